From an optimization exercise on the open Yosys and OpenROAD flow, aimed at small area; shortcuts taken in it are not production practice.
Only simulation tests tie the RTL to the original design; equivalence was not proved.
Runs are listed by start time; runs that overlapped did not see each other's results, and the first one shown may already differ from the original design.
The series may have gaps, and a smaller design here may also do less where the tests do not look.
The flow treats the clock pin as an ideal source, which a real chip does not have.

<file path="flow/run.sh">
#!/bin/bash
# synth_recipe.tcl (not shown) runs the flow's synth.tcl, then flattens the netlist and writes it again
# the make line also repeats each setting of config.mk as NAME=value (left out here)
make -C /OpenROAD-flow-scripts/flow DESIGN_CONFIG=/design/flow/config.mk WORK_HOME=/design/flow/orfs CLKGATE_MAP_FILE= SYNTH_SCRIPT=/design/flow/synth_recipe.tcl finish
</file>
<file path="flow/config.mk">
export PLATFORM = sky130hd
export DESIGN_NAME = iotkv_core
export DESIGN_NICKNAME = iotkv_core
export VERILOG_FILES = /design/flow/design.v
export SDC_FILE = /design/flow/constraint.sdc
export NUM_CORES = 4
export LEC_CHECK = 0
export CAP_MARGIN = 20
export CORE_MARGIN = 2
export CORE_UTILIZATION = 40
export SLEW_MARGIN = 20
</file>
<file path="flow/constraint.sdc">
create_clock -name core_clock -period 15.0 [get_ports {clk}]
set_input_delay 3.0000 -clock core_clock [delete_from_list [all_inputs] [get_ports {clk}]]
set_output_delay 3.0000 -clock core_clock [all_outputs]
set_load 0.01 [all_outputs]
</file>
<file path="flow/design.v">
module iotkv_event_queue #(
    parameter integer NENQ = 5
) (
    input  wire               clk,
    input  wire               rst,
    input  wire               deq,             
    input  wire [NENQ-1:0]    enq_valid,
    input  wire [NENQ*12-1:0] enq_data,        
    output wire [11:0]        head,
    output wire               empty,
    output reg  [15:0]        drop_count
);
    localparam [3:0] QCAP = 4'd10;
    reg [11:0] q_buf [0:QCAP-1];
    reg [3:0]  q_head;
    reg [3:0]  q_tail;
    reg [3:0]  q_count;
    assign head  = q_buf[q_head];
    assign empty = (q_count == 4'd0);
    reg [3:0]  n_head;
    reg [3:0]  n_tail;
    reg [3:0]  n_count;
    reg [2:0]  n_drops;
    reg [QCAP-1:0] wr_en;
    reg [11:0] wr_data [0:QCAP-1];
    integer i, k;
    always @(*) begin
        n_head  = q_head;
        n_tail  = q_tail;
        n_count = q_count;
        n_drops = 3'd0;
        for (k = 0; k < QCAP; k = k + 1) begin
            wr_en[k]   = 1'b0;
            wr_data[k] = 12'h000;
        end
        if (deq && q_count != 4'd0) begin
            n_head  = (q_head == QCAP - 4'd1) ? 4'd0 : q_head + 4'd1;
            n_count = q_count - 4'd1;
        end
        for (i = 0; i < NENQ; i = i + 1) begin
            if (enq_valid[i]) begin
                if (n_count == QCAP) begin
                    n_drops = n_drops + 3'd1;
                end else begin
                    for (k = 0; k < QCAP; k = k + 1) begin
                        if (n_tail == k[3:0]) begin
                            wr_en[k]   = 1'b1;
                            wr_data[k] = enq_data[12*i +: 12];
                        end
                    end
                    n_tail  = (n_tail == QCAP - 4'd1) ? 4'd0 : n_tail + 4'd1;
                    n_count = n_count + 4'd1;
                end
            end
        end
    end
    always @(posedge clk) begin
        for (k = 0; k < QCAP; k = k + 1)
            if (wr_en[k]) q_buf[k] <= wr_data[k];
    end
    wire [16:0] drop_sum = {1'b0, drop_count} + {14'd0, n_drops};
    always @(posedge clk) begin
        if (rst) begin
            q_head     <= 4'd0;
            q_tail     <= 4'd0;
            q_count    <= 4'd0;
            drop_count <= 16'd0;
        end else begin
            q_head     <= n_head;
            q_tail     <= n_tail;
            q_count    <= n_count;
            drop_count <= drop_sum[16] ? 16'hFFFF : drop_sum[15:0];
        end
    end
endmodule
module iotkv_debounce #(
    parameter [3:0] N_LIMIT = 4'd15
) (
    input  wire clk,
    input  wire rst,
    input  wire sample_en,       
    input  wire s,               
    output reg  edge_valid,      
    output reg  edge_level       
);
    reg       confirmed;
    reg       pending;
    reg       armed;
    reg [3:0] countdown;
    reg       n_confirmed;
    reg       n_pending;
    reg       n_armed;
    reg [3:0] n_countdown;
    always @(*) begin
        n_confirmed = confirmed;
        n_pending   = pending;
        n_armed     = armed;
        n_countdown = countdown;
        edge_valid  = 1'b0;
        edge_level  = s;
        if (sample_en) begin
            if (s == confirmed) begin
                n_armed     = 1'b0;
                n_pending   = confirmed;
                n_countdown = 4'd0;
            end else begin
                if (!armed) begin
                    n_pending   = s;
                    n_armed     = 1'b1;
                    n_countdown = N_LIMIT;
                end
                n_countdown = n_countdown - 4'd1;
                if (n_countdown == 4'd0) begin
                    n_confirmed = s;
                    n_armed     = 1'b0;
                    edge_valid  = 1'b1;
                end
            end
        end
    end
    always @(posedge clk) begin
        if (rst) begin
            confirmed <= 1'b1;
            pending   <= 1'b1;
            armed     <= 1'b0;
            countdown <= 4'd0;
        end else begin
            confirmed <= n_confirmed;
            pending   <= n_pending;
            armed     <= n_armed;
            countdown <= n_countdown;
        end
    end
endmodule
module iotkv_keypad #(
    parameter [2:0] N_KP = 3'd4
) (
    input  wire       clk,
    input  wire       rst,
    input  wire       tick_start,    
    input  wire       step_en,       
    input  wire [3:0] sense,         
    input  wire [3:0] scan,          
    output reg        role_swapped,
    output reg        key_valid,     
    output reg  [7:0] key_char
);
    localparam [1:0] KP_IDLE    = 2'd0;
    localparam [1:0] KP_WAIT    = 2'd1;
    localparam [1:0] KP_SCAN    = 2'd2;
    localparam [1:0] KP_RELEASE = 2'd3;
    reg [1:0] kp_state;
    reg [2:0] kp_count;
    reg [1:0] n_state;
    reg [2:0] n_count;
    wire present = (sense != 4'b1111);
    function [1:0] lowidx;
        input [3:0] v;
        begin
            if (!v[0])      lowidx = 2'd0;
            else if (!v[1]) lowidx = 2'd1;
            else if (!v[2]) lowidx = 2'd2;
            else if (!v[3]) lowidx = 2'd3;
            else            lowidx = 2'd0;
        end
    endfunction
    function [7:0] keymap;
        input [3:0] idx;
        begin
            case (idx)
                4'd0:  keymap = 8'h31;  
                4'd1:  keymap = 8'h32;  
                4'd2:  keymap = 8'h33;  
                4'd3:  keymap = 8'h41;  
                4'd4:  keymap = 8'h34;  
                4'd5:  keymap = 8'h35;  
                4'd6:  keymap = 8'h36;  
                4'd7:  keymap = 8'h42;  
                4'd8:  keymap = 8'h37;  
                4'd9:  keymap = 8'h38;  
                4'd10: keymap = 8'h39;  
                4'd11: keymap = 8'h43;  
                4'd12: keymap = 8'h2A;  
                4'd13: keymap = 8'h30;  
                4'd14: keymap = 8'h23;  
                default: keymap = 8'h44;  
            endcase
        end
    endfunction
    always @(*) begin
        n_state   = kp_state;
        n_count   = kp_count;
        key_valid = 1'b0;
        key_char  = keymap({lowidx(scan), lowidx(sense)});
        if (step_en) begin
            case (kp_state)
                KP_IDLE: begin
                    if (present) begin
                        n_count = N_KP;
                        n_state = KP_WAIT;
                    end
                end
                KP_WAIT: begin
                    n_count = kp_count - 3'd1;
                    if (n_count == 3'd0)
                        n_state = present ? KP_SCAN : KP_IDLE;
                end
                KP_SCAN: begin
                    key_valid = 1'b1;
                    n_state   = KP_RELEASE;
                end
                default: begin
                    if (!present)
                        n_state = KP_IDLE;
                end
            endcase
        end
    end
    always @(posedge clk) begin
        if (rst) begin
            kp_state     <= KP_IDLE;
            kp_count     <= 3'd0;
            role_swapped <= 1'b0;
        end else begin
            kp_state <= n_state;
            kp_count <= n_count;
            if (tick_start && kp_state == KP_SCAN)
                role_swapped <= 1'b1;
            else if (step_en)
                role_swapped <= 1'b0;
        end
    end
endmodule
module iotkv_bus_slave (
    input  wire       clk,
    input  wire       rst,
    input  wire       ev_valid,
    input  wire [2:0] ev_kind,
    input  wire [7:0] ev_data,
    input  wire [6:0] door_state,
    output wire       actuate,         
    output reg        tx_valid,
    output reg  [7:0] tx_data
);
    localparam [2:0] K_AW     = 3'd0;
    localparam [2:0] K_RX     = 3'd1;
    localparam [2:0] K_AR     = 3'd2;
    localparam [2:0] K_RDNEXT = 3'd3;
    reg bus_phase;
    reg bus_tx_done;
    assign actuate = ev_valid && ev_kind == K_RX && bus_phase && ev_data[7];
    always @(posedge clk) begin
        if (rst) begin
            bus_phase   <= 1'b0;
            bus_tx_done <= 1'b0;
            tx_valid    <= 1'b0;
            tx_data     <= 8'h00;
        end else begin
            tx_valid <= 1'b0;
            if (ev_valid) begin
                case (ev_kind)
                    K_AW: begin
                        bus_phase   <= 1'b0;
                        bus_tx_done <= 1'b0;
                    end
                    K_RX: begin
                        bus_phase <= 1'b1;
                    end
                    K_AR: begin
                        tx_valid    <= 1'b1;
                        tx_data     <= {1'b0, door_state};
                        bus_tx_done <= 1'b1;
                    end
                    K_RDNEXT: begin
                    end
                    default: begin  
                        bus_phase   <= 1'b0;
                        bus_tx_done <= 1'b0;
                    end
                endcase
            end
        end
    end
endmodule
module iotkv_door_fsm (
    input  wire        clk,
    input  wire        rst,
    input  wire [15:0] cfg_pin,
    input  wire        q_empty,
    input  wire [11:0] q_head,
    output wire        deq,           
    output wire        emit_valid,    
    output wire [11:0] emit_data,
    output reg  [6:0]  door_state,
    output reg  [7:0]  duty_open,
    output reg  [7:0]  duty_close
);
    localparam [6:0] DS_CLOSED          = 7'd0;
    localparam [6:0] DS_CLOSING_STOPPED = 7'd1;
    localparam [6:0] DS_OPEN            = 7'd2;
    localparam [6:0] DS_OPENING_STOPPED = 7'd3;
    localparam [6:0] DS_OPENING         = 7'd4;
    localparam [6:0] DS_CLOSING         = 7'd5;
    localparam [3:0] EV_CL_PRESSED  = 4'h1;
    localparam [3:0] EV_CL_RELEASED = 4'h2;
    localparam [3:0] EV_OL_PRESSED  = 4'h3;
    localparam [3:0] EV_OL_RELEASED = 4'h4;
    localparam [3:0] EV_KEY         = 4'h5;
    localparam [3:0] EV_ACTUATE     = 4'h6;
    localparam [3:0] EV_START       = 4'h7;
    localparam [3:0] EV_STOP        = 4'h8;
    localparam [7:0] DUTY_FULL = 8'hFF;
    reg        m_pending_valid;
    reg [11:0] m_pending;
    reg [15:0] acc_value;
    reg [2:0]  acc_count;
    assign emit_valid = m_pending_valid;
    assign emit_data  = m_pending;
    assign deq        = !m_pending_valid && !q_empty;
    wire [3:0]  ev_type = q_head[11:8];
    wire [7:0]  ev_data = q_head[7:0];
    wire [11:0] toggle  = (door_state >= DS_OPENING) ? {EV_STOP, 8'h00} : {EV_START, 8'h00};
    wire        is_digit = (ev_data >= 8'h30) && (ev_data <= 8'h39);
    wire [3:0]  digit    = ev_data[3:0];
    wire [15:0] acc_base = (acc_count == 3'd4) ? 16'd0 : acc_value;
    wire [2:0]  cnt_base = (acc_count == 3'd4) ? 3'd0 : acc_count;
    always @(posedge clk) begin
        if (rst) begin
            door_state      <= DS_CLOSED;
            duty_open       <= 8'h00;
            duty_close      <= 8'h00;
            m_pending_valid <= 1'b0;
            m_pending       <= 12'h000;
            acc_value       <= 16'd0;
            acc_count       <= 3'd0;
        end else if (m_pending_valid) begin
            m_pending_valid <= 1'b0;
        end else if (deq) begin
            case (ev_type)
                EV_CL_PRESSED: begin
                    door_state <= DS_CLOSED;
                    duty_open  <= 8'h00;
                    duty_close <= 8'h00;
                end
                EV_OL_PRESSED: begin
                    door_state <= DS_OPEN;
                    duty_open  <= 8'h00;
                    duty_close <= 8'h00;
                end
                EV_START: begin
                    if (door_state < DS_OPEN) begin
                        door_state <= DS_OPENING;
                        duty_close <= 8'h00;
                        duty_open  <= DUTY_FULL;
                    end else begin
                        door_state <= DS_CLOSING;
                        duty_open  <= 8'h00;
                        duty_close <= DUTY_FULL;
                    end
                end
                EV_STOP: begin
                    if (door_state == DS_OPENING) begin
                        door_state <= DS_OPENING_STOPPED;
                        duty_open  <= 8'h00;
                        duty_close <= 8'h00;
                    end else if (door_state == DS_CLOSING) begin
                        door_state <= DS_CLOSING_STOPPED;
                        duty_open  <= 8'h00;
                        duty_close <= 8'h00;
                    end
                end
                EV_ACTUATE: begin
                    m_pending_valid <= 1'b1;
                    m_pending       <= toggle;
                end
                EV_KEY: begin
                    if (is_digit) begin
                        acc_value <= acc_base * 16'd10 + {12'd0, digit};
                        acc_count <= cnt_base + 3'd1;
                    end else if (ev_data == 8'h23) begin
                        if (acc_count == 3'd4 && acc_value == cfg_pin) begin
                            m_pending_valid <= 1'b1;
                            m_pending       <= toggle;
                        end
                        acc_value <= 16'd0;
                        acc_count <= 3'd0;
                    end
                end
                default: begin
                end
            endcase
        end
    end
endmodule
module iotkv_core (
    input  wire        clk,
    input  wire        rst,
    input  wire [15:0] cfg_pin_i,
    input  wire        tick_i,
    input  wire        lim_closed_i,
    input  wire        lim_open_i,
    input  wire [3:0]  kp_sense_i,
    output wire [3:0]  kp_sense_o,
    output wire        kp_sense_oe,
    input  wire [3:0]  kp_scan_i,
    output wire [3:0]  kp_scan_o,
    output wire        kp_scan_oe,
    input  wire        bus_ev_valid_i,
    input  wire [2:0]  bus_ev_kind_i,
    input  wire [7:0]  bus_ev_data_i,
    output wire        bus_tx_valid_o,
    output wire [7:0]  bus_tx_data_o,
    output wire [7:0]  duty_open_o,
    output wire [7:0]  duty_close_o,
    output wire [6:0]  door_state_o,
    output wire [15:0] drop_count_o
);
    localparam [3:0] EV_CL_PRESSED  = 4'h1;
    localparam [3:0] EV_CL_RELEASED = 4'h2;
    localparam [3:0] EV_OL_PRESSED  = 4'h3;
    localparam [3:0] EV_OL_RELEASED = 4'h4;
    localparam [3:0] EV_KEY         = 4'h5;
    localparam [3:0] EV_ACTUATE     = 4'h6;
    reg [1:0] tk_stage;
    reg       tk_cl;
    reg       tk_ol;
    reg [3:0] tk_sense;
    wire tick_start = tick_i && (tk_stage == 2'd0);
    wire tick_step  = (tk_stage == 2'd2);
    always @(posedge clk) begin
        if (rst) begin
            tk_stage <= 2'd0;
            tk_cl    <= 1'b1;
            tk_ol    <= 1'b1;
            tk_sense <= 4'b1111;
        end else if (tick_start) begin
            tk_stage <= 2'd1;
            tk_cl    <= lim_closed_i;
            tk_ol    <= lim_open_i;
            tk_sense <= kp_sense_i;
        end else if (tk_stage == 2'd1) begin
            tk_stage <= 2'd2;
        end else if (tick_step) begin
            tk_stage <= 2'd0;
        end
    end
    wire cl_edge, cl_level, ol_edge, ol_level;
    iotkv_debounce u_db_cl (
        .clk(clk), .rst(rst), .sample_en(tick_step), .s(tk_cl),
        .edge_valid(cl_edge), .edge_level(cl_level)
    );
    iotkv_debounce u_db_ol (
        .clk(clk), .rst(rst), .sample_en(tick_step), .s(tk_ol),
        .edge_valid(ol_edge), .edge_level(ol_level)
    );
    wire       role_swapped;
    wire       key_valid;
    wire [7:0] key_char;
    iotkv_keypad u_kp (
        .clk(clk), .rst(rst), .tick_start(tick_start), .step_en(tick_step),
        .sense(tk_sense), .scan(kp_scan_i),
        .role_swapped(role_swapped), .key_valid(key_valid), .key_char(key_char)
    );
    assign kp_scan_oe  = !role_swapped;
    assign kp_scan_o   = 4'b0000;
    assign kp_sense_oe = role_swapped;
    assign kp_sense_o  = 4'b0000;
    wire [6:0] door_state;
    wire       actuate;
    iotkv_bus_slave u_bus (
        .clk(clk), .rst(rst),
        .ev_valid(bus_ev_valid_i), .ev_kind(bus_ev_kind_i), .ev_data(bus_ev_data_i),
        .door_state(door_state), .actuate(actuate),
        .tx_valid(bus_tx_valid_o), .tx_data(bus_tx_data_o)
    );
    wire        q_empty;
    wire [11:0] q_head;
    wire        deq;
    wire        emit_valid;
    wire [11:0] emit_data;
    wire [11:0] cl_ev = {cl_level ? EV_CL_RELEASED : EV_CL_PRESSED, 8'h00};
    wire [11:0] ol_ev = {ol_level ? EV_OL_RELEASED : EV_OL_PRESSED, 8'h00};
    iotkv_event_queue #(.NENQ(5)) u_q (
        .clk(clk), .rst(rst), .deq(deq),
        .enq_valid({actuate, key_valid, ol_edge, cl_edge, emit_valid}),
        .enq_data({{EV_ACTUATE, 8'h00}, {EV_KEY, key_char}, ol_ev, cl_ev, emit_data}),
        .head(q_head), .empty(q_empty), .drop_count(drop_count_o)
    );
    iotkv_door_fsm u_fsm (
        .clk(clk), .rst(rst), .cfg_pin(cfg_pin_i),
        .q_empty(q_empty), .q_head(q_head),
        .deq(deq), .emit_valid(emit_valid), .emit_data(emit_data),
        .door_state(door_state), .duty_open(duty_open_o), .duty_close(duty_close_o)
    );
    assign door_state_o = door_state;
endmodule
</file>
==> summary.txt, run 1 <==
Status:
- The run finished with no timing, DRC or antenna violations.

STA:
- Setup repair after global routing left no endpoint under its margin.
- The count of final max-slew check failures is 0.
- Setup total negative slack on the finished layout was measured at 0 ns.
- Across the routed clock network, the largest skew measured is 0.0189 ns.
- The total count of hold-check failures in the final report is 0.
- The actual transition at the worst max-transition pin is 1.06 ns.
- The final critical path takes up a little under two thirds of the cycle.
- The post-layout minimum cycle time is 9.50 ns.
- The highest clock rate is about 110 MHz.
- In this run the tightest slew margin relative to its limit is roughly 29%.
- Across all setup checks in the final design, the least slack found is 5.50 ns.
- Setup violations remaining at the end of the flow were counted as 0.

Final layout:
- The final cell utilization of the core is a little under half.
- For this run, the post-layout net count is 1,610.
- The proportion of layout cells with a drive suffix above 1 is 5.73%.
- Compared with the post-synthesis result, the final layout area differs by 12.0%.
- 0 antenna diodes ended up in the layout.
- Excluding fillers, the count of instances in the completed layout stands at between 1,500 and 2,000.
- After filler insertion, the fill cell instance count of the layout stands at about 3,000.

Critical path:
- STA classifies the critical path endpoint as a flip-flop.
- On the worst path, the slowest cell contributes a delay of 0.56 ns.
- The buffering stage count on the worst path with inverters included is 7.
- The largest individual stage delay along the critical path comes from the cell or4_1.
- By startpoint and endpoint, the worst setup path is classified as reg2reg.
- The type of element launching the critical path is a flip-flop.
- The capture point of the worst reg-to-reg path is u_q.drop_count[1].
- The worst reg-to-reg setup slack is between 5 and 6 ns.
- Among cell families on the critical path, the largest total delay comes from simple AND/OR/NAND/NOR gates.
- Measured in cells, the most critical reg-to-reg path has a length of 38.
- Data on the critical path is required at its endpoint by 15.38 ns.
- In this run the worst setup path begins at u_q.q_count[0].
- The origin of the critical flop-to-flop path is u_q.q_count[0].
- The largest fanout on the critical path is 13.
- STA puts the critical path data arrival time at 9.88 ns.

Hold path:
- The worst hold path passes through 2 cells.
- The type of the worst min-delay path is reg2reg.
- The worst hold path begins at u_db_ol.confirmed.
- The end of the worst hold path is u_db_ol.confirmed.

GRT:
- The overall global routing resource usage is 21.7%.
- The wire length of the first global-routing pass is 57,600 µm.
- The initial antenna violation count was 1.
- The number of global-route vias before repair is around 10,000.
- The final global-route overflow total is 0.
- The largest net degree at the start of global routing is 54.

CTS:
- The clock tree synthesis step divided the H-tree into 4 levels.
- The number of clock buffers added by TritonCTS is 17.
- The clock latency on the worst-skew pair is 0.45 ns.
- After clock tree synthesis, the clock-pin slew on the worst setup and hold paths is 0.08 ns.
- In this run, post-CTS repair resized a total of 0 instances.
- CTS placed an instance of clkbuf_16 at the clock tree root.
- The clock tree buffer depth is 2.
- TritonCTS built the clock tree.
- Once the clock tree was built, the setup fixing pass inserted 0 buffers.
- The quantity of hold-fixing buffers added after cts is 0.
- The number of sinks on the clock net is 196.

Logic synthesis:
- Yosys instantiated no cell more often than nor2_1.
- Ranked by total cell area, the synthesized netlist is headed by edfxtp_1 26%, dfxtp_1 13%, nor2_1 6.2%.
- The number of distinct standard cells referenced by the synthesized netlist is 93.
- After technology mapping, the gate count stands at 1,476.
- The top flip-flop cell by instance count after synthesis is edfxtp_1.
- The commonest cells after synthesis are 214 x nor2_1, 140 x nand2_1, 110 x edfxtp_1.
- Dividing the synthesized area by the synthesized cell count gives ~8.7 µm².
- The share of synthesized area in the top cell type comes to 25.7%.
- The number of storage elements in the synthesis netlist is 196.
- In the synthesized netlist the async set-or-reset flop fraction comes to 0%.
- The largest area contributor in the netlist is edfxtp_1.
- The count of warnings emitted by yosys is 8.
- Yosys mapped a number of flops with a built-in enable equal to 110.
- The cell area that synthesis handed to floorplanning was between 10,000 and 15,000 µm².
- The sequential cell area fraction in the yosys report is 39.1%.

Die:
- The height of the die is 183 µm.
- The floorplan step set the die width to 183 µm.
- The floorplan has between 60 and 70 rows.
- In this run the standard cell core region covers 31,600 µm².
- 99 I/O pins were placed.
- The floorplan die area is between 30,000 and 40,000 µm².
- The initial standard-cell utilization of the core is roughly two fifths.

Detailed routing:
- Detailed routing inserted a total of 11,000 vias.
- The antenna violation net count after detailed routing is 0.
- In the routed layout, each cell is associated on average with a via count of 5.71.
- The first-pass iteration count of the detailed router is 5.
- For this block, the routed nets add up to 36,000 µm of wire.
- The mean routed wirelength per cell is 18.8 µm.
- The number of remaining DRC errors is 0.
- The violation count after the first detailed-routing iteration is 1,029.

Placement:
- In this run, placement finished with an instance count of 1,888.
- The wire-length estimate of the detail-placed layout is approximately 26,000 µm.
- The number of input and output port buffers inserted is 74.
- The final weighted congestion of routability-driven global placement is 0.928.
- Timing analysis after detailed placement gives a worst setup slack of roughly 5.6 ns.

Flow run:
- The number of max-cap violations is 0.
## worst max path at each step
stage                         endpoint  slack [ns]  cells after the start
floorplan           u_q.drop_count[10]        7.10                     39
global placement     u_q.drop_count[0]        5.78                     38
detailed placement   u_q.drop_count[1]        5.60                     38
CTS                  u_q.drop_count[1]        5.52                     38
global route         u_q.drop_count[1]        4.68                     38
finish               u_q.drop_count[1]        5.50                     38
## cells in the final DEF (no fill, tap or decap), drive strengths merged, types with 15 or more instances in the layout
cell type and n:
o211ai 15, ha 61, and2 22, nor3 42
a31oi 16, and3 16, clkdlybuf4s50 73, edfxtp 110
xnor2 42, clkbuf 17, buf 18, nand2 140
nand3 51, nor2b 24, xor2 39, a22oi 42
o21ai 74, mux2i 21, nand2b 15, conb 17
dfxtp 86, a21oi 74, inv 69, nor2 215
## kinds of logic after synthesis
| group | Yosys count | share of synthesized area, % |
|---|---|---|
| DFF | 196 | 39.1 |
| xor gates and xnor gates | 81 | 5.52 |
| adders and majority gates | 67 | 6.64 |
| AOI/OAI and AO/OA | 331 | 17.8 |
| other | 1 | 0.0292 |
| buffers and inverters | 161 | 5.74 |
| muxes | 32 | 2.60 |
| and+or+nand+nor | 607 | 22.6 |
## registers in the layout, indices dropped and copies added, names as in the netlist, 2 cells and up
register / count
u_fsm.acc_count: 3
u_fsm.acc_value: 16
u_db_cl.countdown: 4
u_bus.tx_data: 3
u_fsm.m_pending: 2
u_q.q_buf: 110
u_q.drop_count: 16
tk_stage: 2
u_kp.kp_state: 2
u_q.q_count: 4
u_kp.kp_count: 3
u_q.q_tail: 4
tk_sense: 4
u_q.q_head: 4
u_fsm.door_state: 3
u_db_ol.countdown: 4
## area by class of cell
type,instances,area (µm²),area share [%]
multi-input cells,1135,7160,49.7
flip-flops and latches,196,5020,34.9
repair buffers,91,863,6.00
well taps,402,503,3.49
clock buffers,17,425,2.95
inverters,64,240,1.67
clock inverters,15,184,1.28
## metal layers
layer | wire length [µm] | track usage [%] | vias up
met5 | 0 | 0 | -
met4 | 603 | 5.41 | 0
met1 | 16800 | 30.1 | 5214
met2 | 16800 | 35.7 | 352
met3 | 1810 | 2.82 | 42
li1 | - | - | 5347
## tightest hold or removal path, stage by stage, from the launching register on
cell      delay, ns
dfxtp_1        0.32
nand2_1        0.06
nand3b_1       0.06
## through the flow
step	hold slack, ns	area, µm²
6_report	0.485	14400
2_1_floorplan	0.448	12900
5_1_grt	0.520	14400
3_3_place_gp	0.461	13800
4_1_cts	0.486	14400
3_5_place_dp	0.474	13800
Power of run 1 is not shown: the default activity estimate is doubtful for this run.
==> inputs of run 2 (changes only) <==
==> flow/design.v (replaced) <==
module iotkv_event_queue #(
    parameter integer NENQ = 5,
    parameter integer KEYREQ = 3
) (
    input  wire              clk,
    input  wire              rst,
    input  wire              deq,             
    input  wire [NENQ-1:0]   enq_valid,
    input  wire [NENQ*3-1:0] enq_data,        
    output reg               key_taken,       
    output wire [2:0]        head,
    output wire              empty,
    output reg  [15:0]       drop_count
);
    localparam [3:0] QCAP = 4'd10;
    reg [3*QCAP-1:0] q_buf;           
    reg [3:0] q_count;
    assign head  = q_buf[2:0];
    assign empty = (q_count == 4'd0);
    reg [3:0]  n_count;
    reg [2:0]  n_drops;
    reg [QCAP-1:0] wr_en;
    reg [2:0]  wr_data [0:QCAP-1];
    integer i, k, m;
    always @(*) begin
        n_count   = deq ? q_count - 4'd1 : q_count;
        n_drops   = 3'd0;
        key_taken = 1'b0;
        for (k = 0; k < QCAP; k = k + 1) begin
            wr_en[k]   = 1'b0;
            wr_data[k] = 3'b000;
        end
        for (i = 0; i < NENQ; i = i + 1) begin
            if (enq_valid[i]) begin
                if (n_count == QCAP) begin
                    n_drops = n_drops + 3'd1;
                end else begin
                    if (i == KEYREQ) key_taken = 1'b1;
                    for (k = 0; k < QCAP; k = k + 1) begin
                        if (n_count == k[3:0]) begin
                            wr_en[k]   = 1'b1;
                            wr_data[k] = enq_data[3*i +: 3];
                        end
                    end
                    n_count = n_count + 4'd1;
                end
            end
        end
    end
    always @(posedge clk) begin
        for (m = 0; m < QCAP; m = m + 1) begin
            if (wr_en[m])
                q_buf[3*m +: 3] <= wr_data[m];
            else if (deq && m < QCAP - 1)
                q_buf[3*m +: 3] <= q_buf[3*((m + 1) % QCAP) +: 3];
        end
    end
    wire [16:0] drop_sum = {1'b0, drop_count} + {14'd0, n_drops};
    always @(posedge clk) begin
        if (rst) begin
            q_count    <= 4'd0;
            drop_count <= 16'd0;
        end else begin
            q_count    <= n_count;
            drop_count <= drop_sum[16] ? 16'hFFFF : drop_sum[15:0];
        end
    end
endmodule
module iotkv_debounce (
    input  wire clk,
    input  wire rst,
    input  wire sample_en,       
    input  wire s,               
    output wire edge_valid,      
    output wire pressed          
);
    reg       confirmed;
    reg [3:0] run;               
    wire diff = s ^ confirmed;
    wire full = (run == 4'd14);
    assign edge_valid = sample_en & diff & full;
    assign pressed    = !s;
    always @(posedge clk) begin
        if (rst) begin
            confirmed <= 1'b1;
            run       <= 4'd0;
        end else if (sample_en) begin
            if (!diff || full) run <= 4'd0;
            else               run <= run + 4'd1;
            if (diff && full)  confirmed <= s;
        end
    end
endmodule
module iotkv_keypad (
    input  wire       clk,
    input  wire       rst,
    input  wire       step_en,       
    input  wire       present,       
    input  wire [1:0] col,           
    input  wire [3:0] scan,          
    output wire       scanning,      
    output wire       key_valid,     
    output wire       key_digit,
    output wire       key_hash,
    output wire [3:0] key_value
);
    localparam [2:0] KP_IDLE    = 3'd0;
    localparam [2:0] KP_WAIT4   = 3'd1;
    localparam [2:0] KP_WAIT1   = 3'd4;
    localparam [2:0] KP_SCAN    = 3'd5;
    localparam [2:0] KP_RELEASE = 3'd6;
    reg [2:0] st;
    assign scanning  = (st == KP_SCAN);
    assign key_valid = step_en && scanning;
    wire [1:0] row = !scan[0] ? 2'd0 :
                     !scan[1] ? 2'd1 :
                     !scan[2] ? 2'd2 :
                     !scan[3] ? 2'd3 : 2'd0;
    wire low3 = (row != 2'd3) && (col != 2'd3);
    assign key_digit = low3 || (row == 2'd3 && col == 2'd1);
    assign key_hash  = (row == 2'd3 && col == 2'd2);
    assign key_value = low3 ? ({row, 1'b0} + {2'b00, row} + {2'b00, col} + 4'd1) : 4'd0;
    always @(posedge clk) begin
        if (rst) begin
            st <= KP_IDLE;
        end else if (step_en) begin
            case (st)
                KP_IDLE:    if (present) st <= KP_WAIT4;
                KP_WAIT1:   st <= present ? KP_SCAN : KP_IDLE;
                KP_SCAN:    st <= KP_RELEASE;
                KP_RELEASE: if (!present) st <= KP_IDLE;
                default:    st <= st + 3'd1;    
            endcase
        end
    end
endmodule
module iotkv_bus_slave (
    input  wire       clk,
    input  wire       rst,
    input  wire       ev_valid,
    input  wire [2:0] ev_kind,
    input  wire       ev_data7,
    input  wire [2:0] door_state,
    output wire       actuate,         
    output reg        tx_valid,
    output reg  [2:0] tx_state
);
    reg bus_phase;
    wire is_rx = (ev_kind == 3'd1);
    wire keep  = (ev_kind == 3'd2) || (ev_kind == 3'd3);
    assign actuate = ev_valid && is_rx && bus_phase && ev_data7;
    always @(posedge clk) begin
        tx_state <= door_state;
        if (rst) begin
            bus_phase <= 1'b0;
            tx_valid  <= 1'b0;
        end else begin
            tx_valid <= ev_valid && (ev_kind == 3'd2);
            if (ev_valid && !keep)
                bus_phase <= is_rx;
        end
    end
endmodule
module iotkv_door_fsm (
    input  wire        clk,
    input  wire        rst,
    input  wire [15:0] cfg_pin,
    input  wire        key_taken,     
    input  wire        key_digit,
    input  wire        key_hash,
    input  wire [3:0]  key_value,
    output wire        key_match,     
    input  wire        q_empty,
    input  wire [2:0]  q_head,
    output wire        deq,           
    output wire        emit_valid,    
    output wire [2:0]  emit_rec,
    output reg  [2:0]  door_state
);
    localparam [2:0] DS_CLOSED          = 3'd0;
    localparam [2:0] DS_CLOSING_STOPPED = 3'd1;
    localparam [2:0] DS_OPEN            = 3'd2;
    localparam [2:0] DS_OPENING_STOPPED = 3'd3;
    localparam [2:0] DS_OPENING         = 3'd4;
    localparam [2:0] DS_CLOSING         = 3'd5;
    reg [2:0]  digits;
    reg [9:0]  acc;
    wire        fresh   = (digits == 3'd0) || digits[2];
    wire [13:0] acc_nxt = (fresh ? 14'd0 : {acc, 3'b000} + {3'b000, acc, 1'b0})
                          + {10'd0, key_value};
    wire        eq_code = (cfg_pin[15:14] == 2'b00) && (acc_nxt == cfg_pin[13:0]);
    assign key_match = key_hash && (digits == 3'd4);
    always @(posedge clk) begin
        if (rst) begin
            digits <= 3'd0;
        end else if (key_taken) begin
            if (key_digit) begin
                if (digits == 3'd3) digits <= eq_code ? 3'd4 : 3'd5;
                else if (digits[2]) digits <= 3'd1;
                else                digits <= digits + 3'd1;
            end else if (key_hash) begin
                digits <= 3'd0;
            end
        end
        if (key_taken && key_digit)
            acc <= acc_nxt[9:0];
    end
    reg pend_valid;
    reg pend_stop;
    assign emit_valid = pend_valid;
    assign emit_rec   = {1'b1, 1'b0, pend_stop};
    assign deq        = !pend_valid && !q_empty;
    always @(posedge clk) begin
        if (rst) begin
            door_state <= DS_CLOSED;
            pend_valid <= 1'b0;
        end else if (pend_valid) begin
            pend_valid <= 1'b0;
        end else if (deq) begin
            case (q_head)
                3'b001: begin
                    pend_valid <= 1'b1;
                    pend_stop  <= door_state[2];
                end
                3'b010: door_state <= DS_CLOSED;
                3'b011: door_state <= DS_OPEN;
                3'b100: door_state <= (door_state == DS_CLOSED || door_state == DS_CLOSING_STOPPED)
                                      ? DS_OPENING : DS_CLOSING;
                3'b101: begin
                    if (door_state == DS_OPENING)      door_state <= DS_OPENING_STOPPED;
                    else if (door_state == DS_CLOSING) door_state <= DS_CLOSING_STOPPED;
                end
                default: ;
            endcase
        end
    end
endmodule
module iotkv_core (
    input  wire        clk,
    input  wire        rst,
    input  wire [15:0] cfg_pin_i,
    input  wire        tick_i,
    input  wire        lim_closed_i,
    input  wire        lim_open_i,
    input  wire [3:0]  kp_sense_i,
    output wire [3:0]  kp_sense_o,
    output wire        kp_sense_oe,
    input  wire [3:0]  kp_scan_i,
    output wire [3:0]  kp_scan_o,
    output wire        kp_scan_oe,
    input  wire        bus_ev_valid_i,
    input  wire [2:0]  bus_ev_kind_i,
    input  wire [7:0]  bus_ev_data_i,
    output wire        bus_tx_valid_o,
    output wire [7:0]  bus_tx_data_o,
    output wire [7:0]  duty_open_o,
    output wire [7:0]  duty_close_o,
    output wire [6:0]  door_state_o,
    output wire [15:0] drop_count_o
);
    reg       tk_d1;
    reg       tk_d2;
    reg       tk_cl;
    reg       tk_ol;
    reg       tk_present;
    reg [1:0] tk_col;
    wire tick_step = tk_d2;
    always @(posedge clk) begin
        tk_d1 <= tick_i;
        if (rst) tk_d2 <= 1'b0;
        else     tk_d2 <= tk_d1;
        if (tick_i) begin
            tk_cl      <= lim_closed_i;
            tk_ol      <= lim_open_i;
            tk_present <= (kp_sense_i != 4'b1111);
            tk_col     <= !kp_sense_i[0] ? 2'd0 :
                          !kp_sense_i[1] ? 2'd1 :
                          !kp_sense_i[2] ? 2'd2 :
                          !kp_sense_i[3] ? 2'd3 : 2'd0;
        end
    end
    wire cl_edge, cl_press, ol_edge, ol_press;
    iotkv_debounce u_db_cl (
        .clk(clk), .rst(rst), .sample_en(tick_step), .s(tk_cl),
        .edge_valid(cl_edge), .pressed(cl_press)
    );
    iotkv_debounce u_db_ol (
        .clk(clk), .rst(rst), .sample_en(tick_step), .s(tk_ol),
        .edge_valid(ol_edge), .pressed(ol_press)
    );
    wire       key_valid;
    wire       key_digit;
    wire       key_hash;
    wire [3:0] key_value;
    wire       scanning;
    iotkv_keypad u_kp (
        .clk(clk), .rst(rst), .step_en(tick_step),
        .present(tk_present), .col(tk_col), .scan(kp_scan_i),
        .scanning(scanning), .key_valid(key_valid),
        .key_digit(key_digit), .key_hash(key_hash), .key_value(key_value)
    );
    wire role_swapped = scanning && (tk_d1 || tk_d2);
    assign kp_scan_oe  = !role_swapped;
    assign kp_scan_o   = 4'b0000;
    assign kp_sense_oe = role_swapped;
    assign kp_sense_o  = 4'b0000;
    wire [2:0] door_state;
    wire       actuate;
    wire [2:0] tx_state;
    iotkv_bus_slave u_bus (
        .clk(clk), .rst(rst),
        .ev_valid(bus_ev_valid_i), .ev_kind(bus_ev_kind_i), .ev_data7(bus_ev_data_i[7]),
        .door_state(door_state), .actuate(actuate),
        .tx_valid(bus_tx_valid_o), .tx_state(tx_state)
    );
    assign bus_tx_data_o = {5'b00000, tx_state};
    wire [2:0] q_head;
    wire       q_empty;
    wire       deq;
    wire       emit_valid;
    wire [2:0] emit_rec;
    wire       key_match;
    wire       key_taken;
    iotkv_event_queue u_q (
        .clk(clk), .rst(rst), .deq(deq),
        .enq_valid({actuate, key_valid, ol_edge, cl_edge, emit_valid}),
        .enq_data({3'b001, {2'b00, key_match}, {1'b0, ol_press, ol_press},
                   {1'b0, cl_press, 1'b0}, emit_rec}),
        .key_taken(key_taken),
        .head(q_head), .empty(q_empty), .drop_count(drop_count_o)
    );
    iotkv_door_fsm u_fsm (
        .clk(clk), .rst(rst), .cfg_pin(cfg_pin_i),
        .key_taken(key_taken), .key_digit(key_digit), .key_hash(key_hash),
        .key_value(key_value), .key_match(key_match),
        .q_empty(q_empty), .q_head(q_head),
        .deq(deq), .emit_valid(emit_valid), .emit_rec(emit_rec),
        .door_state(door_state)
    );
    assign door_state_o = {4'b0000, door_state};
    assign duty_open_o  = {8{door_state[2] & !door_state[0]}};
    assign duty_close_o = {8{door_state[2] &  door_state[0]}};
endmodule
==> run 2 against run 1 <==
  * Utilization is 0.96 points higher
  * Non-clock buffer count is 15 lower
  * Clock skew is 0.0096 ns lower
  * Maximum frequency is 5.6% lower
  * Routed wire length is 45% lower
  * First-iteration DRC count is 45% lower
  * Critical endpoint is now u_q.drop_count[8]
  * Largest cell class unchanged
==> summary.txt, run 2 <==
Logic synthesis:
- The number of synthesized flops with an enable pin is 46 (-58%).
- The post-synthesis share of cell area spent on xor and xnor gates came to 6.48% (+0.96 points).
- The average cell area after synthesis is 8.22 µm² (-5.7%).
- The share of the synthesized area in the top cell type was 18.0% (-7.7 points).
- The number of distinct standard cells referenced by the synthesized netlist came to 79 (-15%).
- The proportion of register bits with asynchronous set or reset after synthesis is 0% (unchanged).
- The synthesized netlist cell count is 935 (-37%).
- nand2_1 is the most common cell in the netlist.
- The sequential cell area fraction in the yosys report is 30.2% (-8.9 points).
- By count the netlist is led by 93 x nand2_1, 86 x nor2_1, 70 x a21oi_1.
- The arithmetic-cell share of the synthesized area counting full adders, half adders and majority gates is 9.45% (+2.8 points).
- The top flip-flop cell by instance count after synthesis is dfxtp_1.
- The number of storage elements in the synthesis netlist was 93 (-53%).
- The multiplexer area fraction after synthesis was 2.05% (-0.55 points).
- The cell area after synthesis came to 7680 µm² (-40%).
- The largest area contributor in the netlist is edfxtp_1.
- The combinational family with the most area after synthesis is simple AND/OR/NAND/NOR gates.
- In the post-synthesis netlist, the biggest area contributors are edfxtp_1 18%, dfxtp_1 12%, ha_1 8.1%.
- The count of warnings emitted by yosys was 7 (-1).
- The basic-gate share of the synthesized area counting and, or, nand and nor cells is 26.7% (+4.1 points).
- The complex-gate fraction of the synthesized area is 17.8% (+0.085 points).

CTS:
- The clock tree buffer depth is 2 (unchanged).
- The cell sitting at the root of the clock tree is a clkbuf_16.
- The number of sinks on the clock net was 93 (-53%).
- The number of buffers inserted by post-CTS setup repair was 0 (unchanged).
- The clock buffer count from CTS is 9 (-8).
- The quantity of hold-fixing buffers added after cts was 0 (unchanged).
- TritonCTS built the clock tree.
- The post-cts repair resize count was 0 (unchanged).
- The number of H-tree levels is 3 (-1).
- The clock input transition at the sequential cells of the worst setup and hold paths is 0.07 ns (about the same).
- The clock latency on the worst-skew pair is 0.36 ns (-0.09 ns).

Final layout:
- The proportion of layout cells with a drive suffix above 1 is 4.38% (-1.3 points).
- The most frequent standard cell in the layout excluding fill and tap cells is nand2_1.
- The antenna diode instance count was 0 (unchanged).
- The area of all placed cells without fillers came to 8720 µm² (-39%).
- The flip-flop count of the largest register after layout came to 30 (-73%).
- The final layout net count is 1,072 (-33%).
- The largest registers in the layout are u_q.q_buf x30, u_q.drop_count x16, u_fsm.acc x10.
- The library cells used most frequently in the layout, excluding fill and tap cells, are 93 x nand2_1, 86 x nor2_1, 73 x clkdlybuf4s50_1, 70 x a21oi_1, 50 x ha_1.
- The number of fill cells was 1,867 (-39%).
- Counting flops per register, the top entry is u_q.q_buf.
- The area growth from synthesis to layout is 13.6%.

STA:
- The count of final max-slew check failures came to 0 (unchanged).
- The actual transition at the worst max-transition pin is 1.11 ns (+0.0512 ns).
- The total count of hold-check failures in the final report came to 0 (unchanged).
- Setup repair after global routing left no endpoint under its margin.
- The share of the clock period used by the worst path after layout came to 67.1% (+3.8 points).
- The post-layout minimum cycle time is 10.07 ns (+0.568 ns).
- The clock skew is 0.00928 ns (-0.00959 ns).
- The max-slew headroom at the worst pin came to 23.9% (-4.9 points).
- The worst hold slack is 0.412 ns (-0.0723 ns).
- The setup violation total in the final timing report is 0 (unchanged).
- The sum of negative setup slack is 0 ns (unchanged).
- The highest clock rate came to 99.3 MHz (-5.6%).

Critical path:
- The slowest cell on the critical path is a211oi_1.
- The cell that appears most often on the critical path is ha_1.
- The delay of the slowest critical-path stage came to 0.62 ns (+0.06 ns).
- The largest fanout on the critical path is 13 (unchanged).
- The most critical setup path has its startpoint at u_q.q_count[0].
- The arrival time reported for the critical path endpoint is 10.35 ns (+0.47 ns).
- The origin of the critical flop-to-flop path is u_q.q_count[0].
- The kind of end point of the critical path is a flip-flop.
- The type of element launching the critical path is a flip-flop.
- The data required time at the worst endpoint was 15.27 ns (-0.11 ns).
- The worst setup path is of the reg2reg kind.

Detailed routing:
- The number of vias in the routed layout is 6,863 (-37%).
- The number of remaining DRC errors is 0 (unchanged).
- The mean routed wirelength per cell was 16.3 µm (-13%).
- The first-pass iteration count of the detailed router was 5 (unchanged).
- The total detailed-routing wirelength is 19,700 µm (-45%).
- The violation count after the first detailed-routing iteration is 569 (-45%).
- The detail-routed via count per cell is 5.65 (-1.0%).
- The antenna violation net count after detailed routing came to 0 (unchanged).

Die:
- The floorplan die area came to 20,300 µm² (-39%).
- The chip width was 143 µm (-22%).
- The cell row count was 50 (-23%).
- The height of the die is 143 µm (-22%).
- The I/O pin count came to 99 (unchanged).
- The initial standard-cell utilization of the core is 40.9% (+0.29 points).
- The placeable core area is 18,800 µm² (-41%).

GRT:
- The overall global routing resource usage was 19.6% (-2.1 points).
- The initial antenna violation count came to 0 (-1).
- The largest net degree at the start of global routing is 46 (-15%).
- The final global-route overflow total is 0 (unchanged).
- The number of global-route vias before repair is 6,146 (-41%).
- The wire length of the first global-routing pass was 31,600 µm (-45%).

Placement:
- The number of input and output port buffers inserted is 74 (unchanged).
- The final weighted congestion of routability-driven global placement came to 0.915 (-1.5%).
- The cell area after placement is 8420 µm² (-39%).
- The total half-perimeter wirelength after legalization and detailed placement is 14,900 µm (-43%).

Flow run:
- The number of max-cap violations came to 0 (unchanged).

Hold path:
- In this run the worst hold path is classified as reg2reg.
- The startpoint of the worst hold path is u_fsm.door_state[1].

Status:
- The run finished with no timing, DRC or antenna violations.
run 2: cell count changes after synthesis, moves of 13 or more:
cell      previous run  this run
a22oi_1             42         1
clkbuf_1            53        24
dfxtp_1             86        47
edfxtp_1           110        46
inv_1               62        47
nand2_1            140        93
nand3_1             51        37
nor2_1             214        86
o21ai_0             68        31
xnor2_1             42        29
xor2_1              39        21
run 2: critical path, delay by kind of cell, from the launching register on:
family | cells | cell delay, ns
AOI/OAI and AO/OA | 8 | 2.30
xor gates and xnor gates | 3 | 1.13
adders and majority gates | 7 | 2.36
buffers and inverters | 4 | 0.43
DFF | 1 | 0.46
and+or+nand+nor | 11 | 3.31
run 2: kinds of logic after synthesis:
logic type	Yosys count
AO/OA/AOI/OAI	208
XOR/XNOR	53
adder cells (fa/ha/maj)	55
buffers and inverters	110
flip-flops	93
multiplexers	15
other	1
AND/OR/NAND/NOR	400
run 2: final timing paths:
path,end,slack [ns],depth (start not counted)
max reg2reg,u_q.drop_count[8],4.93,33
max,u_q.drop_count[8],4.93,33
min,u_bus.tx_state[1],0.41,0
min reg2reg,u_bus.tx_state[1],0.41,0
run 2: stage by stage:
| step | util [%] | setup slack, ns | cells |
|---|---|---|---|
| 5_1_grt | 46.5 | 4.05 | 1215 |
| 3_5_place_dp | 44.8 | 5.07 | 1199 |
| 4_1_cts | 46.5 | 5.00 | 1215 |
| 6_report | 46.5 | 4.93 | 1215 |
| 3_3_place_gp | 44.8 | 5.18 | 1199 |
| 2_1_floorplan | - | 6.90 | 951 |
run 2: final cells by class:
| class | count | area (µm²) | area share [%] |
|---|---|---|---|
| timing repair buffer | 76 | 751 | 8.61 |
| sequential | 93 | 2320 | 26.6 |
| clock buffer | 13 | 283 | 3.24 |
| multi-input combinational | 748 | 4870 | 55.8 |
| tap | 234 | 293 | 3.36 |
| inverter | 48 | 180 | 2.07 |
| clock inverter | 3 | 23.8 | 0.273 |
run 2: routing by layer:
| metal | part of all wire [%] | global-route usage [%] |
|---|---|---|
| met1 | 47 | 27.3 |
| met2 | 45 | 30.8 |
| met3 | 6.6 | 4.48 |
| met4 | 1.7 | 4.79 |
| met5 | 0 | 0 |
Power of run 2 is not shown: the default activity estimate is doubtful for this run.
==> inputs of run 3 (changes only) <==
--- a/flow/design.v
+++ b/flow/design.v
@@ -7,46 +7,63 @@
     input  wire              deq,             
     input  wire [NENQ-1:0]   enq_valid,
     input  wire [NENQ*3-1:0] enq_data,        
-    output reg               key_taken,       
+    output wire              key_taken,       
     output wire [2:0]        head,
     output wire              empty,
     output reg  [15:0]       drop_count
 );
-    localparam [3:0] QCAP = 4'd10;
+    localparam integer QCAP = 10;
     reg [3*QCAP-1:0] q_buf;           
-    reg [3:0] q_count;
+    reg [3:0]        q_count;
     assign head  = q_buf[2:0];
     assign empty = (q_count == 4'd0);
-    reg [3:0]  n_count;
-    reg [2:0]  n_drops;
+    wire [3:0] base = q_count - {3'd0, deq};
+    wire [QCAP:0] base_oh;
+    genvar g;
+    generate
+        for (g = 0; g <= QCAP; g = g + 1) begin : g_oh
+            assign base_oh[g] = (base == g);
+        end
+    endgenerate
+    wire [2:0] rank [0:NENQ-1];
+    assign rank[0] = 3'd0;
+    generate
+        for (g = 1; g < NENQ; g = g + 1) begin : g_rank
+            assign rank[g] = rank[g-1] + {2'd0, enq_valid[g-1]};
+        end
+    endgenerate
+    wire [2:0] nv = rank[NENQ-1] + {2'd0, enq_valid[NENQ-1]};
+    reg [2:0]      rec [0:NENQ-1];
+    reg [NENQ-1:0] has;
+    integer r, j, k;
+    always @(*) begin
+        for (r = 0; r < NENQ; r = r + 1) begin
+            rec[r] = 3'b000;
+            has[r] = (nv > r);
+            for (j = r; j < NENQ; j = j + 1)
+                rec[r] = rec[r] | ({3{enq_valid[j] && rank[j] == r}} & enq_data[3*j +: 3]);
+        end
+    end
+    wire [4:0] key_pos = {1'b0, base} + {2'd0, rank[KEYREQ]};
+    assign key_taken = enq_valid[KEYREQ] && (key_pos < QCAP);
     reg [QCAP-1:0] wr_en;
-    reg [2:0]  wr_data [0:QCAP-1];
-    integer i, k, m;
+    reg [2:0]      wr_data [0:QCAP-1];
     always @(*) begin
-        n_count   = deq ? q_count - 4'd1 : q_count;
-        n_drops   = 3'd0;
-        key_taken = 1'b0;
         for (k = 0; k < QCAP; k = k + 1) begin
             wr_en[k]   = 1'b0;
             wr_data[k] = 3'b000;
-        end
-        for (i = 0; i < NENQ; i = i + 1) begin
-            if (enq_valid[i]) begin
-                if (n_count == QCAP) begin
-                    n_drops = n_drops + 3'd1;
-                end else begin
-                    if (i == KEYREQ) key_taken = 1'b1;
-                    for (k = 0; k < QCAP; k = k + 1) begin
-                        if (n_count == k[3:0]) begin
-                            wr_en[k]   = 1'b1;
-                            wr_data[k] = enq_data[3*i +: 3];
-                        end
-                    end
-                    n_count = n_count + 4'd1;
+            for (r = 0; r < NENQ; r = r + 1)
+                if (k - r >= 0) begin
+                    wr_en[k]   = wr_en[k] | (base_oh[k - r] & has[r]);
+                    wr_data[k] = wr_data[k] | ({3{base_oh[k - r]}} & rec[r]);
                 end
-            end
         end
     end
+    wire [4:0] sum = {1'b0, base} + {2'd0, nv};
+    wire       over = (sum > QCAP);
+    wire [3:0] n_count = over ? QCAP : sum[3:0];
+    wire [2:0] n_drops = over ? sum - QCAP : 3'd0;
+    integer m;
     always @(posedge clk) begin
         for (m = 0; m < QCAP; m = m + 1) begin
             if (wr_en[m])
==> run 3 against run 2 <==
  * Still clean
  * Count of clock-buffer cells in the layout decreased by 3
  * Worst hold slack worse by 0.0055 ns
  * Final area is 7.9% lower
==> summary.txt, run 3 <==
Status:
- The flow ran to the end and the layout has no timing, DRC or antenna violations.

Die:
- The floorplan die area came to 18,400 µm² (-9.3%).
- The height of the die is 136 µm (-4.7%).
- The chip width is 136 µm (-4.7%).
- The placeable core area is 17,100 µm² (-8.8%).
- The initial standard-cell utilization of the core was 40.6% (-0.33 points).
- The I/O pin count is 99 (unchanged).
- The cell row count is 48 (-4.0%).

Placement:
- The total half-perimeter wirelength after legalization and detailed placement is 11,900 µm (-20%).
- The final weighted congestion of routability-driven global placement is 0.875 (-4.3%).
- The number of input and output port buffers inserted is 74 (unchanged).
- The placement-stage worst setup slack is 6.46 ns (+1.40 ns).

Detailed routing:
- The violation count after the first detailed-routing iteration was 407 (-28%).
- The total detailed-routing wirelength was 16,000 µm (-19%).
- The detail-routed via count per cell was 5.40 (-4.4%).
- The number of vias in the routed layout was 5,770 (-16%).
- The number of remaining DRC errors is 0 (unchanged).
- The first-pass iteration count of the detailed router is 5 (unchanged).
- The mean routed wirelength per cell is 14.9 µm (-8.1%).
- The antenna violation net count after detailed routing is 0 (unchanged).

Logic synthesis:
- The cell area after synthesis is 6950 µm² (-9.5%).
- The sequential cell area fraction in the yosys report is 33.4% (+3.2 points).
- The biggest area contributor in the post-synthesis netlist is edfxtp_1.
- The proportion of register bits with asynchronous set or reset after synthesis is 0% (unchanged).
- nor2_1 is the most common cell in the netlist.
- The number of distinct standard cells referenced by the synthesized netlist is 91 (+15%).
- The count of warnings emitted by yosys is 8 (+1).
- The share of the synthesized area in the top cell type is 19.9% (+1.9 points).
- Sorting the synthesized cells by how often they occur yields 78 x nor2_1, 67 x nand2_1, 51 x inv_1.
- The number of storage elements in the synthesis netlist is 93 (unchanged).
- The top flip-flop cell by instance count after synthesis is dfxtp_1.
- The number of synthesized flops with an enable pin is 46 (unchanged).
- The average cell area after synthesis was 8.81 µm² (+7.2%).
- After synthesis, the cell types taking the most area are edfxtp_1 20%, dfxtp_1 14%, ha_1 7.7%.
- The synthesized netlist cell count is 789 (-16%).

GRT:
- The met1 track utilization from global routing was 25.4% (-1.9 points).
- The wire length of the first global-routing pass is 26,100 µm (-17%).
- The fraction of met2 tracks used by global routing came to 26.9% (-4.0 points).
- The most congested layer reported by global routing is met2.
- The overall global routing resource usage is 17.7% (-1.9 points).
- The largest net degree at the start of global routing is 42 (-8.7%).
- The number of global-route vias before repair is 5,293 (-14%).
- The final global-route overflow total is 0 (unchanged).
- The met3 routing resource usage after global routing was 2.69% (-1.8 points).
- The initial antenna violation count was 0 (unchanged).

STA:
- The setup violation total in the final timing report is 0 (unchanged).
- The actual transition at the worst max-transition pin is 1.01 ns (-0.104 ns).
- The max-slew headroom at the worst pin came to 31.9% (+8.0 points).
- The highest clock rate was 122 MHz (+23%).
- The share of the clock period used by the worst path after layout was 54.8% (-12 points).
- The post-layout minimum cycle time is 8.22 ns (-1.85 ns).
- The clock skew was 0.0114 ns (+0.00214 ns).
- The count of final max-slew check failures is 0 (unchanged).
- The setup slack of the critical path after layout is 6.78 ns (+1.85 ns).
- The total count of hold-check failures in the final report was 0 (unchanged).
- Setup repair after global routing left no endpoint under its margin.
- The sum of negative setup slack is 0 ns (unchanged).

Final layout:
- The flip-flop count of the largest register after layout is 30 (unchanged).
- The proportion of layout cells with a drive suffix above 1 is 6.64% (+2.3 points).
- The final layout net count came to 930 (-13%).
- The register with the most flip-flops in the final layout is u_q.q_buf.
- The antenna diode instance count is 0 (unchanged).
- The largest registers in the layout are u_q.q_buf x30, u_q.drop_count x16, u_fsm.acc x10.
- The area growth from synthesis to layout is 15.5%.
- The top cell types in the final layout, fill and taps aside, are 78 x nor2_1, 74 x clkdlybuf4s50_1, 67 x nand2_1, 51 x inv_1, 49 x a21oi_1.
- The most frequent standard cell in the layout excluding fill and tap cells is nor2_1.

CTS:
- The clock latency on the worst-skew pair is 0.36 ns (about the same).
- The quantity of hold-fixing buffers added after cts is 0 (unchanged).
- The number of H-tree levels is 3 (unchanged).
- The clock buffer count from CTS is 9 (unchanged).
- The clock input transition at the sequential cells of the worst setup and hold paths is 0.07 ns (about the same).
- The post-cts repair resize count is 0 (unchanged).
- The TritonCTS clock tree is done.
- The number of buffers inserted by post-CTS setup repair is 0 (unchanged).
- The cell sitting at the root of the clock tree is a clkbuf_16.
- The number of sinks on the clock net is 93 (unchanged).
- The clock tree buffer depth is 2 (unchanged).

Critical path:
- The delay of the slowest critical-path stage is 0.75 ns (+0.13 ns).
- The largest fanout on the critical path came to 14 (+1).
- The cell that appears most often on the critical path is ha_1.
- The slowest cell on the critical path is or4_1.
- The arrival time reported for the critical path endpoint is 8.51 ns (-1.84 ns).
- The signal on the critical path passes through clkdlybuf4s50_1 > nand4bb_1 > nor2_1 > ha_1 > ha_1 > xnor2_1 > inv_1 > ha_1 > a221oi_1 > xnor2_1 > o31a_1 > nor2b_1 > ha_1 > fa_1 > a21oi_1 > nor2b_1 > nand4_1 > or4_1 > a21oi_1.
- The data required time at the worst endpoint is 15.29 ns (+0.02 ns).
- The worst setup path is captured at a flip-flop.
- The critical path is of the in2reg type.
- The type of element launching the critical path is an input pin.

Hold path:
- The tightest min-delay check is of the reg2reg type.

Flow run:
- The number of max-cap violations is 0 (unchanged).
[run 3: cell types whose count changed in the layout (fill, tap and decap cells not counted), sizes merged, moves of 7 or more]
cell / change
ha: -7
nor2: -7
nand3: -10
a21oi: -21
and3: -7
nand2: -26
nor3: -22
nor4: -16
[run 3: layout make-up]
cell class / count / area [µm²]
Timing Repair Buffer: 77 / 763
Clock inverter: 6 / 57.6
Inverter: 52 / 195
Fill cell: 1680 / 9090
Clock buffer: 10 / 250
Multi-Input combinational cell: 606 / 4160
Sequential cell: 93 / 2320
Tap cell: 225 / 282
[run 3: path summary, 6_finish.rpt]
| path | from | end | slack (ns) | cells past startpoint |
|---|---|---|---|---|
| max | bus_ev_kind_i[2] | u_q.drop_count[6] | 6.78 | 19 |
| min | u_fsm.door_state[1] | u_bus.tx_state[1] | 0.41 | 0 |
| max reg2reg | u_fsm.pend_valid | u_q.drop_count[6] | 7.69 | 20 |
| min reg2reg | u_fsm.door_state[1] | u_bus.tx_state[1] | 0.41 | 0 |
[run 3: critical path, delay by kind of cell]
| kind | cells | cell delay, ns |
|---|---|---|
| simple gates | 6 | 1.69 |
| fa+ha+maj | 5 | 1.21 |
| compound gates | 4 | 0.98 |
| xor+xnor | 2 | 0.84 |
| buf+inv | 2 | 0.78 |
[run 3: per-stage QoR]
step	hold slack, ns	instances	util (%)	area (µm²)
2_1_floorplan	0.413	805	-	7010
3_3_place_gp	0.391	1053	45.1	7720
3_5_place_dp	0.388	1053	45.1	7720
4_1_cts	0.401	1069	46.9	8030
5_1_grt	0.423	1069	46.9	8030
6_report	0.407	1069	46.9	8030
[run 3: kinds of logic after synthesis]
logic type	share of synthesized area, %
fa+ha+maj	9.90
buf+inv	7.71
xor+xnor	6.14
other cells	0.0540
mux	3.31
flops	33.4
simple gates	21.1
compound gates	18.3
[run 3: routing by layer]
layer  vias up  part of all wire, %
met3        24                  4.8
li1       2930                    -
met2       148                   43
met1      2668                   50
met4         0                  1.9
met5         -                    0
Power of run 3 is not shown: the default activity estimate is doubtful for this run.
==> inputs of run 4 (changes only) <==
--- a/flow/design.v
+++ b/flow/design.v
@@ -33,30 +33,25 @@
         end
     endgenerate
     wire [2:0] nv = rank[NENQ-1] + {2'd0, enq_valid[NENQ-1]};
-    reg [2:0]      rec [0:NENQ-1];
-    reg [NENQ-1:0] has;
+    reg [2:0] rec [0:NENQ-1];
     integer r, j, k;
     always @(*) begin
         for (r = 0; r < NENQ; r = r + 1) begin
-            rec[r] = 3'b000;
-            has[r] = (nv > r);
-            for (j = r; j < NENQ; j = j + 1)
-                rec[r] = rec[r] | ({3{enq_valid[j] && rank[j] == r}} & enq_data[3*j +: 3]);
+            rec[r] = enq_data[3*(NENQ-1) +: 3];
+            for (j = NENQ - 2; j >= r; j = j - 1)
+                if (enq_valid[j] && rank[j] == r)
+                    rec[r] = enq_data[3*j +: 3];
         end
     end
     wire [4:0] key_pos = {1'b0, base} + {2'd0, rank[KEYREQ]};
     assign key_taken = enq_valid[KEYREQ] && (key_pos < QCAP);
-    reg [QCAP-1:0] wr_en;
-    reg [2:0]      wr_data [0:QCAP-1];
+    reg [2:0] wr_data [0:QCAP-1];
     always @(*) begin
         for (k = 0; k < QCAP; k = k + 1) begin
-            wr_en[k]   = 1'b0;
             wr_data[k] = 3'b000;
             for (r = 0; r < NENQ; r = r + 1)
-                if (k - r >= 0) begin
-                    wr_en[k]   = wr_en[k] | (base_oh[k - r] & has[r]);
+                if (k - r >= 0)
                     wr_data[k] = wr_data[k] | ({3{base_oh[k - r]}} & rec[r]);
-                end
         end
     end
     wire [4:0] sum = {1'b0, base} + {2'd0, nv};
@@ -66,10 +61,9 @@
     integer m;
     always @(posedge clk) begin
         for (m = 0; m < QCAP; m = m + 1) begin
-            if (wr_en[m])
-                q_buf[3*m +: 3] <= wr_data[m];
-            else if (deq && m < QCAP - 1)
-                q_buf[3*m +: 3] <= q_buf[3*((m + 1) % QCAP) +: 3];
+            q_buf[3*m +: 3] <= wr_data[m]
+                | ({3{m < base}} & (deq ? (m < QCAP - 1 ? q_buf[3*((m + 1) % QCAP) +: 3] : 3'b000)
+                                         : q_buf[3*m +: 3]));
         end
     end
     wire [16:0] drop_sum = {1'b0, drop_count} + {14'd0, n_drops};
@@ -92,19 +86,18 @@
     output wire pressed          
 );
     reg       confirmed;
-    reg [3:0] run;               
+    reg [3:0] run;
     wire diff = s ^ confirmed;
-    wire full = (run == 4'd14);
+    wire full = (run == 4'b1000);
     assign edge_valid = sample_en & diff & full;
     assign pressed    = !s;
     always @(posedge clk) begin
         if (rst) begin
             confirmed <= 1'b1;
-            run       <= 4'd0;
+            run       <= 4'b0000;
         end else if (sample_en) begin
-            if (!diff || full) run <= 4'd0;
-            else               run <= run + 4'd1;
-            if (diff && full)  confirmed <= s;
+            run <= diff ? {run[2:0], ~(run[3] ^ run[2])} : 4'b0000;
+            if (diff && full) confirmed <= s;
         end
     end
 endmodule
@@ -223,9 +216,8 @@
             acc <= acc_nxt[9:0];
     end
     reg pend_valid;
-    reg pend_stop;
     assign emit_valid = pend_valid;
-    assign emit_rec   = {1'b1, 1'b0, pend_stop};
+    assign emit_rec   = {1'b1, 1'b0, door_state[2]};
     assign deq        = !pend_valid && !q_empty;
     always @(posedge clk) begin
         if (rst) begin
@@ -235,10 +227,7 @@
             pend_valid <= 1'b0;
         end else if (deq) begin
             case (q_head)
-                3'b001: begin
-                    pend_valid <= 1'b1;
-                    pend_stop  <= door_state[2];
-                end
+                3'b001: pend_valid <= 1'b1;
                 3'b010: door_state <= DS_CLOSED;
                 3'b011: door_state <= DS_OPEN;
                 3'b100: door_state <= (door_state == DS_CLOSED || door_state == DS_CLOSING_STOPPED)
==> flow/flow/run.sh (new file) <==
#!/bin/bash
# Standard ORFS layout, with two changes: port buffers use the smallest
# buffer cell, and clock-tree synthesis uses smaller clock buffers and no
# dummy loads. Each step's output goes to its own log here.
set -euo pipefail
export BUFFER_PORTS_ARGS="-buffer_cell sky130_fd_sc_hd__buf_1"
export CTS_ARGS="-sink_clustering_enable -repair_clock_nets -buf_list sky130_fd_sc_hd__clkbuf_8 -dont_use_dummy_load"
for step in synth floorplan place cts route finish; do
  bash standard.sh "$step" > "log_${step}.txt" 2>&1
done
==> flow/standard.sh (new file) <==
#!/bin/bash
# synth_recipe.tcl (not shown) runs the flow's synth.tcl, then flattens the netlist and writes it again
# the make line also repeats each setting of config.mk as NAME=value (left out here)
make -C /OpenROAD-flow-scripts/flow DESIGN_CONFIG=/design/flow/config.mk WORK_HOME=/design/flow/orfs CLKGATE_MAP_FILE= SYNTH_SCRIPT=/design/flow/synth_recipe.tcl "${@:-finish}"
--- a/flow/config.mk
+++ b/flow/config.mk
@@ -7,5 +7,5 @@
 export LEC_CHECK = 0
 export CAP_MARGIN = 20
 export CORE_MARGIN = 2
-export CORE_UTILIZATION = 40
+export CORE_UTILIZATION = 65
 export SLEW_MARGIN = 20
removed: flow/run.sh
==> run 4 against run 3 <==
  * Critical path depth is 3 higher
  * Area after synthesis shrank 10%
  * Cell count is 15% lower
  * Die area is 44% lower
  * Count of clock-buffer cells in the layout shrank 1
  * Synthesized cell count decreased by 7.2%
  * Sequential cell count is 1 lower
  * Global-route usage is 11 points higher
  * Critical endpoint is now u_q.drop_count[15]
==> summary.txt, run 4 <==
STA:
- The max-slew headroom at the worst pin is 31.2% (-0.77 points).
- The post-layout minimum cycle time was 7.93 ns (-0.292 ns).
- The clock skew is 0.0282 ns (+0.0168 ns).
- The setup violation total in the final timing report is 0 (unchanged).
- Setup repair after global routing left no endpoint under its margin.
- The highest clock rate was 126 MHz (+3.7%).
- The sum of negative setup slack is 0 ns (unchanged).
- The share of the clock period used by the worst path after layout was 52.9% (-1.9 points).
- The actual transition at the worst max-transition pin is 1.03 ns (+0.0221 ns).
- The count of final max-slew check failures is 0 (unchanged).
- The total count of hold-check failures in the final report came to 0 (unchanged).

Die:
- The initial standard-cell utilization of the core is 67.1% (+27 points).
- The cell row count came to 35 (-27%).
- The placeable core area is 9280 µm² (-46%).
- The I/O pin count is 99 (unchanged).
- The height of the die is 102 µm (-25%).
- The chip width was 102 µm (-25%).
- The floorplan die area is 10,400 µm² (-44%).

Detailed routing:
- The number of vias in the routed layout came to 5,483 (-5.0%).
- The detail-routed via count per cell is 6.01 (+11%).
- The antenna violation net count after detailed routing is 0 (unchanged).
- The number of remaining DRC errors is 0 (unchanged).
- The total detailed-routing wirelength was 14,300 µm (-11%).
- The violation count after the first detailed-routing iteration is 408 (+0.25%).
- The first-pass iteration count of the detailed router is 5 (unchanged).
- The mean routed wirelength per cell is 15.7 µm (+4.9%).

Logic synthesis:
- The average cell area after synthesis was 8.51 µm² (-3.3%).
- The sequential cell area fraction in the yosys report came to 32.4% (-0.97 points).
- The largest area contributor in the netlist is dfxtp_1.
- The number of distinct standard cells referenced by the synthesized netlist was 73 (-20%).
- Yosys attributes the largest share of cell area to dfxtp_1 24%, edfxtp_1 8.7%, ha_1 8.0%.
- The share of the synthesized area in the top cell type is 23.8% (+3.9 points).
- The count of warnings emitted by yosys was 8 (unchanged).
- The proportion of register bits with asynchronous set or reset after synthesis was 0% (unchanged).
- The number of storage elements in the synthesis netlist is 92 (-1.1%).
- In the synthesized netlist the dominant register cell turns out to be dfxtp_1.
- The commonest cells after synthesis are 74 x dfxtp_1, 70 x nand2_1, 65 x a21oi_1.
- The number of synthesized flops with an enable pin is 18 (-61%).
- The synthesized netlist cell count is 732 (-7.2%).
- The most used standard cell by instance count after synthesis is dfxtp_1.
- The cell area after synthesis is 6230 µm² (-10%).

Critical path:
- The critical path ends at u_q.drop_count[15].
- The startpoint identified for the worst register-to-register timing path is tk_d2.
- The arrival time reported for the critical path endpoint is 8.14 ns (-0.37 ns).
- The slowest stage of the critical path is the nor4bb_1 cell.
- The critical path goes through buf_1 > nand2b_1 > nor3b_1 > nand3_1 > fa_1 > fa_1 > inv_1 > fa_1 > xnor2_1 > ha_1 > a31oi_1 > o21ai_0 > a31oi_1 > ha_1 > a21o_1 > a21oi_1 > nor4bb_1 > and3_1 > and2_1 > nand4_1 > nor3_1 > a211oi_1.
- The worst setup path is launched from an input pin.
- The delay of the slowest critical-path stage was 0.51 ns (-0.24 ns).
- In this run the critical register-to-register path is captured at u_q.drop_count[15].
- The critical path is of the in2reg type.
- The kind of end point of the critical path is a flip-flop.
- The count of cells along the worst register-to-register path is 22 (+10%).
- The cell seen most often among critical-path stages is fa_1.
- The worst reg-to-reg setup slack came to 8.30 ns (+0.61 ns).
- The largest fanout on the critical path is 4 (-10).
- The critical path startpoint is bus_ev_kind_i[2].
- The data required time at the worst endpoint was 15.21 ns (-0.08 ns).

CTS:
- The post-cts repair resize count is 0 (unchanged).
- The clock tree buffer depth is 2 (unchanged).
- The TritonCTS clock tree is done.
- The quantity of hold-fixing buffers added after cts came to 0 (unchanged).
- The number of H-tree levels is 3 (unchanged).
- The clock latency on the worst-skew pair is 0.36 ns (about the same).
- The number of buffers inserted by post-CTS setup repair came to 0 (unchanged).
- The number of sinks on the clock net is 92 (-1.1%).
- The clock input transition at the sequential cells of the worst setup and hold paths came to 0.09 ns (+0.02 ns).
- Clock tree synthesis selected as its root buffer the cell clkbuf_8.
- The clock buffer count from CTS is 9 (unchanged).

Final layout:
- In the layout the commonest cells are 74 x dfxtp_1, 73 x buf_1, 70 x nand2_1, 65 x a21oi_1, 52 x nor2_1.
- The largest registers in the layout are u_q.q_buf x27, u_q.drop_count x16, u_fsm.acc x10.
- The number of fill cells came to 798 (-53%).
- The final layout net count is 876 (-5.8%).
- The area of all placed cells without fillers is 6560 µm² (-18%).
- The library cell used most frequently in the layout, excluding fill and tap cells, is dfxtp_1.
- The area growth from synthesis to layout is 5.26%.
- Ranked by flip-flop count, first place goes to u_q.q_buf.
- The flip-flop count of the largest register after layout is 27 (-10%).
- The antenna diode instance count is 0 (unchanged).
- The proportion of layout cells with a drive suffix above 1 was 3.70% (-2.9 points).

Hold path:
- The number of stages on the worst hold path is 0 (unchanged).
- The path class of the tightest hold or removal check is reg2reg.

Placement:
- The cell area after placement is 6430 µm² (-17%).
- The final weighted congestion of routability-driven global placement is 0.968 (+11%).
- The number of input and output port buffers inserted is 74 (unchanged).
- The total half-perimeter wirelength after legalization and detailed placement came to 10,600 µm (-11%).

GRT:
- The initial antenna violation count is 0 (unchanged).
- The wire length of the first global-routing pass came to 23,800 µm (-8.8%).
- The final global-route overflow total came to 0 (unchanged).
- The largest net degree at the start of global routing is 42 (unchanged).
- The overall global routing resource usage is 28.5% (+11 points).
- The number of global-route vias before repair is 5,215 (-1.5%).

Flow run:
- The number of max-cap violations came to 0 (unchanged).

Status:
- The run finished with no timing, DRC or antenna violations.
## run 4: cells by family after synthesis
logic type	synth area share, %
AOI/OAI and AO/OA	16.5
muxes	3.87
DFF	32.4
other	0.0602
adders and majority gates	11.2
buffers and inverters	7.83
xor gates and xnor gates	6.00
and+or+nand+nor	22.0
## run 4: layout make-up
class                           instances  area, µm²  area share [%]
Multi-Input combinational cell        561       3780            57.7
Sequential cell                        92       2020            30.8
Timing Repair Buffer                   78        309            4.71
Inverter                               43        161            2.46
Tap cell                              129        161            2.46
Clock buffer                            9        124            1.89
## run 4: per-stage QoR
step / util, % / hold WS [ns] / cells / setup slack (ns)
2_1_floorplan: - / 0.413 / 748 / 7.30
5_1_grt: 70.7 / 0.407 / 912 / 6.50
3_3_place_gp: 69.2 / 0.388 / 902 / 6.84
4_1_cts: 70.6 / 0.380 / 911 / 7.08
3_5_place_dp: 69.2 / 0.389 / 902 / 6.69
6_report: 70.7 / 0.378 / 912 / 7.07
## run 4: how the worst min path moves through the flow
stage | startpoint | endpoint | slack [ns]
4_1_cts | u_fsm.door_state[1] | u_bus.tx_state[1] | 0.38
5_1_grt | u_fsm.door_state[1] | u_bus.tx_state[1] | 0.41
3_5_place_dp | u_fsm.door_state[1] | u_bus.tx_state[1] | 0.39
3_3_place_gp | u_fsm.door_state[1] | u_bus.tx_state[1] | 0.39
2_1_floorplan | u_fsm.door_state[1] | u_bus.tx_state[1] | 0.41
6_report | u_fsm.door_state[1] | u_bus.tx_state[1] | 0.38
## run 4: routing by layer
metal | routed length (µm) | up-vias | part of all wire [%] | global-route usage (%)
met5 | 0 | - | 0 | 0
met4 | 242 | 0 | 1.7 | 8.10
met1 | 6210 | 2570 | 43 | 36.8
met2 | 6880 | 223 | 48 | 49.2
li1 | - | 2665 | - | -
met3 | 948 | 25 | 6.6 | 4.99
## run 4: worst max-delay path: cells and delay by family
family	cells	cell delay, ns
xor gates and xnor gates	1	0.31
AOI/OAI and AO/OA	6	0.93
and+or+nand+nor	8	1.82
buffers and inverters	2	0.14
adders and majority gates	5	1.94
Power of run 4 is not shown: the default activity estimate is doubtful for this run.
==> inputs of run 5 (changes only) <==
--- a/flow/config.mk
+++ b/flow/config.mk
@@ -7,5 +7,5 @@
 export LEC_CHECK = 0
 export CAP_MARGIN = 20
 export CORE_MARGIN = 2
-export CORE_UTILIZATION = 65
+export CORE_UTILIZATION = 40
 export SLEW_MARGIN = 20
==> run 5 against run 4 <==
  * Still clean on timing, DRC and antenna
  * Setup slack got worse by 0.014 ns
  * Utilization is 27 points lower
  * Die area increased by 60%
  * Non-clock buffer count is 1 lower
  * Routed wire length is 3.5% lower
  * Critical path depth stayed put
  * Via count fell by 3.5%
  * Clock skew about the same
  * Sequential share of layout area decreased by 0.32 points
  * Register-to-register slack improved by 0.03 ns
  * Area after synthesis unchanged
  * Critical path type unchanged
  * Largest cell class unchanged
==> summary.txt, run 5 <==
Status:
- The flow ran to the end and the layout has no timing, DRC or antenna violations.

Final layout:
- The area growth from synthesis to layout is 6.36%.
- The area occupied by multi-input gates is 3780 µm² (about the same).
- The antenna diode instance count was 0 (unchanged).
- The number of fill cells is 1,517 (+90%).
- The register bank with the most flops is u_q.q_buf.
- The library cells used most frequently in the layout, excluding fill and tap cells, are 74 x dfxtp_1, 73 x buf_1, 70 x nand2_1, 65 x a21oi_1, 51 x nor2_1.
- The footprint of the flip-flops and latches was 2020 µm² (unchanged).
- The most frequent standard cell in the layout excluding fill and tap cells is dfxtp_1.
- In the final layout, the registers with the most flip-flops are u_q.q_buf x27, u_q.drop_count x16, u_fsm.acc x10.
- The area of all placed cells without fillers was 6630 µm² (+1.0%).
- The proportion of layout cells with a drive suffix above 1 is 3.71% (+0.0047 points).
- The final layout net count is 875 (-0.11%).
- The flip-flop count of the largest register after layout came to 27 (unchanged).

Detailed routing:
- The number of vias in the routed layout is 5,292 (-3.5%).
- The antenna violation net count after detailed routing came to 0 (unchanged).
- The number of remaining DRC errors was 0 (unchanged).
- The mean routed wirelength per cell came to 14.2 µm (-9.3%).
- The first-pass iteration count of the detailed router came to 5 (unchanged).
- The detail-routed via count per cell is 5.46 (-9.3%).
- The violation count after the first detailed-routing iteration is 337 (-17%).
- The total detailed-routing wirelength was 13,800 µm (-3.5%).

CTS:
- The clock tree buffer depth is 2 (unchanged).
- The number of sinks on the clock net is 92 (unchanged).
- The number of buffers inserted by post-CTS setup repair is 0 (unchanged).
- The quantity of hold-fixing buffers added after cts came to 0 (unchanged).
- The clock latency on the worst-skew pair is 0.38 ns (+0.02 ns).
- The post-cts repair resize count is 0 (unchanged).
- TritonCTS built the clock tree.
- The clock input transition at the sequential cells of the worst setup and hold paths is 0.08 ns (about the same).
- The clock buffer count from CTS is 9 (unchanged).
- The number of H-tree levels is 3 (unchanged).
- The root cell of the clock tree is clkbuf_8.

Die:
- The floorplan die area is 16,600 µm² (+60%).
- The height of the die is 129 µm (+26%).
- The initial standard-cell utilization of the core is 41.0% (-26 points).
- The I/O pin count is 99 (unchanged).
- The placeable core area is 15,200 µm² (+64%).
- The cell row count was 45 (+29%).
- The chip width was 129 µm (+26%).

Critical path:
- The classification of the worst setup path is in2reg.
- The data required time at the worst endpoint came to 15.23 ns (+0.02 ns).
- STA classifies the critical path startpoint as an input pin.
- The worst reg-to-reg setup slack is 8.33 ns (+0.03 ns).
- STA classifies the critical path endpoint as a flip-flop.
- The arrival time reported for the critical path endpoint is 8.17 ns (+0.03 ns).
- The largest fanout on the critical path is 4 (unchanged).

Placement:
- The final weighted congestion of routability-driven global placement is 0.881 (-9.0%).
- The number of input and output port buffers inserted was 74 (unchanged).
- The cell area after placement came to 6500 µm² (+1.1%).
- The placement-stage worst setup slack is 6.66 ns (-0.0287 ns).
- The total half-perimeter wirelength after legalization and detailed placement came to 10,200 µm (-4.1%).

Logic synthesis:
- The number of distinct standard cells referenced by the synthesized netlist was 73 (unchanged).
- The number of synthesized flops with an enable pin came to 18 (unchanged).
- The synthesized netlist cell count is 732 (unchanged).
- The share of the synthesized area in the top cell type is 23.8% (unchanged).
- The number of storage elements in the synthesis netlist is 92 (unchanged).
- The average cell area after synthesis was 8.51 µm² (unchanged).
- The cell area after synthesis is 6230 µm² (unchanged).
- The sequential cell area fraction in the yosys report is 32.4% (unchanged).
- In the post-synthesis netlist, the cell with the most instances is dfxtp_1.
- The count of warnings emitted by yosys came to 8 (unchanged).
- The proportion of register bits with asynchronous set or reset after synthesis is 0% (unchanged).
- In the synthesized netlist the dominant register cell turns out to be dfxtp_1.
- The commonest cells after synthesis are 74 x dfxtp_1, 70 x nand2_1, 65 x a21oi_1.
- The largest area contributor in the netlist is dfxtp_1.
- Yosys attributes the largest share of cell area to dfxtp_1 24%, edfxtp_1 8.7%, ha_1 8.0%.

GRT:
- The initial antenna violation count is 0 (unchanged).
- The wire length of the first global-routing pass came to 23,500 µm (-1.3%).
- The largest net degree at the start of global routing is 42 (unchanged).
- The final global-route overflow total is 0 (unchanged).
- The number of global-route vias before repair came to 4,883 (-6.4%).
- The overall global routing resource usage is 17.5% (-11 points).

STA:
- The total count of hold-check failures in the final report was 0 (unchanged).
- The worst hold slack was 0.400 ns (+0.0220 ns).
- The highest clock rate was 126 MHz (-0.18%).
- The post-layout minimum cycle time is 7.94 ns (+0.0140 ns).
- The count of final max-slew check failures is 0 (unchanged).
- The actual transition at the worst max-transition pin came to 0.988 ns (-0.0428 ns).
- The setup violation total in the final timing report is 0 (unchanged).
- The sum of negative setup slack is 0 ns (unchanged).
- The setup slack of the critical path after layout came to 7.06 ns (-0.0140 ns).
- The share of the clock period used by the worst path after layout came to 52.9% (+0.093 points).
- Setup repair after global routing left no endpoint under its margin.
- The clock skew is 0.0285 ns (+0.000324 ns).
- The max-slew headroom at the worst pin came to 34.0% (+2.9 points).

Flow run:
- The number of max-cap violations came to 0 (unchanged).

Hold path:
- In this run the worst hold path is classified as reg2reg.
run 5: area by class of cell:
type	count	share of cell area [%]
inverters	43	2.43
clock buffers	9	1.87
multi-input cells	561	57.1
repair buffers	77	4.55
flip-flops and latches	92	30.5
well taps	188	3.55
run 5: path summary, 6_finish.rpt:
kind | from | to | cells past startpoint
setup / recovery | bus_ev_kind_i[2] | u_q.drop_count[15] | 22
hold / removal | u_fsm.door_state[1] | u_bus.tx_state[1] | 0
setup reg to reg | tk_d2 | u_q.drop_count[15] | 22
hold reg to reg | u_fsm.door_state[1] | u_bus.tx_state[1] | 0
run 5: cell families after synthesis:
family,synth area share [%]
AOI/OAI and AO/OA,16.5
xor gates and xnor gates,6.00
adders and majority gates,11.2
buffers and inverters,7.83
DFF,32.4
muxes,3.87
other,0.0602
and+or+nand+nor,22.0
run 5: metal layers:
| metal | track usage, % | vias up | wire length [µm] |
|---|---|---|---|
| met4 | 5.63 | 0 | 257 |
| met1 | 23.4 | 2452 | 6570 |
| met3 | 3.37 | 18 | 726 |
| met5 | 0 | - | 0 |
| li1 | - | 2670 | - |
| met2 | 28.7 | 152 | 6220 |
run 5: stage by stage:
stage	util, %	instances
3_5_place_dp	42.8	961
3_3_place_gp	42.8	961
4_1_cts	43.6	970
5_1_grt	43.6	970
2_1_floorplan	-	748
6_report	43.6	970
run 5: worst max-delay path, cell delays in order:
cell and delay (ns):
buf_1 0.07, nand2b_1 0.15, nor3b_1 0.28, nand3_1 0.20, fa_1 0.47, fa_1 0.48, inv_1 0.06, fa_1 0.47
xnor2_1 0.29, ha_1 0.20, a31oi_1 0.06, o21ai_0 0.40, a31oi_1 0.22, ha_1 0.31, a21o_1 0.10, a21oi_1 0.09
nor4bb_1 0.54, and3_1 0.27, and2_1 0.16, nand4_1 0.12, nor3_1 0.16, a211oi_1 0.07
Power of run 5 is not shown: the default activity estimate is doubtful for this run.
==> inputs of run 6 (changes only) <==
==> flow/flow/run.sh (replaced) <==
#!/bin/bash
# Standard ORFS layout, with two changes: port buffers use the smallest
# buffer cell, and clock-tree synthesis uses smaller clock buffers and no
# dummy loads. Each step's output goes to its own log here.
set -euo pipefail
export BUFFER_PORTS_ARGS="-buffer_cell sky130_fd_sc_hd__buf_1"
export CTS_ARGS="-sink_clustering_enable -repair_clock_nets -buf_list sky130_fd_sc_hd__clkbuf_8 -dont_use_dummy_load -sink_clustering_size 30 -sink_clustering_max_diameter 120"
for step in synth floorplan place cts route finish; do
  bash standard.sh "$step" > "log_${step}.txt" 2>&1
done
==> run 6 against run 5 <==
  * Count of clock-buffer cells in the layout stayed put
  * Utilization is the same
  * Synthesized cell count is the same
  * Non-clock buffer count did not move
  * Via count is the same
  * Routed wire length unchanged
==> summary.txt, run 6 <==
STA:
- The max-slew headroom at the worst pin is 34.0% (unchanged).
- The actual transition at the worst max-transition pin is 0.988 ns (unchanged).
- The post-layout minimum cycle time is 7.94 ns (unchanged).
- The share of the clock period used by the worst path after layout was 52.9% (unchanged).
- The count of final max-slew check failures is 0 (unchanged).
- The setup slack of the critical path after layout is 7.06 ns (unchanged).
- The highest clock rate is 126 MHz (unchanged).
- The total count of hold-check failures in the final report came to 0 (unchanged).
- Setup repair after global routing left no endpoint under its margin.
- The setup violation total in the final timing report is 0 (unchanged).
- The sum of negative setup slack is 0 ns (unchanged).
- The clock skew was 0.0285 ns (unchanged).

Detailed routing:
- The mean routed wirelength per cell is 14.2 µm (unchanged).
- The total detailed-routing wirelength came to 13,800 µm (unchanged).
- The number of remaining DRC errors is 0 (unchanged).
- The detail-routed via count per cell is 5.46 (unchanged).
- The number of vias in the routed layout came to 5,292 (unchanged).
- The violation count after the first detailed-routing iteration came to 337 (unchanged).
- The antenna violation net count after detailed routing is 0 (unchanged).
- The first-pass iteration count of the detailed router was 5 (unchanged).

Die:
- The placeable core area is 15,200 µm² (unchanged).
- The height of the die is 129 µm (unchanged).
- The chip width came to 129 µm (unchanged).
- The floorplan die area is 16,600 µm² (unchanged).
- The I/O pin count is 99 (unchanged).
- The initial standard-cell utilization of the core is 41.0% (unchanged).
- The cell row count is 45 (unchanged).

CTS:
- The number of H-tree levels came to 3 (unchanged).
- In this run the clock root is driven by a clkbuf_8.
- The number of buffers inserted by post-CTS setup repair is 0 (unchanged).
- TritonCTS built the clock tree.
- The clock input transition at the sequential cells of the worst setup and hold paths came to 0.08 ns (about the same).
- The post-cts repair resize count is 0 (unchanged).
- The clock latency on the worst-skew pair is 0.38 ns (about the same).
- The clock buffer count from CTS was 9 (unchanged).
- The quantity of hold-fixing buffers added after cts came to 0 (unchanged).
- The clock tree buffer depth came to 2 (unchanged).
- The number of sinks on the clock net is 92 (unchanged).

Logic synthesis:
- After synthesis, the cell types taking the most area are dfxtp_1 24%, edfxtp_1 8.7%, ha_1 8.0%.
- The cell area after synthesis came to 6230 µm² (unchanged).
- The number of storage elements in the synthesis netlist is 92 (unchanged).
- The largest area contributor in the netlist is dfxtp_1.
- The sequential cell area fraction in the yosys report was 32.4% (unchanged).
- dfxtp_1 is the most common cell in the netlist.
- The number of synthesized flops with an enable pin is 18 (unchanged).
- The synthesized netlist cell count is 732 (unchanged).
- The proportion of register bits with asynchronous set or reset after synthesis came to 0% (unchanged).
- The number of distinct standard cells referenced by the synthesized netlist is 73 (unchanged).
- The commonest cells after synthesis are 74 x dfxtp_1, 70 x nand2_1, 65 x a21oi_1.
- The count of warnings emitted by yosys is 8 (unchanged).
- The most used flip-flop cell after synthesis is dfxtp_1.
- The share of the synthesized area in the top cell type is 23.8% (unchanged).
- The average cell area after synthesis is 8.51 µm² (unchanged).

Critical path:
- The delay of the slowest critical-path stage is 0.54 ns (about the same).
- The count of cells along the worst register-to-register path is 22 (unchanged).
- The capture point of the worst reg-to-reg path is u_q.drop_count[15].
- In this run the critical register-to-register path is launched from tk_d2.
- STA classifies the critical path endpoint as a flip-flop.
- The largest fanout on the critical path is 4 (unchanged).
- The slowest stage of the critical path is the nor4bb_1 cell.
- In this run the worst setup path terminates at u_q.drop_count[15].
- The type of element launching the critical path is an input pin.
- The classification of the worst setup path is in2reg.
- The worst reg-to-reg setup slack came to 8.33 ns (about the same).
- The data required time at the worst endpoint is 15.23 ns (about the same).
- In this run the worst setup path begins at bus_ev_kind_i[2].
- By instance count, the cell type seen most on the critical path is fa_1.
- Walking the worst path, the cells encountered are buf_1 > nand2b_1 > nor3b_1 > nand3_1 > fa_1 > fa_1 > inv_1 > fa_1 > xnor2_1 > ha_1 > a31oi_1 > o21ai_0 > a31oi_1 > ha_1 > a21o_1 > a21oi_1 > nor4bb_1 > and3_1 > and2_1 > nand4_1 > nor3_1 > a211oi_1.
- The arrival time reported for the critical path endpoint was 8.17 ns (about the same).

Final layout:
- The number of fill cells was 1,517 (unchanged).
- The library cells used most frequently in the layout, excluding fill and tap cells, are 74 x dfxtp_1, 73 x buf_1, 70 x nand2_1, 65 x a21oi_1, 51 x nor2_1.
- The proportion of layout cells with a drive suffix above 1 came to 3.71% (unchanged).
- In the final layout, the registers with the most flip-flops are u_q.q_buf x27, u_q.drop_count x16, u_fsm.acc x10.
- The register bank with the most flops is u_q.q_buf.
- The final layout net count was 875 (unchanged).
- The area growth from synthesis to layout is 6.36% (unchanged).
- The flip-flop count of the largest register after layout came to 27 (unchanged).
- The antenna diode instance count is 0 (unchanged).
- Leaving out fill and tap cells, the most frequent cell in the layout is dfxtp_1.

GRT:
- The wire length of the first global-routing pass is 23,500 µm (unchanged).
- The overall global routing resource usage is 17.5% (unchanged).
- The number of global-route vias before repair is 4,883 (unchanged).
- The largest net degree at the start of global routing is 42 (unchanged).
- The final global-route overflow total is 0 (unchanged).
- The initial antenna violation count is 0 (unchanged).

Hold path:
- The number of stages on the worst hold path is 0 (unchanged).
- The min-delay analysis places its worst path in the category reg2reg.

Placement:
- The placement-stage worst setup slack is 6.66 ns (unchanged).
- The number of input and output port buffers inserted is 74 (unchanged).
- The total half-perimeter wirelength after legalization and detailed placement is 10,200 µm (unchanged).
- The final weighted congestion of routability-driven global placement is 0.881 (unchanged).

Flow run:
- The number of max-cap violations was 0 (unchanged).

Status:
- The flow ran to the end and the layout has no timing, DRC or antenna violations.
run 6: cell counts after synthesis:
No cell type changed its count.
run 6: kinds of logic (layout without fill, tap and decap cells):
family                   after synthesis  after routing  share of synthesized area [%]
XOR/XNOR                              41             41                           6.00
AND/OR/NAND/NOR                      264            264                           22.0
flip-flops                            92             92                           32.4
multiplexers                          24             24                           3.87
AO/OA/AOI/OAI                        165            165                           16.5
other                                  1             17                         0.0602
adder cells (fa/ha/maj)               50             50                           11.2
buffers and inverters                 95            129                           7.83
run 6: metrics by stage:
| step | instance area [µm²] | util, % | hold WS, ns | instances |
|---|---|---|---|---|
| after floorplan | 6290 | - | 0.413 | 748 |
| after global placement | 6500 | 42.8 | 0.395 | 961 |
| after detailed placement | 6500 | 42.8 | 0.391 | 961 |
| after CTS | 6630 | 43.6 | 0.404 | 970 |
| after global routing | 6630 | 43.6 | 0.419 | 970 |
| final | 6630 | 43.6 | 0.400 | 970 |
run 6: worst min path at each step:
stage,start,end,slack (ns)
5_1_grt,u_fsm.door_state[1],u_bus.tx_state[1],0.42
3_5_place_dp,u_fsm.door_state[1],u_bus.tx_state[1],0.39
2_1_floorplan,u_fsm.door_state[1],u_bus.tx_state[1],0.41
4_1_cts,u_fsm.door_state[1],u_bus.tx_state[1],0.40
3_3_place_gp,u_fsm.door_state[1],u_bus.tx_state[1],0.39
6_report,u_fsm.door_state[1],u_bus.tx_state[1],0.40
run 6: per-layer routing:
layer | track usage [%] | vias up | share of wire [%]
li1 | - | 2670 | -
met1 | 23.4 | 2452 | 48
met2 | 28.7 | 152 | 45
met3 | 3.37 | 18 | 5.3
met4 | 5.63 | 0 | 1.9
met5 | 0 | - | 0
run 6: cell type report:
cell class	instances	area, µm²	area share, %
Timing Repair Buffer	77	302	4.55
Inverter	43	161	2.43
Multi-Input combinational cell	561	3780	57.1
Sequential cell	92	2020	30.5
Clock buffer	9	124	1.87
Tap cell	188	235	3.55
run 6: worst max-delay path, delay by kind of cell:
kind	cells	cell delay, ns
compound gates	6	0.94
xor+xnor	1	0.29
fa+ha+maj	5	1.93
buf+inv	2	0.13
simple gates	8	1.88
Power of run 6 is not shown: the default activity estimate is doubtful for this run.
==> inputs of run 7 (changes only) <==
--- a/flow/design.v
+++ b/flow/design.v
@@ -66,14 +66,24 @@
                                          : q_buf[3*m +: 3]));
         end
     end
-    wire [16:0] drop_sum = {1'b0, drop_count} + {14'd0, n_drops};
+    wire [3:0]  drop_lo = {1'b0, drop_count[2:0]} + {1'b0, n_drops};
+    wire [13:0] drop_c;
+    wire [12:0] drop_hi;
+    assign drop_c[0] = drop_lo[3];
+    genvar h;
+    generate
+        for (h = 0; h < 13; h = h + 1) begin : g_drop
+            assign drop_hi[h]  = drop_count[3+h] ^ drop_c[h];
+            assign drop_c[h+1] = drop_count[3+h] & drop_c[h];
+        end
+    endgenerate
     always @(posedge clk) begin
         if (rst) begin
             q_count    <= 4'd0;
             drop_count <= 16'd0;
         end else begin
             q_count    <= n_count;
-            drop_count <= drop_sum[16] ? 16'hFFFF : drop_sum[15:0];
+            drop_count <= {drop_hi, drop_lo[2:0]} | {16{drop_c[13]}};
         end
     end
 endmodule
@@ -196,8 +206,33 @@
     reg [2:0]  digits;
     reg [9:0]  acc;
     wire        fresh   = (digits == 3'd0) || digits[2];
-    wire [13:0] acc_nxt = (fresh ? 14'd0 : {acc, 3'b000} + {3'b000, acc, 1'b0})
-                          + {10'd0, key_value};
+    wire [9:0]  base10  = fresh ? 10'd0 : acc;
+    wire [11:0] t;
+    wire [11:0] ct;
+    wire [13:0] acc_nxt;
+    wire [14:0] cs;
+    assign t[0]  = key_value[0];
+    assign ct[1] = 1'b0;
+    genvar i;
+    generate
+        for (i = 1; i <= 10; i = i + 1) begin : g_t
+            wire x = base10[i-1];
+            wire y = (i <= 3) ? key_value[i] : 1'b0;
+            assign t[i]    = x ^ y ^ ct[i];
+            assign ct[i+1] = (x & y) | (x & ct[i]) | (y & ct[i]);
+        end
+    endgenerate
+    assign t[11] = ct[11];
+    assign acc_nxt[2:0] = t[2:0];
+    assign cs[3] = 1'b0;
+    generate
+        for (i = 3; i <= 13; i = i + 1) begin : g_s
+            wire x = (i <= 11) ? t[i] : 1'b0;
+            wire y = (i <= 12) ? base10[i-3] : 1'b0;
+            assign acc_nxt[i] = x ^ y ^ cs[i];
+            assign cs[i+1]    = (x & y) | (x & cs[i]) | (y & cs[i]);
+        end
+    endgenerate
     wire        eq_code = (cfg_pin[15:14] == 2'b00) && (acc_nxt == cfg_pin[13:0]);
     assign key_match = key_hash && (digits == 3'd4);
     always @(posedge clk) begin
==> flow/flow/run.sh (replaced) <==
#!/bin/bash
# ORFS layout with three changes:
#  - after the standard synthesis, the combinational logic is mapped again
#    by ABC with an area script (registers untouched, see resynth.ys);
#  - port buffers use the smallest buffer cell;
#  - clock-tree synthesis uses clkbuf_8 and no dummy loads.
# Each tool's output goes to its own log file here.
set -euo pipefail
export BUFFER_PORTS_ARGS="-buffer_cell sky130_fd_sc_hd__buf_1"
export CTS_ARGS="-sink_clustering_enable -repair_clock_nets -buf_list sky130_fd_sc_hd__clkbuf_8 -dont_use_dummy_load"

WORK=$(pwd)
ORFS_WORK=$(grep -o 'WORK_HOME=[^ ]*' standard.sh | head -1 | cut -d= -f2)
RES=$ORFS_WORK/results/${FLOW_PLATFORM}/iotkv_core/base
LIB=$FLOW_HOME/platforms/${FLOW_PLATFORM}/lib/sky130_fd_sc_hd__tt_025C_1v80.lib
YOSYS=$(command -v yosys || echo "$FLOW_HOME/../tools/install/yosys/bin/yosys")

bash standard.sh synth > log_synth.txt 2>&1
cp "$RES/1_2_yosys.v" "$WORK/standard_netlist.v"

DONTUSE=""
for c in sky130_fd_sc_hd__probe_p_8 sky130_fd_sc_hd__probec_p_8; do DONTUSE="$DONTUSE -dont_use $c"; done
DONTUSE="$DONTUSE -dont_use sky130_fd_sc_hd__lpflow_*"
sed -e "s#LIBFILE#$LIB#g" -e "s#NETIN#$WORK/standard_netlist.v#" -e "s#NETOUT#$WORK/resynth_netlist.v#" \
    -e "s#TOPNAME#$FLOW_TOP#" -e "s#SCRIPT#$WORK/flow/resynth.abc#" -e "s#DONTUSE#$DONTUSE#" \
    flow/resynth.ys > resynth_run.ys
"$YOSYS" -l log_resynth.txt -q resynth_run.ys > /dev/null 2>&1

cp "$WORK/resynth_netlist.v" "$RES/1_2_yosys.v"
rm -f "$RES/1_synth.odb"
bash standard.sh synth > log_synth_odb.txt 2>&1
for step in floorplan place cts route finish; do
  bash standard.sh "$step" > "log_${step}.txt" 2>&1
done
==> flow/flow/resynth.abc (new file) <==
&get -n
&st
&syn2
&dch -f
&nf -a
&put
strash
dch
map -a
topo
dnsize
==> flow/flow/resynth.ys (new file) <==
# Re-map the combinational logic of the standard synthesis netlist for area.
# The registers stay as they are (same instances, names and cells): their
# cells are kept as black boxes while every other cell is flattened into
# logic and mapped again by ABC.
read_liberty -wb -ignore_miss_func LIBFILE
blackbox sky130_fd_sc_hd__*df* sky130_fd_sc_hd__*dl* sky130_fd_sc_hd__*sdf*
read_verilog NETIN
hierarchy -top TOPNAME
flatten -wb
opt_clean
abc -liberty LIBFILE -script SCRIPT DONTUSE
opt_clean -purge
hilomap -singleton -hicell sky130_fd_sc_hd__conb_1 HI -locell sky130_fd_sc_hd__conb_1 LO
insbuf -buf sky130_fd_sc_hd__buf_4 A X
opt_clean -purge
stat -liberty LIBFILE
write_verilog -noattr -nohex -nodec NETOUT
==> run 7 against run 6 <==
  * The flow now stops in netlist read-in after synthesis (1_synth)
==> summary.txt, run 7 <==
Status:
- The flow did not finish.
- The last flow stage reached is netlist read-in after synthesis (1_synth).
- The first error in the log reads "[ERROR STA-0171] /design/flow/orfs/results/sky130hd/iotkv_core/base/1_2_yosys.v line 36, syntax error".

Logic synthesis:
- The count of warnings emitted by yosys is 8 (unchanged).
==> inputs of run 8 (changes only) <==
--- a/flow/flow/run.sh
+++ b/flow/flow/run.sh
@@ -21,7 +21,8 @@
 DONTUSE=""
 for c in sky130_fd_sc_hd__probe_p_8 sky130_fd_sc_hd__probec_p_8; do DONTUSE="$DONTUSE -dont_use $c"; done
 DONTUSE="$DONTUSE -dont_use sky130_fd_sc_hd__lpflow_*"
-sed -e "s#LIBFILE#$LIB#g" -e "s#NETIN#$WORK/standard_netlist.v#" -e "s#NETOUT#$WORK/resynth_netlist.v#" \
+python3 flow/comb_lib.py "$LIB" "$WORK/comb.lib" > log_comb_lib.txt 2>&1
+sed -e "s#COMBLIB#$WORK/comb.lib#" -e "s#LIBFILE#$LIB#g" -e "s#NETIN#$WORK/standard_netlist.v#" -e "s#NETOUT#$WORK/resynth_netlist.v#" \
     -e "s#TOPNAME#$FLOW_TOP#" -e "s#SCRIPT#$WORK/flow/resynth.abc#" -e "s#DONTUSE#$DONTUSE#" \
     flow/resynth.ys > resynth_run.ys
 "$YOSYS" -l log_resynth.txt -q resynth_run.ys > /dev/null 2>&1
==> flow/flow/comb_lib.py (new file) <==
# write a liberty file holding only the combinational cells of a liberty file
# write a liberty file holding only the combinational cells of the input
import re, sys
src = open(sys.argv[1]).read()
out = open(sys.argv[2], 'w')
# split into header, cells
i = src.index('cell (')
head = src[:i]
body = src[i:]
# find each top-level cell group by brace matching
cells = []
pos = 0
while True:
    m = re.compile(r'\bcell\s*\(').search(body, pos)
    if not m: break
    j = body.index('{', m.end())
    depth = 0; k = j
    while True:
        c = body[k]
        if c == '{': depth += 1
        elif c == '}':
            depth -= 1
            if depth == 0: break
        k += 1
    cells.append(body[m.start():k+1]); pos = k+1
tail = body[pos:]
out.write(head)
keep = 0
for c in cells:
    if re.search(r'\b(ff|latch|statetable)\s*\(', c): continue
    if 'function' not in c: continue
    out.write(c + '\n'); keep += 1
out.write(tail)
out.close()
print('kept', keep, 'of', len(cells))
--- a/flow/flow/resynth.ys
+++ b/flow/flow/resynth.ys
@@ -2,8 +2,8 @@
 # The registers stay as they are (same instances, names and cells): their
 # cells are kept as black boxes while every other cell is flattened into
 # logic and mapped again by ABC.
-read_liberty -wb -ignore_miss_func LIBFILE
-blackbox sky130_fd_sc_hd__*df* sky130_fd_sc_hd__*dl* sky130_fd_sc_hd__*sdf*
+read_liberty -lib LIBFILE
+read_liberty -wb -overwrite COMBLIB
 read_verilog NETIN
 hierarchy -top TOPNAME
 flatten -wb
==> run 8 against run 7 <==
  * Now clean on timing, DRC and antenna
==> summary.txt, run 8 <==
Status:
- The flow ran to the end and the layout has no timing, DRC or antenna violations.

GRT:
- The number of global-route vias before repair came to 4,500.
- The initial antenna violation count is 0.
- Entering global routing, the biggest net connects 31 pins.
- The overall global routing resource usage is between 15 and 20%.
- Summed over all layers, the global routing overflow is 0.
- The first global-routing pass estimated approximately 21,000 µm of wire.

Critical path:
- The delay of the slowest critical-path stage is 0.63 ns.
- The critical path crosses 28 cells after its start point.
- The buffering stage count on the worst path with inverters included is 6.
- The slowest cell on the critical path is nand4_1.
- The worst register-to-register path begins at tk_d2.
- Setup slack on the worst reg-to-reg path comes out at 8.18 ns.
- The count of cells along the worst register-to-register path is 30.
- The data required time at the worst endpoint is 15.30 ns.
- STA puts the critical path data arrival time at 8.21 ns.
- The capture point of the worst path is u_q.drop_count[12].
- Among the stages of the critical path, the cell type that occurs most often is nor2_1.
- Of all nets on the critical path, the largest fanout is 14.
- The classification of the worst setup path is in2reg.
- The kind of cell with the highest combined delay along the critical path is simple AND/OR/NAND/NOR gates.
- The capture point of the worst reg-to-reg path is u_q.drop_count[12].
- The critical path startpoint is bus_ev_valid_i.
- The worst setup path is captured at a flip-flop.
- The type of element launching the critical path is an input pin.

Final layout:
- The largest registers in the layout are u_q.q_buf x27, u_q.drop_count x16, u_fsm.acc x10.
- The register bank with the most flops is u_q.q_buf.
- The filler cells instantiated in the layout total 1,395.
- The antenna diode instance count is 0.
- The register with the most flip-flops in the layout has 27 of them.
- The multi-input combinational cells in the finished layout cover a total of 2650 µm².
- The final layout net count is about 870.
- The most frequent standard cell in the layout excluding fill and tap cells is clkinv_1.
- Compared with the post-synthesis result, the final layout area differs by 6.14%.
- Cells with a size suffix above 1 make up 1.82% of the layout.
- The footprint of the flip-flops and latches is between 2000 and 2500 µm².
- The area of all placed cells without fillers is 5800 µm².
- In the layout the commonest cells are 129 x clkinv_1, 119 x nor2_1, 102 x nand2_1, 74 x buf_1, 74 x dfxtp_1.

Detailed routing:
- The detail-routed via count per cell is 5.03.
- After detailed routing, the total wire length is 12,400 µm.
- The antenna violation net count after detailed routing is 0.
- The number of vias in the routed layout is 5,032.
- After the first detailed-routing iteration, the DRC count stood at ~370.
- The number of remaining DRC errors is 0.
- The first-pass iteration count of the detailed router is 5.
- After detailed routing, the average wire length per cell comes to 12.4 µm.

CTS:
- The clock input transition at the sequential cells of the worst setup and hold paths is ~0.09 ns.
- The clock passes through at most 2 buffers.
- The number of H-tree levels is 3.
- The clock net in this run drives a total of 92 sinks.
- The clock buffer count from CTS is 9.
- The tree is rooted in a clkbuf_8.
- In this run, post-CTS repair resized a total of 0 instances.
- The quantity of hold-fixing buffers added after cts is 0.
- The later pin in the worst-skew pair is clocked with a latency of between 0.3 and 0.4 ns.
- TritonCTS built the clock tree.
- In this run the post-CTS setup repair buffer count came out at 0.

STA:
- Setup repair after global routing left no endpoint under its margin.
- After routing, the total negative slack on setup checks comes to 0 ns.
- The max-slew headroom at the worst pin is 39.8%.
- For the final database, setup skew stands at 0.0305 ns.
- The setup violation total in the final timing report is 0.
- The smallest clock period supported by the final layout is computed as just under 8 ns.
- The total count of hold-check failures in the final report is 0.
- The share of the clock period used by the worst path after layout is a little over half.
- For the pin with the worst max-slew slack, the measured transition is 0.896 ns.
- The count of final max-slew check failures is 0.
- The worst hold slack is 0.392 ns.
- For this run, the top clock speed supported by timing is 126 MHz.

Logic synthesis:
- In this run the mean area of a mapped cell was 7.08 µm².
- The count of warnings emitted by yosys is 8 (unchanged).
- The cell area after synthesis is around 5500 µm².
- Counting every instance in the synthesized netlist gives roughly 770.

Die:
- The die is 121 µm tall.
- During I/O placement, the number of pins put on the boundary was slightly below 100.
- In this run the horizontal extent of the chip is 121 µm.
- The cell row count is 42.
- The floorplan die area is 14,600 µm².
- The placeable core area is 13,300 µm².
- The initial utilization of the core area, before any placement, comes to 41.1%.

Placement:
- Detailed placement finished with a half-perimeter wire length of 9260 µm.
- The number of input and output port buffers inserted is 74.
- The final weighted congestion of routability-driven global placement is 0.885.
- The cell area after placement is 5680 µm².

Hold path:
- The worst hold path begins at u_fsm.door_state[0].
- The tightest min-delay check is of the reg2reg type.
- The number of stages on the worst hold path is 0.

Flow run:
- The number of max-cap violations is 0.
==> run 8: per-layer routing <==
metal | share of wire, % | GRT usage, % | vias up
met1 | 49 | 24.0 | 2224
met2 | 44 | 28.3 | 154
met3 | 5.6 | 4.09 | 16
met5 | 0 | 0 | -
met4 | 1.2 | 5.23 | 0
li1 | - | - | 2638
==> run 8: per-stage QoR <==
| stage | std cells | utilization, % | setup WS (ns) |
|---|---|---|---|
| final | 1000 | 43.6 | 7.09 |
| after global routing | 1000 | 43.6 | 6.16 |
| after CTS | 1000 | 43.6 | 7.03 |
| after detailed placement | 991 | 42.7 | 6.65 |
| after global placement | 991 | 42.7 | 6.69 |
| after floorplan | 788 | - | 7.84 |
==> run 8: worst min-delay path by stage <==
stage	endpoint	slack, ns
global placement	u_bus.tx_state[0]	0.39
CTS	u_bus.tx_state[0]	0.39
detailed placement	u_bus.tx_state[0]	0.38
finish	u_bus.tx_state[0]	0.39
global route	u_bus.tx_state[0]	0.41
floorplan	u_bus.tx_state[0]	0.37
==> run 8: final cells by class <==
| cell class | count | area share [%] |
|---|---|---|
| well taps | 176 | 3.80 |
| multi-input cells | 517 | 45.7 |
| repair buffers | 77 | 5.18 |
| clock buffers | 9 | 2.14 |
| inverters | 129 | 8.35 |
| flip-flops and latches | 92 | 34.9 |
Power of run 8 is not shown: the default activity estimate is doubtful for this run.
==> inputs of run 9 (changes only) <==
--- a/flow/design.v
+++ b/flow/design.v
@@ -100,7 +100,7 @@
     wire diff = s ^ confirmed;
     wire full = (run == 4'b1000);
     assign edge_valid = sample_en & diff & full;
-    assign pressed    = !s;
+    assign pressed    = !confirmed;
     always @(posedge clk) begin
         if (rst) begin
             confirmed <= 1'b1;
@@ -190,6 +190,8 @@
     input  wire        key_hash,
     input  wire [3:0]  key_value,
     output wire        key_match,     
+    input  wire        cl_pressed,    
+    input  wire        ol_pressed,    
     input  wire        q_empty,
     input  wire [2:0]  q_head,
     output wire        deq,           
@@ -262,9 +264,9 @@
             pend_valid <= 1'b0;
         end else if (deq) begin
             case (q_head)
-                3'b001: pend_valid <= 1'b1;
-                3'b010: door_state <= DS_CLOSED;
-                3'b011: door_state <= DS_OPEN;
+                3'b000: pend_valid <= 1'b1;
+                3'b010: if (cl_pressed) door_state <= DS_CLOSED;
+                3'b011: if (ol_pressed) door_state <= DS_OPEN;
                 3'b100: door_state <= (door_state == DS_CLOSED || door_state == DS_CLOSING_STOPPED)
                                       ? DS_OPENING : DS_CLOSING;
                 3'b101: begin
@@ -365,8 +367,7 @@
     iotkv_event_queue u_q (
         .clk(clk), .rst(rst), .deq(deq),
         .enq_valid({actuate, key_valid, ol_edge, cl_edge, emit_valid}),
-        .enq_data({3'b001, {2'b00, key_match}, {1'b0, ol_press, ol_press},
-                   {1'b0, cl_press, 1'b0}, emit_rec}),
+        .enq_data({3'b000, {2'b00, !key_match}, 3'b011, 3'b010, emit_rec}),
         .key_taken(key_taken),
         .head(q_head), .empty(q_empty), .drop_count(drop_count_o)
     );
@@ -374,6 +375,7 @@
         .clk(clk), .rst(rst), .cfg_pin(cfg_pin_i),
         .key_taken(key_taken), .key_digit(key_digit), .key_hash(key_hash),
         .key_value(key_value), .key_match(key_match),
+        .cl_pressed(cl_press), .ol_pressed(ol_press),
         .q_empty(q_empty), .q_head(q_head),
         .deq(deq), .emit_valid(emit_valid), .emit_rec(emit_rec),
         .door_state(door_state)
==> flow/flow/run.sh (replaced) <==
#!/bin/bash
# ORFS layout with three changes:
#  - after the standard synthesis, the combinational logic is mapped again
#    by ABC with several area scripts, and the smallest result is kept
#    (registers untouched, see resynth.ys); if none works, the standard
#    netlist is kept;
#  - port buffers use the smallest buffer cell;
#  - clock-tree synthesis uses clkbuf_8 and no dummy loads.
# Each tool's output goes to its own log file here.
set -euo pipefail
export BUFFER_PORTS_ARGS="-buffer_cell sky130_fd_sc_hd__buf_1"
export CTS_ARGS="-sink_clustering_enable -repair_clock_nets -buf_list sky130_fd_sc_hd__clkbuf_8 -dont_use_dummy_load"

WORK=$(pwd)
ORFS_WORK=$(grep -o 'WORK_HOME=[^ ]*' standard.sh | head -1 | cut -d= -f2)
RES=$ORFS_WORK/results/${FLOW_PLATFORM}/iotkv_core/base
LIB=$FLOW_HOME/platforms/${FLOW_PLATFORM}/lib/sky130_fd_sc_hd__tt_025C_1v80.lib
YOSYS=$(command -v yosys || echo "$FLOW_HOME/../tools/install/yosys/bin/yosys")

bash standard.sh synth > log_synth.txt 2>&1
cp "$RES/1_2_yosys.v" "$WORK/standard_netlist.v"

python3 flow/comb_lib.py "$LIB" "$WORK/comb.lib" > log_comb_lib.txt 2>&1
DONTUSE="-dont_use sky130_fd_sc_hd__probe_p_8 -dont_use sky130_fd_sc_hd__probec_p_8 -dont_use sky130_fd_sc_hd__lpflow_*"
mkdir -p resynth
names=""
while read -r name cmds; do
  [ -z "$name" ] && continue
  echo "$cmds" | tr ';' '\n' | sed 's/^ *//' > "resynth/$name.abc"
  sed -e "s#COMBLIB#$WORK/comb.lib#" -e "s#LIBFILE#$LIB#g" -e "s#NETIN#$WORK/standard_netlist.v#" \
      -e "s#NETOUT#$WORK/resynth/$name.v#" -e "s#STATOUT#$WORK/resynth/$name.stat#" \
      -e "s#TOPNAME#$FLOW_TOP#" -e "s#SCRIPT#$WORK/resynth/$name.abc#" -e "s#DONTUSE#$DONTUSE#" \
      flow/resynth.ys > "resynth/$name.ys"
  "$YOSYS" -l "log_resynth_$name.txt" -q "resynth/$name.ys" > /dev/null 2>&1 &
  names="$names resynth/$name"
done < flow/abc_scripts.txt
wait
python3 flow/pick.py $names > log_pick.txt 2>&1
best=$(sed -n 's/^best //p' log_pick.txt)
if [ -n "$best" ] && [ "$best" != none ]; then
  cp "$WORK/$best.v" "$RES/1_2_yosys.v"
  rm -f "$RES/1_synth.odb"
  bash standard.sh synth > log_synth_odb.txt 2>&1
fi
for step in floorplan place cts route finish; do
  bash standard.sh "$step" > "log_${step}.txt" 2>&1
done
==> flow/flow/abc_scripts.txt (new file) <==
c1 &get -n; &st; &syn2; &dch -f; &nf -a; &put; strash; dch; map -a; strash; dch -f; map -a; topo; dnsize
b4 &get -n; &st; &syn2; &dch -f; &nf -a; &put; strash; dch; map -a; topo; dnsize
a2 strash; dch; map -a; strash; dch; map -a; topo; dnsize
b3 strash; dch; map -a; strash; dch; map -a; strash; dch; map -a; strash; dch; map -a; topo; dnsize
c5 &get -n; &st; &syn2; &dch -f; &nf -a -p; &put; strash; dch; map -a; topo; dnsize
a3 &get -n; &st; &dch; &nf -a; &put
==> flow/flow/pick.py (new file) <==
# Pick the smallest of the re-mapped netlists: cell area from yosys stat,
# without buffers (the layout flow removes them before placement). A netlist
# with any cell left unmapped is not a candidate.
import re, sys
best = None
for name in sys.argv[1:]:
    try:
        s = open(name + '.stat').read()
    except OSError:
        continue
    if re.search(r'^\s+\d+\s+[-\d.E+]*\s*\$', s, re.M) or 'is unknown' in s:
        print(name, 'has unmapped cells'); continue
    area = 0.0
    for m in re.finditer(r'^\s+(\d+)\s+([\d.E+]+)\s+(sky130_fd_sc_hd__\w+)', s, re.M):
        if not re.match(r'sky130_fd_sc_hd__(buf|clkbuf)_', m.group(3)):
            area += float(m.group(2))
    print(name, '%.1f' % area)
    if best is None or area < best[0]:
        best = (area, name)
print('best', best[1] if best else 'none')
==> flow/flow/resynth.ys (replaced) <==
# Map the combinational logic of the standard synthesis netlist again, for
# area. The register cells are read as black boxes, so every register stays
# the same instance, with the same name and cell; every other cell is read
# with its function, flattened into logic and mapped again by ABC.
read_liberty -lib LIBFILE
read_liberty -wb -overwrite COMBLIB
read_verilog NETIN
hierarchy -top TOPNAME
flatten -wb
opt_clean
abc -liberty LIBFILE -script SCRIPT DONTUSE
opt_clean -purge
hilomap -singleton -hicell sky130_fd_sc_hd__conb_1 HI -locell sky130_fd_sc_hd__conb_1 LO
insbuf -buf sky130_fd_sc_hd__buf_4 A X
opt_clean -purge
tee -o STATOUT stat -liberty LIBFILE
write_verilog -noattr -nohex -nodec NETOUT
removed: flow/flow/resynth.abc
==> run 9 against run 8 <==
  * Largest cell class unchanged
  * Critical path type unchanged
  * Synthesized cell count down 2.7%
  * Register-to-register slack gained 0.60 ns
  * Final area shrank 1.1%
  * Cell count decreased by 1.8%
  * Global-route usage fell by 0.20 points
  * Worst hold slack better by 0.012 ns
  * Die area down 1.5%
  * Maximum frequency increased by 6.1%
  * Sequential cell count unchanged
==> summary.txt, run 9 <==
Die:
- The initial standard-cell utilization of the core is 40.8% (-0.33 points).
- The height of the die is 120 µm (-0.77%).
- The cell row count is 42 (unchanged).
- The floorplan die area came to 14,400 µm² (-1.5%).
- The I/O pin count came to 99 (unchanged).
- The chip width is 120 µm (-0.77%).
- The placeable core area is 13,200 µm² (-0.79%).

Final layout:
- The proportion of layout cells with a drive suffix above 1 is 2.73% (+0.91 points).
- The most frequent standard cell in the layout excluding fill and tap cells is nor2_1.
- The largest registers in the layout are u_q.q_buf x27, u_q.drop_count x16, u_fsm.acc x10.
- The register bank with the most flops is u_q.q_buf.
- The flip-flop count of the largest register after layout is 27 (unchanged).
- The final cell utilization of the core is 43.5% (-0.14 points).
- The final layout net count is 849 (-2.1%).
- Leaving out fill and tap cells, the most frequent cells in the layout are 118 x nor2_1, 112 x clkinv_1, 110 x nand2_1, 74 x buf_1, 74 x dfxtp_1.
- The area growth from synthesis to layout is 6.65%.
- The antenna diode instance count is 0 (unchanged).

Critical path:
- The classification of the worst setup path is in2reg.
- The arrival time reported for the critical path endpoint is 7.73 ns (-0.48 ns).
- The worst setup path is captured at a flip-flop.
- The slowest cell on the critical path is nand3_1.
- The count of cells along the worst register-to-register path is 32 (+6.7%).
- The buffering stage count on the worst path with inverters included is 7 (+1).
- The largest fanout on the critical path was 14 (unchanged).
- The type of element launching the critical path is an input pin.
- The family with the most delay on the worst path is simple AND/OR/NAND/NOR gates.
- The delay of the slowest critical-path stage is 0.45 ns (-0.18 ns).
- The cell count along the critical path was 31 (+11%).
- The data required time at the worst endpoint is 15.28 ns (-0.02 ns).
- The cell seen most often among critical-path stages is nor2_1.

GRT:
- The largest net degree at the start of global routing was 29 (-6.5%).
- The overall global routing resource usage is 17.6% (-0.20 points).
- The number of global-route vias before repair was 4,298 (-4.5%).
- The initial antenna violation count is 0 (unchanged).
- The final global-route overflow total is 0 (unchanged).
- The wire length of the first global-routing pass came to 20,500 µm (-2.5%).

CTS:
- The clock tree buffer depth is 2 (unchanged).
- The clock input transition at the sequential cells of the worst setup and hold paths is 0.08 ns (about the same).
- The number of sinks on the clock net was 92 (unchanged).
- The root cell of the clock tree is clkbuf_8.
- The clock latency on the worst-skew pair is 0.37 ns (about the same).
- The number of H-tree levels is 3 (unchanged).
- The post-cts repair resize count is 0 (unchanged).
- The number of buffers inserted by post-CTS setup repair was 0 (unchanged).
- The quantity of hold-fixing buffers added after cts is 0 (unchanged).
- TritonCTS built the clock tree.
- The clock buffer count from CTS is 9 (unchanged).

STA:
- The post-layout minimum cycle time is 7.45 ns (-0.455 ns).
- The actual transition at the worst max-transition pin is 0.808 ns (-0.0883 ns).
- The setup violation total in the final timing report was 0 (unchanged).
- The share of the clock period used by the worst path after layout is 49.7% (-3.0 points).
- The highest clock rate is 134 MHz (+6.1%).
- The worst hold slack is 0.404 ns (+0.0120 ns).
- The count of final max-slew check failures was 0 (unchanged).
- The clock skew is 0.0236 ns (-0.00688 ns).
- Setup repair after global routing left no endpoint under its margin.
- The total count of hold-check failures in the final report is 0 (unchanged).
- The max-slew headroom at the worst pin is 45.7% (+5.9 points).
- The sum of negative setup slack came to 0 ns (unchanged).

Detailed routing:
- The first-pass iteration count of the detailed router was 5 (unchanged).
- The total detailed-routing wirelength is 12,200 µm (-1.2%).
- The mean routed wirelength per cell is 12.5 µm (+0.57%).
- The antenna violation net count after detailed routing is 0 (unchanged).
- The number of remaining DRC errors is 0 (unchanged).
- The detail-routed via count per cell is 4.91 (-2.4%).
- The violation count after the first detailed-routing iteration came to 339 (-8.9%).
- The number of vias in the routed layout is 4,825 (-4.1%).

Logic synthesis:
- The average cell area after synthesis is 7.16 µm² (+1.2%).
- The synthesized netlist cell count is 751 (-2.7%).
- The cell area after synthesis is 5380 µm² (-1.6%).
- The count of warnings emitted by yosys is 8 (unchanged).

Status:
- The flow ran to the end and the layout has no timing, DRC or antenna violations.

Placement:
- The total half-perimeter wirelength after legalization and detailed placement is 9200 µm (-0.56%).
- The number of input and output port buffers inserted is 74 (unchanged).
- The final weighted congestion of routability-driven global placement is 0.910 (+2.8%).

Flow run:
- The number of max-cap violations is 0 (unchanged).

Hold path:
- The type of the worst min-delay path is reg2reg.
- The number of stages on the worst hold path came to 0 (unchanged).
run 9: final cells by class:
| type | instances | area, µm² |
|---|---|---|
| Fill cell | 1408 | 7450 |
| Multi-Input combinational cell | 513 | 2630 |
| Sequential cell | 92 | 2020 |
| Clock buffer | 9 | 124 |
| Tap cell | 176 | 220 |
| Inverter | 112 | 420 |
| Timing Repair Buffer | 80 | 323 |
run 9: final timing paths:
check / to / slack [ns] / start
setup / recovery: u_q.drop_count[5] / 7.55 / bus_ev_valid_i
hold / removal: u_bus.tx_state[2] / 0.40 / u_fsm.door_state[2]
setup reg to reg: u_q.drop_count[5] / 8.78 / tk_d2
hold reg to reg: u_bus.tx_state[2] / 0.40 / u_fsm.door_state[2]
run 9: worst register-to-register path: cells and delay by family (launching register included):
family | cells | cell delay [ns]
AND/OR/NAND/NOR | 21 | 3.52
buffers and inverters | 6 | 1.03
AO/OA/AOI/OAI | 4 | 0.75
flip-flops | 1 | 0.53
XOR/XNOR | 1 | 0.28
run 9: metrics by stage:
| step | std cells | instance area [µm²] | setup WS (ns) |
|---|---|---|---|
| 2_1_floorplan | 767 | 5440 | 8.13 |
| 3_3_place_gp | 973 | 5610 | 7.17 |
| 3_5_place_dp | 973 | 5610 | 7.09 |
| 4_1_cts | 982 | 5740 | 7.46 |
| 5_1_grt | 982 | 5740 | 6.78 |
| 6_report | 982 | 5740 | 7.55 |
run 9: layer usage:
| metal | part of all wire (%) | GRT usage, % | routed length (µm) |
|---|---|---|---|
| met1 | 50 | 23.9 | 6070 |
| met2 | 46 | 28.1 | 5570 |
| met3 | 3.7 | 4.28 | 453 |
| met4 | 1.2 | 4.34 | 143 |
| met5 | 0 | 0 | 0 |
Power of run 9 is not shown: the default activity estimate is doubtful for this run.
==> inputs of run 10 (changes only) <==
--- a/flow/flow/run.sh
+++ b/flow/flow/run.sh
@@ -10,6 +10,7 @@
 set -euo pipefail
 export BUFFER_PORTS_ARGS="-buffer_cell sky130_fd_sc_hd__buf_1"
 export CTS_ARGS="-sink_clustering_enable -repair_clock_nets -buf_list sky130_fd_sc_hd__clkbuf_8 -dont_use_dummy_load"
+export SKIP_REPAIR_TIE_FANOUT=1
 
 WORK=$(pwd)
 ORFS_WORK=$(grep -o 'WORK_HOME=[^ ]*' standard.sh | head -1 | cut -d= -f2)
==> run 10 against run 9 <==
  * Still clean
  * Non-clock buffer count is 2 lower
  * Sequential cell count stayed put
  * Final area is 1.3% lower
  * Setup slack worse by 0.029 ns
  * Area after synthesis stayed put
  * Die area stayed put
==> summary.txt, run 10 <==
Placement:
- The total half-perimeter wirelength after legalization and detailed placement was 9780 µm (+6.2%).
- The placement-stage worst setup slack is 7.16 ns (+0.0720 ns).
- The final weighted congestion of routability-driven global placement was 0.899 (-1.2%).
- The post-placement cell count came to 955 (-1.8%).
- The number of input and output port buffers inserted is 74 (unchanged).

GRT:
- The initial antenna violation count came to 0 (unchanged).
- The largest net degree at the start of global routing is 29 (unchanged).
- The wire length of the first global-routing pass is 21,800 µm (+6.7%).
- The number of global-route vias before repair is 4,822 (+12%).
- The final global-route overflow total is 0 (unchanged).
- The overall global routing resource usage is 18.6% (+0.97 points).

Logic synthesis:
- The count of warnings emitted by yosys came to 8 (unchanged).
- The average cell area after synthesis is 7.16 µm² (unchanged).
- The synthesized netlist cell count is 751 (unchanged).
- The cell area after synthesis was 5380 µm² (unchanged).

STA:
- Setup repair after global routing left no endpoint under its margin.
- The sum of negative setup slack is 0 ns (unchanged).
- The max-slew headroom at the worst pin is 35.1% (-11 points).
- The clock skew is 0.0307 ns (+0.00706 ns).
- The highest clock rate came to 134 MHz (-0.39%).
- The post-layout minimum cycle time is 7.48 ns (+0.0291 ns).
- The setup violation total in the final timing report was 0 (unchanged).
- The setup slack of the critical path after layout is 7.52 ns (-0.0291 ns).
- The count of final max-slew check failures is 0 (unchanged).
- The total count of hold-check failures in the final report is 0 (unchanged).
- The share of the clock period used by the worst path after layout is 49.9% (+0.19 points).
- The actual transition at the worst max-transition pin is 0.966 ns (+0.158 ns).
- The worst hold slack is 0.369 ns (-0.0351 ns).

Die:
- The placeable core area came to 13,200 µm² (unchanged).
- The floorplan die area is 14,400 µm² (unchanged).
- The height of the die is 120 µm (unchanged).
- The initial standard-cell utilization of the core is 40.8% (unchanged).
- The I/O pin count was 99 (unchanged).
- The chip width was 120 µm (unchanged).
- The cell row count is 42 (unchanged).

Detailed routing:
- The number of vias in the routed layout is 5,018 (+4.0%).
- The violation count after the first detailed-routing iteration is 452 (+33%).
- The total detailed-routing wirelength is 12,900 µm (+5.7%).
- The detail-routed via count per cell came to 5.21 (+5.9%).
- The antenna violation net count after detailed routing was 0 (unchanged).
- The mean routed wirelength per cell is 13.4 µm (+7.6%).
- The first-pass iteration count of the detailed router is 5 (unchanged).
- The number of remaining DRC errors is 0 (unchanged).

Critical path:
- For this design, the slowest cell found on the critical path is nand3_1.
- The worst setup path is captured at a flip-flop.
- The largest fanout on the critical path is 14 (unchanged).
- The most numerous cell type found on the critical path is nor2_1.
- The critical path is of the in2reg type.
- The data required time at the worst endpoint was 15.29 ns (about the same).
- The delay of the slowest critical-path stage is 0.44 ns (about the same).
- STA classifies the critical path startpoint as an input pin.
- The arrival time reported for the critical path endpoint is 7.77 ns (+0.04 ns).
- The count of cells along the worst register-to-register path was 30 (-6.3%).

CTS:
- The clock latency on the worst-skew pair is 0.39 ns (+0.02 ns).
- The root cell of the clock tree is clkbuf_8.
- The quantity of hold-fixing buffers added after cts is 0 (unchanged).
- The clock input transition at the sequential cells of the worst setup and hold paths is 0.10 ns (+0.02 ns).
- The TritonCTS clock tree is done.
- The number of buffers inserted by post-CTS setup repair was 0 (unchanged).
- The number of H-tree levels is 3 (unchanged).
- The clock tree buffer depth came to 2 (unchanged).
- The number of sinks on the clock net is 92 (unchanged).
- The clock buffer count from CTS is 9 (unchanged).
- The post-cts repair resize count is 0 (unchanged).

Status:
- The run finished with no timing, DRC or antenna violations.

Final layout:
- u_q.q_buf holds more flip-flops than any other register.
- The library cell used most frequently in the layout, excluding fill and tap cells, is nor2_1.
- The flip-flop count of the largest register after layout is 27 (unchanged).
- The number of fill cells is 1,349 (-4.2%).
- The largest registers in the layout are u_q.q_buf x27, u_q.drop_count x16, u_fsm.acc x10.
- The library cells used most frequently in the layout, excluding fill and tap cells, are 118 x nor2_1, 112 x clkinv_1, 110 x nand2_1, 74 x buf_1, 74 x dfxtp_1.
- The non-filler instance count after layout came to 964 (-1.8%).
- The area growth from synthesis to layout is 5.26%.
- The proportion of layout cells with a drive suffix above 1 is 2.54% (-0.19 points).
- The final layout net count is 831 (-2.1%).
- The antenna diode instance count came to 0 (unchanged).

Hold path:
- The type of the worst min-delay path is reg2reg.
- The number of stages on the worst hold path is 0 (unchanged).

Flow run:
- The number of max-cap violations is 0 (unchanged).
==> run 10: layer usage <==
layer	vias up	global-route usage (%)	routed length (µm)
li1	2557	-	-
met1	2321	23.5	5940
met2	120	31.3	6170
met3	20	3.09	563
met4	0	7.72	259
met5	-	0	0
==> run 10: area by class of cell <==
class / count / area [µm²] / share of cell area [%]
clock buffers: 9 / 124 / 2.19
well taps: 176 / 220 / 3.89
repair buffers: 78 / 308 / 5.44
multi-input cells: 497 / 2570 / 45.3
inverters: 112 / 420 / 7.43
flip-flops and latches: 92 / 2020 / 35.7
==> run 10: path summary, 6_finish.rpt <==
check / end / slack [ns] / startpoint
max: u_q.drop_count[13] / 7.52 / bus_ev_valid_i
min: u_bus.tx_state[0] / 0.37 / u_fsm.door_state[0]
max reg2reg: u_q.drop_count[13] / 8.51 / u_q.q_count[3]
min reg2reg: u_bus.tx_state[0] / 0.37 / u_fsm.door_state[0]
==> run 10: stage by stage <==
| stage | instance area [µm²] | util, % |
|---|---|---|
| global placement | 5540 | 42.0 |
| global route | 5660 | 42.9 |
| floorplan | 5380 | - |
| finish | 5660 | 42.9 |
| detailed placement | 5540 | 42.0 |
| CTS | 5660 | 42.9 |
==> run 10: critical path: cells and delay by family <==
family | cells | cell delay (ns)
buffers and inverters | 7 | 0.73
AND/OR/NAND/NOR | 19 | 3.05
AO/OA/AOI/OAI | 4 | 0.78
XOR/XNOR | 1 | 0.18
Power of run 10 is not shown: the default activity estimate is doubtful for this run.
==> inputs of run 11 (changes only) <==
--- a/flow/flow/run.sh
+++ b/flow/flow/run.sh
@@ -1,10 +1,11 @@
 #!/bin/bash
-# ORFS layout with three changes:
+# ORFS layout with four changes:
 #  - after the standard synthesis, the combinational logic is mapped again
 #    by ABC with several area scripts, and the smallest result is kept
 #    (registers untouched, see resynth.ys); if none works, the standard
 #    netlist is kept;
 #  - port buffers use the smallest buffer cell;
+#  - the constant outputs share one tie cell;
 #  - clock-tree synthesis uses clkbuf_8 and no dummy loads.
 # Each tool's output goes to its own log file here.
 set -euo pipefail
--- a/flow/flow/abc_scripts.txt
+++ b/flow/flow/abc_scripts.txt
@@ -4,3 +4,8 @@
 b3 strash; dch; map -a; strash; dch; map -a; strash; dch; map -a; strash; dch; map -a; topo; dnsize
 c5 &get -n; &st; &syn2; &dch -f; &nf -a -p; &put; strash; dch; map -a; topo; dnsize
 a3 &get -n; &st; &dch; &nf -a; &put
+ds0 strash; &get -n; &deepsyn -T 40 -S 0; &put; dch; map -a; topo; dnsize
+ds1 strash; &get -n; &deepsyn -T 40 -S 1; &put; dch; map -a; topo; dnsize
+ds2 strash; &get -n; &deepsyn -T 40 -S 2; &dch -f; &nf -a; &put; strash; dch; map -a; topo; dnsize
+ds3 strash; &get -n; &deepsyn -T 40 -S 3; &put; dch; map -a; strash; dch; map -a; topo; dnsize
+ds7 strash; &get -n; &deepsyn -T 40 -S 7; &put; dch; map -a; topo; dnsize
==> run 11 against run 10 <==
  * Critical path depth is 1 higher
  * Worst hold slack better by 0.024 ns
  * Maximum frequency is 2.3% lower
  * Clock skew is 0.013 ns lower
  * Final area is 5.7% lower
  * Highest routed layer unchanged
  * Count of clock-buffer cells in the layout stayed put
  * Via count is 9.2% lower
  * First-iteration DRC count is 11% lower
  * Synthesized cell count is 7.1% lower
  * Global-route usage is 0.53 points lower
  * Cell count is 6.2% lower
  * Die area is 5.2% lower
==> summary.txt, run 11 <==
CTS:
- The root cell of the clock tree is clkbuf_8.
- TritonCTS built the clock tree.
- The number of buffers inserted by post-CTS setup repair is 0 (unchanged).
- The clock latency on the worst-skew pair came to 0.37 ns (-0.02 ns).
- The post-cts repair resize count was 0 (unchanged).
- The number of H-tree levels is 3 (unchanged).
- The number of sinks on the clock net came to 92 (unchanged).
- The clock tree buffer depth is 2 (unchanged).
- The clock input transition at the sequential cells of the worst setup and hold paths is 0.08 ns (-0.02 ns).
- The clock buffer count from CTS is 9 (unchanged).
- The quantity of hold-fixing buffers added after cts is 0 (unchanged).

Placement:
- The post-placement cell count is 895 (-6.3%).
- The total half-perimeter wirelength after legalization and detailed placement was 9560 µm (-2.2%).
- The placement-stage worst setup slack was 6.98 ns (-0.178 ns).
- The final weighted congestion of routability-driven global placement is 0.940 (+4.6%).
- The number of input and output port buffers inserted came to 74 (unchanged).

Final layout:
- From synthesis to final layout, the design area changed by 4.89%.
- The antenna diode instance count came to 0 (unchanged).
- The final layout net count is 775 (-6.7%).
- The proportion of layout cells with a drive suffix above 1 is 1.91% (-0.63 points).
- The flip-flop count of the largest register after layout is 27 (unchanged).
- The largest registers in the layout are u_q.q_buf x27, u_q.drop_count x16, u_fsm.acc x10.
- The number of fill cells is 1,328 (-1.6%).
- The non-filler instance count after layout is 904 (-6.2%).
- The register with the most flip-flops in the final layout is u_q.q_buf.
- The most frequent standard cell in the layout excluding fill and tap cells is clkinv_1.
- In the layout the commonest cells are 120 x clkinv_1, 101 x nor2_1, 83 x nand2_1, 74 x buf_1, 74 x dfxtp_1.

Critical path:
- The data required time at the worst endpoint is 15.29 ns (about the same).
- The arrival time reported for the critical path endpoint is 7.95 ns (+0.18 ns).
- Grouping stages by cell kind, the critical path spends the most delay in simple AND/OR/NAND/NOR gates.
- The buffering stage count on the worst path with inverters included is 4 (-3).
- By startpoint and endpoint, the worst setup path is classified as in2reg.
- The largest fanout on the critical path is 14 (unchanged).
- The type of element launching the critical path is an input pin.
- The kind of end point of the critical path is a flip-flop.
- The slowest cell on the critical path is nor3_1.
- The delay of the slowest critical-path stage is 0.36 ns (-0.08 ns).
- The cell seen most often among critical-path stages is nor2_1.

Detailed routing:
- The number of vias in the routed layout is 4,556 (-9.2%).
- The mean routed wirelength per cell was 13.5 µm (+0.56%).
- The total detailed-routing wirelength is 12,200 µm (-5.7%).
- The detail-routed via count per cell was 5.04 (-3.2%).
- The antenna violation net count after detailed routing is 0 (unchanged).
- The violation count after the first detailed-routing iteration is 401 (-11%).
- The number of remaining DRC errors is 0 (unchanged).
- The first-pass iteration count of the detailed router is 6 (+1).

GRT:
- The largest net degree at the start of global routing came to 29 (unchanged).
- The overall global routing resource usage is 18.0% (-0.53 points).
- The number of global-route vias before repair is 4,215 (-13%).
- The final global-route overflow total was 0 (unchanged).
- The wire length of the first global-routing pass was 19,400 µm (-11%).
- The initial antenna violation count is 0 (unchanged).

Die:
- The I/O pin count is 99 (unchanged).
- The cell row count is 41 (-2.4%).
- The placeable core area was 12,500 µm² (-5.1%).
- The chip width is 117 µm (-2.6%).
- The initial standard-cell utilization of the core came to 40.7% (-0.12 points).
- The floorplan die area was 13,600 µm² (-5.2%).
- The height of the die is 117 µm (-2.6%).

Logic synthesis:
- The average cell area after synthesis came to 7.29 µm² (+1.8%).
- The cell area after synthesis is 5090 µm² (-5.4%).
- The count of warnings emitted by yosys is 8 (unchanged).
- The synthesized netlist cell count is 698 (-7.1%).

STA:
- The sum of negative setup slack came to 0 ns (unchanged).
- The actual transition at the worst max-transition pin was 0.797 ns (-0.169 ns).
- The count of final max-slew check failures came to 0 (unchanged).
- The clock skew is 0.0174 ns (-0.0133 ns).
- The setup violation total in the final timing report is 0 (unchanged).
- The max-slew headroom at the worst pin is 46.3% (+11 points).
- The post-layout minimum cycle time was 7.66 ns (+0.178 ns).
- Setup repair after global routing left no endpoint under its margin.
- The highest clock rate is 131 MHz (-2.3%).
- The total count of hold-check failures in the final report is 0 (unchanged).
- The setup slack of the critical path after layout came to 7.34 ns (-0.178 ns).
- The share of the clock period used by the worst path after layout is 51.1% (+1.2 points).

Hold path:
- The worst hold path belongs to the class reg2reg.

Status:
- The flow ran to the end and the layout has no timing, DRC or antenna violations.

Flow run:
- The number of max-cap violations is 0 (unchanged).
[run 11: metrics by stage]
stage	area (µm²)	hold slack [ns]	utilization, %
2_1_floorplan	5090	0.365	-
3_3_place_gp	5210	0.376	41.7
3_5_place_dp	5210	0.379	41.7
4_1_cts	5340	0.390	42.6
5_1_grt	5340	0.409	42.6
6_report	5340	0.393	42.6
[run 11: final timing paths]
check	startpoint	end	depth (start not counted)	slack [ns]
setup / recovery	bus_ev_kind_i[2]	u_q.drop_count[13]	32	7.34
hold / removal	u_fsm.door_state[0]	u_bus.tx_state[0]	0	0.39
setup reg to reg	u_fsm.pend_valid	u_q.drop_count[13]	30	8.23
hold reg to reg	u_fsm.door_state[0]	u_bus.tx_state[0]	0	0.39
[run 11: worst reg2reg max path: cells and delay by family (launching register included)]
family / cells / cell delay, ns
AOI/OAI and AO/OA: 6 / 0.96
and+or+nand+nor: 19 / 3.98
buffers and inverters: 5 / 1.12
DFF: 1 / 0.63
[run 11: routing by layer]
layer  track usage, %  part of all wire (%)
met5                0                     0
met4             7.69                   2.1
met3             2.99                   4.5
met2             31.1                    47
met1             22.3                    46
[run 11: area by class of cell]
class / count / area, µm² / area share (%)
multi-input cells: 436 / 2240 / 42.0
flip-flops and latches: 92 / 2020 / 37.9
inverters: 120 / 450 / 8.44
repair buffers: 75 / 285 / 5.34
well taps: 172 / 215 / 4.03
clock buffers: 9 / 124 / 2.32
Power of run 11 is not shown: the default activity estimate is doubtful for this run.
==> inputs of run 12 (changes only) <==
--- a/flow/flow/run.sh
+++ b/flow/flow/run.sh
@@ -1,17 +1,15 @@
 #!/bin/bash
-# ORFS layout with four changes:
+# ORFS layout with three changes:
 #  - after the standard synthesis, the combinational logic is mapped again
 #    by ABC with several area scripts, and the smallest result is kept
 #    (registers untouched, see resynth.ys); if none works, the standard
 #    netlist is kept;
 #  - port buffers use the smallest buffer cell;
-#  - the constant outputs share one tie cell;
 #  - clock-tree synthesis uses clkbuf_8 and no dummy loads.
 # Each tool's output goes to its own log file here.
 set -euo pipefail
 export BUFFER_PORTS_ARGS="-buffer_cell sky130_fd_sc_hd__buf_1"
-export CTS_ARGS="-sink_clustering_enable -repair_clock_nets -buf_list sky130_fd_sc_hd__clkbuf_8 -dont_use_dummy_load"
-export SKIP_REPAIR_TIE_FANOUT=1
+export CTS_ARGS="-sink_clustering_enable -repair_clock_nets -buf_list {sky130_fd_sc_hd__clkbuf_4 sky130_fd_sc_hd__clkbuf_8} -dont_use_dummy_load"
 
 WORK=$(pwd)
 ORFS_WORK=$(grep -o 'WORK_HOME=[^ ]*' standard.sh | head -1 | cut -d= -f2)
==> flow/flow/abc_scripts.txt (replaced) <==
c1 &get -n; &st; &syn2; &dch -f; &nf -a; &put; strash; dch; map -a; strash; dch -f; map -a; topo; dnsize
b4 &get -n; &st; &syn2; &dch -f; &nf -a; &put; strash; dch; map -a; topo; dnsize
a2 strash; dch; map -a; strash; dch; map -a; topo; dnsize
b3 strash; dch; map -a; strash; dch; map -a; strash; dch; map -a; strash; dch; map -a; topo; dnsize
c5 &get -n; &st; &syn2; &dch -f; &nf -a -p; &put; strash; dch; map -a; topo; dnsize
a3 &get -n; &st; &dch; &nf -a; &put
==> run 12 against run 11 <==
  * Via count grew 5.9%
  * Routed wire length grew 0.36%
  * Sequential cell count is the same
  * Clock skew grew 0.0062 ns
  * Still clean on timing, DRC and antenna
  * Maximum frequency grew 2.8%
  * Final area grew 7.5%
  * Highest routed layer unchanged
  * Cell count grew 8.6%
  * Worst hold slack gained 0.011 ns
==> summary.txt, run 12 <==
Final layout:
- In the layout the commonest cells are 118 x nor2_1, 112 x clkinv_1, 110 x nand2_1, 74 x buf_1, 74 x dfxtp_1.
- The area growth from synthesis to layout is 6.65%.
- The register bank with the most flops is u_q.q_buf.
- The proportion of layout cells with a drive suffix above 1 was 2.73% (+0.82 points).
- The largest registers in the layout are u_q.q_buf x27, u_q.drop_count x16, u_fsm.acc x10.
- The antenna diode instance count is 0 (unchanged).
- Leaving out fill and tap cells, the most frequent cell in the layout is nor2_1.
- The final layout net count is 849 (+9.5%).
- The flip-flop count of the largest register after layout is 27 (unchanged).

Detailed routing:
- The mean routed wirelength per cell is 12.5 µm (-7.6%).
- The first-pass iteration count of the detailed router came to 5 (-1).
- The total detailed-routing wirelength was 12,200 µm (+0.36%).
- The number of remaining DRC errors is 0 (unchanged).
- The antenna violation net count after detailed routing is 0 (unchanged).
- The violation count after the first detailed-routing iteration is 339 (-15%).
- The number of vias in the routed layout is 4,825 (+5.9%).
- The detail-routed via count per cell is 4.91 (-2.5%).

CTS:
- The clock latency on the worst-skew pair is 0.37 ns (about the same).
- Clock tree synthesis selected as its root buffer the cell clkbuf_8.
- The clock buffer count from CTS is 9 (unchanged).
- The clock tree buffer depth is 2 (unchanged).
- The number of sinks on the clock net is 92 (unchanged).
- The number of buffers inserted by post-CTS setup repair came to 0 (unchanged).
- The number of H-tree levels is 3 (unchanged).
- The clock input transition at the sequential cells of the worst setup and hold paths is 0.08 ns (about the same).
- TritonCTS built the clock tree.
- The quantity of hold-fixing buffers added after cts came to 0 (unchanged).
- The post-cts repair resize count is 0 (unchanged).

Critical path:
- STA classifies the critical path startpoint as an input pin.
- The data required time at the worst endpoint was 15.28 ns (about the same).
- The critical path is of the in2reg type.
- The cell seen most often among critical-path stages is nor2_1.
- The largest fanout on the critical path is 14 (unchanged).
- The family with the most delay on the worst path is simple AND/OR/NAND/NOR gates.
- The buffering stage count on the worst path with inverters included is 7 (+3).
- The delay of the slowest critical-path stage is 0.45 ns (+0.09 ns).
- The kind of end point of the critical path is a flip-flop.
- The arrival time reported for the critical path endpoint was 7.73 ns (-0.22 ns).
- The slowest cell on the critical path is nand3_1.

STA:
- The share of the clock period used by the worst path after layout is 49.7% (-1.4 points).
- The count of final max-slew check failures is 0 (unchanged).
- The highest clock rate was 134 MHz (+2.8%).
- The sum of negative setup slack was 0 ns (unchanged).
- The actual transition at the worst max-transition pin is 0.808 ns (+0.0107 ns).
- The setup violation total in the final timing report is 0 (unchanged).
- The total count of hold-check failures in the final report is 0 (unchanged).
- Setup repair after global routing left no endpoint under its margin.
- The post-layout minimum cycle time is 7.45 ns (-0.207 ns).
- The worst hold slack is 0.404 ns (+0.0112 ns).
- The max-slew headroom at the worst pin is 45.7% (-0.57 points).
- The clock skew is 0.0236 ns (+0.00623 ns).

Logic synthesis:
- The synthesized netlist cell count is 751 (+7.6%).
- The cell area after synthesis is 5380 µm² (+5.7%).
- The count of warnings emitted by yosys came to 8 (unchanged).
- The average cell area after synthesis is 7.16 µm² (-1.8%).

GRT:
- The overall global routing resource usage is 17.6% (-0.44 points).
- The largest net degree at the start of global routing is 29 (unchanged).
- The wire length of the first global-routing pass is 20,500 µm (+5.5%).
- The final global-route overflow total is 0 (unchanged).
- The number of global-route vias before repair is 4,298 (+2.0%).
- The initial antenna violation count came to 0 (unchanged).

Placement:
- The final weighted congestion of routability-driven global placement is 0.910 (-3.2%).
- The total half-perimeter wirelength after legalization and detailed placement is 9200 µm (-3.8%).
- The number of input and output port buffers inserted is 74 (unchanged).

Die:
- The floorplan die area is 14,400 µm² (+5.5%).
- The initial standard-cell utilization of the core was 40.8% (+0.12 points).
- The I/O pin count was 99 (unchanged).
- The height of the die was 120 µm (+2.7%).
- The placeable core area is 13,200 µm² (+5.4%).
- The cell row count is 42 (+2.4%).
- The chip width is 120 µm (+2.7%).

Flow run:
- The number of max-cap violations is 0 (unchanged).

Hold path:
- The type of the worst min-delay path is reg2reg.

Status:
- The flow ran to the end and the layout has no timing, DRC or antenna violations.
run 12: per-layer routing:
metal | GRT usage [%] | up-vias | share of wire (%)
li1 | - | 2576 | -
met1 | 23.9 | 2167 | 50
met2 | 28.1 | 74 | 46
met3 | 4.28 | 8 | 3.7
met4 | 4.34 | 0 | 1.2
met5 | 0 | - | 0
run 12: worst paths after layout:
kind                            cells past startpoint           startpoint  slack [ns]           endpoint
worst min register to register                      0  u_fsm.door_state[2]        0.40  u_bus.tx_state[2]
worst max register to register                     32                tk_d2        8.78  u_q.drop_count[5]
worst min-delay path                                0  u_fsm.door_state[2]        0.40  u_bus.tx_state[2]
worst max-delay path                               31       bus_ev_valid_i        7.55  u_q.drop_count[5]
run 12: through the flow:
stage	cells	setup WS (ns)	util [%]	cell area, µm²
6_report	982	7.55	43.5	5740
5_1_grt	982	6.78	43.5	5740
4_1_cts	982	7.46	43.5	5740
3_5_place_dp	973	7.09	42.5	5610
3_3_place_gp	973	7.17	42.5	5610
2_1_floorplan	767	8.13	-	5440
run 12: worst register-to-register path: cells and delay by family (launching register included):
kind                      cells  cell delay, ns
buffers and inverters         6            1.03
DFF                           1            0.53
AOI/OAI and AO/OA             4            0.75
and+or+nand+nor              21            3.52
xor gates and xnor gates      1            0.28
run 12: final cells by class:
| class | count | area [µm²] |
|---|---|---|
| Timing Repair Buffer | 80 | 323 |
| Tap cell | 176 | 220 |
| Fill cell | 1408 | 7450 |
| Multi-Input combinational cell | 513 | 2630 |
| Sequential cell | 92 | 2020 |
| Inverter | 112 | 420 |
| Clock buffer | 9 | 124 |
Power of run 12 is not shown: the default activity estimate is doubtful for this run.
==> inputs of run 13 (changes only) <==
--- a/flow/flow/run.sh
+++ b/flow/flow/run.sh
@@ -1,15 +1,17 @@
 #!/bin/bash
-# ORFS layout with three changes:
+# ORFS layout with four changes:
 #  - after the standard synthesis, the combinational logic is mapped again
 #    by ABC with several area scripts, and the smallest result is kept
 #    (registers untouched, see resynth.ys); if none works, the standard
 #    netlist is kept;
 #  - port buffers use the smallest buffer cell;
+#  - the constant outputs share one tie cell;
 #  - clock-tree synthesis uses clkbuf_8 and no dummy loads.
 # Each tool's output goes to its own log file here.
 set -euo pipefail
 export BUFFER_PORTS_ARGS="-buffer_cell sky130_fd_sc_hd__buf_1"
-export CTS_ARGS="-sink_clustering_enable -repair_clock_nets -buf_list {sky130_fd_sc_hd__clkbuf_4 sky130_fd_sc_hd__clkbuf_8} -dont_use_dummy_load"
+export CTS_ARGS="-repair_clock_nets -buf_list sky130_fd_sc_hd__clkbuf_8 -dont_use_dummy_load"
+export SKIP_REPAIR_TIE_FANOUT=1
 
 WORK=$(pwd)
 ORFS_WORK=$(grep -o 'WORK_HOME=[^ ]*' standard.sh | head -1 | cut -d= -f2)
--- a/flow/flow/abc_scripts.txt
+++ b/flow/flow/abc_scripts.txt
@@ -4,3 +4,8 @@
 b3 strash; dch; map -a; strash; dch; map -a; strash; dch; map -a; strash; dch; map -a; topo; dnsize
 c5 &get -n; &st; &syn2; &dch -f; &nf -a -p; &put; strash; dch; map -a; topo; dnsize
 a3 &get -n; &st; &dch; &nf -a; &put
+ds0 strash; &get -n; &deepsyn -T 40 -S 0; &put; dch; map -a; topo; dnsize
+ds1 strash; &get -n; &deepsyn -T 40 -S 1; &put; dch; map -a; topo; dnsize
+ds2 strash; &get -n; &deepsyn -T 40 -S 2; &dch -f; &nf -a; &put; strash; dch; map -a; topo; dnsize
+ds3 strash; &get -n; &deepsyn -T 40 -S 3; &put; dch; map -a; strash; dch; map -a; topo; dnsize
+ds7 strash; &get -n; &deepsyn -T 40 -S 7; &put; dch; map -a; topo; dnsize
==> run 13 against run 12 <==
  * Still clean
  * Register-to-register slack lost 0.55 ns
  * Routed wire length shrank 0.36%
  * Utilization shrank 0.84 points
  * Non-clock buffer count shrank 5
  * Global-route usage grew 0.44 points
  * Area after synthesis shrank 5.4%
  * Die area shrank 5.2%
  * Via count shrank 5.6%
  * Synthesized cell count shrank 7.1%
  * Highest routed layer unchanged
==> summary.txt, run 13 <==
Critical path:
- The type of element launching the critical path is an input pin.
- The largest fanout on the critical path is 14 (unchanged).
- The arrival time reported for the critical path endpoint is 7.95 ns (+0.22 ns).
- The delay of the slowest critical-path stage is 0.36 ns (-0.09 ns).
- The capture point of the worst path is u_q.drop_count[13].
- The critical path startpoint is bus_ev_kind_i[2].
- The classification of the worst setup path is in2reg.
- The origin of the critical flop-to-flop path is u_fsm.pend_valid.
- The count of cells along the worst register-to-register path is 30 (-6.3%).
- The worst reg-to-reg setup slack is 8.23 ns (-0.55 ns).
- The data required time at the worst endpoint is 15.29 ns (about the same).
- The largest individual stage delay along the critical path comes from the cell nor3_1.
- The cell seen most often among critical-path stages is nor2_1.
- The worst setup path is captured at a flip-flop.
- In this run the critical register-to-register path is captured at u_q.drop_count[13].

CTS:
- The clock tree buffer depth is 2 (unchanged).
- The number of sinks on the clock net was 92 (unchanged).
- The clock input transition at the sequential cells of the worst setup and hold paths is 0.08 ns (about the same).
- The post-cts repair resize count is 0 (unchanged).
- The quantity of hold-fixing buffers added after cts is 0 (unchanged).
- The number of buffers inserted by post-CTS setup repair is 0 (unchanged).
- TritonCTS built the clock tree.
- The clock buffer count from CTS was 9 (unchanged).
- CTS placed an instance of clkbuf_8 at the clock tree root.
- The number of H-tree levels is 3 (unchanged).
- The clock latency on the worst-skew pair was 0.37 ns (about the same).

Detailed routing:
- The total detailed-routing wirelength is 12,200 µm (-0.36%).
- The met2 layer wire length in the routed design is 5760 µm (+3.4%).
- The mean routed wirelength per cell is 13.5 µm (+8.2%).
- The antenna violation net count after detailed routing came to 0 (unchanged).
- The number of remaining DRC errors is 0 (unchanged).
- The number of vias in the routed layout came to 4,556 (-5.6%).
- The violation count after the first detailed-routing iteration is 401 (+18%).
- The total routed wire length on the met1 layer is 5640 µm (-7.2%).
- The detail-routed via count per cell came to 5.04 (+2.6%).
- The first-pass iteration count of the detailed router is 6 (+1).
- The amount of wire on met3 after detailed routing is 546 µm (+21%).
- After detailed routing, no signal wire sits above met4.

Final layout:
- The flip-flop count of the largest register after layout is 27 (unchanged).
- From synthesis to final layout, the design area changed by 4.89%.
- The final layout net count is 775 (-8.7%).
- The proportion of layout cells with a drive suffix above 1 is 1.91% (-0.82 points).
- The top cell types in the final layout, fill and taps aside, are 120 x clkinv_1, 101 x nor2_1, 83 x nand2_1, 74 x buf_1, 74 x dfxtp_1.
- In the final layout, the registers with the most flip-flops are u_q.q_buf x27, u_q.drop_count x16, u_fsm.acc x10.
- The antenna diode instance count is 0 (unchanged).
- The register bank with the most flops is u_q.q_buf.
- The most frequent standard cell in the layout excluding fill and tap cells is clkinv_1.

Logic synthesis:
- The average cell area after synthesis came to 7.29 µm² (+1.8%).
- The count of warnings emitted by yosys is 8 (unchanged).
- The synthesized netlist cell count is 698 (-7.1%).
- The cell area after synthesis is 5090 µm² (-5.4%).

Die:
- The height of the die came to 117 µm (-2.6%).
- The I/O pin count is 99 (unchanged).
- The cell row count came to 41 (-2.4%).
- The initial standard-cell utilization of the core was 40.7% (-0.12 points).
- The placeable core area is 12,500 µm² (-5.1%).
- The floorplan die area is 13,600 µm² (-5.2%).
- The chip width came to 117 µm (-2.6%).

STA:
- The sum of negative setup slack is 0 ns (unchanged).
- The post-layout minimum cycle time is 7.66 ns (+0.207 ns).
- The setup violation total in the final timing report was 0 (unchanged).
- The total count of hold-check failures in the final report is 0 (unchanged).
- The highest clock rate came to 131 MHz (-2.7%).
- The actual transition at the worst max-transition pin is 0.797 ns (-0.0107 ns).
- Setup repair after global routing left no endpoint under its margin.
- The share of the clock period used by the worst path after layout is 51.1% (+1.4 points).
- The clock skew was 0.0174 ns (-0.00623 ns).
- The count of final max-slew check failures is 0 (unchanged).
- The max-slew headroom at the worst pin is 46.3% (+0.57 points).

GRT:
- The largest net degree at the start of global routing is 29 (unchanged).
- The number of global-route vias before repair is 4,215 (-1.9%).
- The initial antenna violation count came to 0 (unchanged).
- The final global-route overflow total is 0 (unchanged).
- The overall global routing resource usage is 18.0% (+0.44 points).
- The wire length of the first global-routing pass is 19,400 µm (-5.2%).

Placement:
- The total half-perimeter wirelength after legalization and detailed placement came to 9560 µm (+3.9%).
- The number of input and output port buffers inserted was 74 (unchanged).
- The final weighted congestion of routability-driven global placement is 0.940 (+3.3%).

Hold path:
- The worst hold path belongs to the class reg2reg.

Status:
- The run finished with no timing, DRC or antenna violations.

Flow run:
- The number of max-cap violations is 0 (unchanged).
-- run 13: worst max-delay path: cells and delay by family --
kind                      cells  cell delay [ns]
xor gates and xnor gates      1             0.28
and+or+nand+nor              21             3.45
buffers and inverters         4             0.28
AOI/OAI and AO/OA             6             0.92
-- run 13: through the flow --
step / instances / util, % / area, µm² / setup WS [ns] / hold WS (ns)
2_1_floorplan: 698 / - / 5090 / 8.05 / 0.365
3_3_place_gp: 895 / 41.7 / 5210 / 7.31 / 0.376
3_5_place_dp: 895 / 41.7 / 5210 / 6.98 / 0.379
4_1_cts: 904 / 42.6 / 5340 / 7.37 / 0.390
5_1_grt: 904 / 42.6 / 5340 / 6.55 / 0.409
6_report: 904 / 42.6 / 5340 / 7.34 / 0.393
-- run 13: area by class of cell --
| class | count | area [µm²] |
|---|---|---|
| Clock buffer | 9 | 124 |
| Fill cell | 1328 | 7180 |
| Inverter | 120 | 450 |
| Multi-Input combinational cell | 436 | 2240 |
| Sequential cell | 92 | 2020 |
| Tap cell | 172 | 215 |
| Timing Repair Buffer | 75 | 285 |
-- run 13: metal layers --
metal | up-vias | GRT usage (%)
met5 | - | 0
met4 | 0 | 7.69
met3 | 20 | 2.99
met2 | 112 | 31.1
met1 | 2081 | 22.3
li1 | 2343 | -
-- run 13: how the worst min path moves through the flow --
stage	end	cells after the start	slack (ns)	from
after global placement	u_bus.tx_state[0]	0	0.38	u_fsm.door_state[0]
after floorplan	u_bus.tx_state[2]	0	0.36	u_fsm.door_state[2]
after detailed placement	u_bus.tx_state[2]	0	0.38	u_fsm.door_state[2]
after global routing	u_bus.tx_state[0]	0	0.41	u_fsm.door_state[0]
after CTS	u_bus.tx_state[0]	0	0.39	u_fsm.door_state[0]
final	u_bus.tx_state[0]	0	0.39	u_fsm.door_state[0]
Power of run 13 is not shown: the default activity estimate is doubtful for this run.
==> inputs of run 14 (changes only) <==
--- a/flow/flow/run.sh
+++ b/flow/flow/run.sh
@@ -10,7 +10,7 @@
 # Each tool's output goes to its own log file here.
 set -euo pipefail
 export BUFFER_PORTS_ARGS="-buffer_cell sky130_fd_sc_hd__buf_1"
-export CTS_ARGS="-repair_clock_nets -buf_list sky130_fd_sc_hd__clkbuf_8 -dont_use_dummy_load"
+export CTS_ARGS="-sink_clustering_enable -repair_clock_nets -buf_list sky130_fd_sc_hd__clkbuf_8 -dont_use_dummy_load"
 export SKIP_REPAIR_TIE_FANOUT=1
 
 WORK=$(pwd)
--- a/flow/config.mk
+++ b/flow/config.mk
@@ -5,7 +5,7 @@
 export SDC_FILE = /design/flow/constraint.sdc
 export NUM_CORES = 4
 export LEC_CHECK = 0
-export CAP_MARGIN = 20
+export CAP_MARGIN = 0
 export CORE_MARGIN = 2
 export CORE_UTILIZATION = 40
-export SLEW_MARGIN = 20
+export SLEW_MARGIN = 0
==> run 14 against run 13 <==
  * Still clean
  * Area after synthesis unchanged
  * Register-to-register slack about the same
  * Synthesized cell count unchanged
  * Global-route usage unchanged
==> summary.txt, run 14 <==
Status:
- The flow ran to the end and the layout has no timing, DRC or antenna violations.

STA:
- The worst hold slack is 0.393 ns (unchanged).
- The max-slew headroom at the worst pin was 46.3% (unchanged).
- The clock skew came to 0.0174 ns (unchanged).
- The sum of negative setup slack came to 0 ns (unchanged).
- The actual transition at the worst max-transition pin came to 0.797 ns (unchanged).
- The post-layout minimum cycle time came to 7.66 ns (unchanged).
- The count of final max-slew check failures is 0 (unchanged).
- The total count of hold-check failures in the final report was 0 (unchanged).
- Setup repair after global routing left no endpoint under its margin.
- The setup violation total in the final timing report is 0 (unchanged).
- The highest clock rate is 131 MHz (unchanged).
- The share of the clock period used by the worst path after layout came to 51.1% (unchanged).

Critical path:
- The arrival time reported for the critical path endpoint is 7.95 ns (about the same).
- The cell that appears most often on the critical path is nor2_1.
- The setup path with the least slack is of type in2reg.
- The largest fanout on the critical path is 14 (unchanged).
- The slowest cell on the critical path is nor3_1.
- The type of element launching the critical path is an input pin.
- The delay of the slowest critical-path stage is 0.36 ns (about the same).
- The worst setup path is captured at a flip-flop.
- The family with the most delay on the worst path is simple AND/OR/NAND/NOR gates.
- The data required time at the worst endpoint came to 15.29 ns (about the same).
- The buffering stage count on the worst path with inverters included is 4 (unchanged).

Final layout:
- The most frequent standard cell in the layout excluding fill and tap cells is clkinv_1.
- The proportion of layout cells with a drive suffix above 1 was 1.91% (unchanged).
- The area growth from synthesis to layout is 4.89% (unchanged).
- The non-filler instance count after layout is 904 (unchanged).
- More flip-flops sit in one register than any other, and that register is u_q.q_buf.
- The top cell types in the final layout, fill and taps aside, are 120 x clkinv_1, 101 x nor2_1, 83 x nand2_1, 74 x buf_1, 74 x dfxtp_1.
- The flip-flop count of the largest register after layout is 27 (unchanged).
- In the final layout, the registers with the most flip-flops are u_q.q_buf x27, u_q.drop_count x16, u_fsm.acc x10.
- The final layout net count was 775 (unchanged).
- The antenna diode instance count came to 0 (unchanged).

Detailed routing:
- The total detailed-routing wirelength is 12,200 µm (unchanged).
- The first-pass iteration count of the detailed router came to 6 (unchanged).
- The number of vias in the routed layout is 4,556 (unchanged).
- The met2 layer wire length in the routed design came to 5760 µm (unchanged).
- The violation count after the first detailed-routing iteration is 401 (unchanged).
- The amount of wire on met3 after detailed routing is 546 µm (unchanged).
- The number of remaining DRC errors was 0 (unchanged).
- Signal routing reaches up to met4.
- The total routed wire length on the met1 layer came to 5640 µm (unchanged).
- The antenna violation net count after detailed routing is 0 (unchanged).
- The mean routed wirelength per cell is 13.5 µm (unchanged).
- The detail-routed via count per cell is 5.04 (unchanged).

CTS:
- The TritonCTS clock tree is done.
- The quantity of hold-fixing buffers added after cts was 0 (unchanged).
- The clock buffer count from CTS came to 9 (unchanged).
- The root cell of the clock tree is clkbuf_8.
- The clock input transition at the sequential cells of the worst setup and hold paths is 0.08 ns (about the same).
- The post-cts repair resize count is 0 (unchanged).
- The clock latency on the worst-skew pair is 0.37 ns (about the same).
- The clock tree buffer depth came to 2 (unchanged).
- The number of H-tree levels is 3 (unchanged).
- The number of buffers inserted by post-CTS setup repair is 0 (unchanged).
- The number of sinks on the clock net is 92 (unchanged).

Placement:
- The number of input and output port buffers inserted is 74 (unchanged).
- The post-placement cell count is 895 (unchanged).
- The final weighted congestion of routability-driven global placement is 0.940 (unchanged).
- The total half-perimeter wirelength after legalization and detailed placement is 9560 µm (unchanged).

Die:
- The cell row count is 41 (unchanged).
- The chip width is 117 µm (unchanged).
- The floorplan die area is 13,600 µm² (unchanged).
- The placeable core area is 12,500 µm² (unchanged).
- The I/O pin count came to 99 (unchanged).
- The height of the die is 117 µm (unchanged).
- The initial standard-cell utilization of the core is 40.7% (unchanged).

Flow run:
- The number of max-cap violations was 0 (unchanged).

GRT:
- The overall global routing resource usage is 18.0% (unchanged).
- The largest net degree at the start of global routing is 29 (unchanged).
- The wire length of the first global-routing pass was 19,400 µm (unchanged).
- The initial antenna violation count is 0 (unchanged).
- The final global-route overflow total was 0 (unchanged).
- The number of global-route vias before repair was 4,215 (unchanged).

Logic synthesis:
- The synthesized netlist cell count came to 698 (unchanged).
- The cell area after synthesis came to 5090 µm² (unchanged).
- The average cell area after synthesis is 7.29 µm² (unchanged).
- The count of warnings emitted by yosys is 8 (unchanged).

Hold path:
- The tightest min-delay check is of the reg2reg type.
-- run 14: per-stage QoR --
step | utilization (%) | area [µm²] | worst slack [ns]
floorplan | - | 5090 | 8.05
global placement | 41.7 | 5210 | 7.31
detailed placement | 41.7 | 5210 | 6.98
CTS | 42.6 | 5340 | 7.37
global route | 42.6 | 5340 | 6.55
finish | 42.6 | 5340 | 7.34
-- run 14: cell type report --
type,count,area (µm²)
tap,172,215
clock buffer,9,124
timing repair buffer,75,285
inverter,120,450
multi-input combinational,436,2240
sequential,92,2020
fill,1328,7180
-- run 14: metal layers --
layer	track usage (%)	vias up
met4	7.69	0
met2	31.1	112
met3	2.99	20
met5	0	-
met1	22.3	2081
li1	-	2343
-- run 14: path summary, 6_finish.rpt --
path | startpoint | end | slack [ns] | depth (start not counted)
worst min register to register | u_fsm.door_state[0] | u_bus.tx_state[0] | 0.39 | 0
worst max register to register | u_fsm.pend_valid | u_q.drop_count[13] | 8.23 | 30
worst min-delay path | u_fsm.door_state[0] | u_bus.tx_state[0] | 0.39 | 0
worst max-delay path | bus_ev_kind_i[2] | u_q.drop_count[13] | 7.34 | 32
Power of run 14 is not shown: the default activity estimate is doubtful for this run.
==> inputs of run 15 (changes only) <==
==> flow/flow/abc_scripts.txt (replaced) <==
b4 &get -n; &st; &syn2; &dch -f; &nf -a; &put; strash; dch; map -a; topo; dnsize
c5 &get -n; &st; &syn2; &dch -f; &nf -a -p; &put; strash; dch; map -a; topo; dnsize
ds3 strash; &get -n; &deepsyn -T 40 -S 3; &put; dch; map -a; strash; dch; map -a; topo; dnsize
dsa strash; &get -n; &deepsyn -T 180 -S 2; &put; dch; map -a; strash; dch; map -a; topo; dnsize
dsb strash; &get -n; &deepsyn -T 180 -S 11; &put; dch; map -a; strash; dch; map -a; topo; dnsize
dsc strash; &get -n; &deepsyn -T 90 -S 2; &deepsyn -T 90 -S 3; &put; dch; map -a; strash; dch; map -a; topo; dnsize
dsd strash; &get -n; &deepsyn -T 180 -S 5; &put; dch; map -a; strash; dch; map -a; topo; dnsize
--- a/flow/config.mk
+++ b/flow/config.mk
@@ -5,7 +5,7 @@
 export SDC_FILE = /design/flow/constraint.sdc
 export NUM_CORES = 4
 export LEC_CHECK = 0
-export CAP_MARGIN = 0
+export CAP_MARGIN = 20
 export CORE_MARGIN = 2
 export CORE_UTILIZATION = 40
-export SLEW_MARGIN = 0
+export SLEW_MARGIN = 20
==> run 15 against run 14 <==
  * Via count decreased by 1.2%
  * Worst hold slack got worse by 0.00062 ns
  * Synthesized cell count decreased by 2.0%
  * Clock skew decreased by 0.00070 ns
  * Critical path depth decreased by 4
  * Sequential cell count unchanged
  * Count of clock-buffer cells in the layout unchanged
  * Setup slack improved by 0.71 ns
  * Die area decreased by 1.6%
  * Area after synthesis decreased by 1.7%
==> summary.txt, run 15 <==
GRT:
- The final global-route overflow total is 0 (unchanged).
- The fraction of met2 tracks used by global routing is 28.3% (-2.8 points).
- The met3 routing resource usage after global routing is 4.60% (+1.6 points).
- The wire length of the first global-routing pass is 19,000 µm (-2.3%).
- The largest net degree at the start of global routing is 31 (+6.9%).
- The met1 track utilization from global routing is 23.6% (+1.3 points).
- The initial antenna violation count is 0 (unchanged).
- The overall global routing resource usage came to 17.7% (-0.31 points).
- The number of global-route vias before repair is 4,088 (-3.0%).
- The most congested layer reported by global routing is met2.

Final layout:
- The final layout net count is 762 (-1.7%).
- The largest registers in the layout are u_q.q_buf x27, u_q.drop_count x16, u_fsm.acc x10.
- The most frequent standard cell in the layout excluding fill and tap cells is nor2_1.
- The area occupied by multi-input gates is 2210 µm² (-1.5%).
- The flip-flop count of the largest register after layout is 27 (unchanged).
- The area of all placed cells without fillers came to 5250 µm² (-1.6%).
- The area growth from synthesis to layout is 5.03%.
- The final cell utilization of the core is 43.4% (+0.74 points).
- The proportion of layout cells with a drive suffix above 1 is 2.36% (+0.45 points).
- The number of fill cells was 1,283 (-3.4%).
- The antenna diode instance count is 0 (unchanged).
- The register with the most flip-flops in the final layout is u_q.q_buf.
- In the layout the commonest cells are 119 x nor2_1, 106 x clkinv_1, 75 x nand2_1, 74 x buf_1, 74 x dfxtp_1.
- The footprint of the flip-flops and latches was 2020 µm² (unchanged).

CTS:
- The clock input transition at the sequential cells of the worst setup and hold paths is 0.08 ns (about the same).
- The number of H-tree levels is 3 (unchanged).
- The post-cts repair resize count is 0 (unchanged).
- The quantity of hold-fixing buffers added after cts came to 0 (unchanged).
- The clock latency on the worst-skew pair was 0.37 ns (about the same).
- The clock tree buffer depth was 2 (unchanged).
- The root buffer cell chosen for the clock tree is clkbuf_8.
- The number of buffers inserted by post-CTS setup repair came to 0 (unchanged).
- The clock buffer count from CTS is 9 (unchanged).
- The number of sinks on the clock net came to 92 (unchanged).
- The TritonCTS clock tree is done.

Detailed routing:
- The number of vias in the routed layout is 4,500 (-1.2%).
- The first-pass iteration count of the detailed router came to 6 (unchanged).
- The number of remaining DRC errors is 0 (unchanged).
- The antenna violation net count after detailed routing is 0 (unchanged).
- The detail-routed via count per cell was 5.07 (+0.66%).
- The mean routed wirelength per cell is 12.8 µm (-5.1%).
- The total detailed-routing wirelength is 11,400 µm (-6.8%).
- The violation count after the first detailed-routing iteration was 367 (-8.5%).

STA:
- The setup violation total in the final timing report is 0 (unchanged).
- Setup repair after global routing left no endpoint under its margin.
- The max-slew headroom at the worst pin is 53.5% (+7.2 points).
- The clock skew is 0.0167 ns (-0.000704 ns).
- The share of the clock period used by the worst path after layout came to 46.3% (-4.7 points).
- The highest clock rate is 144 MHz (+10%).
- The actual transition at the worst max-transition pin is 0.694 ns (-0.103 ns).
- The sum of negative setup slack is 0 ns (unchanged).
- The count of final max-slew check failures was 0 (unchanged).
- The post-layout minimum cycle time was 6.95 ns (-0.712 ns).
- The total count of hold-check failures in the final report was 0 (unchanged).

Die:
- The placeable core area is 12,100 µm² (-3.2%).
- The initial standard-cell utilization of the core was 41.3% (+0.65 points).
- The chip width was 116 µm (-0.82%).
- The floorplan die area is 13,400 µm² (-1.6%).
- The cell row count is 40 (-2.4%).
- The I/O pin count is 99 (unchanged).
- The height of the die is 116 µm (-0.82%).

Logic synthesis:
- The count of warnings emitted by yosys is 8 (unchanged).
- The average cell area after synthesis is 7.31 µm² (+0.32%).
- The synthesized netlist cell count came to 684 (-2.0%).
- The cell area after synthesis came to 5000 µm² (-1.7%).

Critical path:
- The delay of the slowest critical-path stage is 0.28 ns (-0.08 ns).
- The slowest cell on the critical path is nand2_1.
- The kind of end point of the critical path is a flip-flop.
- The buffering stage count on the worst path with inverters included is 6 (+2).
- The cell family contributing the most delay on the critical path is simple AND/OR/NAND/NOR gates.
- The arrival time reported for the critical path endpoint is 7.24 ns (-0.71 ns).
- The classification of the worst setup path is in2reg.
- The data required time at the worst endpoint is 15.29 ns (about the same).
- STA classifies the critical path startpoint as an input pin.
- Among the stages of the critical path, the cell type that occurs most often is nor2_1.
- The largest fanout on the critical path is 14 (unchanged).

Placement:
- The total half-perimeter wirelength after legalization and detailed placement is 8680 µm (-9.2%).
- The final weighted congestion of routability-driven global placement is 0.912 (-3.0%).
- The cell area after placement is 5130 µm² (-1.6%).
- The number of input and output port buffers inserted is 74 (unchanged).

Hold path:
- In this run the worst hold path is classified as reg2reg.

Flow run:
- The number of max-cap violations is 0 (unchanged).

Status:
- The run finished with no timing, DRC or antenna violations.
[run 15: final timing paths]
kind,start,to,slack (ns),cells after the start
setup reg to reg,u_db_cl.run[3],u_q.drop_count[2],8.92,31
setup / recovery,bus_ev_kind_i[2],u_q.drop_count[2],8.05,28
hold reg to reg,u_fsm.door_state[0],u_bus.tx_state[0],0.39,0
hold / removal,u_fsm.door_state[0],u_bus.tx_state[0],0.39,0
[run 15: cell type report]
class | count | share of cell area, %
Multi-Input combinational cell | 436 | 42.0
Tap cell | 168 | 4.00
Sequential cell | 92 | 38.5
Inverter | 106 | 7.57
Timing Repair Buffer | 76 | 5.57
Clock buffer | 9 | 2.36
[run 15: stage by stage]
step / hold slack [ns] / setup slack (ns) / std cells
finish: 0.392 / 8.05 / 887
global route: 0.413 / 7.37 / 887
CTS: 0.399 / 8.04 / 887
detailed placement: 0.388 / 7.66 / 878
global placement: 0.381 / 7.81 / 878
floorplan: 0.368 / 8.49 / 684
[run 15: worst reg2reg max path: cells and delay by family (launching register included)]
kind	cells	cell delay, ns
AOI/OAI and AO/OA	4	0.90
xor gates and xnor gates	1	0.13
buffers and inverters	6	0.88
DFF	1	0.34
and+or+nand+nor	20	3.77
[run 15: routing by layer]
metal | part of all wire [%] | routed length (µm)
met5 | 0 | 0
met3 | 5.1 | 575
met1 | 48 | 5440
met2 | 46 | 5170
met4 | 1.5 | 170
Power of run 15 is not shown: the default activity estimate is doubtful for this run.
==> inputs of run 16 (changes only) <==
--- a/flow/flow/run.sh
+++ b/flow/flow/run.sh
@@ -10,7 +10,7 @@
 # Each tool's output goes to its own log file here.
 set -euo pipefail
 export BUFFER_PORTS_ARGS="-buffer_cell sky130_fd_sc_hd__buf_1"
-export CTS_ARGS="-sink_clustering_enable -repair_clock_nets -buf_list sky130_fd_sc_hd__clkbuf_8 -dont_use_dummy_load"
+export CTS_ARGS="-sink_clustering_enable -sink_clustering_size 50 -sink_clustering_max_diameter 200 -sink_clustering_levels 1 -repair_clock_nets -buf_list sky130_fd_sc_hd__clkbuf_8 -dont_use_dummy_load"
 export SKIP_REPAIR_TIE_FANOUT=1
 
 WORK=$(pwd)
==> flow/flow/abc_scripts.txt (replaced) <==
b4 &get -n; &st; &syn2; &dch -f; &nf -a; &put; strash; dch; map -a; topo; dnsize
==> run 16 against run 15 <==
  * Non-clock buffer count rose by 2
  * Sequential cell count did not move
  * Utilization fell by 0.46 points
  * Cell count rose by 8.7%
  * Count of clock-buffer cells in the layout did not move
  * Clock skew rose by 0.014 ns
  * Maximum frequency fell by 7.1%
  * Area after synthesis rose by 7.5%
  * Via count rose by 12%
  * Critical endpoint is now u_q.drop_count[13]
  * Largest cell class unchanged
  * Highest routed layer unchanged
==> summary.txt, run 16 <==
STA:
- The max-slew headroom at the worst pin is 35.1% (-18 points).
- The setup violation total in the final timing report came to 0 (unchanged).
- The highest clock rate is 134 MHz (-7.1%).
- The post-layout minimum cycle time is 7.48 ns (+0.534 ns).
- The count of final max-slew check failures came to 0 (unchanged).
- Setup repair after global routing left no endpoint under its margin.
- The clock skew is 0.0307 ns (+0.0140 ns).
- The share of the clock period used by the worst path after layout is 49.9% (+3.6 points).
- The total count of hold-check failures in the final report was 0 (unchanged).
- The actual transition at the worst max-transition pin is 0.966 ns (+0.271 ns).
- The sum of negative setup slack is 0 ns (unchanged).

Placement:
- The final weighted congestion of routability-driven global placement is 0.899 (-1.4%).
- The total half-perimeter wirelength after legalization and detailed placement is 9780 µm (+13%).
- The number of input and output port buffers inserted is 74 (unchanged).

Detailed routing:
- The violation count after the first detailed-routing iteration is 452 (+23%).
- The number of remaining DRC errors is 0 (unchanged).
- The mean routed wirelength per cell was 13.4 µm (+4.7%).
- The number of vias in the routed layout was 5,018 (+12%).
- The total detailed-routing wirelength is 12,900 µm (+14%).
- The first-pass iteration count of the detailed router was 5 (-1).
- The antenna violation net count after detailed routing is 0 (unchanged).
- The detail-routed via count per cell is 5.21 (+2.6%).

Critical path:
- The worst setup path is launched from an input pin.
- The delay of the slowest critical-path stage is 0.44 ns (+0.16 ns).
- The arrival time reported for the critical path endpoint is 7.77 ns (+0.53 ns).
- The data required time at the worst endpoint was 15.29 ns (about the same).
- The kind of end point of the critical path is a flip-flop.
- The slowest cell on the critical path is nand3_1.
- The largest fanout on the critical path came to 14 (unchanged).
- The worst setup path is of the in2reg kind.
- The most numerous cell type found on the critical path is nor2_1.

GRT:
- The final global-route overflow total was 0 (unchanged).
- The largest net degree at the start of global routing is 29 (-6.5%).
- The number of global-route vias before repair is 4,822 (+18%).
- The overall global routing resource usage is 18.6% (+0.84 points).
- The wire length of the first global-routing pass is 21,800 µm (+15%).
- The initial antenna violation count was 0 (unchanged).

CTS:
- The clock buffer count from CTS is 9 (unchanged).
- The number of sinks on the clock net is 92 (unchanged).
- The clock tree buffer depth was 2 (unchanged).
- In this run the clock root is driven by a clkbuf_8.
- The number of buffers inserted by post-CTS setup repair was 0 (unchanged).
- The clock latency on the worst-skew pair came to 0.39 ns (+0.02 ns).
- The post-cts repair resize count is 0 (unchanged).
- The clock input transition at the sequential cells of the worst setup and hold paths came to 0.10 ns (+0.02 ns).
- The number of H-tree levels is 3 (unchanged).
- The quantity of hold-fixing buffers added after cts was 0 (unchanged).
- The TritonCTS clock tree is done.

Die:
- The chip width is 120 µm (+3.6%).
- The height of the die is 120 µm (+3.6%).
- The initial standard-cell utilization of the core came to 40.8% (-0.53 points).
- The floorplan die area came to 14,400 µm² (+7.2%).
- The cell row count is 42 (+5.0%).
- The I/O pin count is 99 (unchanged).
- The placeable core area is 13,200 µm² (+8.9%).

Logic synthesis:
- The cell area after synthesis is 5380 µm² (+7.5%).
- The count of warnings emitted by yosys is 8 (unchanged).
- The synthesized netlist cell count is 751 (+9.8%).
- The average cell area after synthesis is 7.16 µm² (-2.1%).

Final layout:
- The library cell used most frequently in the layout, excluding fill and tap cells, is nor2_1.
- The register bank with the most flops is u_q.q_buf.
- The proportion of layout cells with a drive suffix above 1 came to 2.54% (+0.17 points).
- The flip-flop count of the largest register after layout is 27 (unchanged).
- The antenna diode instance count is 0 (unchanged).
- The final layout net count was 831 (+9.1%).
- The largest registers in the layout are u_q.q_buf x27, u_q.drop_count x16, u_fsm.acc x10.
- Leaving out fill and tap cells, the most frequent cells in the layout are 118 x nor2_1, 112 x clkinv_1, 110 x nand2_1, 74 x buf_1, 74 x dfxtp_1.
- The area growth from synthesis to layout is 5.26%.

Status:
- The flow ran to the end and the layout has no timing, DRC or antenna violations.

Hold path:
- In this run the worst hold path is classified as reg2reg.

Flow run:
- The number of max-cap violations is 0 (unchanged).
run 16: stage by stage:
| step | cells | area, µm² | util (%) | setup WS [ns] | hold WS (ns) |
|---|---|---|---|---|---|
| 6_report | 964 | 5660 | 42.9 | 7.52 | 0.369 |
| 5_1_grt | 964 | 5660 | 42.9 | 6.91 | 0.401 |
| 4_1_cts | 964 | 5660 | 42.9 | 7.53 | 0.381 |
| 3_5_place_dp | 955 | 5540 | 42.0 | 7.16 | 0.405 |
| 3_3_place_gp | 955 | 5540 | 42.0 | 7.31 | 0.396 |
| 2_1_floorplan | 751 | 5380 | - | 8.13 | 0.373 |
run 16: cell type report:
class / instances / area [µm²]
fillers: 1349 / 7530
flip-flops and latches: 92 / 2020
inverters: 112 / 420
well taps: 176 / 220
multi-input cells: 497 / 2570
clock buffers: 9 / 124
repair buffers: 78 / 308
run 16: worst paths after layout:
kind / startpoint / endpoint / slack (ns) / depth (start not counted)
worst min register to register: u_fsm.door_state[0] / u_bus.tx_state[0] / 0.37 / 0
worst max register to register: u_q.q_count[3] / u_q.drop_count[13] / 8.51 / 30
worst min-delay path: u_fsm.door_state[0] / u_bus.tx_state[0] / 0.37 / 0
worst max-delay path: bus_ev_valid_i / u_q.drop_count[13] / 7.52 / 31
run 16: layer usage:
metal,share of wire [%],up-vias,track usage (%)
met2,48,120,31.3
met5,0,-,0
met3,4.4,20,3.09
met1,46,2321,23.5
li1,-,2557,-
met4,2.0,0,7.72
run 16: critical path: cells and delay by family:
kind | cells | cell delay [ns]
AND/OR/NAND/NOR | 19 | 3.05
AO/OA/AOI/OAI | 4 | 0.78
buffers and inverters | 7 | 0.73
XOR/XNOR | 1 | 0.18
Power of run 16 is not shown: the default activity estimate is doubtful for this run.
==> inputs of run 17 (changes only) <==
--- a/flow/flow/run.sh
+++ b/flow/flow/run.sh
@@ -10,7 +10,7 @@
 # Each tool's output goes to its own log file here.
 set -euo pipefail
 export BUFFER_PORTS_ARGS="-buffer_cell sky130_fd_sc_hd__buf_1"
-export CTS_ARGS="-sink_clustering_enable -sink_clustering_size 50 -sink_clustering_max_diameter 200 -sink_clustering_levels 1 -repair_clock_nets -buf_list sky130_fd_sc_hd__clkbuf_8 -dont_use_dummy_load"
+export CTS_ARGS="-sink_clustering_enable -sink_clustering_size 40 -sink_clustering_max_diameter 300 -repair_clock_nets -buf_list sky130_fd_sc_hd__clkbuf_16 -root_buf sky130_fd_sc_hd__clkbuf_16 -dont_use_dummy_load"
 export SKIP_REPAIR_TIE_FANOUT=1
 
 WORK=$(pwd)
==> run 17 against run 16 <==
  * Still clean
  * Register-to-register slack worse by 0.04 ns
  * Die area unchanged
  * Non-clock buffer count unchanged
  * Sequential cell count unchanged
  * Utilization up 0.77 points
  * Final area grew 1.8%
  * Count of clock-buffer cells in the layout unchanged
  * Via count fell by 0.30%
  * Setup slack worse by 0.039 ns
  * Critical path type unchanged
  * Largest cell class unchanged
  * Highest routed layer unchanged
==> summary.txt, run 17 <==
Die:
- The placeable core area is 13,200 µm² (unchanged).
- The floorplan die area is 14,400 µm² (unchanged).
- The height of the die is 120 µm (unchanged).
- The initial standard-cell utilization of the core was 40.8% (unchanged).
- The chip width is 120 µm (unchanged).
- The I/O pin count came to 99 (unchanged).
- The cell row count is 42 (unchanged).

Detailed routing:
- The first-pass iteration count of the detailed router was 5 (unchanged).
- The violation count after the first detailed-routing iteration is 442 (-2.2%).
- The number of remaining DRC errors is 0 (unchanged).
- The total detailed-routing wirelength is 12,900 µm (about the same).
- The detail-routed via count per cell is 5.19 (-0.30%).
- The mean routed wirelength per cell is 13.4 µm (about the same).
- The antenna violation net count after detailed routing is 0 (unchanged).
- The number of vias in the routed layout is 5,003 (-0.30%).

Final layout:
- In the layout the commonest cells are 118 x nor2_1, 112 x clkinv_1, 110 x nand2_1, 74 x buf_1, 74 x dfxtp_1.
- The final layout net count is 831 (unchanged).
- The area growth from synthesis to layout is 7.14%.
- The largest registers in the layout are u_q.q_buf x27, u_q.drop_count x16, u_fsm.acc x10.
- The register bank with the most flops is u_q.q_buf.
- The flip-flop count of the largest register after layout was 27 (unchanged).
- The number of fill cells came to 1,341 (-0.59%).
- The antenna diode instance count was 0 (unchanged).
- The most frequent standard cell in the layout excluding fill and tap cells is nor2_1.
- The proportion of layout cells with a drive suffix above 1 came to 2.54% (unchanged).

STA:
- The setup slack of the critical path after layout came to 7.48 ns (-0.0392 ns).
- The actual transition at the worst max-transition pin is 0.998 ns (+0.0327 ns).
- The sum of negative setup slack came to 0 ns (unchanged).
- The max-slew headroom at the worst pin was 32.9% (-2.2 points).
- The highest clock rate is 133 MHz (-0.52%).
- The count of final max-slew check failures is 0 (unchanged).
- The post-layout minimum cycle time is 7.52 ns (+0.0392 ns).
- Setup repair after global routing left no endpoint under its margin.
- The clock skew came to 0.0206 ns (-0.0100 ns).
- The setup violation total in the final timing report is 0 (unchanged).
- The worst hold slack was 0.382 ns (+0.0127 ns).
- The share of the clock period used by the worst path after layout came to 50.1% (+0.26 points).
- The total count of hold-check failures in the final report is 0 (unchanged).

CTS:
- The number of H-tree levels was 3 (unchanged).
- The clock buffer count from CTS was 9 (unchanged).
- The number of buffers inserted by post-CTS setup repair is 0 (unchanged).
- The root cell of the clock tree is clkbuf_16.
- The post-cts repair resize count is 0 (unchanged).
- The clock latency on the worst-skew pair came to 0.35 ns (-0.04 ns).
- The number of sinks on the clock net is 92 (unchanged).
- The clock tree buffer depth is 2 (unchanged).
- The quantity of hold-fixing buffers added after cts is 0 (unchanged).
- The TritonCTS clock tree is done.
- The clock input transition at the sequential cells of the worst setup and hold paths is 0.07 ns (-0.03 ns).

Critical path:
- The delay of the slowest critical-path stage came to 0.44 ns (about the same).
- For this design, the slowest cell found on the critical path is nand3_1.
- In this run the critical register-to-register path is captured at u_q.drop_count[13].
- The cell seen most often among critical-path stages is nor2_1.
- The kind of end point of the critical path is a flip-flop.
- The origin of the critical flop-to-flop path is u_q.q_count[3].
- The worst setup path is of the in2reg kind.
- The count of cells along the worst register-to-register path is 30 (unchanged).
- The worst setup path is launched from an input pin.
- The arrival time reported for the critical path endpoint is 7.79 ns (+0.02 ns).
- The data required time at the worst endpoint is 15.27 ns (-0.02 ns).
- The largest fanout on the critical path was 14 (unchanged).
- The worst reg-to-reg setup slack came to 8.47 ns (-0.04 ns).

Flow run:
- The number of max-cap violations is 0 (unchanged).

Placement:
- The final weighted congestion of routability-driven global placement came to 0.899 (unchanged).
- The number of input and output port buffers inserted is 74 (unchanged).
- The total half-perimeter wirelength after legalization and detailed placement is 9780 µm (unchanged).
- The placement-stage worst setup slack came to 7.16 ns (unchanged).

GRT:
- The largest net degree at the start of global routing is 29 (unchanged).
- The final global-route overflow total was 0 (unchanged).
- The overall global routing resource usage is 18.6% (about the same).
- The wire length of the first global-routing pass was 21,900 µm (+0.16%).
- The initial antenna violation count is 0 (unchanged).
- The number of global-route vias before repair came to 4,832 (+0.21%).

Hold path:
- The startpoint of the worst hold path is u_fsm.door_state[0].
- For hold timing, the worst endpoint is u_bus.tx_state[0].
- The min-delay analysis places its worst path in the category reg2reg.
- The number of stages on the worst hold path is 0 (unchanged).

Logic synthesis:
- The synthesized netlist cell count is 751 (unchanged).
- The count of warnings emitted by yosys is 8 (unchanged).
- The average cell area after synthesis is 7.16 µm² (unchanged).
- The cell area after synthesis was 5380 µm² (unchanged).

Status:
- The flow ran to the end and the layout has no timing, DRC or antenna violations.
[run 17: through the flow]
stage,utilization [%],area (µm²),cells
final,43.7,5760,964
after global routing,43.7,5760,964
after CTS,43.7,5760,964
after detailed placement,42.0,5540,955
after global placement,42.0,5540,955
after floorplan,-,5380,751
[run 17: final cells by class]
cell class              instances  area, µm²  share of cell area, %
clock buffers                   9        225                   3.91
inverters                     112        420                   7.30
multi-input cells             497       2570                   44.5
flip-flops and latches         92       2020                   35.1
well taps                     176        220                   3.82
repair buffers                 78        308                   5.34
[run 17: metal layers]
metal | share of wire [%] | global-route usage (%) | routed length (µm) | vias to the layer above
met2 | 48 | 31.7 | 6220 | 131
li1 | - | - | - | 2558
met5 | 0 | 0 | 0 | -
met4 | 1.8 | 7.57 | 232 | 0
met1 | 46 | 23.4 | 5920 | 2296
met3 | 4.4 | 2.80 | 572 | 18
[run 17: worst max-delay path, delay by kind of cell]
family          cells  cell delay, ns
compound gates      4            0.78
simple gates       19            3.06
buf+inv             7            0.75
xor+xnor            1            0.18
[run 17: worst max path at each step]
stage | start | endpoint | slack [ns]
6_report | bus_ev_valid_i | u_q.drop_count[13] | 7.48
5_1_grt | bus_ev_valid_i | u_q.drop_count[0] | 6.87
4_1_cts | bus_ev_valid_i | u_q.drop_count[13] | 7.49
3_5_place_dp | bus_ev_valid_i | u_q.drop_count[13] | 7.16
3_3_place_gp | bus_ev_valid_i | u_q.drop_count[13] | 7.31
2_1_floorplan | bus_ev_valid_i | u_q.drop_count[11] | 8.13
Power of run 17 is not shown: the default activity estimate is doubtful for this run.
==> inputs of run 18 (changes only) <==
--- a/flow/flow/run.sh
+++ b/flow/flow/run.sh
@@ -10,7 +10,7 @@
 # Each tool's output goes to its own log file here.
 set -euo pipefail
 export BUFFER_PORTS_ARGS="-buffer_cell sky130_fd_sc_hd__buf_1"
-export CTS_ARGS="-sink_clustering_enable -sink_clustering_size 40 -sink_clustering_max_diameter 300 -repair_clock_nets -buf_list sky130_fd_sc_hd__clkbuf_16 -root_buf sky130_fd_sc_hd__clkbuf_16 -dont_use_dummy_load"
+export CTS_ARGS="-sink_clustering_enable -repair_clock_nets -buf_list sky130_fd_sc_hd__clkbuf_8 -dont_use_dummy_load"
 export SKIP_REPAIR_TIE_FANOUT=1
 
 WORK=$(pwd)
==> flow/flow/abc_scripts.txt (replaced) <==
b4 &get -n; &st; &syn2; &dch -f; &nf -a; &put; strash; dch; map -a; topo; dnsize
ds3 strash; &get -n; &deepsyn -T 40 -S 3; &put; dch; map -a; strash; dch; map -a; topo; dnsize
dsa strash; &get -n; &deepsyn -T 180 -S 2; &put; dch; map -a; strash; dch; map -a; topo; dnsize
dsc strash; &get -n; &deepsyn -T 90 -S 2; &deepsyn -T 90 -S 3; &put; dch; map -a; strash; dch; map -a; topo; dnsize
dse strash; &get -n; &deepsyn -T 60 -S 2; &deepsyn -T 60 -S 3; &deepsyn -T 60 -S 5; &put; dch; map -a; strash; dch; map -a; topo; dnsize
dsf strash; &get -n; &deepsyn -T 90 -S 2; &deepsyn -T 90 -S 3; &deepsyn -T 90 -S 12; &put; dch; map -a; strash; dch; map -a; topo; dnsize
dsg strash; &get -n; &deepsyn -T 90 -S 2; &deepsyn -T 90 -S 5; &put; dch; map -a; strash; dch; map -a; topo; dnsize
==> run 18 against run 17 <==
  * Still clean on timing, DRC and antenna
  * Setup slack gained 0.57 ns
  * Global-route usage shrank 0.85 points
  * Clock skew shrank 0.0040 ns
  * Register-to-register slack gained 0.45 ns
  * Count of clock-buffer cells in the layout is the same
  * Utilization shrank 0.30 points
  * Area after synthesis shrank 7.0%
  * Synthesized cell count shrank 8.9%
  * Die area shrank 6.8%
  * Cell count shrank 8.0%
==> summary.txt, run 18 <==
Die:
- The placeable core area is 12,100 µm² (-8.2%).
- The initial standard-cell utilization of the core is 41.3% (+0.53 points).
- The cell row count is 40 (-4.8%).
- The I/O pin count is 99 (unchanged).
- The chip width came to 116 µm (-3.4%).
- The height of the die is 116 µm (-3.4%).
- The floorplan die area is 13,400 µm² (-6.8%).

Detailed routing:
- The total detailed-routing wirelength is 11,400 µm (-12%).
- The violation count after the first detailed-routing iteration is 367 (-17%).
- The number of remaining DRC errors came to 0 (unchanged).
- The number of vias in the routed layout is 4,500 (-10%).
- The first-pass iteration count of the detailed router is 6 (+1).
- The mean routed wirelength per cell came to 12.8 µm (-4.6%).
- The detail-routed via count per cell was 5.07 (-2.2%).
- The antenna violation net count after detailed routing is 0 (unchanged).

CTS:
- The number of H-tree levels is 3 (unchanged).
- The clock buffer count from CTS was 9 (unchanged).
- The clock input transition at the sequential cells of the worst setup and hold paths is 0.08 ns (about the same).
- The post-cts repair resize count is 0 (unchanged).
- The number of sinks on the clock net is 92 (unchanged).
- The cell sitting at the root of the clock tree is a clkbuf_8.
- The clock tree buffer depth is 2 (unchanged).
- TritonCTS built the clock tree.
- The number of buffers inserted by post-CTS setup repair came to 0 (unchanged).
- The quantity of hold-fixing buffers added after cts is 0 (unchanged).
- The clock latency on the worst-skew pair is 0.37 ns (+0.02 ns).

Final layout:
- The area occupied by multi-input gates is 2210 µm² (-14%).
- The proportion of layout cells with a drive suffix above 1 is 2.36% (-0.17 points).
- The number of fill cells came to 1,283 (-4.3%).
- The register bank with the most flops is u_q.q_buf.
- The flip-flop count of the largest register after layout is 27 (unchanged).
- The final layout net count was 762 (-8.3%).
- Relative to the synthesized area, the layout overhead comes to 5.03%.
- In the final layout, the registers with the most flip-flops are u_q.q_buf x27, u_q.drop_count x16, u_fsm.acc x10.
- The library cell used most frequently in the layout, excluding fill and tap cells, is nor2_1.
- The antenna diode instance count is 0 (unchanged).
- The top cell types in the final layout, fill and taps aside, are 119 x nor2_1, 106 x clkinv_1, 75 x nand2_1, 74 x buf_1, 74 x dfxtp_1.
- The footprint of the flip-flops and latches is 2020 µm² (unchanged).

GRT:
- The number of global-route vias before repair is 4,088 (-15%).
- The wire length of the first global-routing pass is 19,000 µm (-13%).
- The initial antenna violation count was 0 (unchanged).
- The largest net degree at the start of global routing was 31 (+6.9%).
- The overall global routing resource usage is 17.7% (-0.85 points).
- The final global-route overflow total is 0 (unchanged).

Status:
- The run finished with no timing, DRC or antenna violations.

Logic synthesis:
- The average cell area after synthesis was 7.31 µm² (+2.1%).
- The cell area after synthesis is 5000 µm² (-7.0%).
- The synthesized netlist cell count came to 684 (-8.9%).
- The count of warnings emitted by yosys is 8 (unchanged).

STA:
- The total count of hold-check failures in the final report is 0 (unchanged).
- Setup repair after global routing left no endpoint under its margin.
- The share of the clock period used by the worst path after layout came to 46.3% (-3.8 points).
- The max-slew headroom at the worst pin is 53.5% (+21 points).
- The highest clock rate is 144 MHz (+8.3%).
- The actual transition at the worst max-transition pin is 0.694 ns (-0.304 ns).
- The post-layout minimum cycle time was 6.95 ns (-0.573 ns).
- The sum of negative setup slack came to 0 ns (unchanged).
- The count of final max-slew check failures is 0 (unchanged).
- The setup violation total in the final timing report is 0 (unchanged).
- The clock skew is 0.0167 ns (-0.00395 ns).

Placement:
- The total half-perimeter wirelength after legalization and detailed placement is 8680 µm (-11%).
- The number of input and output port buffers inserted is 74 (unchanged).
- The final weighted congestion of routability-driven global placement was 0.912 (+1.5%).

Hold path:
- The min-delay analysis places its worst path in the category reg2reg.

Critical path:
- The classification of the worst setup path is in2reg.
- The data required time at the worst endpoint is 15.29 ns (+0.02 ns).
- The kind of end point of the critical path is a flip-flop.
- The largest fanout on the critical path was 14 (unchanged).
- The worst setup path is launched from an input pin.
- The arrival time reported for the critical path endpoint was 7.24 ns (-0.55 ns).

Flow run:
- The number of max-cap violations is 0 (unchanged).
==> run 18: final timing paths <==
path | startpoint | endpoint | slack [ns] | depth (start not counted)
max | bus_ev_kind_i[2] | u_q.drop_count[2] | 8.05 | 28
max reg2reg | u_db_cl.run[3] | u_q.drop_count[2] | 8.92 | 31
min | u_fsm.door_state[0] | u_bus.tx_state[0] | 0.39 | 0
min reg2reg | u_fsm.door_state[0] | u_bus.tx_state[0] | 0.39 | 0
==> run 18: cell type report <==
| class | instances | share of cell area (%) |
|---|---|---|
| multi-input cells | 436 | 42.0 |
| repair buffers | 76 | 5.57 |
| well taps | 168 | 4.00 |
| flip-flops and latches | 92 | 38.5 |
| clock buffers | 9 | 2.36 |
| inverters | 106 | 7.57 |
==> run 18: layer usage <==
layer	vias to the layer above	share of wire (%)	GRT usage (%)
met3	15	5.1	4.60
met4	0	1.5	5.56
li1	2309	-	-
met5	-	0	0
met2	126	46	28.3
met1	2050	48	23.6
==> run 18: worst max-delay path, cell delays in order <==
cell and delay, ns:
buf_1 0.07, clkinv_1 0.07, nand2_1 0.09, nand4_1 0.11, nor2_1 0.12, clkinv_1 0.10, a21oi_1 0.21, clkinv_1 0.11
nor2_1 0.14, nor2_1 0.10, a21oi_1 0.21, clkinv_1 0.09, nor2_1 0.20, a22o_2 0.18, nand2_1 0.07, o21ai_0 0.26
xor2_1 0.12, nand2_1 0.13, nand4_1 0.14, nor2_1 0.26, nand4_1 0.18, nor2_1 0.26, nand4_1 0.18, nor2_1 0.15
nand2_1 0.09, clkinv_1 0.06, nand2_1 0.28, a31oi_1 0.25
==> run 18: stage by stage <==
| stage | cells | hold WS (ns) | area (µm²) | setup slack [ns] | util (%) |
|---|---|---|---|---|---|
| final | 887 | 0.392 | 5250 | 8.05 | 43.4 |
| after global routing | 887 | 0.413 | 5250 | 7.37 | 43.4 |
| after CTS | 887 | 0.399 | 5250 | 8.04 | 43.4 |
| after detailed placement | 878 | 0.388 | 5130 | 7.66 | 42.4 |
| after global placement | 878 | 0.381 | 5130 | 7.81 | 42.4 |
| after floorplan | 684 | 0.368 | 5000 | 8.49 | - |
Power of run 18 is not shown: the default activity estimate is doubtful for this run.
==> inputs of run 19 (changes only) <==
--- a/flow/flow/run.sh
+++ b/flow/flow/run.sh
@@ -6,12 +6,14 @@
 #    netlist is kept;
 #  - port buffers use the smallest buffer cell;
 #  - the constant outputs share one tie cell;
-#  - clock-tree synthesis uses clkbuf_8 and no dummy loads.
+#  - clock-tree synthesis uses clkbuf_8 and no dummy loads; leaf buffers
+#    that drive few registers become clkbuf_4 (post_cts.tcl).
 # Each tool's output goes to its own log file here.
 set -euo pipefail
 export BUFFER_PORTS_ARGS="-buffer_cell sky130_fd_sc_hd__buf_1"
 export CTS_ARGS="-sink_clustering_enable -repair_clock_nets -buf_list sky130_fd_sc_hd__clkbuf_8 -dont_use_dummy_load"
 export SKIP_REPAIR_TIE_FANOUT=1
+export POST_CTS_TCL="$(pwd)/flow/post_cts.tcl"
 
 WORK=$(pwd)
 ORFS_WORK=$(grep -o 'WORK_HOME=[^ ]*' standard.sh | head -1 | cut -d= -f2)
==> flow/flow/post_cts.tcl (new file) <==
# Use a smaller clock buffer (clkbuf_4) for leaf buffers of the clock tree
# that drive few registers (at most POST_CTS_SMALL_FANOUT clock pins).
set db [ord::get_db]
set block [ord::get_db_block]
set small [$db findMaster sky130_fd_sc_hd__clkbuf_4]
set limit 10
if { [info exists ::env(POST_CTS_SMALL_FANOUT)] } { set limit $::env(POST_CTS_SMALL_FANOUT) }
foreach inst [$block getInsts] {
  set m [[$inst getMaster] getName]
  if { $m != "sky130_fd_sc_hd__clkbuf_8" } { continue }
  set net [[$inst findITerm X] getNet]
  if { $net == "NULL" } { continue }
  set regs 0
  set others 0
  foreach it [$net getITerms] {
    if { [$it getInst] == $inst } { continue }
    if { [string match "*df*" [[[$it getInst] getMaster] getName]] } { incr regs } else { incr others }
  }
  if { $others == 0 && $regs > 0 && $regs <= $limit } {
    $inst swapMaster $small
    puts "post_cts: [$inst getName] drives $regs registers: now clkbuf_4"
  }
}
detailed_placement
check_placement -verbose
estimate_parasitics -placement
==> run 19 against run 18 <==
  * Utilization fell by 0.16 points
  * Area after synthesis did not move
  * Sequential share of layout area rose by 0.14 points
  * Count of clock-buffer cells in the layout did not move
  * Setup slack got worse by 0.012 ns
  * Maximum frequency fell by 0.18%
  * Critical path depth did not move
  * Via count fell by 0.13%
  * Die area did not move
==> summary.txt, run 19 <==
STA:
- The highest clock rate was 144 MHz (-0.18%).
- The clock skew is 0.0316 ns (+0.0150 ns).
- The share of the clock period used by the worst path after layout is 46.4% (+0.082 points).
- The max-slew headroom at the worst pin came to 54.0% (+0.43 points).
- The worst hold slack is 0.397 ns (+0.00501 ns).
- The post-layout minimum cycle time was 6.96 ns (+0.0123 ns).
- The count of final max-slew check failures is 0 (unchanged).
- The setup violation total in the final timing report is 0 (unchanged).
- The actual transition at the worst max-transition pin came to 0.688 ns (-0.00643 ns).
- Setup repair after global routing left no endpoint under its margin.
- The total count of hold-check failures in the final report is 0 (unchanged).
- The sum of negative setup slack is 0 ns (unchanged).

Critical path:
- The critical path startpoint is bus_ev_kind_i[2].
- The type of element launching the critical path is an input pin.
- The delay of the slowest critical-path stage is 0.28 ns (about the same).
- The data required time at the worst endpoint came to 15.28 ns (about the same).
- The cell seen most often among critical-path stages is nor2_1.
- The largest fanout on the critical path is 14 (unchanged).
- The origin of the critical flop-to-flop path is tk_cl.
- The classification of the worst setup path is in2reg.
- The worst setup path is captured at a flip-flop.
- Broken down by cell family, the worst path's largest delay share belongs to simple AND/OR/NAND/NOR gates.
- The arrival time reported for the critical path endpoint is 7.24 ns (about the same).
- The buffering stage count on the worst path with inverters included is 6 (unchanged).
- Among all stages on the critical path, the largest delay is contributed by nand2_1.

Placement:
- The final weighted congestion of routability-driven global placement came to 0.912 (unchanged).
- The cell area after placement is 5130 µm² (unchanged).
- The number of input and output port buffers inserted is 74 (unchanged).
- The post-placement cell count is 878 (unchanged).
- The total half-perimeter wirelength after legalization and detailed placement is 8680 µm (unchanged).

Final layout:
- The antenna diode instance count is 0 (unchanged).
- The library cells used most frequently in the layout, excluding fill and tap cells, are 119 x nor2_1, 106 x clkinv_1, 75 x nand2_1, 74 x buf_1, 74 x dfxtp_1.
- Leaving out fill and tap cells, the most frequent cell in the layout is nor2_1.
- In the final layout, the registers with the most flip-flops are u_q.q_buf x27, u_q.drop_count x16, u_fsm.acc x10.
- The final layout net count is 762 (unchanged).
- The area growth from synthesis to layout is 4.65%.
- The proportion of layout cells with a drive suffix above 1 is 2.36% (unchanged).
- The non-filler instance count after layout is 887 (unchanged).
- The area of all placed cells without fillers is 5240 µm² (-0.36%).
- More flip-flops sit in one register than any other, and that register is u_q.q_buf.
- The flip-flop count of the largest register after layout came to 27 (unchanged).

Detailed routing:
- The antenna violation net count after detailed routing is 0 (unchanged).
- The detail-routed via count per cell is 5.07 (-0.13%).
- The first-pass iteration count of the detailed router was 6 (unchanged).
- The number of vias in the routed layout is 4,494 (-0.13%).
- The violation count after the first detailed-routing iteration is 346 (-5.7%).
- The total detailed-routing wirelength was 11,400 µm (+0.32%).
- The number of remaining DRC errors is 0 (unchanged).
- The mean routed wirelength per cell is 12.8 µm (+0.32%).

Flow run:
- The number of max-cap violations is 0 (unchanged).

Die:
- The chip width came to 116 µm (unchanged).
- The I/O pin count is 99 (unchanged).
- The height of the die is 116 µm (unchanged).
- The initial standard-cell utilization of the core is 41.3% (unchanged).
- The floorplan die area is 13,400 µm² (unchanged).
- The cell row count is 40 (unchanged).
- The placeable core area is 12,100 µm² (unchanged).

Status:
- The flow ran to the end and the layout has no timing, DRC or antenna violations.

CTS:
- The number of sinks on the clock net is 92 (unchanged).
- The TritonCTS clock tree is done.
- The clock input transition at the sequential cells of the worst setup and hold paths is 0.10 ns (+0.02 ns).
- The clock latency on the worst-skew pair is 0.38 ns (about the same).

Hold path:
- The worst hold path begins at u_fsm.door_state[0].
- The type of the worst min-delay path is reg2reg.

Logic synthesis:
- The count of warnings emitted by yosys is 8 (unchanged).
- The average cell area after synthesis is 7.31 µm² (unchanged).
- The cell area after synthesis came to 5000 µm² (unchanged).
- The synthesized netlist cell count is 684 (unchanged).

GRT:
- The largest net degree at the start of global routing is 31 (unchanged).
- The final global-route overflow total is 0 (unchanged).
- The initial antenna violation count is 0 (unchanged).
- The number of global-route vias before repair came to 4,086 (-0.049%).
- The wire length of the first global-routing pass came to 18,900 µm (about the same).
- The overall global routing resource usage is 17.7% (about the same).
run 19: layer usage:
layer	part of all wire, %	vias to the layer above	track usage, %	routed length (µm)
li1	-	2308	-	-
met1	48	2038	23.6	5460
met2	46	137	28.3	5220
met3	5.0	11	4.60	566
met4	1.4	0	5.56	154
met5	0	-	0	0
run 19: final timing paths:
| check | cells after the start | slack, ns | end |
|---|---|---|---|
| max reg2reg | 32 | 8.89 | u_q.drop_count[2] |
| min reg2reg | 0 | 0.40 | u_bus.tx_state[0] |
| max | 28 | 8.04 | u_q.drop_count[2] |
| min | 0 | 0.40 | u_bus.tx_state[0] |
run 19: stage by stage:
stage / setup WS (ns) / utilization (%)
global placement: 7.81 / 42.4
global route: 7.36 / 43.2
floorplan: 8.49 / -
finish: 8.04 / 43.2
detailed placement: 7.66 / 42.4
run 19: final cells by class:
cell class	instances	area [µm²]
Fill cell	1285	6880
Inverter	106	398
Clock buffer	9	105
Timing Repair Buffer	76	293
Tap cell	168	210
Multi-Input combinational cell	436	2210
Sequential cell	92	2020
run 19: worst reg2reg max path, delay by kind of cell (launching register included):
| kind | cells | cell delay, ns |
|---|---|---|
| AND/OR/NAND/NOR | 20 | 3.62 |
| XOR/XNOR | 1 | 0.13 |
| AO/OA/AOI/OAI | 4 | 0.90 |
| buffers and inverters | 7 | 0.95 |
| flip-flops | 1 | 0.42 |
Power of run 19 is not shown: the default activity estimate is doubtful for this run.

static timing again, ports no longer ideal:
The flow's constraints put no driver on any port. The routed layouts listed below were extracted and timed again, unchanged, in two steps.
Step 1 assumes that a clkbuf_16 drives the clock port and a buf_2 every other input.
Step 2 also shifts input and output timing later by t, the mid clock arrival at the registers, as if the neighbouring blocks saw the same clock.
a / b / c = ideal / step 1 / step 2; a / b = the first two.
run | t, ns | slack for setup (ns) | hold slack, ns
run 1 | 0.488 | 5.496 / 5.496 / 5.496 | 0.485 / 0.485 / 0.485
run 2 | 0.393 | 4.929 / 4.929 / 4.929 | 0.412 / 0.412 / 0.412
run 3 | 0.392 | 6.780 / 6.796 / 6.404 | 0.407 / 0.407 / 0.407
run 4 | 0.380 | 7.072 / 7.086 / 6.706 | 0.378 / 0.378 / 0.378
run 5 | 0.402 | 7.058 / 7.073 / 6.671 | 0.400 / 0.400 / 0.400
run 6 | 0.402 | 7.058 / 7.073 / 6.671 | 0.400 / 0.400 / 0.400
run 8 | 0.402 | 7.094 / 7.109 / 6.707 | 0.392 / 0.392 / 0.392
run 9 | 0.395 | 7.548 / 7.560 / 7.165 | 0.404 / 0.404 / 0.404
run 10 | 0.405 | 7.519 / 7.529 / 7.124 | 0.369 / 0.369 / 0.369
run 11 | 0.393 | 7.341 / 7.353 / 6.960 | 0.393 / 0.393 / 0.393
run 12 | 0.395 | 7.548 / 7.560 / 7.165 | 0.404 / 0.404 / 0.404
run 13 | 0.393 | 7.341 / 7.353 / 6.960 | 0.393 / 0.393 / 0.393
run 14 | 0.393 | 7.341 / 7.353 / 6.960 | 0.393 / 0.393 / 0.393
run 15 | 0.394 | 8.053 / 8.060 / 7.667 | 0.392 / 0.392 / 0.392
run 16 | 0.405 | 7.519 / 7.529 / 7.124 | 0.369 / 0.369 / 0.369
run 17 | 0.381 | 7.480 / 7.494 / 7.113 | 0.382 / 0.382 / 0.382
run 18 | 0.394 | 8.053 / 8.060 / 7.667 | 0.392 / 0.392 / 0.392
run 19 | 0.394 | 8.041 / 8.048 / 7.654 | 0.397 / 0.397 / 0.397
After both steps setup and hold are still met in every run listed.
